Context: an optimization exercise on an open-source flow, tuned for small area, a short achievable clock period and few clock cycles. The choices shown serve that exercise and are no tape-out recipe.
Only simulation tests tie the RTL to the original design; equivalence was not proved.
The runs stand in the order in which they began. Some may have run side by side, so a run need not build on the results above it, and the first need not be the original design.
The series may have gaps, and a smaller design here may also do less where the tests do not look.
Power figures rest on the tool's default switching activity, not on a simulated workload.

File: run.sh
#!/bin/bash
# synth_recipe.tcl (not shown) runs the flow's synth.tcl, then flattens the netlist and writes it again
# the make line also repeats each setting of config.mk as NAME=value (left out here)
make -C /OpenROAD-flow-scripts/flow DESIGN_CONFIG=/design/flow/config.mk WORK_HOME=/design/flow/orfs CLKGATE_MAP_FILE= SYNTH_SCRIPT=/design/flow/synth_recipe.tcl finish
File: config.mk
export PLATFORM = sky130hd
export DESIGN_NAME = apf_core
export DESIGN_NICKNAME = apf_core
export VERILOG_FILES = /design/flow/design.v
export SDC_FILE = /design/flow/constraint.sdc
export NUM_CORES = 4
export LEC_CHECK = 0
export CAP_MARGIN = 20
export CORE_MARGIN = 2
export CORE_UTILIZATION = 30
export PLACE_DENSITY = 0.5
export SLEW_MARGIN = 20
File: constraint.sdc
create_clock -name core_clock -period 11.0 [get_ports {clk}]
set_input_delay 2.2000 -clock core_clock [delete_from_list [all_inputs] [get_ports {clk}]]
set_output_delay 2.2000 -clock core_clock [all_outputs]
set_load 0.01 [all_outputs]
File: design.v
module apf_core (
    input  wire        clk,
    input  wire        rst,           
    input  wire        start,         
    input  wire [31:0] program_len,
    input  wire [31:0] packet_len,
    input  wire [31:0] filter_age,
    output reg         prog_rd,
    output reg  [31:0] prog_addr,
    input  wire [7:0]  prog_data,
    output reg         pkt_rd,
    output reg  [31:0] pkt_addr,
    input  wire [7:0]  pkt_data,
    output reg         done,          
    output reg         pass           
);
    localparam [4:0] OP_LDB  = 5'd1,  OP_LDH  = 5'd2,  OP_LDW  = 5'd3,
                     OP_LDBX = 5'd4,  OP_LDHX = 5'd5,  OP_LDWX = 5'd6,
                     OP_ADD  = 5'd7,  OP_MUL  = 5'd8,  OP_DIV  = 5'd9,
                     OP_AND  = 5'd10, OP_OR   = 5'd11, OP_SH   = 5'd12,
                     OP_LI   = 5'd13, OP_JMP  = 5'd14, OP_JEQ  = 5'd15,
                     OP_JNE  = 5'd16, OP_JGT  = 5'd17, OP_JLT  = 5'd18,
                     OP_JSET = 5'd19, OP_JNEBS = 5'd20, OP_EXT = 5'd21;
    localparam [4:0] S_IDLE   = 5'd0,
                     S_INIT   = 5'd1,    
                     S_INIT_W = 5'd2,
                     S_FETCH  = 5'd3,    
                     S_OPC    = 5'd4,    
                     S_IMM    = 5'd5,    
                     S_IMM_W  = 5'd6,
                     S_DISP   = 5'd7,    
                     S_CMP    = 5'd8,    
                     S_CMP_W  = 5'd9,
                     S_EXEC   = 5'd10,
                     S_LD     = 5'd11,   
                     S_LD_W   = 5'd12,
                     S_DIV    = 5'd13,   
                     S_JB     = 5'd14,   
                     S_JB_W   = 5'd15,
                     S_STEP   = 5'd16;   
    reg [4:0]  state;
    reg [31:0] pc;
    reg [31:0] budget;
    reg [31:0] r0, r1;
    reg [31:0] slots [0:15];
    reg [4:0]  opc;
    reg        rsel;
    reg [2:0]  ilen;         
    reg [31:0] imm;
    reg [31:0] cmpv;         
    reg [31:0] cnt;          
    reg [23:0] acc;          
    reg [31:0] paddr;        
    reg [31:0] laddr;        
    reg [31:0] jend;         
    reg [31:0] dquo, drem, ddiv;
    reg [5:0]  dcnt;
    wire [32:0] plen33 = {1'b0, program_len};
    wire [32:0] klen33 = {1'b0, packet_len};
    reg [31:0] simm;
    always @(*) begin
        case (ilen)
            3'd1:    simm = {{24{imm[7]}}, imm[7:0]};
            3'd2:    simm = {{16{imm[15]}}, imm[15:0]};
            default: simm = imm;
        endcase
    end
    wire [31:0] sel_reg  = rsel ? r1 : r0;
    wire [31:0] operand  = rsel ? r1 : imm;      
    wire [31:0] cmp_op   = rsel ? r1 : cmpv;     
    wire [31:0] sh_amt   = rsel ? r1 : simm;
    wire        sh_left  = ~sh_amt[31] && (sh_amt != 32'd0);
    wire [31:0] sh_neg   = 32'd0 - sh_amt;
    wire [31:0] sh_mag   = sh_left ? sh_amt : sh_neg;
    wire        sh_big   = (sh_mag[31:5] != 27'd0);
    wire [31:0] sh_res   = sh_big ? 32'd0 :
                           (sh_left ? (r0 << sh_mag[4:0]) : (r0 >> sh_mag[4:0]));
    wire [2:0]  ld_size  = (opc == OP_LDB || opc == OP_LDBX) ? 3'd1 :
                           (opc == OP_LDH || opc == OP_LDHX) ? 3'd2 : 3'd4;
    wire        ld_index = (opc == OP_LDBX || opc == OP_LDHX || opc == OP_LDWX);
    wire [31:0] ld_offs  = ld_index ? (imm + r1) : imm;
    wire        ld_ok    = ({1'b0, ld_offs} + {30'd0, ld_size}) <= klen33;
    reg cond;
    always @(*) begin
        case (opc)
            OP_JEQ:  cond = (r0 == cmp_op);
            OP_JNE:  cond = (r0 != cmp_op);
            OP_JGT:  cond = (r0 >  cmp_op);
            OP_JLT:  cond = (r0 <  cmp_op);
            default: cond = ((r0 & cmp_op) != 32'd0);
        endcase
    end
    wire [31:0] jb_n     = cmp_op;
    wire        jb_prog_ok = (jb_n != 32'd0) &&
                             ({1'b0, pc} + {1'b0, jb_n} <= plen33);
    wire        jb_pkt_ok  = (jb_n != 32'd0) &&
                             ({1'b0, sel_reg} + {1'b0, jb_n} <= klen33);
    wire        has_cmp  = (opc >= OP_JEQ) && (opc <= OP_JNEBS) && !rsel && (ilen != 3'd0);
    wire [32:0] div_trial = {drem[31:0], dquo[31]} - {1'b0, ddiv};
    always @(*) begin
        prog_rd   = 1'b0;
        prog_addr = 32'd0;
        pkt_rd    = 1'b0;
        pkt_addr  = 32'd0;
        case (state)
            S_INIT: begin
                pkt_rd   = 1'b1;
                pkt_addr = 32'd0;
            end
            S_FETCH: begin
                if ({1'b0, pc} < plen33) begin
                    prog_rd   = 1'b1;
                    prog_addr = pc;
                end
            end
            S_IMM, S_CMP: begin
                prog_rd   = 1'b1;
                prog_addr = pc;
            end
            S_LD: begin
                pkt_rd   = 1'b1;
                pkt_addr = paddr;
            end
            S_JB: begin
                prog_rd   = 1'b1;
                prog_addr = laddr;
                pkt_rd    = 1'b1;
                pkt_addr  = paddr;
            end
            default: ;
        endcase
    end
    integer i;
    task finish(input verdict);
        begin
            done  <= 1'b1;
            pass  <= verdict;
            state <= S_IDLE;
        end
    endtask
    always @(posedge clk) begin
        if (rst) begin
            state <= S_IDLE;
            done  <= 1'b0;
            pass  <= 1'b0;
        end else begin
            done <= 1'b0;
            case (state)
                S_IDLE: begin
                    if (start) begin
                        pc     <= 32'd0;
                        budget <= program_len;
                        r0     <= 32'd0;
                        r1     <= 32'd0;
                        for (i = 0; i < 13; i = i + 1)
                            slots[i] <= 32'd0;
                        slots[13] <= 32'd0;
                        slots[14] <= packet_len;
                        slots[15] <= filter_age;
                        state <= (packet_len != 32'd0) ? S_INIT : S_FETCH;
                    end
                end
                S_INIT: state <= S_INIT_W;
                S_INIT_W: begin
                    if (pkt_data[7:4] == 4'd4)
                        slots[13] <= {26'd0, pkt_data[3:0], 2'b00};
                    state <= S_FETCH;
                end
                S_FETCH: begin
                    if ({1'b0, pc} == plen33)
                        finish(1'b1);
                    else if ({1'b0, pc} == plen33 + 33'd1)
                        finish(1'b0);
                    else if ({1'b0, pc} > plen33)
                        finish(1'b1);           
                    else
                        state <= S_OPC;
                end
                S_OPC: begin
                    opc  <= prog_data[7:3];
                    rsel <= prog_data[0];
                    imm  <= 32'd0;
                    cmpv <= 32'd0;
                    pc   <= pc + 32'd1;
                    case (prog_data[2:1])
                        2'd0: begin ilen <= 3'd0; cnt <= 32'd0; end
                        2'd1: begin ilen <= 3'd1; cnt <= 32'd1; end
                        2'd2: begin ilen <= 3'd2; cnt <= 32'd2; end
                        default: begin ilen <= 3'd4; cnt <= 32'd4; end
                    endcase
                    if (prog_data[2:1] == 2'd0)
                        state <= S_DISP;
                    else if ({1'b0, pc} + 33'd1 +
                             (prog_data[2:1] == 2'd1 ? 33'd1 :
                              prog_data[2:1] == 2'd2 ? 33'd2 : 33'd4) > plen33)
                        finish(1'b1);           
                    else
                        state <= S_IMM;
                end
                S_IMM: state <= S_IMM_W;
                S_IMM_W: begin
                    imm <= {imm[23:0], prog_data};
                    pc  <= pc + 32'd1;
                    cnt <= cnt - 32'd1;
                    state <= (cnt == 32'd1) ? S_DISP : S_IMM;
                end
                S_DISP: begin
                    if (has_cmp) begin
                        if ({1'b0, pc} + {30'd0, ilen} > plen33)
                            finish(1'b1);       
                        else begin
                            cnt   <= {29'd0, ilen};
                            state <= S_CMP;
                        end
                    end else
                        state <= S_EXEC;
                end
                S_CMP: state <= S_CMP_W;
                S_CMP_W: begin
                    cmpv <= {cmpv[23:0], prog_data};
                    pc   <= pc + 32'd1;
                    cnt  <= cnt - 32'd1;
                    state <= (cnt == 32'd1) ? S_EXEC : S_CMP;
                end
                S_EXEC: begin
                    state <= S_STEP;
                    case (opc)
                        OP_LDB, OP_LDH, OP_LDW, OP_LDBX, OP_LDHX, OP_LDWX: begin
                            if (!ld_ok)
                                finish(1'b1);
                            else begin
                                paddr <= ld_offs;
                                cnt   <= {29'd0, ld_size};
                                acc   <= 24'd0;
                                state <= S_LD;
                            end
                        end
                        OP_ADD: r0 <= r0 + operand;
                        OP_MUL: r0 <= r0 * operand;
                        OP_AND: r0 <= r0 & operand;
                        OP_OR:  r0 <= r0 | operand;
                        OP_DIV: begin
                            if (operand == 32'd0)
                                finish(1'b1);
                            else begin
                                dquo  <= r0;
                                drem  <= 32'd0;
                                ddiv  <= operand;
                                dcnt  <= 6'd32;
                                state <= S_DIV;
                            end
                        end
                        OP_SH:  r0 <= sh_res;
                        OP_LI: begin
                            if (rsel) r1 <= simm; else r0 <= simm;
                        end
                        OP_JMP: pc <= pc + imm;
                        OP_JEQ, OP_JNE, OP_JGT, OP_JLT, OP_JSET: begin
                            if (cond) pc <= pc + imm;
                        end
                        OP_JNEBS: begin
                            if (!jb_prog_ok || !jb_pkt_ok)
                                finish(1'b1);
                            else begin
                                laddr <= pc;
                                paddr <= sel_reg;
                                cnt   <= jb_n;
                                jend  <= pc + jb_n;
                                state <= S_JB;
                            end
                        end
                        OP_EXT: begin
                            if (imm < 32'd16) begin
                                if (rsel) r1 <= slots[imm[3:0]];
                                else      r0 <= slots[imm[3:0]];
                            end else if (imm < 32'd32) begin
                                slots[imm[3:0]] <= sel_reg;
                            end else if (imm == 32'd32) begin
                                if (rsel) r1 <= ~r1; else r0 <= ~r0;
                            end else if (imm == 32'd33) begin
                                if (rsel) r1 <= 32'd0 - r1; else r0 <= 32'd0 - r0;
                            end else if (imm == 32'd34) begin
                                r0 <= r1;
                                r1 <= r0;
                            end else if (imm == 32'd35) begin
                                if (rsel) r1 <= r0; else r0 <= r1;
                            end else
                                finish(1'b1);   
                        end
                        default: finish(1'b1);  
                    endcase
                end
                S_LD: state <= S_LD_W;
                S_LD_W: begin
                    acc   <= {acc[15:0], pkt_data};
                    paddr <= paddr + 32'd1;
                    cnt   <= cnt - 32'd1;
                    if (cnt == 32'd1) begin
                        if (rsel) r1 <= {acc[23:0], pkt_data};
                        else      r0 <= {acc[23:0], pkt_data};
                        state <= S_STEP;
                    end else
                        state <= S_LD;
                end
                S_DIV: begin
                    if (!div_trial[32]) begin
                        drem <= div_trial[31:0];
                        dquo <= {dquo[30:0], 1'b1};
                    end else begin
                        drem <= {drem[30:0], dquo[31]};
                        dquo <= {dquo[30:0], 1'b0};
                    end
                    dcnt <= dcnt - 6'd1;
                    if (dcnt == 6'd1) begin
                        r0    <= {dquo[30:0], ~div_trial[32]};
                        state <= S_STEP;
                    end
                end
                S_JB: state <= S_JB_W;
                S_JB_W: begin
                    if (prog_data != pkt_data) begin
                        pc    <= jend + imm;    
                        state <= S_STEP;
                    end else if (cnt == 32'd1) begin
                        pc    <= jend;          
                        state <= S_STEP;
                    end else begin
                        laddr <= laddr + 32'd1;
                        paddr <= paddr + 32'd1;
                        cnt   <= cnt - 32'd1;
                        state <= S_JB;
                    end
                end
                S_STEP: begin
                    budget <= budget - 32'd1;
                    if (budget == 32'd1)
                        finish(1'b1);           
                    else
                        state <= S_FETCH;
                end
                default: state <= S_IDLE;
            endcase
        end
    end
endmodule
==> notes.md, run 1 <==
final core utilization about a third; Combinational Power Share 60.3%; Final Power 0.0211 W; skew final 0.0996 ns; Yosys top cell area share 32.0%; Register Area 29300 µm²; final non-filler cell total 14000; Area Overhead vs Synth 13.3%; Final #Nets roughly 11000; Hold Fails Final Rpt 0; RSZ-0062 raised after global routing false; largest area contributor in the netlist edfxtp_1; Synth area leaders edfxtp_1, fa_1, ha_1; mapped cell area 90700 µm²; DIE HEIGHT 554 µm; CP max FO 49; core area about 300000 µm²; Reg clk slew, reported paths around 0.060 ns; CTS resizes 0; Synth async-reset ratio 0%; hold slack between 0.5 and 0.6 ns; fin crit period between 10 and 15 ns; Placer Congestion roughly 1.1; GR peak layer met2; sw frac 48.0%; commonest non-fill, non-tap cell in the layout nor2_1; period utilisation layout between 90 and 100%; Critical Path RT approximately 11 ns; Post-Syn Nets between 10000 and 15000; first-pass GRT wire length around 630000 µm; met1 Track Usage GR 38.9%; # rows ~200; WL/cell 32.7 µm; Hold Crit Class register to register; Post-Syn Instances 9791; H-tree depth 3; die area 307000 µm²; routed vias 84300; Initial Utilization a little under a third; CP startpoint kind register; Total Wirelength 458000 µm; number of synthesis warnings 1; status complete, no violations; Setup CP Type register to register; Root Driver clkbuf_16; GR Util met3 7.60%; max-slew headroom at the worst pin 8.49%; CP max stage cell a2111oi_2; Post-synth EDFFs ~970; crit path setup slack, layout 0.406 ns; P_leak 41.1 nW; NetSw 0.0101 W; peak supply drop slightly above 500 µV; Die X about 550 µm; share of layout cells above drive strength 1 9.64%; Overflow after GRT 0; Worst R2R End paddr[6]$_DFFE_PP_; CTS buffer count ~120; synth unique cells ~110; Fill cells slightly above 30000; IO buf count 182; pre-CTS WS 0.639 ns; met2 capacity usage during global routing 41.7%; measured slew at the worst slew-check pin 1.37 ns; PD cells 206 nW/µm²; register bit total from synthesis roughly 1000; vias in the first global route 80000; Seq/Total Area, Yosys 32.3%; multi-input logic area 56500 µm²; Flop pwr share 20.7%; worst reg2reg setup slack roughly 0.41 ns; max cap viols 0; clk buf depth 3; worst-skew pair later-pin latency 0.85 ns; fin. max-slew vios 0; most frequent cell on the critical path o21ai_0; antenna viol nets, final 0; setup bufs post-CTS 0; CTS tree done; placed cell count ~14000; Setup Viol. Count Final 0; FF-to-FF path depth 31; Clk pwr share around a fifth; Crit. Startpoint rsel$_DFFE_PP_; CTS Sinks 978; f_max 94.4 MHz; syn_area_per_cell ~9 µm²; Detailed Place HPWL 342000 µm; # hold bufs at CTS 0; capture point of the worst path paddr[6]$_DFFE_PP_; Primary FF master, synth edfxtp_1; initial antenna violation count between 50 and 60; drt first pass iters 8; largest net degree at the start of global routing 82; I/O pin cnt 183; crit end category register; Total GRT Usage 28.9%; vias per cell 6.02; Int Power 0.0110 W; Crit path arrival time 11.06 ns; 1st-iter DRT viols 12300; Worst R2R Start rsel$_DFFE_PP_; critical path's largest stage delay 0.90 ns; most frequent cells in the layout nor2_1, edfxtp_1, nand2_1, inv_1, ha_1; DR DRC count 0
[power by group through the flow]
| stage | clock [W] | combinational (W) | sequential (W) |
|---|---|---|---|
| detailed placement | 0 | 0.0123 | 0.00443 |
| floorplan | 0 | 0.00788 | 0.00438 |
| CTS | 0.00404 | 0.0124 | 0.00435 |
| global placement | 0 | 0.0122 | 0.00443 |
| finish | 0.00401 | 0.0127 | 0.00436 |
| global route | 0.00416 | 0.0138 | 0.00437 |
[synth_stat cells (19+ instances only)]
master / count
a2111oi_0: 27
a211oi_1: 87
a21boi_0: 51
a21boi_1: 46
a21o_1: 201
a21oi_1: 517
a221oi_1: 41
a22o_1: 34
a31oi_1: 73
and2_1: 85
and3_1: 78
and4_1: 19
buf_1: 62
buf_2: 20
clkbuf_1: 489
clkinv_1: 19
edfxtp_1: 967
fa_1: 418
ha_1: 658
inv_1: 820
mux2i_1: 125
mux4_2: 188
nand2_1: 896
nand2b_1: 59
nand3_1: 182
nand4_1: 124
nor2_1: 1282
nor2b_1: 71
nor3_1: 196
nor3b_1: 20
nor4_1: 107
o2111ai_1: 32
o211ai_1: 55
o21a_1: 82
o21ai_0: 523
o21bai_1: 34
o221ai_1: 31
o22ai_1: 82
o31ai_1: 44
or2_2: 32
or3_1: 44
or4_1: 27
xnor2_1: 338
xor2_1: 190
[registers in the layout, indices dropped and copies added, names as in the netlist, named ones only]
signal	count
slots	512
budget	32
cmpv	32
cnt	32
ddiv	32
dquo	32
drem	32
imm	32
jend	32
laddr	32
paddr	32
pc	32
r0	32
r1	32
acc	24
dcnt	6
opc	5
state	5
ilen	3
done	1
pass	1
rsel	1
[worst max-delay path: cells and delay by family, from the launching register on]
kind	cells	cell delay (ns)
adder cells (fa/ha/maj)	2	0.75
AND/OR/NAND/NOR	7	1.45
buffers and inverters	6	1.97
AO/OA/AOI/OAI	15	4.99
XOR/XNOR	1	0.18
flip-flops	1	0.85
[through the flow]
stage	cell area, µm²	TNS (ns)
4_1_cts	103000	0
6_report	103000	0
2_1_floorplan	90700	-13.67
3_3_place_gp	98700	-33.80
5_1_grt	103000	0
3_5_place_dp	98800	0
[layer usage]
metal | part of all wire [%] | vias up | wire length (µm)
li1 | - | 35200 | -
met1 | 40 | 42200 | 184000
met2 | 41 | 5648 | 189000
met3 | 12 | 1257 | 52800
met4 | 6.8 | 22 | 31100
met5 | 0.030 | - | 139
[logic make-up (layout without fill, tap and decap cells)]
logic type               after synthesis  in the layout  synth area share (%)
adder cells (fa/ha/maj)             1076           1076                  18.3
AND/OR/NAND/NOR                     3260           3260                  16.2
XOR/XNOR                             528            528                  5.10
other                                  0             21                     0
buffers and inverters               1426           1649                  6.00
AO/OA/AOI/OAI                       2186           2186                  15.6
multiplexers                         337            337                  6.48
flip-flops                           978            978                  32.3
[worst min path at each step]
stage,start,to,slack [ns],cells past startpoint
6_report,dquo[19]$_DFFE_PP_,dquo[20]$_DFFE_PP_,0.55,2
5_1_grt,dquo[29]$_DFFE_PP_,dquo[30]$_DFFE_PP_,0.56,2
4_1_cts,dquo[19]$_DFFE_PP_,dquo[20]$_DFFE_PP_,0.54,2
3_5_place_dp,dquo[28]$_DFFE_PP_,dquo[29]$_DFFE_PP_,0.54,2
3_3_place_gp,dquo[22]$_DFFE_PP_,dquo[23]$_DFFE_PP_,0.53,2
2_1_floorplan,pass$_SDFFE_PP0P_,pass$_SDFFE_PP0P_,0.49,2
[final cells by class]
| cell class | instances | share of cell area (%) |
|---|---|---|
| Inverter | 845 | 3.09 |
| Clock buffer | 146 | 3.00 |
| Clock inverter | 72 | 0.700 |
| Tap cell | 3958 | 4.82 |
| Multi-Input combinational cell | 7387 | 55.0 |
| Antenna cell | 21 | 0.0512 |
| Timing Repair Buffer | 586 | 4.83 |
| Sequential cell | 978 | 28.5 |
Testbench counts, summed over its fixed seeds: cycles 355,677.
==> inputs of run 2 (changes only) <==
==> design.v (replaced) <==
module apf_core (
    input  wire        clk,
    input  wire        rst,           
    input  wire        start,         
    input  wire [31:0] program_len,
    input  wire [31:0] packet_len,
    input  wire [31:0] filter_age,
    output wire        prog_rd,
    output wire [31:0] prog_addr,
    input  wire [7:0]  prog_data,
    output wire        pkt_rd,
    output wire [31:0] pkt_addr,
    input  wire [7:0]  pkt_data,
    output reg         done,          
    output reg         pass           
);
    localparam [3:0] F_IDLE = 4'd0,  F_REDIR = 4'd1, F_OP  = 4'd2,  F_IMM = 4'd3,
                     F_CMP  = 4'd4,  F_LD0   = 4'd5, F_LD1 = 4'd6,  F_LDD = 4'd7,
                     F_JB0  = 4'd8,  F_JB1   = 4'd9, F_LIT = 4'd10, F_MD0 = 4'd11,
                     F_MD   = 4'd12, F_SLOT  = 4'd13, F_JX = 4'd14;
    localparam [1:0] M_MUL = 2'd0, M_DIV = 2'd1, M_SHL = 2'd2, M_SHR = 2'd3;
    reg [3:0]  st;
    reg [31:0] fa;           
    reg        fa_lt;        
    reg        pv;           
    reg [31:0] budget;
    reg [31:0] r0, r1;
    reg [4:0]  opc;
    reg        rsel;
    reg [1:0]  szf;          
    reg [1:0]  bcnt;         
    reg [31:0] imm;          
    reg [31:0] cmp;          
    reg        exv;          
    reg [31:0] paddr;        
    reg [2:0]  lcnt;         
    reg        okf;          
    reg        differ;       
    reg [5:0]  mcnt;
    reg [1:0]  mmode;
    reg        mskip;        
    reg [3:0]  hp;           
    reg [4:0]  ic;           
    reg        k0ok, st1;
    reg [31:0] ring [0:15];
    wire [7:0]  b      = prog_data;
    wire [31:0] rr     = rsel ? r1 : r0;           
    wire [31:0] xop    = rsel ? r1 : imm;          
    wire [31:0] cop    = rsel ? r1 : cmp;          
    reg  [31:0] simm;
    always @(*) begin
        case (szf)
            2'd1:    simm = {{24{imm[7]}}, imm[7:0]};
            2'd2:    simm = {{16{imm[15]}}, imm[15:0]};
            default: simm = imm;
        endcase
    end
    wire [31:0] shv    = rsel ? r1 : simm;
    wire        slot_hit = (hp == imm[3:0]);
    wire        ld_last  = (st == F_LDD) && (lcnt == 3'd1);
    wire        mul_div  = (mmode == M_MUL) || (mmode == M_DIV);
    wire        skip8    = (mcnt[5:3] != 3'd0) && (!mul_div || (mskip && r0[31:24] == 8'd0));
    wire        md_fin   = skip8 ? (mcnt == 6'd8) : (mcnt == 6'd1);
    wire        md_last  = (st == F_MD) && md_fin;
    wire        act_op   = (st == F_OP) || ld_last || (st == F_SLOT && slot_hit) || md_last;
    wire        lit_last = (paddr == cmp);
    wire        nopf     = (opc == 5'd14) || (opc >= 5'd15 && opc <= 5'd19 && rsel);
    assign prog_rd   = fa_lt && (act_op || st == F_CMP || st == F_LIT || st == F_REDIR ||
                                 st == F_JX || (st == F_IMM && !(bcnt == 2'd0 && nopf)));
    assign prog_addr = fa;
    assign pkt_rd    = (st1 && k0ok) || ((st == F_LD1 || st == F_JB1) && okf) ||
                       (st == F_LDD && lcnt != 3'd1) || (st == F_LIT && !lit_last);
    assign pkt_addr  = paddr;
    wire        consume  = pv && (act_op || st == F_IMM || st == F_CMP || st == F_LIT);
    wire        is_cj    = (opc >= 5'd15 && opc <= 5'd19);
    wire        is_neg   = (opc == 5'd21);      
    wire        ld_idx   = (opc >= 5'd4);
    reg  [32:0] add_a, add_b;
    reg         add_c;
    always @(*) begin
        add_a = {1'b0, r0};
        add_b = {1'b0, xop};
        add_c = 1'b0;
        case (st)
            F_MD: begin
                if (mmode == M_DIV) begin
                    add_a = {cmp, r0[31]};
                    add_b = {1'b1, ~xop};
                    add_c = 1'b1;
                end else begin
                    add_a = {1'b0, cmp[30:0], 1'b0};
                    add_b = {1'b0, r0[31] ? xop : 32'd0};
                end
            end
            F_LD0: begin
                add_a = {1'b0, imm};
                add_b = {1'b0, ld_idx ? r1 : 32'd0};
            end
            F_JB0: begin
                add_a = {1'b0, rr};
                add_b = {1'b0, cop};
            end
            default: begin
                if (is_cj) begin
                    add_b = {1'b1, ~cop};
                    add_c = 1'b1;
                end else if (is_neg) begin
                    add_a = 33'd0;
                    add_b = {1'b1, ~rr};
                    add_c = 1'b1;
                end
            end
        endcase
    end
    wire [33:0] add_s  = {1'b0, add_a} + {1'b0, add_b} + {33'd0, add_c};
    wire [31:0] sum    = add_s[31:0];
    wire        ge     = add_s[33];                  
    wire        eq     = (r0 == cop);
    reg         cond;
    always @(*) begin
        case (opc)
            5'd15:   cond = eq;
            5'd16:   cond = !eq;
            5'd17:   cond = ge && !eq;
            5'd18:   cond = !ge;
            default: cond = ((r0 & cop) != 32'd0);
        endcase
    end
    wire [31:0] fa_imm = fa + imm;
    wire [31:0] tgt    = (st == F_JX) ? fa_imm : imm;
    wire        tgt_lt = (tgt < program_len);
    wire [31:0] fa_inc = fa + 32'd1;
    wire [2:0]  ld_sz  = (opc == 5'd1 || opc == 5'd4) ? 3'd1 :
                         (opc == 5'd2 || opc == 5'd5) ? 3'd2 : 3'd4;
    wire [32:0] ld_end = {1'b0, sum} + {30'd0, ld_sz};
    wire [32:0] klen33 = {1'b0, packet_len};
    reg  [31:0] initval;
    always @(*) begin
        case (hp)
            4'd13:   initval = (k0ok && pkt_data[7:4] == 4'd4) ? {26'd0, pkt_data[3:0], 2'b00} : 32'd0;
            4'd14:   initval = packet_len;
            4'd15:   initval = filter_age;
            default: initval = 32'd0;
        endcase
    end
    wire [31:0] rdval  = (ic != 5'd0) ? initval : ring[0];
    wire        stm_hit = (st == F_SLOT) && slot_hit && imm[4];
    wire        dq     = add_s[33];                  
    reg  [31:0] a_nx, b_nx;
    always @(*) begin
        if (skip8) begin
            a_nx = {cmp[23:0], r0[31:24]};
            b_nx = {r0[23:0], 8'd0};
        end else begin
            case (mmode)
                M_MUL:   begin a_nx = sum;                     b_nx = {r0[30:0], 1'b0}; end
                M_DIV:   begin a_nx = dq ? sum : {cmp[30:0], r0[31]}; b_nx = {r0[30:0], dq}; end
                default: begin a_nx = {cmp[30:0], r0[31]};     b_nx = {r0[30:0], 1'b0}; end
            endcase
        end
    end
    integer i;
    always @(posedge clk) begin
        for (i = 0; i < 15; i = i + 1)
            ring[i] <= ring[i + 1];
        ring[15] <= stm_hit ? rr : rdval;
    end
    reg [1:0] lm1;
    always @(*) begin
        case (b[2:1])
            2'd1:    lm1 = 2'd0;
            2'd2:    lm1 = 2'd1;
            default: lm1 = 2'd3;
        endcase
    end
    wire [31:0] imm_nx = {imm[23:0], b};
    wire        ext_slot_nx = (imm_nx[31:5] == 27'd0);
    task finish(input verdict);
        begin
            done  <= 1'b1;
            pass  <= verdict;
            st    <= F_IDLE;
            exv   <= 1'b0;
        end
    endtask
    always @(posedge clk) begin
        done <= 1'b0;
        st1  <= 1'b0;
        hp   <= hp + 4'd1;
        if (ic != 5'd0) ic <= ic - 5'd1;
        if (prog_rd) begin
            fa    <= fa_inc;
            fa_lt <= (fa_inc != program_len);
        end
        if (st == F_REDIR) pv <= prog_rd;
        else               pv <= prog_rd || (pv && !consume);
        if (pkt_rd) paddr <= paddr + 32'd1;
        if (act_op) begin
            exv <= 1'b0;
            if (budget == 32'd0)
                finish(1'b1);
            else if (!pv)
                finish((fa - 32'd1) != program_len);
            else begin
                budget <= budget - 32'd1;
                opc    <= b[7:3];
                rsel   <= b[0];
                szf    <= b[2:1];
                imm    <= 32'd0;
                cmp    <= 32'd0;
                bcnt   <= lm1;
                if (b[2:1] != 2'd0)
                    st <= F_IMM;
                else begin
                    case (b[7:3])
                        5'd1, 5'd2, 5'd3, 5'd4, 5'd5, 5'd6: st <= F_LD0;
                        5'd8, 5'd9, 5'd12:                  st <= F_MD0;
                        5'd20:                              st <= F_JB0;
                        5'd21:                              st <= F_SLOT;    
                        5'd14, 5'd15, 5'd16, 5'd17, 5'd18, 5'd19: st <= F_OP;  
                        default: begin st <= F_OP; exv <= 1'b1; end
                    endcase
                end
            end
        end
        case (st)
            F_IDLE: ;
            F_REDIR: st <= F_OP;
            F_IMM: begin
                if (!pv)
                    finish(1'b1);                    
                else begin
                    imm  <= imm_nx;
                    bcnt <= bcnt - 2'd1;
                    if (bcnt == 2'd0) begin
                        if (is_cj || opc == 5'd20) begin
                            if (!rsel) begin
                                st   <= F_CMP;
                                bcnt <= (szf == 2'd1) ? 2'd0 : (szf == 2'd2) ? 2'd1 : 2'd3;
                            end else if (opc == 5'd20)
                                st <= F_JB0;
                            else
                                st <= F_JX;
                        end else begin
                            case (opc)
                                5'd1, 5'd2, 5'd3, 5'd4, 5'd5, 5'd6: st <= F_LD0;
                                5'd8, 5'd9, 5'd12:                  st <= F_MD0;
                                5'd14:                              st <= F_JX;
                                5'd21: begin
                                    if (ext_slot_nx) st <= F_SLOT;
                                    else begin st <= F_OP; exv <= 1'b1; end
                                end
                                default: begin st <= F_OP; exv <= 1'b1; end
                            endcase
                        end
                    end
                end
            end
            F_CMP: begin
                if (!pv)
                    finish(1'b1);                    
                else begin
                    cmp  <= {cmp[23:0], b};
                    bcnt <= bcnt - 2'd1;
                    if (bcnt == 2'd0) begin
                        if (opc == 5'd20)
                            st <= F_JB0;
                        else begin
                            imm <= fa_imm;           
                            st  <= F_OP;
                            exv <= 1'b1;
                        end
                    end
                end
            end
            F_JX: begin
                if (opc == 5'd14 || cond) begin
                    fa    <= fa_imm;
                    fa_lt <= tgt_lt;
                    st    <= F_REDIR;
                end else
                    st <= F_OP;
            end
            F_LD0: begin
                paddr <= sum;
                okf   <= (ld_end <= klen33);
                lcnt  <= ld_sz;
                st    <= F_LD1;
            end
            F_LD1: begin
                if (!okf)
                    finish(1'b1);
                else begin
                    if (rsel) r1 <= 32'd0; else r0 <= 32'd0;
                    st <= F_LDD;
                end
            end
            F_LDD: begin
                if (rsel) r1 <= {r1[23:0], pkt_data};
                else      r0 <= {r0[23:0], pkt_data};
                lcnt <= lcnt - 3'd1;
            end
            F_JB0: begin
                paddr  <= rr;
                cmp    <= add_s[31:0];
                okf    <= (cop != 32'd0) && (add_s[32:0] <= klen33);
                differ <= 1'b0;
                st     <= F_JB1;
            end
            F_JB1: begin
                if (!okf) finish(1'b1);
                else      st <= F_LIT;
            end
            F_LIT: begin
                if (!pv)
                    finish(1'b1);                    
                else begin
                    differ <= differ || (prog_data != pkt_data);
                    if (lit_last) begin
                        imm <= fa_imm;               
                        st  <= F_OP;
                        exv <= 1'b1;
                    end
                end
            end
            F_MD0: begin
                mskip <= 1'b1;
                cmp   <= 32'd0;
                mcnt  <= 6'd32;
                st    <= F_MD;
                case (opc)
                    5'd8:  mmode <= M_MUL;
                    5'd9: begin
                        mmode <= M_DIV;
                        if (xop == 32'd0) finish(1'b1);
                    end
                    default: begin
                        if (shv == 32'd0)
                            st <= F_OP;
                        else if (!shv[31] && shv[30:5] == 26'd0) begin
                            mmode <= M_SHL;
                            mcnt  <= {1'b0, shv[4:0]};
                        end else if (shv[31] && shv[30:5] == 26'h3FFFFFF && shv[4:0] != 5'd0) begin
                            mmode <= M_SHR;
                            mcnt  <= {1'b0, shv[4:0]};
                        end else begin
                            r0 <= 32'd0;
                            st <= F_OP;
                        end
                    end
                endcase
            end
            F_MD: begin
                if (!md_fin) cmp <= a_nx;
                r0   <= b_nx;
                mcnt <= mcnt - (skip8 ? 6'd8 : 6'd1);
                if (!skip8) mskip <= 1'b0;
                if (md_fin && (mmode == M_MUL || mmode == M_SHR))
                    r0 <= a_nx;
            end
            F_SLOT: begin
                if (slot_hit && !imm[4]) begin
                    if (rsel) r1 <= rdval; else r0 <= rdval;
                end
            end
            default: ;    
        endcase
        if (st == F_OP && exv) begin
            case (opc)
                5'd7:  r0 <= sum;
                5'd10: r0 <= r0 & xop;
                5'd11: r0 <= r0 | xop;
                5'd13: if (rsel) r1 <= simm; else r0 <= simm;
                5'd15, 5'd16, 5'd17, 5'd18, 5'd19, 5'd20: begin
                    if ((opc == 5'd20) ? differ : cond) begin
                        fa     <= tgt;
                        fa_lt  <= tgt_lt;
                        st     <= F_REDIR;
                        exv    <= 1'b0;
                        budget <= budget;            
                        done   <= 1'b0;
                    end
                end
                5'd21: begin
                    if (imm == 32'd32) begin
                        if (rsel) r1 <= ~r1; else r0 <= ~r0;
                    end else if (imm == 32'd33) begin
                        if (rsel) r1 <= sum; else r0 <= sum;
                    end else if (imm == 32'd34) begin
                        r0 <= r1;
                        r1 <= r0;
                    end else if (imm == 32'd35) begin
                        if (rsel) r1 <= r0; else r0 <= r1;
                    end else
                        finish(1'b1);
                end
                default: finish(1'b1);
            endcase
        end
        if (st == F_IDLE && start) begin
            r0     <= 32'd0;
            r1     <= 32'd0;
            budget <= program_len;
            fa     <= 32'd0;
            fa_lt  <= (program_len != 32'd0);
            pv     <= 1'b0;
            exv    <= 1'b0;
            paddr  <= 32'd0;
            k0ok   <= (packet_len != 32'd0);
            st1    <= 1'b1;
            ic     <= 5'd16;
            hp     <= 4'd12;
            st     <= F_REDIR;
        end
        if (rst) begin
            st   <= F_IDLE;
            done <= 1'b0;
            pass <= 1'b0;
            exv  <= 1'b0;
            st1  <= 1'b0;
            ic   <= 5'd0;
        end
    end
endmodule
==> notes.md, run 2 <==
status complete, no violations (unchanged); initial antenna violation count 31 (was 51); Detailed Place HPWL 225000 µm (was 342000 µm); Setup TNS 0 ns (unchanged); DIE HEIGHT 401 µm (was 554 µm); IO buf count 182 (unchanged); CTS Sinks 780 (was 978); Area Overhead vs Synth 17.7% (was 13.3%); max reg flops 512 (unchanged); Int Power 0.00829 W (was 0.0110 W); XOR/XNOR Fraction of Synth Area 5.08% (was 5.10%); Worst R2R End okf$_DFFE_PP_ (was paddr[6]$_DFFE_PP_); register with the most flip-flops ring (was slots); fin crit period 9.05 ns (was 10.59 ns); CP max FO 32 (was 49); first-pass GRT wire length 412000 µm (was 632000 µm); f_max 110 MHz (was 94.4 MHz); fin. max-slew vios 0 (unchanged); Post-synth EDFFs 57 (was 967); setup bufs post-CTS 0 (unchanged); Synth area leaders dfxtp_1, o21ai_0, ha_1 (was edfxtp_1, fa_1, ha_1); 1st-iter DRT viols 9801 (was 12300); max cap viols 0 (unchanged); Primary FF master, synth dfxtp_1 (was edfxtp_1); largest family of logic cells by synthesized area compound AO/OA/AOI/OAI gates (was adder cells); drt first pass iters 9 (was 8); NetSw 0.00866 W (was 0.0101 W); Min-Delay Endpoint ring[6][20]$_DFF_P_ (was dquo[20]$_DFFE_PP_); Hold Path Depth 0 (was 2); peak supply drop 282 µV (was 519 µV); clk buf depth 3 (unchanged); vias in the first global route 47900 (was 80000); worst-skew pair later-pin latency 0.77 ns (was 0.85 ns); crit end category register (unchanged); # hold bufs at CTS 0 (unchanged); Critical Path RT 11.61 ns (was 11.46 ns); routed vias 53300 (was 84300); CP startpoint kind register (unchanged); most frequent cells in the layout dfxtp_1, nand2_1, o21ai_0, nor2_1, a21oi_1 (was nor2_1, edfxtp_1, nand2_1, inv_1, ha_1); Seq/Total Area, Yosys 34.2% (was 32.3%); most frequent cell after synthesis dfxtp_1 (was nor2_1); Synth async-reset ratio 0% (unchanged); commonest non-fill, non-tap cell in the layout dfxtp_1 (was nor2_1); Simple-Gate Fraction of Synth Area 17.3% (was 16.2%); largest area contributor in the netlist dfxtp_1 (was edfxtp_1); synth unique cells 100 (was 106); H-tree depth 3 (unchanged); max-slew headroom at the worst pin 9.40% (was 8.49%); worst reg2reg setup slack 1.95 ns (was 0.41 ns); number of synthesis warnings 2 (was 1); Clk pwr share 19.3% (was 19.0%); sw frac 51.1% (was 48.0%); P_leak 21.7 nW (was 41.1 nW); Setup Viol. Count Final 0 (unchanged); register bit total from synthesis 780 (was 978); syn_area_per_cell 7.93 µm² (was 9.26 µm²); Setup CP Type register to register (unchanged); PD cells 304 nW/µm² (was 206 nW/µm²); Overflow after GRT 0 (unchanged); Hold Crit Class register to register (unchanged); vias per cell 6.50 (was 6.02); Initial Utilization 30.3% (was 30.2%); CTS resizes 0 (unchanged); Yosys top cell area share 30.6% (was 32.0%); Crit path arrival time 9.66 ns (was 11.06 ns); Placer Congestion 1.07 (was 1.08); RSZ-0062 raised after global routing false (unchanged); mapped cell area 47300 µm² (was 90700 µm²); die area 161000 µm² (was 307000 µm²); post-synthesis adder-cell area fraction 5.91% (was 18.3%); Total Wirelength 306000 µm (was 458000 µm); Flop pwr share 27.1% (was 20.7%); Die X 401 µm (was 554 µm); antenna viol nets, final 0 (unchanged); skew final 0.0513 ns (was 0.0996 ns); FF-to-FF path depth 27 (was 31); share of layout cells above drive strength 1 10.0% (was 9.64%); Post-Syn Instances 5965 (was 9791); complex-gate fraction of the synthesized area 29.2% (was 15.6%); HP Start ring[7][20]$_DFF_P_ (was dquo[19]$_DFFE_PP_); Post-Syn Nets 6301 (was 11000); CTS tree done (unchanged); period utilisation layout 82.3% (was 96.3%); largest net degree at the start of global routing 77 (was 82); CTS buffer count 92 (was 119); core area 156000 µm² (was 300000 µm²); Hold Fails Final Rpt 0 (unchanged); Combinational Power Share 53.5% (was 60.3%); Root Driver clkbuf_16 (unchanged); WL/cell 37.3 µm (was 32.7 µm); Worst R2R Start st[3]$_SDFF_PP0_ (was rsel$_DFFE_PP_); Reg clk slew, reported paths 0.07 ns (was 0.06 ns); pre-CTS WS 2.35 ns (was 0.639 ns); multiplexer share of the synthesized area 2.56% (was 6.48%); DR DRC count 0 (unchanged); Total GRT Usage 36.3% (was 28.9%); I/O pin cnt 183 (unchanged); Final #Nets 6383 (was 11100); crit path setup slack, layout 1.95 ns (was 0.406 ns); measured slew at the worst slew-check pin 1.35 ns (was 1.37 ns); # rows 145 (was 201); top post-synthesis cells by count dfxtp_1, nand2_1, o21ai_0, nor2_1, a21oi_1 (was nor2_1, edfxtp_1, nand2_1, inv_1, ha_1)
## run 2: per-layer routing
metal  part of all wire [%]  track usage (%)  vias up
li1                       -                -    22200
met1                     42             49.7    25900
met2                     36             46.1     4156
met3                     15             15.3      896
met4                    7.0             22.2       26
met5                  0.071                0        -
## run 2: power groups by stage
stage | logic [W] | clock network, W | registers (W)
after floorplan | 0.00447 | 0 | 0.00429
after global placement | 0.00847 | 0 | 0.00462
after detailed placement | 0.00845 | 0 | 0.00463
after CTS | 0.00849 | 0.00334 | 0.00458
after global routing | 0.00922 | 0.00344 | 0.00468
final | 0.00907 | 0.00328 | 0.00460
## run 2: worst max path at each step
stage / from / to / slack [ns] / cells past startpoint
CTS: st[3]$_SDFF_PP0_ / okf$_DFFE_PP_ / 2.26 / 29
floorplan: rsel$_DFFE_PP_ / okf$_DFFE_PP_ / 3.72 / 31
global route: st[3]$_SDFF_PP0_ / okf$_DFFE_PP_ / 1.71 / 31
detailed placement: st[3]$_SDFF_PP0_ / okf$_DFFE_PP_ / 2.35 / 29
finish: st[3]$_SDFF_PP0_ / okf$_DFFE_PP_ / 1.95 / 27
global placement: st[3]$_SDFF_PP0_ / okf$_DFFE_PP_ / 2.39 / 31
## run 2: cell families after synthesis
family	count (synthesis)
compound gates	2100
simple gates	1770
flops	780
buf+inv	707
xor+xnor	272
fa+ha+maj	221
mux	115
## run 2: layout make-up
cell class / count / area (µm²)
Tap cell: 2058 / 2570
Sequential cell: 780 / 16200
Inverter: 206 / 776
Multi-Input combinational cell: 4478 / 28700
Timing Repair Buffer: 489 / 4150
Clock buffer: 124 / 2630
Fill cell: 16300 / 101000
Clock inverter: 45 / 617
Antenna cell: 11 / 27.5
## run 2: worst max-delay path, cell delays in order, from the launching register on
cell and delay (ns):
dfxtp_1 0.70, inv_1 0.26, nand2_1 0.24, nor2_4 0.07
nor2_1 0.13, buf_4 0.35, nand2_1 0.09, buf_4 0.30
nor2_2 0.51, a21oi_1 0.17, fa_1 0.45, fa_1 0.49
nand2b_1 0.19, a21o_1 0.24, a31oi_1 0.60, o2111ai_1 0.45
mux2_2 0.35, and2_1 0.92, ha_1 0.41, a21oi_1 0.16
nor2b_1 0.07, o21ai_0 0.14, nand2b_1 0.07, a21oi_1 0.15
nor2b_1 0.06, o41ai_1 0.88, o2111ai_1 0.24, o21ai_0 0.15
## run 2: per-stage QoR
| stage | hold WS, ns | util [%] | instance area, µm² | total power [W] | instances |
|---|---|---|---|---|---|
| 4_1_cts | 0.301 | 35.5 | 55600 | 0.0164 | 8177 |
| 2_1_floorplan | 0.310 | - | 47300 | 0.00875 | 5965 |
| 5_1_grt | 0.324 | 35.6 | 55700 | 0.0173 | 8180 |
| 3_5_place_dp | 0.312 | 33.5 | 52300 | 0.0131 | 8008 |
| 3_3_place_gp | 0.310 | 33.4 | 52300 | 0.0131 | 8006 |
| 6_report | 0.301 | 35.6 | 55700 | 0.0169 | 8191 |
Testbench counts for the RTL of run 2, summed over its fixed seeds: cycles 193,518.
==> inputs of run 3 (changes only) <==
==> design.v (replaced) <==
module apf_core (
    input  wire        clk,
    input  wire        rst,           
    input  wire        start,         
    input  wire [31:0] program_len,
    input  wire [31:0] packet_len,
    input  wire [31:0] filter_age,
    output wire        prog_rd,
    output wire [31:0] prog_addr,
    input  wire [7:0]  prog_data,
    output wire        pkt_rd,
    output wire [31:0] pkt_addr,
    input  wire [7:0]  pkt_data,
    output reg         done,          
    output reg         pass           
);
    localparam integer S_IDLE = 0,  S_REDIR = 1,  S_RCHK = 2,  S_OP  = 3,
                       S_IMM  = 4,  S_CMP   = 5,  S_JX   = 6,  S_LD0 = 7,
                       S_LDX  = 8,  S_LD1   = 9,  S_LDD  = 10, S_JB0 = 11,
                       S_JB1  = 12, S_JB2   = 13, S_LIT  = 14, S_MD0 = 15,
                       S_MD   = 16, S_SLOT  = 17;
    localparam integer NS = 18;
    localparam [1:0] M_MUL = 2'd0, M_DIV = 2'd1, M_SHL = 2'd2, M_SHR = 2'd3;
    localparam integer NT = 2;
    localparam integer SP = 16 / NT;
    localparam integer SB = (SP == 16) ? 4 : (SP == 8) ? 3 : (SP == 4) ? 2 : (SP == 2) ? 1 : 0;
    reg [NS-1:0] st;
    reg [31:0] fa;           
    reg        fa_lt;        
    reg        dropf;        
    reg        pv;           
    reg [31:0] plen_r, klen_r;
    reg [31:0] budget;
    reg [31:0] r0, r1;
    reg [4:0]  opc;
    reg        rsel;
    reg [1:0]  szf;          
    reg [1:0]  bcnt;         
    reg [31:0] imm;          
    reg [31:0] cmp;          
    reg        exv;          
    reg [31:0] paddr;        
    reg [2:0]  lcnt;         
    reg        okf;          
    reg        eovf, nz;     
    reg        lmore;        
    reg        differ;       
    reg [5:0]  mcnt;
    reg [1:0]  mmode;
    reg        mskip;        
    reg        hit_r;        
    reg [3:0]  hp;           
    reg [3:0]  ic;           
    reg        k0ok, st1;
    reg [31:0] ring [0:15];
    wire [7:0]  b      = prog_data;
    wire [31:0] rr     = rsel ? r1 : r0;           
    wire [31:0] xop    = rsel ? r1 : imm;          
    reg  [31:0] simm;
    always @(*) begin
        case (szf)
            2'd1:    simm = {{24{imm[7]}}, imm[7:0]};
            2'd2:    simm = {{16{imm[15]}}, imm[15:0]};
            default: simm = imm;
        endcase
    end
    wire [31:0] shv    = rsel ? r1 : simm;
    wire [31:0] imm_nx = {imm[23:0], b};
    wire        op_cj  = (opc >= 5'd15 && opc <= 5'd19);
    wire        op_ld  = (opc >= 5'd1 && opc <= 5'd6);
    wire        op_md  = (opc == 5'd8 || opc == 5'd9 || opc == 5'd12);
    wire        op_jmpc = (opc >= 5'd14 && opc <= 5'd20);       
    wire        ld_idx = (opc >= 5'd4);
    wire        nopf   = (opc == 5'd14) || (op_cj && rsel);
    wire [2:0]  ld_sz  = (opc == 5'd1 || opc == 5'd4) ? 3'd1 :
                         (opc == 5'd2 || opc == 5'd5) ? 3'd2 : 3'd4;
    wire        ld_last  = st[S_LDD] && (lcnt == 3'd1);
    wire        act_op   = st[S_OP] || ld_last || (st[S_SLOT] && hit_r);
    reg         bdec;         
    wire        bud0     = bdec ? (budget == 32'd1) : (budget == 32'd0);
    wire        dec      = act_op && pv && !bud0;      
    wire        imm_byte = st[S_IMM] && pv;
    wire        imm_last = imm_byte && (bcnt == 2'd0);
    wire        cmp_byte = st[S_CMP] && pv;
    wire        cmp_last = cmp_byte && (bcnt == 2'd0);
    wire        lit_byte = st[S_LIT] && pv;
    wire        lit_last = lit_byte && !lmore;
    assign prog_rd   = fa_lt && (act_op || st[S_CMP] || st[S_LIT] || st[S_REDIR] ||
                                 st[S_JX] || (st[S_IMM] && !(bcnt == 2'd0 && nopf)));
    assign prog_addr = fa;
    assign pkt_rd    = (st1 && k0ok) || ((st[S_LD1] || st[S_JB2]) && okf) ||
                       (st[S_LDD] && lcnt != 3'd1) || (st[S_LIT] && lmore);
    assign pkt_addr  = paddr;
    wire        consume  = pv && (act_op || st[S_IMM] || st[S_CMP] || st[S_LIT]);
    reg         x_add, x_and, x_or, x_li, x_cj, x_jb, x_nn, x_swap, x_mov, x_fault;
    wire        exo      = st[S_OP];
    wire        ex_add   = exo && x_add;
    wire        ex_and   = exo && x_and;
    wire        ex_or    = exo && x_or;
    wire        ex_li    = exo && x_li;
    wire        ex_cj    = exo && x_cj;
    wire        ex_jb    = exo && x_jb;
    wire        ex_nn    = exo && x_nn;                                 
    wire        ex_swap  = exo && x_swap;
    wire        ex_mov   = exo && x_mov;
    wire        ex_fault = exo && x_fault;
    wire        md_div  = st[S_MD] && mmode == M_DIV;
    wire        md_mul  = st[S_MD] && mmode == M_MUL;
    wire        cmp_sub = ex_cj || st[S_JX] || md_div;
    wire [31:0] bx      = st[S_LD0] ? imm : ex_nn ? rr : xop;
    wire        b_inv   = cmp_sub || ex_nn;
    wire        b_zero  = md_mul && !r0[31];
    wire [31:0] add_b   = b_zero ? 32'd0 : (bx ^ {32{b_inv}});
    wire [32:0] add_a   = st[S_MD]  ? {md_div & cmp[31], cmp[30:0], md_div & r0[31]} :
                          st[S_LD0] ? {1'b0, r1} :
                          st[S_JB0] ? {1'b0, rr} :
                          ex_nn     ? 33'd0 : {1'b0, r0};
    wire        add_c   = cmp_sub || (ex_nn && imm[0]);
    wire [33:0] add_s   = {1'b0, add_a} + {1'b0, b_inv, add_b} + {33'd0, add_c};
    wire [31:0] sum     = add_s[31:0];
    wire [31:0] andv   = r0 & xop;
    wire        eq     = (r0 == xop);
    wire        ge     = add_s[33] ^ 1'b1 ^ 1'b1;    
    reg         cond;
    always @(*) begin
        case (opc)
            5'd15:   cond = eq;
            5'd16:   cond = !eq;
            5'd17:   cond = ge && !eq;
            5'd18:   cond = !ge;
            default: cond = (andv != 32'd0);
        endcase
    end
    wire        taken  = (ex_cj && cond) || (ex_jb && differ);
    wire        bu_p    = st[S_RCHK] || st[S_OP];
    wire [31:0] bu_len  = bu_p ? plen_r : klen_r;
    wire [31:0] bu_x    = st[S_RCHK] ? fa : (st[S_OP] ? cmp : (st[S_LD0] ? imm : (st[S_JB1] ? imm : paddr)));
    wire [32:0] bu      = {1'b0, bu_len} - {1'b0, bu_x};
    wire        bu_pos  = !bu[32] && (bu[31:0] != 32'd0);      
    wire        bu_m1   = (bu == 33'h1FFFFFFFF);               
    wire        bu_gsz  = !bu[32] && (bu[31:3] != 29'd0 || bu[2:0] >= ld_sz);
    wire [31:0] fa_tgt = fa + cmp;
    wire [31:0] fa_inc = fa + 32'd1;
    wire [31:0] pinc   = paddr + 32'd1;
    wire [31:0] m13v   = (k0ok && pkt_data[7:4] == 4'd4) ? {26'd0, pkt_data[3:0], 2'b00} : 32'd0;
    reg  [31:0] init0, initk;
    always @(*) begin
        case (hp)
            4'd13:   init0 = m13v;
            4'd14:   init0 = packet_len;
            4'd15:   init0 = filter_age;
            default: init0 = 32'd0;
        endcase
        case (imm[3:0])
            4'd13:   initk = m13v;
            4'd14:   initk = packet_len;
            4'd15:   initk = filter_age;
            default: initk = 32'd0;
        endcase
    end
    reg  [3:0]  tsel_r;                              
    reg  [31:0] tapval;
    integer j;
    always @(*) begin
        tapval = ring[0];
        for (j = 1; j < NT; j = j + 1)
            if (tsel_r[3:SB] == j) tapval = ring[j * SP];
    end
    wire        init_on = (ic != 4'd0);
    wire [31:0] rdval   = init_on ? initk : tapval;
    wire        slot_do = st[S_SLOT] && hit_r;
    wire        stm_do  = slot_do && imm[4];
    wire        ldm_do  = slot_do && !imm[4];
    integer i;
    always @(posedge clk) begin
        for (i = 0; i < 16; i = i + 1) begin
            if ((i % SP) == SP - 1) begin
                if (stm_do && tsel_r[3:SB] == ((i + 1) % 16) / SP)
                    ring[i] <= rr;
                else if (init_on)
                    ring[i] <= (i == 15) ? init0 : 32'd0;
                else
                    ring[i] <= ring[(i + 1) % 16];
            end else
                ring[i] <= ring[i + 1];
        end
    end
    wire        mul_div = (mmode == M_MUL) || (mmode == M_DIV);
    wire        skip8   = (mcnt[5:3] != 3'd0) && (!mul_div || (mskip && r0[31:24] == 8'd0));
    wire        md_fin  = skip8 ? (mcnt == 6'd8) : (mcnt == 6'd1);
    wire        dq      = add_s[33];                 
    wire [31:0] a_sh    = skip8 ? {cmp[23:0], r0[31:24]} : {cmp[30:0], r0[31]};
    wire        a_add   = !skip8 && ((mmode == M_MUL) || (mmode == M_DIV && dq));
    wire [31:0] a_nx    = a_add ? sum : a_sh;
    wire [31:0] b_nx    = skip8 ? {r0[23:0], 8'd0} : {r0[30:0], mmode == M_DIV && dq};
    wire        md_a_r0 = md_fin && (mmode == M_MUL || mmode == M_SHR);
    wire        sh_zero = (shv == 32'd0);
    wire        sh_l    = !shv[31] && shv[30:5] == 26'd0 && shv[4:0] != 5'd0;
    wire        sh_r    = shv[31] && shv[30:5] == 26'h3FFFFFF && shv[4:0] != 5'd0;
    wire [4:0]  d_op   = dec ? b[7:3] : opc;
    wire        d_r    = dec ? b[0] : rsel;
    wire        d_any  = (dec && b[2:1] == 2'd0) || imm_last;      
    wire        d_ld   = (d_op >= 5'd1 && d_op <= 5'd6);
    wire        d_md   = (d_op == 5'd8 || d_op == 5'd9 || d_op == 5'd12);
    wire        d_jb   = (d_op == 5'd20);
    wire        d_cjr  = (d_op >= 5'd15 && d_op <= 5'd20) && !d_r;   
    wire        d_slot = (d_op == 5'd21) && (dec || imm_nx[31:5] == 27'd0);
    wire        d_jnop = dec && (d_op >= 5'd14 && d_op <= 5'd19);    
    wire        d_jx   = imm_last && (d_op == 5'd14 || (d_op >= 5'd15 && d_op <= 5'd19 && d_r));
    wire [31:0] d_imm  = dec ? 32'd0 : imm_nx;
    wire        d_eok  = (d_imm[31:6] == 26'd0) && d_imm[5] && (d_imm[4:2] == 3'd0);    
    wire        d_ex   = !(d_ld || d_md || (imm_last && d_cjr) || d_jb || d_slot || d_jx || d_jnop);
    wire        d_known = (d_op == 5'd7 || d_op == 5'd10 || d_op == 5'd11 || d_op == 5'd13 ||
                           (d_op == 5'd21 && d_eok));
    reg [NS-1:0] nst;
    reg          fin, verdict, nexv;
    reg [1:0]    nbcnt;
    always @(*) begin
        nst     = st;
        fin     = 1'b0;
        verdict = 1'b1;
        nexv    = exv;
        if (st[S_IDLE]) begin
            if (start) nst = (1 << S_REDIR);
        end
        if (st[S_REDIR]) nst = (1 << S_OP);
        if (st[S_RCHK])  nst = (1 << S_REDIR);
        if (act_op) begin
            nexv = 1'b0;
            if (bud0)
                fin = 1'b1;
            else if (!pv) begin
                fin = 1'b1;
                verdict = !dropf;
            end else if (b[2:1] != 2'd0)
                nst = (1 << S_IMM);
        end
        if (st[S_IMM] && !pv) fin = 1'b1;              
        if (st[S_CMP] && !pv) fin = 1'b1;              
        if (st[S_LIT] && !pv) fin = 1'b1;              
        if (d_any) begin
            nexv = 1'b0;
            if (d_ld)                      nst = (1 << S_LD0);
            else if (d_md)                 nst = (1 << S_MD0);
            else if (imm_last && d_cjr)    nst = (1 << S_CMP);
            else if (d_jb)                 nst = (1 << S_JB0);
            else if (d_slot)               nst = (1 << S_SLOT);
            else if (d_jx)                 nst = (1 << S_JX);
            else if (d_jnop)               nst = (1 << S_OP);
            else begin                     nst = (1 << S_OP); nexv = 1'b1; end
        end
        if (cmp_last) begin
            if (opc == 5'd20) nst = (1 << S_JB0);
            else begin        nst = (1 << S_OP); nexv = 1'b1; end
        end
        if (lit_last) begin nst = (1 << S_OP); nexv = 1'b1; end
        if (st[S_JX]) nst = ((opc == 5'd14) || cond) ? (1 << S_RCHK) : (1 << S_OP);
        if (st[S_LD0]) nst = ld_idx ? (1 << S_LDX) : (1 << S_LD1);
        if (st[S_LDX]) nst = (1 << S_LD1);
        if (st[S_LD1]) begin
            if (okf) nst = (1 << S_LDD);
            else     fin = 1'b1;
        end
        if (st[S_JB0]) nst = (1 << S_JB1);
        if (st[S_JB1]) nst = (1 << S_JB2);
        if (st[S_JB2]) begin
            if (okf) nst = (1 << S_LIT);
            else     fin = 1'b1;
        end
        if (st[S_MD0]) begin
            if (opc == 5'd9 && xop == 32'd0) fin = 1'b1;
            else if (opc == 5'd12 && !(sh_l || sh_r)) nst = (1 << S_OP);
            else nst = (1 << S_MD);
        end
        if (st[S_MD] && md_fin) nst = (1 << S_OP);
        if (ex_fault) begin
            fin = 1'b1;
            verdict = 1'b1;
        end
        if (taken) begin
            fin  = 1'b0;
            nst  = (1 << S_REDIR);
            nexv = 1'b0;
        end
        if (fin) begin
            nst  = (1 << S_IDLE);
            nexv = 1'b0;
        end
    end
    wire        s_sum  = ex_add || ex_nn;
    wire        s_r1   = (ex_mov && !rsel) || ex_swap;
    wire        s_ld   = st[S_LDD];
    wire        s_a    = st[S_MD] && md_a_r0;
    wire        s_b    = st[S_MD] && !md_a_r0;
    wire [31:0] res    = ({32{s_sum}}   & sum)   |
                         ({32{ex_and}}  & andv)  |
                         ({32{ex_or}}   & (r0 | xop)) |
                         ({32{ex_li}}   & simm)  |
                         ({32{s_r1}}    & r1)    |
                         ({32{ldm_do}}  & rdval) |
                         ({32{s_ld}}    & {rr[23:0], pkt_data}) |
                         ({32{s_a}}     & a_nx)  |
                         ({32{s_b}}     & b_nx);
    wire        start_now = st[S_IDLE] && start;
    wire        ld_wr   = (st[S_LD1] && okf) || st[S_LDD];
    wire        rr_wr   = ex_li || ex_nn || ex_mov || ldm_do || ld_wr;
    wire        wr0     = start_now || ex_add || ex_and || ex_or || ex_swap || (rr_wr && !rsel) ||
                          st[S_MD] || (st[S_MD0] && opc == 5'd12 && !sh_zero && !(sh_l || sh_r));
    wire        wr1     = start_now || ex_swap || (rr_wr && rsel);
    wire        r1_r0   = ex_swap || (ex_mov && rsel);
    wire [3:0]  hp1    = hp + 4'd1;
    wire [3:0]  kd_nx  = imm_nx[3:0] - hp1;          
    wire [3:0]  kd_0   = 4'd0 - hp1;
    wire [3:0]  kd_st  = imm[3:0] - hp1;
    wire        jx_tk  = st[S_JX] && ((opc == 5'd14) || cond);
    wire        dec_ok = dec && !taken;
    wire        imm_jmp = imm_last && op_jmpc;         
    wire        imm_en  = dec || imm_byte || cmp_byte || st[S_JB0];
    wire [31:0] imm_d   = ({32{(imm_byte && !imm_jmp) || cmp_byte}} & imm_nx) |
                          ({32{st[S_JB0]}} & sum);
    wire        cmp_tgt = (cmp_last && opc != 5'd20) || lit_last;
    wire        cmp_en  = dec || imm_jmp || cmp_tgt || st[S_MD0] || st[S_MD];
    wire [31:0] cmp_d   = ({32{imm_jmp}} & imm_nx) | ({32{cmp_tgt}} & fa_tgt) |
                          ({32{st[S_MD]}} & a_nx);
    wire        pa_sum  = st[S_LD0] && ld_idx;
    wire        pa_imm  = st[S_LD0] && !ld_idx;
    wire        pa_en   = start_now || pkt_rd || st[S_LD0] || st[S_JB0];
    wire [31:0] pa_d    = ({32{pkt_rd}} & pinc) | ({32{pa_sum}} & sum) |
                          ({32{pa_imm}} & imm) | ({32{st[S_JB0]}} & rr);
    always @(posedge clk) begin
        st     <= rst ? (1 << S_IDLE) : nst;
        exv    <= rst ? 1'b0 : nexv;
        done   <= !rst && fin;
        if (rst) pass <= 1'b0;
        else if (fin) pass <= verdict;
        st1    <= !rst && start_now;
        if (rst) ic <= 4'd0;
        else if (start_now) ic <= SP[3:0];
        else if (init_on) ic <= ic - 4'd1;
        hp     <= start_now ? 4'd12 : hp1;
        plen_r <= program_len;
        klen_r <= packet_len;
        if (start_now) begin
            fa    <= 32'd0;
            fa_lt <= (program_len != 32'd0);
            dropf <= 1'b0;
        end else if (taken) begin
            fa    <= cmp;
            fa_lt <= bu_pos;
            dropf <= bu_m1;
        end else if (jx_tk) begin
            fa    <= fa_tgt;
        end else if (st[S_RCHK]) begin
            fa_lt <= bu_pos;
            dropf <= bu_m1;
        end else if (prog_rd) begin
            fa    <= fa_inc;
            fa_lt <= (fa_inc != plen_r);
            dropf <= 1'b0;
        end
        if (start_now || st[S_REDIR]) pv <= prog_rd;
        else                           pv <= prog_rd || (pv && !consume);
        bdec <= !start_now && dec_ok;
        if (start_now)   budget <= program_len;
        else if (bdec)   budget <= budget - 32'd1;
        if (dec) begin
            opc  <= b[7:3];
            rsel <= b[0];
            szf  <= b[2:1];
        end
        if (dec)                   bcnt <= (b[2:1] == 2'd1) ? 2'd0 : (b[2:1] == 2'd2) ? 2'd1 : 2'd3;
        else if (imm_byte || cmp_byte) begin
            if (imm_last && d_cjr) bcnt <= (szf == 2'd1) ? 2'd0 : (szf == 2'd2) ? 2'd1 : 2'd3;
            else                   bcnt <= bcnt - 2'd1;
        end
        begin : xkind
            reg go;
            go = d_any ? d_ex : (cmp_last || lit_last);
            x_add   <= go && d_any && d_op == 5'd7;
            x_and   <= go && d_any && d_op == 5'd10;
            x_or    <= go && d_any && d_op == 5'd11;
            x_li    <= go && d_any && d_op == 5'd13;
            x_nn    <= go && d_any && d_op == 5'd21 && d_eok && !d_imm[1];
            x_swap  <= go && d_any && d_op == 5'd21 && d_eok && d_imm[1:0] == 2'd2;
            x_mov   <= go && d_any && d_op == 5'd21 && d_eok && d_imm[1:0] == 2'd3;
            x_fault <= go && d_any && !d_known;
            x_cj    <= go && cmp_last;
            x_jb    <= go && lit_last;
        end
        if (imm_en) imm <= imm_d;
        if (cmp_en) cmp <= cmp_d;
        if (pa_en)  paddr <= pa_d;
        if (pkt_rd) lmore <= (pinc != imm);
        if (wr0) r0 <= res;
        if (wr1) r1 <= r1_r0 ? r0 : res;
        if (dec)           begin hit_r <= (kd_0[SB-1:0] == 0);  tsel_r <= kd_0;  end
        else if (imm_byte) begin hit_r <= (kd_nx[SB-1:0] == 0); tsel_r <= kd_nx; end
        else if (st[S_SLOT]) begin hit_r <= (kd_st[SB-1:0] == 0); tsel_r <= kd_st; end
        if (st[S_LD0] || st[S_LDX]) okf <= bu_gsz;
        if (st[S_JB1])              okf <= nz && !eovf && !bu[32];
        if (st[S_LD1])              lcnt <= ld_sz;
        else if (st[S_LDD])         lcnt <= lcnt - 3'd1;
        if (st[S_JB0]) begin
            eovf   <= add_s[32];
            nz     <= (xop != 32'd0);
            differ <= 1'b0;
        end
        if (lit_byte) differ <= differ || (prog_data != pkt_data);
        if (st[S_MD0]) begin
            mskip <= 1'b1;
            mcnt  <= (opc == 5'd12) ? {1'b0, shv[4:0]} : 6'd32;
            mmode <= (opc == 5'd8) ? M_MUL : (opc == 5'd9) ? M_DIV : sh_l ? M_SHL : M_SHR;
        end
        if (st[S_MD]) begin
            mcnt <= mcnt - (skip8 ? 6'd8 : 6'd1);
            if (!skip8) mskip <= 1'b0;
        end
        if (start_now) begin
            paddr <= 32'd0;
            k0ok  <= (packet_len != 32'd0);
        end
    end
endmodule
==> flow/run.sh (new file) <==
#!/bin/bash
set -euo pipefail
export SETUP_SLACK_MARGIN=6.5
bash standard.sh > standard.log 2>&1
==> standard.sh (new file) <==
#!/bin/bash
# synth_recipe.tcl (not shown) runs the flow's synth.tcl, then flattens the netlist and writes it again
# the make line also repeats each setting of config.mk as NAME=value (left out here)
make -C /OpenROAD-flow-scripts/flow DESIGN_CONFIG=/design/flow/config.mk WORK_HOME=/design/flow/orfs CLKGATE_MAP_FILE= SYNTH_SCRIPT=/design/flow/synth_recipe.tcl "${@:-finish}"
--- a/config.mk
+++ b/config.mk
@@ -9,4 +9,4 @@
 export CORE_MARGIN = 2
-export CORE_UTILIZATION = 30
-export PLACE_DENSITY = 0.5
+export CORE_UTILIZATION = 40
+export PLACE_DENSITY = 0.55
 export SLEW_MARGIN = 20
removed: run.sh
==> notes.md, run 3 <==
Synth area leaders dfxtp_1, edfxtp_1, ha_1 (was dfxtp_1, o21ai_0, ha_1); CP max FO 13 (was 32); Final Power 0.0118 W (was 0.0169 W); Hold Crit Class register to register (unchanged); commonest non-fill, non-tap cell in the layout dfxtp_1 (unchanged); syn_area_per_cell 8.89 µm² (was 7.93 µm²); antenna viol nets, final 0 (unchanged); most frequent cell after synthesis dfxtp_1 (unchanged); CTS Sinks 873 (was 780); Worst R2R End r1[10]$_DFFE_PP_ (was okf$_DFFE_PP_); vias in the first global route 42700 (was 47900); measured slew at the worst slew-check pin 1.27 ns (was 1.35 ns); CTS buffer count 92 (unchanged); DIE HEIGHT 341 µm (was 401 µm); CTS tree done (unchanged); Post-Syn Nets 5414 (was 6301); max cap viols 0 (unchanged); max-slew headroom at the worst pin 14.7% (was 9.40%); NetSw 0.00459 W (was 0.00866 W); Primary FF master, synth dfxtp_1 (unchanged); Total GRT Usage 40.8% (was 36.3%); Final #Nets 5851 (was 6383); Initial Utilization 40.4% (was 30.3%); RSZ-0062 raised after global routing true (was false); f_max 200 MHz (was 110 MHz); vias per cell 6.57 (was 6.50); Post-synth EDFFs 184 (was 57); initial antenna violation count 13 (was 31); Setup Viol. Count Final 0 (unchanged); placed cell count 6591 (was 8008); Critical Path RT 11.59 ns (was 11.61 ns); routed vias 46800 (was 53300); first-pass GRT wire length 337000 µm (was 412000 µm); Total Wirelength 250000 µm (was 306000 µm); H-tree depth 3 (unchanged); Placer Congestion 1.04 (was 1.07); Yosys top cell area share 30.4% (was 30.6%); die area 116000 µm² (was 161000 µm²); period utilisation layout 45.4% (was 82.3%); Area Overhead vs Synth 33.3% (was 17.7%); register bit total from synthesis 873 (was 780); peak supply drop 145 µV (was 282 µV); max reg flops 512 (unchanged); clk buf depth 3 (unchanged); worst reg2reg setup slack 6.00 ns (was 1.95 ns); FF-to-FF path depth 21 (was 27); DR DRC count 0 (unchanged); sw frac 38.8% (was 51.1%); Worst R2R Start st[11]$_SDFF_PP0_ (was st[3]$_SDFF_PP0_); fin. max-slew vios 0 (unchanged); Setup CP Type register to register (unchanged); Overflow after GRT 0 (unchanged); number of synthesis warnings 2 (unchanged); Crit. Startpoint st[11]$_SDFF_PP0_ (was st[3]$_SDFF_PP0_); worst-skew pair later-pin latency 0.74 ns (was 0.77 ns); Flop pwr share 34.2% (was 27.1%); Setup TNS 0 ns (unchanged); Reg clk slew, reported paths 0.06 ns (was 0.07 ns); Clk pwr share 27.9% (was 19.3%); Combinational Power Share 37.9% (was 53.5%); Seq/Total Area, Yosys 42.6% (was 34.2%); mapped cell area 45400 µm² (was 47300 µm²); IO buf count 182 (unchanged); Crit path arrival time 5.59 ns (was 9.66 ns); crit end category register (unchanged); largest net degree at the start of global routing 67 (was 77); most frequent cells in the layout dfxtp_1, nor2_1, buf_4, nand2_1, a21oi_1 (was dfxtp_1, nand2_1, o21ai_0, nor2_1, a21oi_1); Post-Syn Instances 5104 (was 5965); skew final 0.0422 ns (was 0.0513 ns); share of layout cells above drive strength 1 23.1% (was 10.0%); WL/cell 35.0 µm (was 37.3 µm); top post-synthesis cells by count dfxtp_1, nor2_1, o21ai_0, a21oi_1, nand2_1 (was dfxtp_1, nand2_1, o21ai_0, nor2_1, a21oi_1); status complete, no violations (unchanged); Hold Fails Final Rpt 0 (unchanged); # rows 123 (was 145); synth unique cells 101 (was 100); fin crit period 5.00 ns (was 9.05 ns); Die X 341 µm (was 401 µm); core area 112000 µm² (was 156000 µm²); final non-filler cell total 7124 (was 8191); PD cells 196 nW/µm² (was 304 nW/µm²); P_leak 23.2 nW (was 21.7 nW); capture point of the worst path r1[10]$_DFFE_PP_ (was okf$_DFFE_PP_); register with the most flip-flops ring (unchanged); CP startpoint kind register (unchanged); Synth async-reset ratio 0% (unchanged); 1st-iter DRT viols 6437 (was 9801); drt first pass iters 7 (was 9); largest area contributor in the netlist dfxtp_1 (unchanged); I/O pin cnt 183 (unchanged); Detailed Place HPWL 173000 µm (was 225000 µm); Int Power 0.00724 W (was 0.00829 W); Root Driver clkbuf_16 (unchanged)
run 3: cell types whose count changed in the layout (fill, tap and decap cells not counted), sizes merged, moves of 34 or more:
cell	delta
a22o	+47
nand2	-240
edfxtp	+127
a21oi	-66
nor2	-74
mux2	+39
o221ai	-38
o21ai	-173
a222oi	-63
dfxtp	-34
buf	+190
nand3	+37
run 3: repair_timing:
item	4_1_cts	5_1_grt
setup buffers	202	115
endpoints found under the hold margin	0	0
endpoints found under the setup margin	287	221
hold buffers	0	0
cloned	28	11
resized for setup	687	312
pin swaps	172	181
run 3: power by group through the flow:
stage / Clock [W] / Sequential, W / Combinational, W
detailed placement: 0 / 0.00411 / 0.00339
global route: 0.00347 / 0.00407 / 0.00464
CTS: 0.00333 / 0.00403 / 0.00403
global placement: 0 / 0.00410 / 0.00340
finish: 0.00330 / 0.00405 / 0.00449
floorplan: 0 / 0.00392 / 0.00210
run 3: worst min path at each step:
stage / slack, ns / cells after the start / from / to
after floorplan: 0.31 / 0 / ring[1][0]$_DFF_P_ / ring[0][0]$_DFF_P_
after global placement: 0.31 / 0 / ring[2][9]$_DFF_P_ / ring[1][9]$_DFF_P_
after detailed placement: 0.31 / 0 / ring[15][12]$_DFF_P_ / ring[14][12]$_DFF_P_
after CTS: 0.31 / 0 / ring[5][11]$_DFF_P_ / ring[4][11]$_DFF_P_
after global routing: 0.32 / 0 / ring[2][23]$_DFF_P_ / ring[1][23]$_DFF_P_
final: 0.31 / 0 / ring[5][11]$_DFF_P_ / ring[4][11]$_DFF_P_
run 3: stage by stage:
stage / area (µm²) / util (%) / worst slack (ns) / hold slack, ns
after floorplan: 45700 / - / 6.20 / 0.310
after global placement: 49200 / 43.7 / 4.07 / 0.310
after detailed placement: 49200 / 43.7 / 4.34 / 0.312
after CTS: 57800 / 51.4 / 6.13 / 0.305
after global routing: 60500 / 53.8 / 5.96 / 0.320
final: 60500 / 53.8 / 6.00 / 0.307
run 3: layer usage:
metal	global-route usage, %	routed length, µm	part of all wire [%]	vias to the layer above
li1	-	-	-	19800
met1	50.7	92200	37	22600
met2	59.0	101000	40	3508
met3	13.2	31600	13	962
met4	30.2	24700	9.9	4
met5	0	31	0.012	-
run 3: area by class of cell:
type                       instances  area (µm²)
timing repair inverter             1        5.00
multi-input combinational       3689       27900
sequential                       873       19300
clock inverter                    40         524
timing repair buffer             692        7410
inverter                         192         761
clock buffer                     129        2670
fill                           10300       52000
tap                             1500        1880
antenna                            8        20.0
run 3: worst max-delay path, stage by stage (launching register included):
cell        delay (ns)
dfxtp_4           0.57
clkinvlp_4        0.34
a31oi_4           0.23
buf_12            0.14
buf_12            0.11
buf_12            0.15
a22oi_2           0.07
o21ai_2           0.19
ha_4              0.23
or2_2             0.28
a21oi_2           0.15
a21oi_2           0.06
a211o_1           0.38
a221o_2           0.47
o21ai_4           0.21
buf_12            0.15
buf_12            0.13
buf_6             0.11
nand3_2           0.11
a31oi_4           0.35
a221o_1           0.27
mux2_2            0.16
run 3: logic make-up after synthesis:
kind of cell	count (synthesis)	synth area share (%)
muxes	123	2.90
DFF	873	42.6
adders and majority gates	195	5.47
xor gates and xnor gates	257	4.96
AOI/OAI and AO/OA	1646	23.9
and+or+nand+nor	1465	15.7
buffers and inverters	545	4.55
Testbench counts for the RTL of run 3, summed over its fixed seeds: cycles 191,009.
==> inputs of run 4 (changes only) <==
--- a/design.v
+++ b/design.v
@@ -50,2 +50,3 @@
     reg        mskip;        
+    reg        ahi;          
     reg        hit_r;        
@@ -58,11 +59,3 @@
     wire [31:0] xop    = rsel ? r1 : imm;          
-    reg  [31:0] simm;
-    always @(*) begin
-        case (szf)
-            2'd1:    simm = {{24{imm[7]}}, imm[7:0]};
-            2'd2:    simm = {{16{imm[15]}}, imm[15:0]};
-            default: simm = imm;
-        endcase
-    end
-    wire [31:0] shv    = rsel ? r1 : simm;
+    wire [31:0] shv    = xop;
     wire [31:0] imm_nx = {imm[23:0], b};
@@ -108,3 +101,4 @@
     wire        md_mul  = st[S_MD] && mmode == M_MUL;
-    wire        cmp_sub = ex_cj || st[S_JX] || md_div;
+    wire        div_sub = md_div && !ahi;
+    wire        cmp_sub = ex_cj || st[S_JX] || div_sub;
     wire [31:0] bx      = st[S_LD0] ? imm : ex_nn ? rr : xop;
@@ -113,8 +107,8 @@
     wire [31:0] add_b   = b_zero ? 32'd0 : (bx ^ {32{b_inv}});
-    wire [32:0] add_a   = st[S_MD]  ? {md_div & cmp[31], cmp[30:0], md_div & r0[31]} :
-                          st[S_LD0] ? {1'b0, r1} :
-                          st[S_JB0] ? {1'b0, rr} :
-                          ex_nn     ? 33'd0 : {1'b0, r0};
+    wire [33:0] add_a   = st[S_MD]  ? {md_div & ahi, cmp[31] & md_div, cmp[30:0], md_div & r0[31]} :
+                          st[S_LD0] ? {2'b0, r1} :
+                          st[S_JB0] ? {2'b0, rr} :
+                          ex_nn     ? 34'd0 : {2'b0, r0};
     wire        add_c   = cmp_sub || (ex_nn && imm[0]);
-    wire [33:0] add_s   = {1'b0, add_a} + {1'b0, b_inv, add_b} + {33'd0, add_c};
+    wire [33:0] add_s   = add_a + {b_inv, b_inv, add_b} + {33'd0, add_c};
     wire [31:0] sum     = add_s[31:0];
@@ -122,3 +116,3 @@
     wire        eq     = (r0 == xop);
-    wire        ge     = add_s[33] ^ 1'b1 ^ 1'b1;    
+    wire        ge     = !add_s[33];                 
     reg         cond;
@@ -137,3 +131,6 @@
     wire [31:0] bu_x    = st[S_RCHK] ? fa : (st[S_OP] ? cmp : (st[S_LD0] ? imm : (st[S_JB1] ? imm : paddr)));
-    wire [32:0] bu      = {1'b0, bu_len} - {1'b0, bu_x};
+    wire        aux_t   = (st[S_CMP] && pv && bcnt == 2'd0) || (st[S_LIT] && pv && !lmore) || st[S_JX];
+    wire [31:0] aux_a   = aux_t ? fa : bu_len;
+    wire [31:0] aux_b   = aux_t ? cmp : ~bu_x;
+    wire [32:0] bu      = {1'b0, aux_a} + {!aux_t, aux_b} + {32'd0, !aux_t};
     wire        bu_pos  = !bu[32] && (bu[31:0] != 32'd0);      
@@ -141,3 +138,3 @@
     wire        bu_gsz  = !bu[32] && (bu[31:3] != 29'd0 || bu[2:0] >= ld_sz);
-    wire [31:0] fa_tgt = fa + cmp;
+    wire [31:0] fa_tgt = bu[31:0];
     wire [31:0] fa_inc = fa + 32'd1;
@@ -190,5 +187,5 @@
     wire        md_fin  = skip8 ? (mcnt == 6'd8) : (mcnt == 6'd1);
-    wire        dq      = add_s[33];                 
+    wire        dq      = !add_s[32];                
     wire [31:0] a_sh    = skip8 ? {cmp[23:0], r0[31:24]} : {cmp[30:0], r0[31]};
-    wire        a_add   = !skip8 && ((mmode == M_MUL) || (mmode == M_DIV && dq));
+    wire        a_add   = !skip8 && ((mmode == M_MUL) || (mmode == M_DIV));
     wire [31:0] a_nx    = a_add ? sum : a_sh;
@@ -292,4 +289,2 @@
     wire        s_ld   = st[S_LDD];
-    wire        s_a    = st[S_MD] && md_a_r0;
-    wire        s_b    = st[S_MD] && !md_a_r0;
     wire [31:0] res    = ({32{s_sum}}   & sum)   |
@@ -297,8 +292,7 @@
                          ({32{ex_or}}   & (r0 | xop)) |
-                         ({32{ex_li}}   & simm)  |
+                         ({32{ex_li}}   & imm)   |
                          ({32{s_r1}}    & r1)    |
                          ({32{ldm_do}}  & rdval) |
-                         ({32{s_ld}}    & {rr[23:0], pkt_data}) |
-                         ({32{s_a}}     & a_nx)  |
-                         ({32{s_b}}     & b_nx);
+                         ({32{s_ld}}    & {rr[23:0], pkt_data});
+    wire [31:0] md_r0  = md_a_r0 ? a_nx : b_nx;
     wire        start_now = st[S_IDLE] && start;
@@ -318,3 +312,6 @@
     wire        imm_en  = dec || imm_byte || cmp_byte || st[S_JB0];
-    wire [31:0] imm_d   = ({32{(imm_byte && !imm_jmp) || cmp_byte}} & imm_nx) |
+    wire        imm_sx  = imm_last && (opc == 5'd12 || opc == 5'd13);
+    wire [31:0] imm_ext = (imm_sx && szf == 2'd1 && b[7])   ? 32'hFFFFFF00 :
+                          (imm_sx && szf == 2'd2 && imm[7]) ? 32'hFFFF0000 : 32'd0;
+    wire [31:0] imm_d   = ({32{(imm_byte && !imm_jmp) || cmp_byte}} & (imm_nx | imm_ext)) |
                           ({32{st[S_JB0]}} & sum);
@@ -393,3 +390,3 @@
         if (pkt_rd) lmore <= (pinc != imm);
-        if (wr0) r0 <= res;
+        if (wr0) r0 <= st[S_MD] ? md_r0 : res;
         if (wr1) r1 <= r1_r0 ? r0 : res;
@@ -408,2 +405,4 @@
         if (lit_byte) differ <= differ || (prog_data != pkt_data);
+        if (st[S_MD0]) ahi <= 1'b0;
+        else if (st[S_MD] && !skip8) ahi <= add_s[32];
         if (st[S_MD0]) begin
==> notes.md, run 4 <==
status complete, no violations (unchanged); final core utilization 54.1% (was 53.8%); critical path's largest stage delay 0.45 ns (was 0.57 ns); vias in the first global route 39600 (was 42700); crit-path cells buf_12 > a21o_4 > a31oi_4 > buf_4 > bufbuf_16 > a22oi_1 > o21ai_1 > ha_4 > nor2_1 > nor2_1 > o31a_1 > buf_4 > nand4bb_1 > o31a_1 > o211ai_4 > mux2i_4 > o21a_4 > buf_12 > or3_4 > clkbuf_16 > o21ai_1 > a21oi_1 (was clkinvlp_4 > a31oi_4 > buf_12 > buf_12 > buf_12 > a22oi_2 > o21ai_2 > ha_4 > or2_2 > a21oi_2 > a21oi_2 > a211o_1 > a221o_2 > o21ai_4 > buf_12 > buf_12 > buf_6 > nand3_2 > a31oi_4 > a221o_1 > mux2_2); Fill cells 9565 (was 10300); I/O pin cnt 183 (unchanged); Setup TNS 0 ns (unchanged); most frequent cells in the layout dfxtp_1, nand2_1, buf_4, o21ai_0, nor2_1 (was dfxtp_1, nor2_1, buf_4, nand2_1, a21oi_1); CP Buf/Inv Count 6 (was 7); IO buf count 182 (unchanged); largest net degree at the start of global routing 72 (was 67); f_max 199 MHz (was 200 MHz); P_leak 22.4 nW (was 23.2 nW); Primary FF master, synth dfxtp_1 (unchanged); clk buf depth 3 (unchanged); Setup CP Type register to register (unchanged); peak supply drop 173 µV (was 145 µV); antenna viol nets, final 0 (unchanged); Hold Crit Class register to register (unchanged); drt first pass iters 10 (was 7); max cap viols 0 (unchanged); Seq/Total Area, Yosys 45.1% (was 42.6%); largest area contributor in the netlist dfxtp_1 (unchanged); initial antenna violation count 15 (was 13); routed vias 44300 (was 46800); WL/cell 34.6 µm (was 35.0 µm); max reg flops 512 (unchanged); 1st-iter DRT viols 6527 (was 6437); CP startpoint kind register (unchanged); Total Wirelength 234000 µm (was 250000 µm); H-tree depth 3 (unchanged); top post-synthesis cells by count dfxtp_1, nand2_1, o21ai_0, nor2_1, a21oi_1 (was dfxtp_1, nor2_1, o21ai_0, a21oi_1, nand2_1); Area Overhead vs Synth 34.6% (was 33.3%); CP max FO 16 (was 13); Placer Congestion 1.04 (about the same); commonest non-fill, non-tap cell in the layout dfxtp_1 (unchanged); Setup Viol. Count Final 0 (unchanged); Overflow after GRT 0 (unchanged); Total GRT Usage 40.0% (was 40.8%); Final #Nets 5556 (was 5851); register bit total from synthesis 874 (was 873); vias per cell 6.55 (was 6.57); Crit. path cell count 22 (was 21); most frequent cell after synthesis dfxtp_1 (unchanged); Yosys top cell area share 32.2% (was 30.4%); crit end category register (unchanged); Final Power 0.0124 W (was 0.0118 W); CP max stage cell or3_4 (was dfxtp_4); DIE HEIGHT 332 µm (was 341 µm); synth unique cells 88 (was 101); Initial Utilization 40.2% (was 40.4%); Synth async-reset ratio 0% (unchanged); measured slew at the worst slew-check pin 1.19 ns (was 1.27 ns); register with the most flip-flops ring (unchanged); period utilisation layout 45.6% (was 45.4%); worst-skew pair later-pin latency 0.74 ns (about the same); Hold Fails Final Rpt 0 (unchanged); # hold bufs at CTS 0 (unchanged); mapped cell area 42900 µm² (was 45400 µm²); max-slew headroom at the worst pin 20.5% (was 14.7%); share of layout cells above drive strength 1 23.5% (was 23.1%); DR DRC count 0 (unchanged); core area 107000 µm² (was 112000 µm²); number of synthesis warnings 2 (unchanged); top cell family by delay on the critical path compound AO/OA/AOI/OAI gates (unchanged); # rows 120 (was 123); first-pass GRT wire length 314000 µm (was 337000 µm); fin. max-slew vios 0 (unchanged); FF-to-FF path depth 22 (was 21); skew final 0.0592 ns (was 0.0422 ns); PD cells 215 nW/µm² (was 196 nW/µm²); Critical Path RT 11.61 ns (was 11.59 ns); CTS Sinks 874 (was 873); CTS buffer count 92 (unchanged); die area 110000 µm² (was 116000 µm²); Crit path arrival time 5.62 ns (was 5.59 ns); Die X 332 µm (was 341 µm); Synth area leaders dfxtp_1, edfxtp_1, o21ai_0 (was dfxtp_1, edfxtp_1, ha_1); Post-synth EDFFs 184 (unchanged); CTS tree done (unchanged); fin crit period 5.02 ns (was 5.00 ns); Hold Path Depth 0 (unchanged); Post-Syn Nets 5131 (was 5414); Post-Syn Instances 4853 (was 5104); RSZ-0062 raised after global routing true (unchanged); Reg clk slew, reported paths 0.07 ns (was 0.06 ns); Detailed Place HPWL 158000 µm (was 173000 µm); Root Driver clkbuf_16 (unchanged); syn_area_per_cell 8.84 µm² (was 8.89 µm²)
[run 4: routing by layer]
layer	vias to the layer above	part of all wire (%)	wire length [µm]	track usage (%)
met5	-	0.021	50	0
met4	8	9.8	22900	29.8
met3	999	13	30600	13.0
met2	3456	39	91700	55.4
met1	21400	38	89000	51.7
li1	18500	-	-	-
[run 4: layout make-up]
class	instances	area (µm²)	share of cell area (%)
inverter	176	717	1.24
clock inverter	37	551	0.953
timing repair inverter	2	25.0	0.0433
clock buffer	135	2670	4.62
antenna	10	25.0	0.0433
tap	1403	1760	3.04
sequential	874	19400	33.5
timing repair buffer	679	7150	12.4
multi-input combinational	3453	25500	44.1
[run 4: what timing repair did]
item	in CTS	in global routing
resized for setup	574	455
setup endpoints to repair	279	172
pin swaps	112	264
setup buffers	192	132
gates cloned	24	17
[run 4: cell families (layout without fill, tap and decap cells)]
group           Yosys count  after routing  synth area share [%]
mux                      96             96                  2.31
fa+ha+maj               163            163                  4.86
xor+xnor                268            268                  5.47
simple gates           1433           1433                  15.4
buf+inv                 527           1029                  4.71
flops                   874            874                  45.1
compound gates         1492           1493                  22.2
other cells               0             10                     0
[run 4: where the power goes]
part | switching, W | internal [W]
clock network | 0.00141 | 0.00188
registers | 0.000400 | 0.00370
logic | 0.00301 | 0.00202
total | 0.00482 | 0.00760
[run 4: final timing paths]
| path | startpoint | to | slack (ns) |
|---|---|---|---|
| worst max register to register | rsel$_DFF_P_ | fa[19]$_SDFFE_PP0P_ | 5.98 |
| worst min register to register | ring[13][22]$_DFF_P_ | ring[12][22]$_DFF_P_ | 0.32 |
| worst min-delay path | ring[13][22]$_DFF_P_ | ring[12][22]$_DFF_P_ | 0.32 |
| worst max-delay path | rsel$_DFF_P_ | fa[19]$_SDFFE_PP0P_ | 5.98 |
[run 4: metrics by stage]
step	area [µm²]	hold WS [ns]	cells	worst slack, ns
2_1_floorplan	43200	0.310	4853	6.48
3_3_place_gp	46400	0.309	6221	4.15
3_5_place_dp	46400	0.312	6222	3.95
4_1_cts	54300	0.305	6610	6.07
5_1_grt	57700	0.320	6759	5.95
6_report	57700	0.322	6769	5.98
Testbench counts for the RTL of run 4, summed over its fixed seeds: cycles 191,009.
==> inputs of run 5 (changes only) <==
--- a/design.v
+++ b/design.v
@@ -18,6 +18,5 @@
                        S_IMM  = 4,  S_CMP   = 5,  S_JX   = 6,  S_LD0 = 7,
-                       S_LDX  = 8,  S_LD1   = 9,  S_LDD  = 10, S_JB0 = 11,
-                       S_JB1  = 12, S_JB2   = 13, S_LIT  = 14, S_MD0 = 15,
-                       S_MD   = 16, S_SLOT  = 17;
-    localparam integer NS = 18;
+                       S_LDX  = 8,  S_WAIT  = 9,  S_JB0  = 10, S_JB1 = 11,
+                       S_JB2  = 12, S_LIT   = 13, S_MD0  = 14, S_MD  = 15;
+    localparam integer NS = 16;
     localparam [1:0] M_MUL = 2'd0, M_DIV = 2'd1, M_SHL = 2'd2, M_SHR = 2'd3;
@@ -33,2 +32,3 @@
     reg [31:0] budget;
+    reg        bdec;         
     reg [31:0] r0, r1;
@@ -36,2 +36,7 @@
     reg        rsel;
+    reg        rsel_x;       
+    reg        c_eq, c_ne, c_gt, c_lt, c_set, c_al;    
+    reg        jtk;          
+    reg        rdt;          
+    reg        tlt, tdr;     
     reg [1:0]  szf;          
@@ -40,6 +45,8 @@
     reg [31:0] cmp;          
-    reg        exv;          
     reg [31:0] paddr;        
-    reg [2:0]  lcnt;         
     reg        okf;          
+    reg        lok_c;        
+    reg [3:0]  lok_z;        
+    reg [2:0]  lok_l;        
+    reg        e0, e1;       
     reg        eovf, nz;     
@@ -51,3 +58,9 @@
     reg        ahi;          
+    reg        lb1, lbd;     
+    reg [2:0]  lcnt;         
+    reg        sb;           
+    reg [4:0]  sk;           
     reg        hit_r;        
+    reg [3:0]  tsel_r;       
+    reg        bsel;         
     reg [3:0]  hp;           
@@ -56,10 +69,10 @@
     reg [31:0] ring [0:15];
+    reg        x_add, x_and, x_or, x_li, x_cj, x_jb, x_nn, x_swap, x_mov, x_fault;
     wire [7:0]  b      = prog_data;
     wire [31:0] rr     = rsel ? r1 : r0;           
-    wire [31:0] xop    = rsel ? r1 : imm;          
-    wire [31:0] shv    = xop;
+    wire [31:0] rb     = bsel ? r1 : r0;           
+    wire [31:0] xop    = rsel_x ? imm : r1;        
+    wire [31:0] shv    = xop;                      
     wire [31:0] imm_nx = {imm[23:0], b};
     wire        op_cj  = (opc >= 5'd15 && opc <= 5'd19);
-    wire        op_ld  = (opc >= 5'd1 && opc <= 5'd6);
-    wire        op_md  = (opc == 5'd8 || opc == 5'd9 || opc == 5'd12);
     wire        op_jmpc = (opc >= 5'd14 && opc <= 5'd20);       
@@ -69,6 +82,4 @@
                          (opc == 5'd2 || opc == 5'd5) ? 3'd2 : 3'd4;
-    wire        ld_last  = st[S_LDD] && (lcnt == 3'd1);
-    wire        act_op   = st[S_OP] || ld_last || (st[S_SLOT] && hit_r);
-    reg         bdec;         
-    wire        bud0     = bdec ? (budget == 32'd1) : (budget == 32'd0);
+    wire        act_op   = st[S_OP];
+    wire        bud0     = e0;
     wire        dec      = act_op && pv && !bud0;      
@@ -80,10 +91,14 @@
     wire        lit_last = lit_byte && !lmore;
-    assign prog_rd   = fa_lt && (act_op || st[S_CMP] || st[S_LIT] || st[S_REDIR] ||
+    wire        ld_fin   = lbd && (lcnt == 3'd1);
+    wire        bg_free  = (!(lb1 || lbd) || ld_fin) && (!sb || hit_r);
+    wire        redir_t  = st[S_REDIR] && rdt;
+    assign prog_rd   = redir_t ? tlt :
+                       fa_lt && (act_op || st[S_CMP] || st[S_LIT] || st[S_REDIR] ||
                                  st[S_JX] || (st[S_IMM] && !(bcnt == 2'd0 && nopf)));
-    assign prog_addr = fa;
-    assign pkt_rd    = (st1 && k0ok) || ((st[S_LD1] || st[S_JB2]) && okf) ||
-                       (st[S_LDD] && lcnt != 3'd1) || (st[S_LIT] && lmore);
+    assign prog_addr = redir_t ? cmp : fa;
+    wire        lok      = lok_c && (lok_z != 4'd0 || lok_l >= lcnt);
+    assign pkt_rd    = (st1 && k0ok) || (lb1 && lok) || (st[S_JB2] && okf) ||
+                       (lbd && lcnt != 3'd1) || (st[S_LIT] && lmore);
     assign pkt_addr  = paddr;
     wire        consume  = pv && (act_op || st[S_IMM] || st[S_CMP] || st[S_LIT]);
-    reg         x_add, x_and, x_or, x_li, x_cj, x_jb, x_nn, x_swap, x_mov, x_fault;
     wire        exo      = st[S_OP];
@@ -117,12 +132,4 @@
     wire        ge     = !add_s[33];                 
-    reg         cond;
-    always @(*) begin
-        case (opc)
-            5'd15:   cond = eq;
-            5'd16:   cond = !eq;
-            5'd17:   cond = ge && !eq;
-            5'd18:   cond = !ge;
-            default: cond = (andv != 32'd0);
-        endcase
-    end
+    wire        cond   = c_al || (c_eq && eq) || (c_ne && !eq) || (c_gt && ge && !eq) ||
+                         (c_lt && !ge) || (c_set && andv != 32'd0);
     wire        taken  = (ex_cj && cond) || (ex_jb && differ);
@@ -130,3 +137,3 @@
     wire [31:0] bu_len  = bu_p ? plen_r : klen_r;
-    wire [31:0] bu_x    = st[S_RCHK] ? fa : (st[S_OP] ? cmp : (st[S_LD0] ? imm : (st[S_JB1] ? imm : paddr)));
+    wire [31:0] bu_x    = bu_p ? cmp : (st[S_LD0] || st[S_JB1]) ? imm : paddr;
     wire        aux_t   = (st[S_CMP] && pv && bcnt == 2'd0) || (st[S_LIT] && pv && !lmore) || st[S_JX];
@@ -134,8 +141,9 @@
     wire [31:0] aux_b   = aux_t ? cmp : ~bu_x;
-    wire [32:0] bu      = {1'b0, aux_a} + {!aux_t, aux_b} + {32'd0, !aux_t};
-    wire        bu_pos  = !bu[32] && (bu[31:0] != 32'd0);      
-    wire        bu_m1   = (bu == 33'h1FFFFFFFF);               
-    wire        bu_gsz  = !bu[32] && (bu[31:3] != 29'd0 || bu[2:0] >= ld_sz);
-    wire [31:0] fa_tgt = bu[31:0];
-    wire [31:0] fa_inc = fa + 32'd1;
+    wire [32:0] bu      = {1'b0, aux_a} + {!aux_t, aux_b} + {32'd0, !aux_t && !bu_p};
+    wire        bu_lt   = !bu[32];                               
+    wire [31:0] dq_a    = cmp ^ ~plen_r;
+    wire [31:0] dq_c    = {cmp[30:0] | ~plen_r[30:0], 1'b0};
+    wire        t_drop  = (dq_a == dq_c);
+    wire [31:0] fa_tgt  = bu[31:0];
+    wire [31:0] fa_inc = (redir_t ? cmp : fa) + 32'd1;
     wire [31:0] pinc   = paddr + 32'd1;
@@ -150,3 +158,3 @@
         endcase
-        case (imm[3:0])
+        case (sk[3:0])
             4'd13:   initk = m13v;
@@ -157,3 +165,2 @@
     end
-    reg  [3:0]  tsel_r;                              
     reg  [31:0] tapval;
@@ -167,5 +174,5 @@
     wire [31:0] rdval   = init_on ? initk : tapval;
-    wire        slot_do = st[S_SLOT] && hit_r;
-    wire        stm_do  = slot_do && imm[4];
-    wire        ldm_do  = slot_do && !imm[4];
+    wire        slot_do = sb && hit_r;
+    wire        stm_do  = slot_do && sk[4];
+    wire        ldm_do  = slot_do && !sk[4];
     integer i;
@@ -175,3 +182,3 @@
                 if (stm_do && tsel_r[3:SB] == ((i + 1) % 16) / SP)
-                    ring[i] <= rr;
+                    ring[i] <= rb;
                 else if (init_on)
@@ -189,3 +196,3 @@
     wire [31:0] a_sh    = skip8 ? {cmp[23:0], r0[31:24]} : {cmp[30:0], r0[31]};
-    wire        a_add   = !skip8 && ((mmode == M_MUL) || (mmode == M_DIV));
+    wire        a_add   = !skip8 && mul_div;
     wire [31:0] a_nx    = a_add ? sum : a_sh;
@@ -196,5 +203,12 @@
     wire        sh_r    = shv[31] && shv[30:5] == 26'h3FFFFFF && shv[4:0] != 5'd0;
-    wire [4:0]  d_op   = dec ? b[7:3] : opc;
-    wire        d_r    = dec ? b[0] : rsel;
-    wire        d_any  = (dec && b[2:1] == 2'd0) || imm_last;      
+    wire        w      = st[S_WAIT];
+    wire        dl     = (dec && b[2:1] == 2'd0) || imm_last;    
+    wire [4:0]  d_op   = w ? opc : dec ? b[7:3] : opc;
+    wire        d_r    = w ? rsel : dec ? b[0] : rsel;
+    wire        d_l0   = w ? (szf == 2'd0) : dec;                 
+    wire [31:0] d_imm  = w ? imm : dec ? 32'd0 : imm_nx;
+    wire        d_cfin = w ? ((opc >= 5'd15 && opc <= 5'd19) && !rsel && szf != 2'd0) : cmp_last;
+    wire        d_any  = dl && !(imm_last && (d_op >= 5'd15 && d_op <= 5'd20) && !d_r) || cmp_last || w;
+    wire        d_go   = d_any && bg_free;
+    wire        d_hold = d_any && !bg_free && !w;
     wire        d_ld   = (d_op >= 5'd1 && d_op <= 5'd6);
@@ -202,9 +216,7 @@
     wire        d_jb   = (d_op == 5'd20);
-    wire        d_cjr  = (d_op >= 5'd15 && d_op <= 5'd20) && !d_r;   
-    wire        d_slot = (d_op == 5'd21) && (dec || imm_nx[31:5] == 27'd0);
-    wire        d_jnop = dec && (d_op >= 5'd14 && d_op <= 5'd19);    
-    wire        d_jx   = imm_last && (d_op == 5'd14 || (d_op >= 5'd15 && d_op <= 5'd19 && d_r));
-    wire [31:0] d_imm  = dec ? 32'd0 : imm_nx;
+    wire        d_slot = (d_op == 5'd21) && (d_imm[31:5] == 27'd0);
+    wire        d_jnop = d_l0 && (d_op >= 5'd14 && d_op <= 5'd19);     
+    wire        d_jx   = !d_l0 && (d_op == 5'd14 || (d_op >= 5'd15 && d_op <= 5'd19 && d_r));
     wire        d_eok  = (d_imm[31:6] == 26'd0) && d_imm[5] && (d_imm[4:2] == 3'd0);    
-    wire        d_ex   = !(d_ld || d_md || (imm_last && d_cjr) || d_jb || d_slot || d_jx || d_jnop);
+    wire        d_ex   = d_cfin || !(d_ld || d_md || d_jb || d_slot || d_jx || d_jnop);
     wire        d_known = (d_op == 5'd7 || d_op == 5'd10 || d_op == 5'd11 || d_op == 5'd13 ||
@@ -212,4 +224,3 @@
     reg [NS-1:0] nst;
-    reg          fin, verdict, nexv;
-    reg [1:0]    nbcnt;
+    reg          fin, verdict;
     always @(*) begin
@@ -218,3 +229,2 @@
         verdict = 1'b1;
-        nexv    = exv;
         if (st[S_IDLE]) begin
@@ -223,5 +233,4 @@
         if (st[S_REDIR]) nst = (1 << S_OP);
-        if (st[S_RCHK])  nst = (1 << S_REDIR);
+        if (st[S_RCHK])  nst = jtk ? (1 << S_REDIR) : (1 << S_OP);
         if (act_op) begin
-            nexv = 1'b0;
             if (bud0)
@@ -237,25 +246,18 @@
         if (st[S_LIT] && !pv) fin = 1'b1;              
-        if (d_any) begin
-            nexv = 1'b0;
-            if (d_ld)                      nst = (1 << S_LD0);
-            else if (d_md)                 nst = (1 << S_MD0);
-            else if (imm_last && d_cjr)    nst = (1 << S_CMP);
-            else if (d_jb)                 nst = (1 << S_JB0);
-            else if (d_slot)               nst = (1 << S_SLOT);
-            else if (d_jx)                 nst = (1 << S_JX);
-            else if (d_jnop)               nst = (1 << S_OP);
-            else begin                     nst = (1 << S_OP); nexv = 1'b1; end
-        end
-        if (cmp_last) begin
-            if (opc == 5'd20) nst = (1 << S_JB0);
-            else begin        nst = (1 << S_OP); nexv = 1'b1; end
-        end
-        if (lit_last) begin nst = (1 << S_OP); nexv = 1'b1; end
-        if (st[S_JX]) nst = ((opc == 5'd14) || cond) ? (1 << S_RCHK) : (1 << S_OP);
-        if (st[S_LD0]) nst = ld_idx ? (1 << S_LDX) : (1 << S_LD1);
-        if (st[S_LDX]) nst = (1 << S_LD1);
-        if (st[S_LD1]) begin
-            if (okf) nst = (1 << S_LDD);
-            else     fin = 1'b1;
-        end
+        if (imm_last && (d_op >= 5'd15 && d_op <= 5'd20) && !d_r)
+            nst = (1 << S_CMP);
+        if (d_hold) nst = (1 << S_WAIT);
+        if (d_go) begin
+            if (d_cfin)       nst = (d_op == 5'd20) ? (1 << S_JB0) : (1 << S_OP);
+            else if (d_ld)    nst = (1 << S_LD0);
+            else if (d_md)    nst = (1 << S_MD0);
+            else if (d_jb)    nst = (1 << S_JB0);
+            else if (d_jx)    nst = (1 << S_JX);
+            else              nst = (1 << S_OP);       
+        end
+        if (lit_last) nst = (1 << S_OP);
+        if (st[S_JX]) nst = (1 << S_RCHK);
+        if (st[S_LD0]) nst = ld_idx ? (1 << S_LDX) : (1 << S_OP);
+        if (st[S_LDX]) nst = (1 << S_OP);
+        if (lb1 && !lok) fin = 1'b1;                   
         if (st[S_JB0]) nst = (1 << S_JB1);
@@ -276,15 +278,8 @@
         end
-        if (taken) begin
-            fin  = 1'b0;
-            nst  = (1 << S_REDIR);
-            nexv = 1'b0;
-        end
-        if (fin) begin
-            nst  = (1 << S_IDLE);
-            nexv = 1'b0;
-        end
+        if (fin) nst = (1 << S_IDLE);
     end
+    wire [NS-1:0] st_d  = taken ? (1 << S_REDIR) : nst;
+    wire          fin_t = fin && !taken;
     wire        s_sum  = ex_add || ex_nn;
     wire        s_r1   = (ex_mov && !rsel) || ex_swap;
-    wire        s_ld   = st[S_LDD];
     wire [31:0] res    = ({32{s_sum}}   & sum)   |
@@ -295,17 +290,18 @@
                          ({32{ldm_do}}  & rdval) |
-                         ({32{s_ld}}    & {rr[23:0], pkt_data});
+                         ({32{lbd}}     & {rb[23:0], pkt_data});
     wire [31:0] md_r0  = md_a_r0 ? a_nx : b_nx;
     wire        start_now = st[S_IDLE] && start;
-    wire        ld_wr   = (st[S_LD1] && okf) || st[S_LDD];
-    wire        rr_wr   = ex_li || ex_nn || ex_mov || ldm_do || ld_wr;
+    wire        bg_wr   = (lb1 && lok) || lbd || ldm_do;
+    wire        rr_wr   = ex_li || ex_nn || ex_mov;
     wire        wr0     = start_now || ex_add || ex_and || ex_or || ex_swap || (rr_wr && !rsel) ||
+                          (bg_wr && !bsel) ||
                           st[S_MD] || (st[S_MD0] && opc == 5'd12 && !sh_zero && !(sh_l || sh_r));
-    wire        wr1     = start_now || ex_swap || (rr_wr && rsel);
+    wire        wr1     = start_now || ex_swap || (rr_wr && rsel) || (bg_wr && bsel);
     wire        r1_r0   = ex_swap || (ex_mov && rsel);
     wire [3:0]  hp1    = hp + 4'd1;
-    wire [3:0]  kd_nx  = imm_nx[3:0] - hp1;          
-    wire [3:0]  kd_0   = 4'd0 - hp1;
-    wire [3:0]  kd_st  = imm[3:0] - hp1;
-    wire        jx_tk  = st[S_JX] && ((opc == 5'd14) || cond);
+    wire [3:0]  kd_d   = d_imm[3:0] - hp1;           
+    wire [3:0]  kd_s   = sk[3:0] - hp1;
     wire        dec_ok = dec && !taken;
+    wire        go_slot = d_go && !d_cfin && d_slot;
+    wire        go_ex   = d_go && d_ex;
     wire        imm_jmp = imm_last && op_jmpc;         
@@ -318,4 +314,5 @@
     wire        cmp_tgt = (cmp_last && opc != 5'd20) || lit_last;
-    wire        cmp_en  = dec || imm_jmp || cmp_tgt || st[S_MD0] || st[S_MD];
-    wire [31:0] cmp_d   = ({32{imm_jmp}} & imm_nx) | ({32{cmp_tgt}} & fa_tgt) |
+    wire        cmp_t2  = cmp_tgt || st[S_JX];
+    wire        cmp_en  = imm_jmp || cmp_t2 || st[S_MD0] || st[S_MD] || (st[S_JB0] && szf == 2'd0);
+    wire [31:0] cmp_d   = ({32{imm_jmp}} & imm_nx) | ({32{cmp_t2}} & fa_tgt) |
                           ({32{st[S_MD]}} & a_nx);
@@ -327,5 +324,4 @@
     always @(posedge clk) begin
-        st     <= rst ? (1 << S_IDLE) : nst;
-        exv    <= rst ? 1'b0 : nexv;
-        done   <= !rst && fin;
+        st     <= rst ? (1 << S_IDLE) : st_d;
+        done   <= !rst && fin_t;
         if (rst) pass <= 1'b0;
@@ -339,2 +335,12 @@
         klen_r <= packet_len;
+        x_add   <= go_ex && !d_cfin && d_op == 5'd7;
+        x_and   <= go_ex && !d_cfin && d_op == 5'd10;
+        x_or    <= go_ex && !d_cfin && d_op == 5'd11;
+        x_li    <= go_ex && !d_cfin && d_op == 5'd13;
+        x_nn    <= go_ex && !d_cfin && d_op == 5'd21 && d_eok && !d_imm[1];
+        x_swap  <= go_ex && !d_cfin && d_op == 5'd21 && d_eok && d_imm[1:0] == 2'd2;
+        x_mov   <= go_ex && !d_cfin && d_op == 5'd21 && d_eok && d_imm[1:0] == 2'd3;
+        x_fault <= go_ex && !d_cfin && !d_known;
+        x_cj    <= go_ex && d_cfin;
+        x_jb    <= lit_last;
         if (start_now) begin
@@ -343,11 +349,6 @@
             dropf <= 1'b0;
-        end else if (taken) begin
+        end else if (redir_t && !tlt) begin
             fa    <= cmp;
-            fa_lt <= bu_pos;
-            dropf <= bu_m1;
-        end else if (jx_tk) begin
-            fa    <= fa_tgt;
-        end else if (st[S_RCHK]) begin
-            fa_lt <= bu_pos;
-            dropf <= bu_m1;
+            fa_lt <= 1'b0;
+            dropf <= tdr;
         end else if (prog_rd) begin
@@ -357,2 +358,8 @@
         end
+        if (bu_p) begin
+            tlt <= bu_lt;
+            tdr <= t_drop;
+        end
+        if (st[S_JX]) jtk <= cond;
+        rdt <= taken || (st[S_RCHK] && jtk);
         if (start_now || st[S_REDIR]) pv <= prog_rd;
@@ -360,2 +367,13 @@
         bdec <= !start_now && dec_ok;
+        begin : bflags
+            reg e2;
+            e2 = bdec ? (budget == 32'd3) : (budget == 32'd2);
+            if (start_now) begin
+                e0 <= (program_len == 32'd0);
+                e1 <= (program_len == 32'd1);
+            end else if (dec_ok) begin
+                e0 <= e1;
+                e1 <= e2;
+            end
+        end
         if (start_now)   budget <= program_len;
@@ -363,5 +381,14 @@
         if (dec) begin
-            opc  <= b[7:3];
-            rsel <= b[0];
-            szf  <= b[2:1];
+            opc    <= b[7:3];
+            rsel   <= b[0];
+            rsel_x <= !b[0];
+            szf    <= b[2:1];
+        end
+        if (d_go) begin
+            c_al  <= d_op == 5'd14;
+            c_eq  <= d_op == 5'd15;
+            c_ne  <= d_op == 5'd16;
+            c_gt  <= d_op == 5'd17;
+            c_lt  <= d_op == 5'd18;
+            c_set <= d_op == 5'd19;
         end
@@ -369,19 +396,6 @@
         else if (imm_byte || cmp_byte) begin
-            if (imm_last && d_cjr) bcnt <= (szf == 2'd1) ? 2'd0 : (szf == 2'd2) ? 2'd1 : 2'd3;
+            if (imm_last && (opc >= 5'd15 && opc <= 5'd20) && !rsel)
+                                   bcnt <= (szf == 2'd1) ? 2'd0 : (szf == 2'd2) ? 2'd1 : 2'd3;
             else                   bcnt <= bcnt - 2'd1;
         end
-        begin : xkind
-            reg go;
-            go = d_any ? d_ex : (cmp_last || lit_last);
-            x_add   <= go && d_any && d_op == 5'd7;
-            x_and   <= go && d_any && d_op == 5'd10;
-            x_or    <= go && d_any && d_op == 5'd11;
-            x_li    <= go && d_any && d_op == 5'd13;
-            x_nn    <= go && d_any && d_op == 5'd21 && d_eok && !d_imm[1];
-            x_swap  <= go && d_any && d_op == 5'd21 && d_eok && d_imm[1:0] == 2'd2;
-            x_mov   <= go && d_any && d_op == 5'd21 && d_eok && d_imm[1:0] == 2'd3;
-            x_fault <= go && d_any && !d_known;
-            x_cj    <= go && cmp_last;
-            x_jb    <= go && lit_last;
-        end
         if (imm_en) imm <= imm_d;
@@ -392,9 +406,25 @@
         if (wr1) r1 <= r1_r0 ? r0 : res;
-        if (dec)           begin hit_r <= (kd_0[SB-1:0] == 0);  tsel_r <= kd_0;  end
-        else if (imm_byte) begin hit_r <= (kd_nx[SB-1:0] == 0); tsel_r <= kd_nx; end
-        else if (st[S_SLOT]) begin hit_r <= (kd_st[SB-1:0] == 0); tsel_r <= kd_st; end
-        if (st[S_LD0] || st[S_LDX]) okf <= bu_gsz;
-        if (st[S_JB1])              okf <= nz && !eovf && !bu[32];
-        if (st[S_LD1])              lcnt <= ld_sz;
-        else if (st[S_LDD])         lcnt <= lcnt - 3'd1;
+        if ((st[S_LD0] && !ld_idx) || st[S_LDX]) begin
+            lok_c <= !bu[32];
+            lok_z <= {bu[31:24] != 8'd0, bu[23:16] != 8'd0, bu[15:8] != 8'd0, bu[7:3] != 5'd0};
+            lok_l <= bu[2:0];
+        end
+        if (st[S_JB1])            okf <= nz && !eovf && !bu[32];
+        if (st[S_LD0]) begin
+            lcnt <= ld_sz;
+            bsel <= rsel;
+        end else if (lbd)
+            lcnt <= lcnt - 3'd1;
+        lb1 <= !fin_t && !rst && ((st[S_LD0] && !ld_idx) || st[S_LDX]);
+        lbd <= !fin_t && !rst && ((lb1 && lok) || (lbd && lcnt != 3'd1));
+        if (go_slot) begin
+            sk     <= d_imm[4:0];
+            bsel   <= d_r;
+            hit_r  <= (kd_d[SB-1:0] == 0);
+            tsel_r <= kd_d;
+        end else begin
+            hit_r  <= (kd_s[SB-1:0] == 0);
+            tsel_r <= kd_s;
+        end
+        sb <= !fin_t && !rst && ((go_slot && !taken) || (sb && !hit_r));
         if (st[S_JB0]) begin
--- a/config.mk
+++ b/config.mk
@@ -12 +12,2 @@
 export SLEW_MARGIN = 20
+export TNS_END_PERCENT = 0
==> notes.md, run 5 <==
Overflow after GRT 0 (unchanged); critical path's largest stage delay 0.56 ns (was 0.45 ns); f_max 197 MHz (was 199 MHz); worst-skew pair later-pin latency 0.72 ns (was 0.74 ns); CTS buffer count 96 (was 92); multi-input logic area 23700 µm² (was 25500 µm²); max cap viols 0 (unchanged); DIE HEIGHT 340 µm (was 332 µm); Total GRT Usage 35.8% (was 40.0%); syn_area_per_cell 8.98 µm² (was 8.84 µm²); routed vias 42100 (was 44300); fin. max-slew vios 0 (unchanged); Fill cells 10800 (was 9565); most frequent cell after synthesis dfxtp_1 (unchanged); commonest non-fill, non-tap cell in the layout dfxtp_1 (unchanged); share of layout cells above drive strength 1 11.4% (was 23.5%); number of synthesis warnings 2 (unchanged); Primary FF master, synth dfxtp_1 (unchanged); Setup Viol. Count Final 0 (unchanged); Post-Syn Nets 5352 (was 5131); 1st-iter DRT viols 5558 (was 6527); Initial Utilization 40.3% (was 40.2%); die area 116000 µm² (was 110000 µm²); Setup TNS 0 ns (unchanged); Placer Congestion 1.06 (was 1.04); Final #Nets 5486 (was 5556); mapped cell area 45300 µm² (was 42900 µm²); synth unique cells 86 (was 88); most frequent cells in the layout dfxtp_1, nand2_1, o21ai_0, nor2_1, a21oi_1 (was dfxtp_1, nand2_1, buf_4, o21ai_0, nor2_1); vias per cell 6.23 (was 6.55); Yosys top cell area share 30.7% (was 32.2%); Detailed Place HPWL 156000 µm (was 158000 µm); I/O pin cnt 183 (unchanged); PD cells 175 nW/µm² (was 215 nW/µm²); final non-filler cell total 6758 (was 6769); core area 112000 µm² (was 107000 µm²); Placed Area 48600 µm² (was 46400 µm²); CP Buf/Inv Count 3 (was 6); CTS tree done (unchanged); max reg flops 512 (unchanged); Hold Crit Class register to register (unchanged); Post-synth EDFFs 208 (was 184); RSZ-0062 raised after global routing true (unchanged); register bit total from synthesis 902 (was 874); first-pass GRT wire length 299000 µm (was 314000 µm); Critical Path RT 11.56 ns (was 11.61 ns); skew final 0.0529 ns (was 0.0592 ns); Reg clk slew, reported paths 0.06 ns (was 0.07 ns); Synth async-reset ratio 0% (unchanged); vias in the first global route 38800 (was 39600); period utilisation layout 46.2% (was 45.6%); clk buf depth 3 (unchanged); Post-Syn Instances 5044 (was 4853); top cell family by delay on the critical path compound AO/OA/AOI/OAI gates (unchanged); Root Driver clkbuf_16 (unchanged); drt first pass iters 8 (was 10); Hold Fails Final Rpt 0 (unchanged); P_leak 20.7 nW (was 22.4 nW); crit end category register (unchanged); Total Wirelength 214000 µm (was 234000 µm); CTS Sinks 902 (was 874); max-slew headroom at the worst pin 15.5% (was 20.5%); design area 53600 µm² (was 57700 µm²); CP max stage cell o21bai_1 (was or3_4); measured slew at the worst slew-check pin 1.26 ns (was 1.19 ns); status complete, no violations (unchanged); Area Overhead vs Synth 18.4% (was 34.6%); Seq/Total Area, Yosys 44.5% (was 45.1%); CP max FO 19 (was 16); placed cell count 6484 (was 6222); initial antenna violation count 10 (was 15); largest area contributor in the netlist dfxtp_1 (unchanged); fin crit period 5.09 ns (was 5.02 ns); Register Area 20200 µm² (was 19400 µm²); top post-synthesis cells by count dfxtp_1, nand2_1, o21ai_0, nor2_1, clkbuf_1 (was dfxtp_1, nand2_1, o21ai_0, nor2_1, a21oi_1); largest net degree at the start of global routing 92 (was 72); peak supply drop 153 µV (was 173 µV); IO buf count 182 (unchanged); CP startpoint kind register (unchanged); Die X 340 µm (was 332 µm); # rows 123 (was 120); register with the most flip-flops ring (unchanged); WL/cell 31.7 µm (was 34.6 µm); DR DRC count 0 (unchanged); crit-path cells buf_4 > bufbuf_16 > mux2_2 > inv_1 > ha_1 > nor4_1 > nand4_1 > o221ai_1 > a21boi_0 > nor4b_1 > o2bb2ai_1 > a211o_4 > a31o_4 > o21bai_1 > a21oi_1 (was buf_12 > a21o_4 > a31oi_4 > buf_4 > bufbuf_16 > a22oi_1 > o21ai_1 > ha_4 > nor2_1 > nor2_1 > o31a_1 > buf_4 > nand4bb_1 > o31a_1 > o211ai_4 > mux2i_4 > o21a_4 > buf_12 > or3_4 > clkbuf_16 > o21ai_1 > a21oi_1); Synth area leaders dfxtp_1, edfxtp_1, ha_1 (was dfxtp_1, edfxtp_1, o21ai_0); Setup CP Type register to register (unchanged); H-tree depth 3 (unchanged); antenna viol nets, final 0 (unchanged); Crit path arrival time 5.64 ns (was 5.62 ns)
[run 5: worst paths after layout]
kind	start	endpoint	slack, ns	depth (start not counted)
worst max register to register	rsel_x$_DFFE_PP_	sb$_DFF_P_	5.91	15
worst max-delay path	rsel_x$_DFFE_PP_	sb$_DFF_P_	5.91	15
worst min register to register	ring[15][27]$_DFF_P_	ring[14][27]$_DFF_P_	0.31	0
worst min-delay path	ring[15][27]$_DFF_P_	ring[14][27]$_DFF_P_	0.31	0
[run 5: report_power, final]
| part | switching (W) | leakage [nW] | internal (W) |
|---|---|---|---|
| registers | 0.000239 | 7.62 | 0.00381 |
| clock network | 0.00142 | 1.58 | 0.00189 |
| logic | 0.00134 | 11.5 | 0.000701 |
| total | 0.00300 | 20.7 | 0.00640 |
[run 5: cells by family (layout without fill, tap and decap cells)]
| kind of cell | Yosys count | after routing | synth area share (%) |
|---|---|---|---|
| AND/OR/NAND/NOR | 1483 | 1487 | 15.0 |
| AO/OA/AOI/OAI | 1387 | 1387 | 19.7 |
| flip-flops | 902 | 902 | 44.5 |
| buffers and inverters | 571 | 775 | 4.77 |
| XOR/XNOR | 316 | 316 | 6.18 |
| adder cells (fa/ha/maj) | 194 | 194 | 5.45 |
| multiplexers | 191 | 191 | 4.38 |
| other | 0 | 6 | 0 |
[run 5: timing repair]
item                                    in CTS  in global routing
endpoints found under the setup margin     259                237
pin swaps                                   21                 18
resized for setup                          143                 68
setup buffers                               44                 37
hold buffers                                 0                  0
gates cloned                                13                  2
[run 5: worst register-to-register path, delay by kind of cell, from the launching register on]
family	cells	cell delay (ns)
adders and majority gates	1	0.23
DFF	1	0.40
buffers and inverters	3	0.62
AOI/OAI and AO/OA	7	2.12
muxes	1	0.41
and+or+nand+nor	3	1.16
[run 5: metal layers]
metal	routed length (µm)	vias up	GRT usage [%]
li1	-	18500	-
met1	87600	20400	47.6
met2	88600	2663	52.2
met3	22700	572	9.10
met4	15100	8	21.0
met5	52	-	0
[run 5: stage by stage]
| stage | worst slack, ns | hold WS, ns | utilization (%) | total power, W |
|---|---|---|---|---|
| after floorplan | 6.42 | 0.310 | - | 0.00517 |
| after global placement | 4.29 | 0.310 | 43.3 | 0.00597 |
| after detailed placement | 4.62 | 0.312 | 43.3 | 0.00597 |
| after CTS | 6.08 | 0.320 | 47.2 | 0.00934 |
| after global routing | 5.94 | 0.324 | 47.7 | 0.00973 |
| final | 5.91 | 0.315 | 47.7 | 0.00940 |
[run 5: final cells by class]
cell class	instances	share of cell area, %
sequential	902	37.6
multi-input combinational	3575	44.2
clock buffer	137	5.23
tap	1500	3.50
inverter	209	1.48
timing repair buffer	394	7.11
clock inverter	35	0.805
antenna	6	0.0280
Testbench counts for the RTL of run 5, summed over its fixed seeds: cycles 179,610.
==> inputs of run 6 (changes only) <==
--- a/design.v
+++ b/design.v
@@ -48,2 +48,4 @@
     reg        lok_c;        
+    reg        lnm;          
+    reg        nopf_r;       
     reg [3:0]  lok_z;        
@@ -79,3 +81,3 @@
     wire        ld_idx = (opc >= 5'd4);
-    wire        nopf   = (opc == 5'd14) || (op_cj && rsel);
+    wire        nopf   = nopf_r;
     wire [2:0]  ld_sz  = (opc == 5'd1 || opc == 5'd4) ? 3'd1 :
@@ -98,5 +100,5 @@
     assign prog_addr = redir_t ? cmp : fa;
-    wire        lok      = lok_c && (lok_z != 4'd0 || lok_l >= lcnt);
-    assign pkt_rd    = (st1 && k0ok) || (lb1 && lok) || (st[S_JB2] && okf) ||
-                       (lbd && lcnt != 3'd1) || (st[S_LIT] && lmore);
+    wire        lok      = lok_c && (lok_z != 4'd0 || lok_l >= lcnt - 3'd1);
+    assign pkt_rd    = (st1 && k0ok) || (lb1 && lok_c) || (st[S_JB2] && okf) ||
+                       (lbd && lnm) || (st[S_LIT] && lmore);
     assign pkt_addr  = paddr;
@@ -116,13 +118,14 @@
     wire        md_mul  = st[S_MD] && mmode == M_MUL;
-    wire        div_sub = md_div && !ahi;
-    wire        cmp_sub = ex_cj || st[S_JX] || div_sub;
-    wire [31:0] bx      = st[S_LD0] ? imm : ex_nn ? rr : xop;
-    wire        b_inv   = cmp_sub || ex_nn;
-    wire        b_zero  = md_mul && !r0[31];
+    reg         sa_md, sa_div, sa_mul, sa_ld, sa_jb, sa_nn;
+    wire        div_sub = sa_div && !ahi;
+    wire        cmp_sub = div_sub;
+    wire [31:0] bx      = sa_ld ? imm : sa_nn ? rr : xop;
+    wire        b_inv   = cmp_sub || sa_nn;
+    wire        b_zero  = sa_mul && !r0[31];
     wire [31:0] add_b   = b_zero ? 32'd0 : (bx ^ {32{b_inv}});
-    wire [33:0] add_a   = st[S_MD]  ? {md_div & ahi, cmp[31] & md_div, cmp[30:0], md_div & r0[31]} :
-                          st[S_LD0] ? {2'b0, r1} :
-                          st[S_JB0] ? {2'b0, rr} :
-                          ex_nn     ? 34'd0 : {2'b0, r0};
-    wire        add_c   = cmp_sub || (ex_nn && imm[0]);
+    wire [33:0] add_a   = sa_md ? {sa_div & ahi, cmp[31] & sa_div, cmp[30:0], sa_div & r0[31]} :
+                          sa_ld ? {2'b0, r1} :
+                          sa_jb ? {2'b0, rr} :
+                          sa_nn ? 34'd0 : {2'b0, r0};
+    wire        add_c   = cmp_sub || (sa_nn && imm[0]);
     wire [33:0] add_s   = add_a + {b_inv, b_inv, add_b} + {33'd0, add_c};
@@ -131,3 +134,3 @@
     wire        eq     = (r0 == xop);
-    wire        ge     = !add_s[33];                 
+    wire        ge     = !(r0 < xop);                
     wire        cond   = c_al || (c_eq && eq) || (c_ne && !eq) || (c_gt && ge && !eq) ||
@@ -141,3 +144,3 @@
     wire [31:0] aux_b   = aux_t ? cmp : ~bu_x;
-    wire [32:0] bu      = {1'b0, aux_a} + {!aux_t, aux_b} + {32'd0, !aux_t && !bu_p};
+    wire [32:0] bu      = {1'b0, aux_a} + {!aux_t, aux_b} + {32'd0, !aux_t && st[S_JB1]};
     wire        bu_lt   = !bu[32];                               
@@ -335,2 +338,8 @@
         klen_r <= packet_len;
+        sa_md  <= nst[S_MD];
+        sa_div <= nst[S_MD] && (st[S_MD0] ? (opc == 5'd9) : (mmode == M_DIV));
+        sa_mul <= nst[S_MD] && (st[S_MD0] ? (opc == 5'd8) : (mmode == M_MUL));
+        sa_ld  <= nst[S_LD0];
+        sa_jb  <= nst[S_JB0];
+        sa_nn  <= nst[S_OP] && go_ex && !d_cfin && d_op == 5'd21 && d_eok && !d_imm[1];
         x_add   <= go_ex && !d_cfin && d_op == 5'd7;
@@ -384,2 +393,3 @@
             rsel_x <= !b[0];
+            nopf_r <= (b[7:3] == 5'd14) || ((b[7:3] >= 5'd15 && b[7:3] <= 5'd19) && b[0]);
             szf    <= b[2:1];
@@ -412,2 +422,6 @@
         if (st[S_JB1])            okf <= nz && !eovf && !bu[32];
+        if (st[S_LD0])
+            lnm <= (ld_sz != 3'd1);
+        else if (lbd)
+            lnm <= (lcnt != 3'd2);
         if (st[S_LD0]) begin
==> flow/run.sh (replaced) <==
#!/bin/bash
set -euo pipefail
export SETUP_SLACK_MARGIN=7.5
bash standard.sh > standard.log 2>&1
==> notes.md, run 6 <==
WL/cell 30.7 µm (was 31.7 µm); Post-Syn Nets 5531 (was 5352); CP startpoint kind register (unchanged); vias per cell 6.18 (was 6.23); number of synthesis warnings 2 (unchanged); Placer Congestion 0.992 (was 1.06); vias in the first global route 40000 (was 38800); Setup TNS 0 ns (unchanged); most frequent cell after synthesis dfxtp_1 (unchanged); first-pass GRT wire length 297000 µm (was 299000 µm); 1st-iter DRT viols 5254 (was 5558); Initial Utilization 40.5% (was 40.3%); Worst R2R End lmore$_DFFE_PN_ (was sb$_DFF_P_); die area 119000 µm² (was 116000 µm²); syn_area_per_cell 8.94 µm² (was 8.98 µm²); CTS buffer count 97 (was 96); Setup CP Type register to output port (was register to register); antenna viol nets, final 0 (unchanged); CTS tree done (unchanged); max-slew headroom at the worst pin 21.3% (was 15.5%); max cap viols 0 (unchanged); core area 115000 µm² (was 112000 µm²); measured slew at the worst slew-check pin 1.17 ns (was 1.26 ns); hold slack 0.273 ns (was 0.315 ns); Critical Path RT 8.80 ns (was 11.56 ns); Min-Delay Endpoint ring[2][29]$_DFF_P_ (was ring[14][27]$_DFF_P_); synth unique cells 104 (was 86); peak supply drop 195 µV (was 153 µV); worst reg2reg setup slack 6.18 ns (was 5.91 ns); Crit path arrival time 2.63 ns (was 5.64 ns); max reg flops 512 (unchanged); fin. max-slew vios 0 (unchanged); RSZ-0062 raised after global routing true (unchanged); FF-to-FF path depth 11 (was 15); design area 55300 µm² (was 53600 µm²); Hold Crit Class register to register (unchanged); worst-skew pair later-pin latency 0.73 ns (was 0.72 ns); Primary FF master, synth dfxtp_1 (unchanged); Synth async-reset ratio 0% (unchanged); I/O pin cnt 183 (unchanged); Fill cells 11000 (was 10800); drt first pass iters 9 (was 8); register bit total from synthesis 910 (was 902); share of layout cells above drive strength 1 11.9% (was 11.4%); Worst R2R Start paddr[0]$_SDFFE_PP0P_ (was rsel_x$_DFFE_PP_); status complete, no violations (unchanged); Hold Path Depth 0 (unchanged); commonest non-fill, non-tap cell in the layout dfxtp_1 (unchanged); initial antenna violation count 10 (unchanged); CTS Sinks 910 (was 902); HP Start ring[3][29]$_DFF_P_ (was ring[15][27]$_DFF_P_); Placed Area 49700 µm² (was 48600 µm²); Yosys top cell area share 30.2% (was 30.7%); # rows 124 (was 123); H-tree depth 3 (unchanged); clk buf depth 3 (unchanged); f_max 207 MHz (was 197 MHz); P_leak 21.6 nW (was 20.7 nW); DIE HEIGHT 345 µm (was 340 µm); Synth area leaders dfxtp_1, edfxtp_1, ha_1 (unchanged); period utilisation layout 43.9% (was 46.2%); Overflow after GRT 0 (unchanged); Total Wirelength 212000 µm (was 214000 µm); Total GRT Usage 34.8% (was 35.8%); mapped cell area 46400 µm² (was 45300 µm²); crit end category output port (was register); skew final 0.0673 ns (was 0.0529 ns); Seq/Total Area, Yosys 43.8% (was 44.5%); routed vias 42600 (was 42100); DR DRC count 0 (unchanged); Area Overhead vs Synth 19.1% (was 18.4%); Post-synth EDFFs 210 (was 208); Setup Viol. Count Final 0 (unchanged); Detailed Place HPWL 153000 µm (was 156000 µm); largest area contributor in the netlist dfxtp_1 (unchanged); Final #Nets 5644 (was 5486); Root Driver clkbuf_16 (unchanged); Hold Fails Final Rpt 0 (unchanged); register with the most flip-flops ring (unchanged); IO buf count 182 (unchanged); CP max FO 7 (was 19); most frequent cells in the layout dfxtp_1, nand2_1, o21ai_0, nor2_1, a21oi_1 (unchanged); fin crit period 4.83 ns (was 5.09 ns); Die X 345 µm (was 340 µm); Post-Syn Instances 5191 (was 5044); top post-synthesis cells by count dfxtp_1, nand2_1, o21ai_0, nor2_1, a21oi_1 (was dfxtp_1, nand2_1, o21ai_0, nor2_1, clkbuf_1); Reg clk slew, reported paths 0.06 ns (about the same); largest net degree at the start of global routing 95 (was 92); multi-input logic area 25000 µm² (was 23700 µm²); Register Area 20300 µm² (was 20200 µm²); PD cells 177 nW/µm² (was 175 nW/µm²)
==> run 6: worst max-delay path by stage <==
stage | from | end | slack (ns) | depth (start not counted)
after floorplan | rsel_x$_DFFE_PP_ | r1[26]$_DFFE_PP_ | 6.92 | 21
after CTS | st[1]$_SDFF_PP0_ | prog_rd | 6.27 | 7
final | cmp[4]$_DFFE_PP_ | prog_addr[4] | 6.17 | 3
after detailed placement | rsel$_DFF_P_ | r0[0]$_DFFE_PP_ | 5.07 | 19
after global routing | rsel_x$_DFFE_PP_ | r0[0]$_DFFE_PP_ | 6.14 | 20
after global placement | rsel$_DFF_P_ | r0[0]$_DFFE_PP_ | 5.12 | 19
==> run 6: power breakdown <==
| part | internal [W] | switching [W] |
|---|---|---|
| Sequential | 0.00384 | 0.000281 |
| Combinational | 0.000798 | 0.00138 |
| Clock | 0.00198 | 0.00148 |
| Total | 0.00661 | 0.00315 |
==> run 6: logic make-up after synthesis <==
kind of cell,share of synthesized area (%)
xor+xnor,5.40
compound gates,20.8
buf+inv,4.96
simple gates,14.7
mux,4.09
flops,43.8
fa+ha+maj,6.18
==> run 6: metrics by stage <==
stage | setup slack (ns) | util (%) | power [W] | cells
6_report | 6.17 | 48.2 | 0.00976 | 6902
4_1_cts | 6.27 | 47.7 | 0.00973 | 6879
3_3_place_gp | 5.12 | 43.4 | 0.00612 | 6634
5_1_grt | 6.14 | 48.2 | 0.0101 | 6898
2_1_floorplan | 6.92 | - | 0.00535 | 5191
3_5_place_dp | 5.07 | 43.4 | 0.00613 | 6634
==> run 6: cell type report <==
| cell class | instances | share of cell area, % |
|---|---|---|
| Multi-Input combinational cell | 3697 | 45.2 |
| Sequential cell | 910 | 36.8 |
| Timing Repair Buffer | 374 | 6.79 |
| Clock buffer | 127 | 5.10 |
| Tap cell | 1512 | 3.42 |
| Inverter | 224 | 1.54 |
| Clock inverter | 54 | 1.06 |
| Antenna cell | 4 | 0.0181 |
==> run 6: timing repair <==
item | CTS | global route
endpoints found under the setup margin | 463 | 455
hold endpoints to repair | 0 | 0
cloned | 12 | 2
setup buffers | 52 | 17
resized for setup | 187 | 81
hold buffers | 0 | 0
pin swaps | 24 | 26
==> run 6: routing by layer <==
layer | GRT usage [%] | wire (µm) | vias up
li1 | - | - | 19000
met1 | 46.0 | 85300 | 20500
met2 | 50.2 | 88000 | 2524
met3 | 8.72 | 23100 | 541
met4 | 22.6 | 15500 | 4
met5 | 0 | 22 | -
==> run 6: critical path, stage by stage, from the launching register on <==
cell and delay, ns:
edfxtp_1 0.62, inv_1 0.31, o21ai_1 0.38, clkdlybuf4s50_1 0.61
Testbench counts for the RTL of run 6, summed over its fixed seeds: cycles 179,610.
==> inputs of run 7 (changes only) <==
==> flow/run.sh (replaced) <==
#!/bin/bash
set -euo pipefail
export SETUP_SLACK_MARGIN=6.5
bash standard.sh > standard.log 2>&1
==> notes.md, run 7 <==
DIE HEIGHT 345 µm (unchanged); Overflow after GRT 0 (unchanged); # hold bufs at CTS 0 (unchanged); Worst R2R Start rsel_x$_DFFE_PP_ (was paddr[0]$_SDFFE_PP0P_); Synth area leaders dfxtp_1, edfxtp_1, ha_1 (unchanged); initial antenna violation count 6 (was 10); status complete, no violations (unchanged); crit-path cells buf_4 > buf_12 > buf_12 > mux2i_1 > inv_1 > ha_1 > nor4_1 > nand4_1 > o21ai_0 > nand2b_1 > a221o_1 > o211ai_1 > buf_4 > a21o_1 > a21oi_1 (was inv_1 > o21ai_1 > clkdlybuf4s50_1); CTS Sinks 910 (unchanged); Post-Syn Instances 5191 (unchanged); max reg flops 512 (unchanged); clk buf depth 3 (unchanged); max-slew headroom at the worst pin 12.2% (was 21.3%); Setup Viol. Count Final 0 (unchanged); I/O pin cnt 183 (unchanged); largest net degree at the start of global routing 68 (was 95); Post-Syn Nets 5531 (unchanged); most frequent cells in the layout dfxtp_1, nand2_1, o21ai_0, nor2_1, a21oi_1 (unchanged); CP startpoint kind register (unchanged); CTS tree done (unchanged); commonest non-fill, non-tap cell in the layout dfxtp_1 (unchanged); number of synthesis warnings 2 (unchanged); FF-to-FF path depth 15 (was 11); RSZ-0062 raised after global routing true (unchanged); fin crit period 4.92 ns (was 4.83 ns); WL/cell 30.2 µm (was 30.7 µm); design area 55100 µm² (was 55300 µm²); register bit total from synthesis 910 (unchanged); top post-synthesis cells by count dfxtp_1, nand2_1, o21ai_0, nor2_1, a21oi_1 (unchanged); die area 119000 µm² (unchanged); antenna viol nets, final 0 (unchanged); Area Overhead vs Synth 18.8% (was 19.1%); IO buf count 182 (unchanged); Setup CP Type register to register (was register to output port); Hold Crit Class register to register (unchanged); register with the most flip-flops ring (unchanged); f_max 203 MHz (was 207 MHz); Fill cells 11000 (about the same); worst-skew pair later-pin latency 0.72 ns (was 0.73 ns); skew final 0.0619 ns (was 0.0673 ns); Register Area 20300 µm² (unchanged); routed vias 42900 (was 42600); Detailed Place HPWL 151000 µm (was 153000 µm); DR DRC count 0 (unchanged); Yosys top cell area share 30.2% (unchanged); period utilisation layout 44.7% (was 43.9%); Post-synth EDFFs 210 (unchanged); synth unique cells 104 (unchanged); Reg clk slew, reported paths 0.06 ns (about the same); Crit path arrival time 5.46 ns (was 2.63 ns); Min-Delay Endpoint ring[10][28]$_DFF_P_ (was ring[2][29]$_DFF_P_); final non-filler cell total 6900 (was 6902); fin. max-slew vios 0 (unchanged); worst reg2reg setup slack 6.08 ns (was 6.18 ns); # rows 124 (unchanged); final core utilization 48.1% (was 48.2%); 1st-iter DRT viols 5516 (was 5254); Seq/Total Area, Yosys 43.8% (unchanged); Worst R2R End sb$_DFF_P_ (was lmore$_DFFE_PN_); Primary FF master, synth dfxtp_1 (unchanged); PD cells 176 nW/µm² (was 177 nW/µm²); P_leak 21.5 nW (was 21.6 nW); HP Start ring[11][28]$_DFF_P_ (was ring[3][29]$_DFF_P_); Setup TNS 0 ns (unchanged); Critical Path RT 11.54 ns (was 8.80 ns); CP Buf/Inv Count 5 (was 2); Root Driver clkbuf_16 (unchanged); largest area contributor in the netlist dfxtp_1 (unchanged); measured slew at the worst slew-check pin 1.31 ns (was 1.17 ns); Hold Path Depth 0 (unchanged); syn_area_per_cell 8.94 µm² (unchanged); Hold Fails Final Rpt 0 (unchanged); crit end category register (was output port); CP max stage cell nand4_1 (was edfxtp_1); mapped cell area 46400 µm² (unchanged); H-tree depth 3 (unchanged); Synth async-reset ratio 0% (unchanged); Total Wirelength 209000 µm (was 212000 µm); Placer Congestion 1.07 (was 0.992); multi-input logic area 24800 µm² (was 25000 µm²); placed cell count 6636 (was 6634); drt first pass iters 6 (was 9); top cell family by delay on the critical path compound AO/OA/AOI/OAI gates (was buffers and inverters); Crit. path cell count 15 (was 3); vias in the first global route 39300 (was 40000); Final #Nets 5650 (was 5644); peak supply drop 181 µV (was 195 µV); share of layout cells above drive strength 1 11.3% (was 11.9%); Final Power 0.00971 W (was 0.00976 W); CTS buffer count 96 (was 97); CP max FO 11 (was 7); most frequent cell after synthesis dfxtp_1 (unchanged); Placed Area 49600 µm² (was 49700 µm²); core area 115000 µm² (unchanged); vias per cell 6.21 (was 6.18); critical path's largest stage delay 0.55 ns (was 0.62 ns); Total GRT Usage 33.8% (was 34.8%); Die X 345 µm (unchanged); max cap viols 0 (unchanged); first-pass GRT wire length 290000 µm (was 297000 µm); Initial Utilization 40.5% (unchanged)
-- run 7: worst reg2reg max path: cells and delay by family (launching register included) --
| kind | cells | cell delay [ns] |
|---|---|---|
| buffers and inverters | 5 | 0.85 |
| adder cells (fa/ha/maj) | 1 | 0.22 |
| AND/OR/NAND/NOR | 3 | 1.22 |
| multiplexers | 1 | 0.43 |
| AO/OA/AOI/OAI | 5 | 1.67 |
| flip-flops | 1 | 0.35 |
-- run 7: logic make-up (layout without fill, tap and decap cells) --
group	Yosys count	after routing	synth area share (%)
AOI/OAI and AO/OA	1523	1523	20.8
and+or+nand+nor	1473	1473	14.7
DFF	910	910	43.8
buffers and inverters	587	782	4.96
xor gates and xnor gates	286	286	5.40
adders and majority gates	226	226	6.18
muxes	186	186	4.09
other	0	2	0
-- run 7: per-stage QoR --
step	worst slack, ns	hold slack, ns
final	6.08	0.308
after global routing	6.12	0.319
after global placement	5.02	0.310
after floorplan	6.42	0.310
after detailed placement	4.88	0.312
after CTS	6.17	0.316
-- run 7: routing by layer --
metal	part of all wire [%]	wire length, µm	vias to the layer above	track usage, %
li1	-	-	19000	-
met2	42	87200	2576	49.5
met4	6.8	14200	6	18.7
met5	0.037	78	-	0
met3	11	22900	547	8.77
met1	40	84300	20700	45.1
-- run 7: timing repair --
action	CTS	global route
setup buffers	30	42
setup endpoints to repair	255	242
pin swaps	8	40
gates resized for setup	135	142
gates cloned	9	7
-- run 7: how the worst max path moves through the flow --
stage | startpoint | endpoint | slack (ns)
6_report | rsel_x$_DFFE_PP_ | sb$_DFF_P_ | 6.08
3_3_place_gp | pv$_DFF_P_ | okf$_DFFE_PP_ | 5.02
2_1_floorplan | pv$_DFF_P_ | cmp[30]$_DFFE_PP_ | 6.42
5_1_grt | rsel_x$_DFFE_PP_ | cmp[16]$_DFFE_PP_ | 6.12
3_5_place_dp | pv$_DFF_P_ | okf$_DFFE_PP_ | 4.88
4_1_cts | rsel_x$_DFFE_PP_ | cmp[31]$_DFFE_PP_ | 6.17
-- run 7: area by class of cell --
type | count | share of cell area (%)
Antenna cell | 2 | 0.00908
Clock buffer | 129 | 4.95
Clock inverter | 45 | 0.985
Inverter | 224 | 1.54
Multi-Input combinational cell | 3694 | 45.1
Sequential cell | 910 | 36.9
Tap cell | 1512 | 3.43
Timing Repair Buffer | 384 | 7.09
-- run 7: report_power, final --
| part | switching (W) | internal [W] |
|---|---|---|
| Sequential | 0.000288 | 0.00384 |
| Combinational | 0.00140 | 0.000811 |
| Clock | 0.00143 | 0.00195 |
==> inputs of run 8 (changes only) <==
--- a/design.v
+++ b/design.v
@@ -37,2 +37,3 @@
     reg        rsel_x;       
+    reg        rsel_y;       
     reg        c_eq, c_ne, c_gt, c_lt, c_set, c_al;    
@@ -75,3 +76,4 @@
     wire [31:0] rb     = bsel ? r1 : r0;           
-    wire [31:0] xop    = rsel_x ? imm : r1;        
+    wire [31:0] xop    = {rsel_y ? imm[31:16] : r1[31:16],
+                          rsel_x ? imm[15:0]  : r1[15:0]};    
     wire [31:0] shv    = xop;                      
@@ -389,2 +391,3 @@
         else if (bdec)   budget <= budget - 32'd1;
+        rsel_y <= dec ? !b[0] : rsel_x;
         if (dec) begin
==> flow/run.sh (replaced) <==
#!/bin/bash
set -euo pipefail
export SETUP_SLACK_MARGIN=7.5
bash standard.sh > standard.log 2>&1
==> notes.md, run 8 <==
status complete, no violations (unchanged); measured slew at the worst slew-check pin 1.16 ns (was 1.31 ns); first-pass GRT wire length 320000 µm (was 290000 µm); Placer Congestion 1.04 (was 1.07); P_leak 21.5 nW (about the same); Post-Syn Instances 5180 (was 5191); max reg flops 512 (unchanged); initial antenna violation count 16 (was 6); f_max 209 MHz (was 203 MHz); Reg clk slew, reported paths 0.06 ns (about the same); worst-skew pair later-pin latency 0.73 ns (was 0.72 ns); Synth async-reset ratio 0% (unchanged); PD cells 172 nW/µm² (was 176 nW/µm²); Seq/Total Area, Yosys 43.5% (was 43.8%); Critical Path RT 11.41 ns (was 11.54 ns); Min-Delay Endpoint ring[9][23]$_DFF_P_ (was ring[10][28]$_DFF_P_); top post-synthesis cells by count dfxtp_1, nand2_1, o21ai_0, nor2_1, a21oi_1 (unchanged); most frequent cell after synthesis dfxtp_1 (unchanged); Hold Path Depth 0 (unchanged); Worst R2R Start r0[28]$_DFFE_PP_ (was rsel_x$_DFFE_PP_); Overflow after GRT 0 (unchanged); clk buf depth 3 (unchanged); number of synthesis warnings 2 (unchanged); Post-Syn Nets 5520 (was 5531); most frequent cells in the layout dfxtp_1, nand2_1, o21ai_0, nor2_1, a21oi_1 (unchanged); DR DRC count 0 (unchanged); I/O pin cnt 183 (unchanged); largest area contributor in the netlist dfxtp_1 (unchanged); Yosys top cell area share 30.0% (was 30.2%); drt first pass iters 8 (was 6); CTS Sinks 910 (unchanged); register with the most flip-flops ring (unchanged); vias in the first global route 41500 (was 39300); Final Power 0.00966 W (was 0.00971 W); IO buf count 182 (unchanged); Crit path arrival time 5.19 ns (was 5.46 ns); HP Start ring[10][23]$_DFF_P_ (was ring[11][28]$_DFF_P_); Detailed Place HPWL 165000 µm (was 151000 µm); FF-to-FF path depth 13 (was 15); Placed Area 50200 µm² (was 49600 µm²); worst reg2reg setup slack 6.21 ns (was 6.08 ns); Post-synth EDFFs 210 (unchanged); mapped cell area 46700 µm² (was 46400 µm²); # rows 125 (was 124); Hold Fails Final Rpt 0 (unchanged); WL/cell 33.1 µm (was 30.2 µm); hold slack 0.294 ns (was 0.308 ns); Die X 346 µm (was 345 µm); 1st-iter DRT viols 5784 (was 5516); routed vias 44300 (was 42900); Initial Utilization 40.3% (was 40.5%); largest net degree at the start of global routing 69 (was 68); H-tree depth 3 (unchanged); share of layout cells above drive strength 1 11.9% (was 11.3%); CTS tree done (unchanged); skew final 0.0626 ns (was 0.0619 ns); Total Wirelength 230000 µm (was 209000 µm); CP max FO 9 (was 11); vias per cell 6.39 (was 6.21); Primary FF master, synth dfxtp_1 (unchanged); Synth area leaders dfxtp_1, edfxtp_1, ha_1 (unchanged); Total GRT Usage 37.3% (was 33.8%); CTS buffer count 95 (was 96); antenna viol nets, final 0 (unchanged); RSZ-0062 raised after global routing true (unchanged); die area 119000 µm² (about the same); Setup CP Type register to register (unchanged); synth unique cells 96 (was 104); fin. max-slew vios 0 (unchanged); register bit total from synthesis 910 (unchanged); peak supply drop 191 µV (was 181 µV); crit end category register (unchanged); Root Driver clkbuf_16 (unchanged); core area 116000 µm² (was 115000 µm²); period utilisation layout 43.5% (was 44.7%); final core utilization 48.5% (was 48.1%); DIE HEIGHT 346 µm (was 345 µm); max-slew headroom at the worst pin 22.3% (was 12.2%); Hold Crit Class register to register (unchanged); Worst R2R End e0$_DFFE_PP_ (was sb$_DFF_P_); Final #Nets 5670 (was 5650); CP startpoint kind register (unchanged); syn_area_per_cell 9.01 µm² (was 8.94 µm²); Setup Viol. Count Final 0 (unchanged); Setup TNS 0 ns (unchanged); fin crit period 4.79 ns (was 4.92 ns); max cap viols 0 (unchanged); Area Overhead vs Synth 20.6% (was 18.8%); design area 56300 µm² (was 55100 µm²); commonest non-fill, non-tap cell in the layout dfxtp_1 (unchanged); Fill cells 11000 (about the same)
-- run 8: worst max-delay path, stage by stage, from the launching register on --
cell,delay (ns)
edfxtp_1,0.93
inv_1,0.33
ha_1,0.42
or4_1,0.52
nor2_1,0.27
nand4_1,0.13
buf_4,0.20
nor4_4,0.42
nand2b_1,0.16
o41ai_1,0.12
o41ai_4,0.32
buf_4,0.26
nand2_1,0.16
nand2_1,0.21
-- run 8: cell type report --
type | instances | area [µm²] | area share (%)
multi-input combinational | 3693 | 25400 | 45.2
sequential | 910 | 20400 | 36.2
timing repair buffer | 404 | 4160 | 7.40
clock buffer | 124 | 2690 | 4.79
tap | 1524 | 1910 | 3.39
inverter | 226 | 870 | 1.55
clock inverter | 54 | 833 | 1.48
antenna | 7 | 17.5 | 0.0311
-- run 8: where the power goes --
part	internal, W	leakage [nW]	switching [W]	total, W
clock network	0.00213	1.72	0.00147	0.00360
logic	0.000697	12.0	0.00129	0.00199
registers	0.00382	7.78	0.000258	0.00407
-- run 8: logic make-up (layout without fill, tap and decap cells) --
logic type	count (synthesis)	in the layout	share of synthesized area (%)
mux	222	222	4.86
other cells	0	7	0
compound gates	1500	1500	20.7
buf+inv	578	808	4.73
fa+ha+maj	225	225	6.13
flops	910	910	43.5
simple gates	1474	1475	14.9
xor+xnor	271	271	5.15
-- run 8: how the worst max path moves through the flow --
stage,start,endpoint,slack [ns]
6_report,r0[28]$_DFFE_PP_,e0$_DFFE_PP_,6.21
4_1_cts,rsel_y$_DFFE_PP_,r0[26]$_DFFE_PP_,6.39
3_3_place_gp,prog_data[7],bsel$_DFFE_PP_,4.11
5_1_grt,rsel_y$_DFFE_PP_,r1[26]$_DFFE_PP_,6.16
3_5_place_dp,rsel$_DFF_P_,r0[16]$_DFFE_PP_,4.66
2_1_floorplan,program_len[8],fa_lt$_DFFE_PP_,6.51
-- run 8: per-layer routing --
metal	GRT usage, %	vias to the layer above	share of wire (%)
met4	26.8	10	8.6
li1	-	19200	-
met1	46.2	21400	38
met2	54.3	2995	41
met3	12.2	808	12
met5	0	-	0.028
-- run 8: per-stage QoR --
step,setup WS [ns],std cells
6_report,6.21,6942
2_1_floorplan,6.51,5180
5_1_grt,6.16,6935
3_5_place_dp,4.66,6663
3_3_place_gp,4.11,6663
4_1_cts,6.39,6929
-- run 8: timing repair --
| item | 4_1_cts | 5_1_grt |
|---|---|---|
| pin swaps | 39 | 9 |
| setup buffers | 67 | 6 |
| gates resized for setup | 298 | 31 |
| endpoints found under the setup margin | 403 | 375 |
| hold buffers | 0 | 0 |
| cloned | 21 | 0 |
Testbench counts for the RTL of run 8, summed over its fixed seeds: cycles 179,610.
==> inputs of run 9 (changes only) <==
--- a/design.v
+++ b/design.v
@@ -37,3 +37,2 @@
     reg        rsel_x;       
-    reg        rsel_y;       
     reg        c_eq, c_ne, c_gt, c_lt, c_set, c_al;    
@@ -76,4 +75,3 @@
     wire [31:0] rb     = bsel ? r1 : r0;           
-    wire [31:0] xop    = {rsel_y ? imm[31:16] : r1[31:16],
-                          rsel_x ? imm[15:0]  : r1[15:0]};    
+    wire [31:0] xop    = rsel_x ? imm : r1;        
     wire [31:0] shv    = xop;                      
@@ -179,3 +177,3 @@
     wire [31:0] rdval   = init_on ? initk : tapval;
-    wire        slot_do = sb && hit_r;
+    wire        slot_do = sb && hit_r && !st[S_REDIR];    
     wire        stm_do  = slot_do && sk[4];
@@ -391,3 +389,2 @@
         else if (bdec)   budget <= budget - 32'd1;
-        rsel_y <= dec ? !b[0] : rsel_x;
         if (dec) begin
@@ -434,4 +431,4 @@
             lcnt <= lcnt - 3'd1;
-        lb1 <= !fin_t && !rst && ((st[S_LD0] && !ld_idx) || st[S_LDX]);
-        lbd <= !fin_t && !rst && ((lb1 && lok) || (lbd && lcnt != 3'd1));
+        lb1 <= !fin && !rst && ((st[S_LD0] && !ld_idx) || st[S_LDX]);
+        lbd <= !fin && !rst && ((lb1 && lok) || (lbd && lcnt != 3'd1));
         if (go_slot) begin
@@ -445,3 +442,3 @@
         end
-        sb <= !fin_t && !rst && ((go_slot && !taken) || (sb && !hit_r));
+        sb <= !fin && !rst && (go_slot || (sb && !hit_r && !st[S_REDIR]));
         if (st[S_JB0]) begin
==> notes.md, run 9 <==
DIE HEIGHT 343 µm (was 346 µm); vias per cell 6.29 (was 6.39); max-slew headroom at the worst pin 19.1% (was 22.3%); synth unique cells 99 (was 96); Detailed Place HPWL 157000 µm (was 165000 µm); DR DRC count 0 (unchanged); share of layout cells above drive strength 1 13.1% (was 11.9%); fin crit period 4.76 ns (was 4.79 ns); critical path's largest stage delay 0.85 ns (was 0.93 ns); I/O pin cnt 183 (unchanged); measured slew at the worst slew-check pin 1.21 ns (was 1.16 ns); die area 117000 µm² (was 119000 µm²); Reg clk slew, reported paths 0.06 ns (about the same); Int Power 0.00748 W (was 0.00664 W); vias in the first global route 39500 (was 41500); register bit total from synthesis 910 (unchanged); core area 114000 µm² (was 116000 µm²); Seq/Total Area, Yosys 44.3% (was 43.5%); IO buf count 182 (unchanged); CTS tree done (unchanged); Overflow after GRT 0 (unchanged); CTS buffer count 96 (was 95); Setup TNS 0 ns (unchanged); WL/cell 32.1 µm (was 33.1 µm); crit end category register (unchanged); RSZ-0062 raised after global routing true (unchanged); sw frac 38.7% (was 31.2%); P_leak 21.3 nW (was 21.5 nW); Post-synth EDFFs 210 (unchanged); Combinational Power Share 35.4% (was 20.6%); Total GRT Usage 36.0% (was 37.3%); Setup Viol. Count Final 0 (unchanged); Synth async-reset ratio 0% (unchanged); crit-path cells ha_1 > and2_1 > nand2_1 > nor4_1 > buf_4 > and2_1 > xnor2_1 > nand3_1 > nor4_2 > nand4_1 (was inv_1 > ha_1 > or4_1 > nor2_1 > nand4_1 > buf_4 > nor4_4 > nand2b_1 > o41ai_1 > o41ai_4 > buf_4 > nand2_1 > nand2_1); clk buf depth 3 (unchanged); Root Driver clkbuf_16 (unchanged); 1st-iter DRT viols 5467 (was 5784); first-pass GRT wire length 301000 µm (was 320000 µm); # hold bufs at CTS 0 (unchanged); status complete, no violations (unchanged); Hold Fails Final Rpt 0 (unchanged); max cap viols 0 (unchanged); top post-synthesis cells by count dfxtp_1, nor2_1, nand2_1, a21oi_1, o21ai_0 (was dfxtp_1, nand2_1, o21ai_0, nor2_1, a21oi_1); number of synthesis warnings 2 (unchanged); CP max FO 7 (was 9); Hold Crit Class register to register (unchanged); period utilisation layout 43.3% (was 43.5%); mapped cell area 45800 µm² (was 46700 µm²); antenna viol nets, final 0 (unchanged); f_max 210 MHz (was 209 MHz); Final Power 0.0122 W (was 0.00966 W); Die X 343 µm (was 346 µm); Total Wirelength 217000 µm (was 230000 µm); Placer Congestion 1.08 (was 1.04); most frequent cell after synthesis dfxtp_1 (unchanged); # rows 124 (was 125); Area Overhead vs Synth 20.6% (about the same); initial antenna violation count 10 (was 16); Critical Path RT 11.34 ns (was 11.41 ns); fin. max-slew vios 0 (unchanged); most frequent cell on the critical path and2_1; worst-skew pair later-pin latency 0.73 ns (about the same); Flop pwr share 36.6% (was 42.2%); most frequent cells in the layout dfxtp_1, nor2_1, nand2_1, a21oi_1, o21ai_0 (was dfxtp_1, nand2_1, o21ai_0, nor2_1, a21oi_1); Final #Nets 5504 (was 5670); Synth area leaders dfxtp_1, edfxtp_1, ha_1 (unchanged); routed vias 42600 (was 44300); Clk pwr share 28.0% (was 37.2%); Setup CP Type register to register (unchanged); register with the most flip-flops ring (unchanged); CP max stage cell nor4_2 (was edfxtp_1); syn_area_per_cell 9.18 µm² (was 9.01 µm²); PD cells 221 nW/µm² (was 172 nW/µm²); H-tree depth 3 (unchanged); Post-Syn Nets 5334 (was 5520); Crit path arrival time 5.10 ns (was 5.19 ns); drt first pass iters 8 (unchanged); Primary FF master, synth dfxtp_1 (unchanged); Post-Syn Instances 4994 (was 5180); largest net degree at the start of global routing 92 (was 69); skew final 0.0548 ns (was 0.0626 ns); Fill cells 10800 (was 11000); largest area contributor in the netlist dfxtp_1 (unchanged); NetSw 0.00473 W (was 0.00302 W); CTS Sinks 910 (unchanged); Hold Path Depth 0 (unchanged); Yosys top cell area share 30.6% (was 30.0%); FF-to-FF path depth 10 (was 13); commonest non-fill, non-tap cell in the layout dfxtp_1 (unchanged); peak supply drop 169 µV (was 191 µV); max reg flops 512 (unchanged); CP startpoint kind register (unchanged); Initial Utilization 40.2% (was 40.3%)
-- run 9: cell types whose count changed in the layout (fill, tap and decap cells not counted), moves of 17 or more --
cell | previous run | this run
o21ai_0 | 407 | 305
a21oi_1 | 323 | 340
buf_4 | 182 | 200
a211oi_1 | 94 | 131
mux2i_1 | 155 | 175
nor2_1 | 400 | 433
nand2_1 | 487 | 377
nand3_1 | 110 | 90
inv_1 | 218 | 192
-- run 9: final cells by class --
class                      count  area, µm²  share of cell area [%]
multi-input combinational   3540      24900                    45.1
sequential                   910      20400                    36.8
timing repair buffer         411       3950                    7.15
clock buffer                 140       2920                    5.27
tap                         1512       1890                    3.42
inverter                     205        771                    1.39
clock inverter                40        445                   0.806
antenna                        5       12.5                  0.0226
-- run 9: final timing paths --
path                         start              endpoint  slack [ns]
max reg2reg  paddr[1]$_SDFFE_PP0P_       lmore$_DFFE_PN_        6.24
min reg2reg   ring[13][11]$_DFF_P_  ring[12][11]$_DFF_P_        0.30
min           ring[13][11]$_DFF_P_  ring[12][11]$_DFF_P_        0.30
max          paddr[1]$_SDFFE_PP0P_       lmore$_DFFE_PN_        6.24
-- run 9: layer usage --
| layer | global-route usage [%] | part of all wire [%] | vias up |
|---|---|---|---|
| met5 | 0 | 0.032 | - |
| met4 | 23.8 | 8.0 | 10 |
| met3 | 10.5 | 12 | 608 |
| met2 | 53.1 | 42 | 2799 |
| met1 | 45.6 | 39 | 20600 |
| li1 | - | - | 18600 |
-- run 9: critical path, delay by kind of cell, from the launching register on --
kind,cells,cell delay [ns]
XOR/XNOR,1,0.27
adder cells (fa/ha/maj),1,0.63
buffers and inverters,1,0.21
flip-flops,1,0.77
AND/OR/NAND/NOR,7,2.49
-- run 9: per-stage QoR --
stage / hold WS, ns / cell area, µm² / setup WS [ns] / util [%] / cells
6_report: 0.301 / 55300 / 6.24 / 48.5 / 6763
5_1_grt: 0.323 / 55300 / 6.20 / 48.5 / 6758
4_1_cts: 0.321 / 54500 / 6.29 / 47.8 / 6718
3_5_place_dp: 0.312 / 49400 / 5.26 / 43.3 / 6468
3_3_place_gp: 0.310 / 49400 / 5.29 / 43.3 / 6468
2_1_floorplan: 0.310 / 46100 / 6.68 / - / 4994
-- run 9: repair_timing --
item                                    4_1_cts  5_1_grt
pin swaps                                    31       39
cloned                                       13        1
gates resized for setup                     247       92
setup buffers                                57       39
endpoints found under the setup margin      420      416
-- run 9: power by group through the flow --
stage          combinational [W]  sequential, W  clock [W]
3_5_place_dp             0.00379        0.00451          0
4_1_cts                  0.00403        0.00444    0.00346
5_1_grt                  0.00453        0.00451    0.00358
2_1_floorplan            0.00247        0.00426          0
6_report                 0.00432        0.00447    0.00341
3_3_place_gp             0.00378        0.00450          0
-- run 9: kinds of logic after synthesis --
group           Yosys count  share of synthesized area, %
simple gates           1348                          13.7
mux                     238                          5.28
compound gates         1441                          20.4
fa+ha+maj               225                          6.24
buf+inv                 549                          4.63
flops                   910                          44.3
xor+xnor                283                          5.41
Testbench counts for the RTL of run 9, summed over its fixed seeds: cycles 179,610.
==> inputs of run 10 (changes only) <==
==> flow/run.sh (replaced) <==
#!/bin/bash
set -euo pipefail
export SETUP_SLACK_MARGIN=9
bash standard.sh > standard.log 2>&1
==> notes.md, run 10 <==
period utilisation layout 43.3% (unchanged); Hold Crit Class register to register (unchanged); top post-synthesis cells by count dfxtp_1, nor2_1, nand2_1, a21oi_1, o21ai_0 (unchanged); Die X 343 µm (unchanged); H-tree depth 3 (unchanged); DR DRC count 0 (unchanged); Total Wirelength 217000 µm (unchanged); DIE HEIGHT 343 µm (unchanged); Yosys top cell area share 30.6% (unchanged); status complete, no violations (unchanged); max reg flops 512 (unchanged); top cell family by delay on the critical path simple AND/OR/NAND/NOR gates (unchanged); most frequent cells in the layout dfxtp_1, nor2_1, nand2_1, a21oi_1, o21ai_0 (unchanged); Crit. Startpoint paddr[1]$_SDFFE_PP0P_ (unchanged); Setup CP Type register to register (unchanged); skew final 0.0548 ns (unchanged); die area 117000 µm² (unchanged); Post-Syn Instances 4994 (unchanged); Critical Path RT 11.34 ns (about the same); # hold bufs at CTS 0 (unchanged); Final Power 0.0122 W (unchanged); Seq/Total Area, Yosys 44.3% (unchanged); PD cells 221 nW/µm² (unchanged); Synth area leaders dfxtp_1, edfxtp_1, ha_1 (unchanged); Setup TNS 0 ns (unchanged); commonest non-fill, non-tap cell in the layout dfxtp_1 (unchanged); CP max FO 7 (unchanged); Initial Utilization 40.2% (unchanged); largest net degree at the start of global routing 92 (unchanged); crit-path cells ha_1 > and2_1 > nand2_1 > nor4_1 > buf_4 > and2_1 > xnor2_1 > nand3_1 > nor4_2 > nand4_1 (unchanged); max cap viols 0 (unchanged); first-pass GRT wire length 301000 µm (unchanged); CTS tree done (unchanged); CTS buffer count 96 (unchanged); measured slew at the worst slew-check pin 1.21 ns (unchanged); f_max 210 MHz (unchanged); vias in the first global route 39500 (unchanged); register with the most flip-flops ring (unchanged); most frequent cell on the critical path and2_1 (unchanged); Crit path arrival time 5.10 ns (about the same); most frequent cell after synthesis dfxtp_1 (unchanged); Final #Nets 5504 (unchanged); antenna viol nets, final 0 (unchanged); Overflow after GRT 0 (unchanged); IO buf count 182 (unchanged); CP Buf/Inv Count 1 (unchanged); Worst R2R Start paddr[1]$_SDFFE_PP0P_ (unchanged); HP Start ring[13][11]$_DFF_P_ (unchanged); # rows 124 (unchanged); Detailed Place HPWL 157000 µm (unchanged); P_leak 21.3 nW (unchanged); Min-Delay Endpoint ring[12][11]$_DFF_P_ (unchanged); mapped cell area 45800 µm² (unchanged); I/O pin cnt 183 (unchanged); Area Overhead vs Synth 20.6% (unchanged); Post-Syn Nets 5334 (unchanged); Reg clk slew, reported paths 0.06 ns (about the same); RSZ-0062 raised after global routing true (unchanged); peak supply drop 169 µV (unchanged); initial antenna violation count 10 (unchanged); Placer Congestion 1.08 (unchanged); drt first pass iters 8 (unchanged); 1st-iter DRT viols 5467 (unchanged); vias per cell 6.29 (unchanged); crit end category register (unchanged); final non-filler cell total 6763 (unchanged); Worst R2R End lmore$_DFFE_PN_ (unchanged); critical path's largest stage delay 0.85 ns (about the same); max-slew headroom at the worst pin 19.1% (unchanged); final core utilization 48.5% (unchanged); placed cell count 6468 (unchanged); Root Driver clkbuf_16 (unchanged); FF-to-FF path depth 10 (unchanged); synth unique cells 99 (unchanged); routed vias 42600 (unchanged); Post-synth EDFFs 210 (unchanged); Setup Viol. Count Final 0 (unchanged); CTS Sinks 910 (unchanged); largest area contributor in the netlist dfxtp_1 (unchanged); Synth async-reset ratio 0% (unchanged); worst reg2reg setup slack 6.24 ns (about the same); number of synthesis warnings 2 (unchanged); CP startpoint kind register (unchanged); Fill cells 10800 (unchanged); CP max stage cell nor4_2 (unchanged); WL/cell 32.1 µm (unchanged); Hold Path Depth 0 (unchanged); fin crit period 4.76 ns (unchanged); Primary FF master, synth dfxtp_1 (unchanged); register bit total from synthesis 910 (unchanged); share of layout cells above drive strength 1 13.1% (unchanged); worst-skew pair later-pin latency 0.73 ns (about the same); core area 114000 µm² (unchanged); Hold Fails Final Rpt 0 (unchanged); fin. max-slew vios 0 (unchanged); clk buf depth 3 (unchanged); syn_area_per_cell 9.18 µm² (unchanged); Total GRT Usage 36.0% (unchanged)
[run 10: logic make-up (layout without fill, tap and decap cells)]
| family | after synthesis | in the layout | share of synthesized area, % |
|---|---|---|---|
| muxes | 238 | 238 | 5.28 |
| DFF | 910 | 910 | 44.3 |
| AOI/OAI and AO/OA | 1441 | 1441 | 20.4 |
| buffers and inverters | 549 | 796 | 4.63 |
| and+or+nand+nor | 1348 | 1353 | 13.7 |
| other | 0 | 5 | 0 |
| adders and majority gates | 225 | 225 | 6.24 |
| xor gates and xnor gates | 283 | 283 | 5.41 |
[run 10: power breakdown]
group	internal [W]	switching [W]	total (W)	leakage, nW
clock network	0.00194	0.00148	0.00341	1.66
registers	0.00398	0.000493	0.00447	7.69
logic	0.00156	0.00276	0.00432	12.0
total	0.00748	0.00473	0.0122	21.3
[run 10: per-stage QoR]
step | worst slack (ns) | hold WS (ns) | instance area [µm²]
finish | 6.24 | 0.301 | 55300
global route | 6.20 | 0.323 | 55300
CTS | 6.29 | 0.321 | 54500
detailed placement | 5.26 | 0.312 | 49400
global placement | 5.29 | 0.310 | 49400
floorplan | 6.68 | 0.310 | 46100
[run 10: repair_timing]
action,CTS,global route
endpoints found under the setup margin,703,709
gates resized for setup,247,92
gates cloned,13,1
setup buffers,57,39
pin swaps,31,39
[run 10: routing by layer]
metal / track usage, % / up-vias / wire length (µm)
li1: - / 18600 / -
met1: 45.6 / 20600 / 83900
met2: 53.1 / 2799 / 90700
met3: 10.5 / 608 / 25100
met4: 23.8 / 10 / 17300
met5: 0 / - / 69
[run 10: layout make-up]
| type | count | area (µm²) | area share (%) |
|---|---|---|---|
| timing repair buffer | 411 | 3950 | 7.15 |
| antenna | 5 | 12.5 | 0.0226 |
| multi-input combinational | 3540 | 24900 | 45.1 |
| inverter | 205 | 771 | 1.39 |
| tap | 1512 | 1890 | 3.42 |
| clock buffer | 140 | 2920 | 5.27 |
| sequential | 910 | 20400 | 36.8 |
| clock inverter | 40 | 445 | 0.806 |
[run 10: how the worst max path moves through the flow]
| stage | endpoint | cells after the start | slack [ns] |
|---|---|---|---|
| 3_5_place_dp | r0[19]$_DFFE_PP_ | 18 | 5.26 |
| 6_report | lmore$_DFFE_PN_ | 10 | 6.24 |
| 2_1_floorplan | sa_div$_DFF_P_ | 11 | 6.68 |
| 3_3_place_gp | r0[19]$_DFFE_PP_ | 18 | 5.29 |
| 4_1_cts | r0[0]$_DFFE_PP_ | 22 | 6.29 |
| 5_1_grt | r0[31]$_DFFE_PP_ | 17 | 6.20 |

-- re-timing with driven ports --
The results above use ideal ports. As a check the final layouts listed here were re-extracted and re-timed, cells and wires unchanged. Step 1 assumes that a clkbuf_16 drives the clock port and a buf_2 every other input. Step 2 also shifts input and output timing later by t, the mid clock arrival at the registers, as if the neighbouring blocks saw the same clock. a / b / c = no drivers / after step 1 / after step 2; a / b = the first two.
run	t, ns	setup slack, ns	latest minus earliest clock arrival (ns)	pins driven straight from the clock port
run 1	0.907	0.406 / 0.406 / 0.406	0.102 / 0.101	1
run 2	0.823	1.948 / 1.948 / 1.948	0.051 / 0.052	1
run 3	0.786	6.003 / 6.003 / 5.393	0.045 / 0.045	1
run 4	0.785	5.985 / 5.985 / 5.587	0.059 / 0.059	1
run 5	0.769	5.915 / 5.915 / 5.434	0.054 / 0.054	1
run 6	0.777	6.172 / 6.093 / 5.615	0.068 / 0.068	1
run 7	0.765	6.081 / 6.081 / 5.400	0.062 / 0.062	1
run 8	0.780	6.213 / 6.213 / 5.617	0.063 / 0.063	1
run 9	0.785	6.240 / 6.221 / 5.684	0.055 / 0.055	1
run 10	0.785	6.240 / 6.221 / 5.684	0.055 / 0.055	1
After both steps every run listed still meets setup and hold. For run 7, which loses most, drivers alone change the setup slack by 0.000 ns; drivers and shift together by -0.681 ns.
